This design comes from an exercise in tuning for small area, a short achievable clock period and few clock cycles per item on the open sky130 flow, not from production work. At most, simulation tests tie the RTL to the original design; equivalence was not proved. The runs stand in the order in which they began. Some may have run side by side, so a run need not build on the results above it, and the first need not be the original design. Not every run is shown, and edits may drop behaviour that the tests do not exercise. No functional check of the RTL was part of runs 2 to 5, 8, 9, 12 and 18. Power figures rest on the tool's default switching activity, not on a simulated workload.

==> flow/design.v <==
module blackhole_core (
    input  wire        clk,
    input  wire        rst,
    input  wire        cmd_valid,
    input  wire [31:0] cmd_word,
    output wire        cmd_ready,
    output wire        busy,
    input  wire [2:0]  sr_sel,
    output reg  [31:0] sr_data,
    output wire        map_req,
    output wire [1:0]  map_space,
    output wire [31:0] map_size,
    input  wire        map_ok,
    input  wire        map_fail,
    output wire        rd_req,
    output wire [1:0]  rd_space,
    output wire [31:0] rd_addr,
    input  wire        rd_ack,
    input  wire [7:0]  rd_data,
    output wire        wr_req,
    output wire [1:0]  wr_sink,
    output wire [3:0]  wr_len,
    output wire [63:0] wr_data,
    input  wire        wr_ack,
    input  wire [3:0]  wr_accepted,
    input  wire        wr_fail
);
    localparam PAGE = 8;
    localparam [2:0] PH_START = 3'd0, PH_OPENED = 3'd1, PH_PROC = 3'd2,
                     PH_FINAL = 3'd3, PH_DONE = 3'd4, PH_FAILED = 3'd5;
    localparam [2:0] E_IO = 3'd1, E_SIZE = 3'd2, E_LEN = 3'd3, E_CRC = 3'd4,
                     E_INDEX = 3'd5;
    localparam [3:0] OP_DECOMP = 4'd1, OP_LOOKUP = 4'd2, OP_PUSH = 4'd3,
                     OP_PFIN = 4'd4, OP_CRCINIT = 4'd5, OP_CRCUPD = 4'd6,
                     OP_CRCFIN = 4'd7, OP_RSET = 4'd8, OP_RECON = 4'd9,
                     OP_RFIN = 4'd10, OP_OBSCURE = 4'd11, OP_REVEAL = 4'd12,
                     OP_RESET = 4'd13;
    localparam [1:0] SP_PLAIN = 2'd0, SP_OBS = 2'd1, SP_MAP = 2'd2;
    localparam [1:0] SK_A = 2'd0, SK_B = 2'd1, SK_P = 2'd2;
    localparam [2:0] WS_BUFT = 3'd0, WS_BUFM = 3'd1, WS_OBUF = 3'd2,
                     WS_HDRA = 3'd3, WS_HDRB = 3'd4;
    localparam [5:0]
        S_IDLE      = 6'd0,
        S_EXEC      = 6'd1,
        S_MAP       = 6'd2,
        S_READ      = 6'd3,
        S_WRITE     = 6'd4,
        S_PUSH      = 6'd5,
        S_PFIN_PAD  = 6'd6,
        S_PFIN_WR   = 6'd7,
        S_REC_HI    = 6'd8,
        S_REC_LO    = 6'd9,
        S_REC_END   = 6'd10,
        S_RFIN      = 6'd11,
        S_O_OPENED  = 6'd12,
        S_O_CRCLOOP = 6'd13,
        S_O_CRCUPD  = 6'd14,
        S_O_HDRA    = 6'd15,
        S_O_HDRB    = 6'd16,
        S_O_LOOP    = 6'd17,
        S_O_PUSHT   = 6'd18,
        S_O_PUSHM   = 6'd19,
        S_O_NEXT    = 6'd20,
        S_O_FINT    = 6'd21,
        S_O_FINM    = 6'd22,
        S_O_DONE    = 6'd23,
        S_V_MAP2    = 6'd24,
        S_V_OPENED  = 6'd25,
        S_V_CHECK   = 6'd26,
        S_V_HDR     = 6'd27,
        S_V_HDRST   = 6'd28,
        S_V_LCHK    = 6'd29,
        S_V_LOOP    = 6'd30,
        S_V_GOTO    = 6'd31,
        S_V_GOTM    = 6'd32,
        S_V_FIN     = 6'd33,
        S_V_CRC     = 6'd34;
    function [31:0] crc_update;
        input [31:0] c;
        input [7:0]  b;
        integer k;
        reg [31:0] t;
        begin
            t = c ^ {24'd0, b};
            for (k = 0; k < 8; k = k + 1)
                t = t[0] ? ((t >> 1) ^ 32'hEDB88320) : (t >> 1);
            crc_update = t;
        end
    endfunction
    reg [2:0]  phase;
    reg [2:0]  err;
    reg        dir;
    reg [31:0] pos;
    reg [31:0] size_a, size_b;
    reg [31:0] len;
    reg [31:0] crcref;
    reg [31:0] res;
    reg        resv;
    reg [31:0] crc;
    reg [31:0] count;
    reg        half_t, half_m;
    reg [3:0]  hold_t, hold_m;
    reg [3:0]  fill_t, fill_m;
    reg [7:0]  buf_t [0:PAGE-1];
    reg [7:0]  buf_m [0:PAGE-1];
    reg [3:0]  ofill;
    reg [7:0]  obuf  [0:PAGE-1];
    reg [5:0]  st;
    reg [5:0]  ret;          
    reg [3:0]  op;           
    reg [15:0] opnd;         
    reg [31:0] ext1, ext2;   
    reg [1:0]  asm_cnt;      
    reg        composite;    
    reg [1:0]  xsp;          
    reg [31:0] xaddr;        
    reg [7:0]  rbyte;        
    reg [7:0]  obyte, mbyte;
    reg [2:0]  wsel;
    reg [3:0]  wlen;
    reg [2:0]  hdr_i;
    wire [3:0] w_op = cmd_word[31:28];
    reg        w_legal;
    always @* begin
        w_legal = 1'b0;
        if (cmd_word[27:16] == 12'd0) begin
            case (w_op)
                OP_DECOMP, OP_CRCUPD: w_legal = (cmd_word[15:8] == 8'd0);
                OP_LOOKUP, OP_RECON:  w_legal = 1'b1;
                OP_PUSH:              w_legal = (cmd_word[15:9] == 7'd0) && (cmd_word[7:4] == 4'd0);
                OP_PFIN:              w_legal = (cmd_word[15:9] == 7'd0) && (cmd_word[7:0] == 8'd0);
                OP_CRCINIT, OP_CRCFIN, OP_RSET, OP_RFIN,
                OP_OBSCURE, OP_REVEAL, OP_RESET:
                                      w_legal = (cmd_word[15:0] == 16'd0);
                default:              w_legal = 1'b0;
            endcase
        end
    end
    wire idle = (st == S_IDLE);
    assign busy = !idle;
    assign cmd_ready = idle && ((asm_cnt != 2'd0) ||
                                (phase == PH_START && w_legal) ||
                                ((phase == PH_DONE || phase == PH_FAILED) &&
                                 cmd_word == 32'hD000_0000));
    wire take = cmd_valid && cmd_ready;
    assign map_req   = (st == S_MAP);
    assign map_space = xsp;
    assign map_size  = xaddr;
    assign rd_req    = (st == S_READ);
    assign rd_space  = xsp;
    assign rd_addr   = xaddr;
    assign wr_req    = (st == S_WRITE);
    assign wr_len    = wlen;
    assign wr_sink   = (wsel == WS_BUFT || wsel == WS_HDRA) ? SK_A :
                       (wsel == WS_BUFM || wsel == WS_HDRB) ? SK_B : SK_P;
    reg [63:0] wdata;
    integer i;
    always @* begin
        wdata = 64'd0;
        case (wsel)
            WS_BUFT: for (i = 0; i < PAGE; i = i + 1) wdata[8*i +: 8] = buf_t[i];
            WS_BUFM: for (i = 0; i < PAGE; i = i + 1) wdata[8*i +: 8] = buf_m[i];
            WS_OBUF: for (i = 0; i < PAGE; i = i + 1) wdata[8*i +: 8] = obuf[i];
            WS_HDRA: wdata[31:0] = len;
            WS_HDRB: wdata[31:0] = crcref;
            default: wdata = 64'd0;
        endcase
    end
    assign wr_data = wdata;
    wire wr_ok = !wr_fail && (wr_accepted == wlen);
    always @* begin
        case (sr_sel)
            3'd0:    sr_data = {22'd0, dir, half_m, half_t, resv, err, phase};
            3'd1:    sr_data = res;
            3'd2:    sr_data = len;
            3'd3:    sr_data = crcref;
            3'd4:    sr_data = count;
            default: sr_data = 32'd0;
        endcase
    end
    wire [33:0] two_s   = {1'b0, size_a - 32'd4, 1'b0};
    wire [33:0] len34   = {2'd0, len};
    wire        len_ok  = (two_s == len34) || (two_s + 34'd1 == len34) ||
                          (two_s == len34 + 34'd1);
    wire [7:0] rec_hi = {obyte[7:4], mbyte[7:4]};
    wire [7:0] rec_lo = {obyte[3:0], mbyte[3:0]};
    always @(posedge clk) begin
        if (rst || (st == S_EXEC && op == OP_RESET)) begin
            phase <= PH_START; err <= 3'd0; dir <= 1'b0;
            pos <= 32'd0; size_a <= 32'd0; size_b <= 32'd0;
            len <= 32'd0; crcref <= 32'd0; resv <= 1'b0;
            crc <= 32'hFFFF_FFFF; count <= 32'd0;
            half_t <= 1'b0; half_m <= 1'b0; fill_t <= 4'd0; fill_m <= 4'd0;
            ofill <= 4'd0;
            st <= S_IDLE; asm_cnt <= 2'd0;
        end else begin
            case (st)
            S_IDLE: begin
                if (take) begin
                    if (asm_cnt == 2'd0) begin
                        op   <= w_op;
                        opnd <= cmd_word[15:0];
                        if (w_op == OP_RSET || w_op == OP_OBSCURE) asm_cnt <= 2'd1;
                        else if (w_op == OP_REVEAL)                 asm_cnt <= 2'd2;
                        else                                         st <= S_EXEC;
                    end else begin
                        if ((op == OP_REVEAL && asm_cnt == 2'd2) || op != OP_REVEAL)
                            ext1 <= cmd_word;
                        else
                            ext2 <= cmd_word;
                        asm_cnt <= asm_cnt - 2'd1;
                        if (asm_cnt == 2'd1) st <= S_EXEC;
                    end
                end
            end
            S_EXEC: begin
                st <= S_IDLE;
                composite <= 1'b0;
                case (op)
                OP_DECOMP: begin
                    res <= {20'd0, opnd[7:4], 4'd0, opnd[3:0]};
                    resv <= 1'b1;
                end
                OP_LOOKUP: begin
                    if (opnd[15:12] != 4'd0 || opnd[7:4] != 4'd0) begin
                        phase <= PH_FAILED; err <= E_INDEX;
                    end else begin
                        res <= {24'd0, opnd[11:8], opnd[3:0]};
                        resv <= 1'b1;
                    end
                end
                OP_PUSH:    st <= S_PUSH;
                OP_PFIN:    st <= S_PFIN_PAD;
                OP_CRCINIT: crc <= 32'hFFFF_FFFF;
                OP_CRCUPD:  crc <= crc_update(crc, opnd[7:0]);
                OP_CRCFIN: begin
                    res <= ~crc;
                    resv <= 1'b1;
                end
                OP_RSET: begin
                    len <= ext1; count <= 32'd0; ofill <= 4'd0;
                end
                OP_RECON: begin
                    obyte <= opnd[15:8]; mbyte <= opnd[7:0];
                    st <= S_REC_HI;
                end
                OP_RFIN:    st <= S_RFIN;
                OP_OBSCURE: begin
                    half_t <= 1'b0; half_m <= 1'b0; fill_t <= 4'd0; fill_m <= 4'd0;
                    count <= 32'd0; ofill <= 4'd0; crc <= 32'hFFFF_FFFF; pos <= 32'd0;
                    dir <= 1'b0; len <= ext1;
                    xsp <= SP_PLAIN; xaddr <= ext1;
                    st <= S_MAP; ret <= S_O_OPENED;
                end
                OP_REVEAL: begin
                    half_t <= 1'b0; half_m <= 1'b0; fill_t <= 4'd0; fill_m <= 4'd0;
                    count <= 32'd0; ofill <= 4'd0; crc <= 32'hFFFF_FFFF; pos <= 32'd0;
                    dir <= 1'b1; size_a <= ext1; size_b <= ext2;
                    xsp <= SP_OBS; xaddr <= ext1;
                    st <= S_MAP; ret <= S_V_MAP2;
                end
                default: ;
                endcase
            end
            S_MAP: begin
                if (map_ok) st <= ret;
                else if (map_fail) begin
                    phase <= PH_FAILED; err <= E_IO; st <= S_IDLE;
                end
            end
            S_READ: begin
                if (rd_ack) begin
                    rbyte <= rd_data;
                    st <= ret;
                end
            end
            S_WRITE: begin
                if (wr_ack) begin
                    if (wr_ok) begin
                        case (wsel)
                            WS_BUFT: fill_t <= 4'd0;
                            WS_BUFM: fill_m <= 4'd0;
                            WS_OBUF: ofill  <= 4'd0;
                            default: ;
                        endcase
                        st <= ret;
                    end else begin
                        phase <= PH_FAILED; err <= E_IO; st <= S_IDLE;
                    end
                end
            end
            S_PUSH: begin
                st <= S_IDLE;
                if (!opnd[8]) begin
                    if (!half_t) begin
                        hold_t <= opnd[3:0]; half_t <= 1'b1;
                    end else begin
                        buf_t[fill_t[2:0]] <= {hold_t, opnd[3:0]};
                        fill_t <= fill_t + 4'd1; half_t <= 1'b0;
                        if (fill_t == PAGE - 1) begin
                            wsel <= WS_BUFT; wlen <= PAGE; st <= S_WRITE; ret <= S_IDLE;
                        end
                    end
                end else begin
                    if (!half_m) begin
                        hold_m <= opnd[3:0]; half_m <= 1'b1;
                    end else begin
                        buf_m[fill_m[2:0]] <= {hold_m, opnd[3:0]};
                        fill_m <= fill_m + 4'd1; half_m <= 1'b0;
                        if (fill_m == PAGE - 1) begin
                            wsel <= WS_BUFM; wlen <= PAGE; st <= S_WRITE; ret <= S_IDLE;
                        end
                    end
                end
            end
            S_PFIN_PAD: begin
                st <= S_PFIN_WR;
                if (!opnd[8]) begin
                    if (half_t) begin
                        buf_t[fill_t[2:0]] <= {hold_t, 4'd0};
                        fill_t <= fill_t + 4'd1; half_t <= 1'b0;
                    end
                end else begin
                    if (half_m) begin
                        buf_m[fill_m[2:0]] <= {hold_m, 4'd0};
                        fill_m <= fill_m + 4'd1; half_m <= 1'b0;
                    end
                end
            end
            S_PFIN_WR: begin
                st <= S_IDLE;
                if (!opnd[8]) begin
                    if (fill_t != 4'd0) begin
                        wsel <= WS_BUFT; wlen <= fill_t; st <= S_WRITE; ret <= S_IDLE;
                    end
                end else begin
                    if (fill_m != 4'd0) begin
                        wsel <= WS_BUFM; wlen <= fill_m; st <= S_WRITE; ret <= S_IDLE;
                    end
                end
            end
            S_REC_HI: begin
                if (count >= len) st <= S_REC_END;
                else begin
                    obuf[ofill[2:0]] <= rec_hi;
                    ofill <= ofill + 4'd1;
                    count <= count + 32'd1;
                    crc <= crc_update(crc, rec_hi);
                    if (ofill == PAGE - 1) begin
                        wsel <= WS_OBUF; wlen <= PAGE; st <= S_WRITE; ret <= S_REC_LO;
                    end else
                        st <= S_REC_LO;
                end
            end
            S_REC_LO: begin
                if (count >= len) st <= S_REC_END;
                else begin
                    obuf[ofill[2:0]] <= rec_lo;
                    ofill <= ofill + 4'd1;
                    count <= count + 32'd1;
                    crc <= crc_update(crc, rec_lo);
                    if (ofill == PAGE - 1) begin
                        wsel <= WS_OBUF; wlen <= PAGE; st <= S_WRITE; ret <= S_REC_END;
                    end else
                        st <= S_REC_END;
                end
            end
            S_REC_END: begin
                if (!composite) st <= S_IDLE;
                else begin
                    pos <= pos + 32'd1;
                    if (count >= len) st <= S_V_FIN;
                    else              st <= S_V_LOOP;
                end
            end
            S_RFIN: begin
                st <= S_IDLE;
                if (ofill != 4'd0) begin
                    wsel <= WS_OBUF; wlen <= ofill; st <= S_WRITE; ret <= S_IDLE;
                end
            end
            S_O_OPENED: begin
                phase <= PH_OPENED;
                st <= S_O_CRCLOOP;
            end
            S_O_CRCLOOP: begin
                phase <= PH_PROC;
                if (pos == len) begin
                    crcref <= ~crc;
                    st <= S_O_HDRA;
                end else begin
                    xsp <= SP_PLAIN; xaddr <= pos;
                    st <= S_READ; ret <= S_O_CRCUPD;
                end
            end
            S_O_CRCUPD: begin
                crc <= crc_update(crc, rbyte);
                pos <= pos + 32'd1;
                st <= S_O_CRCLOOP;
            end
            S_O_HDRA: begin
                wsel <= WS_HDRA; wlen <= 4'd4; st <= S_WRITE; ret <= S_O_HDRB;
            end
            S_O_HDRB: begin
                wsel <= WS_HDRB; wlen <= 4'd4; st <= S_WRITE; ret <= S_O_LOOP;
                pos <= 32'd0;
            end
            S_O_LOOP: begin
                if (pos == len) begin
                    phase <= PH_FINAL;
                    st <= S_O_FINT;
                end else begin
                    xsp <= SP_PLAIN; xaddr <= pos;
                    st <= S_READ; ret <= S_O_PUSHT;
                end
            end
            S_O_PUSHT: begin
                st <= S_O_PUSHM;
                if (!half_t) begin
                    hold_t <= rbyte[7:4]; half_t <= 1'b1;
                end else begin
                    buf_t[fill_t[2:0]] <= {hold_t, rbyte[7:4]};
                    fill_t <= fill_t + 4'd1; half_t <= 1'b0;
                    if (fill_t == PAGE - 1) begin
                        wsel <= WS_BUFT; wlen <= PAGE; st <= S_WRITE; ret <= S_O_PUSHM;
                    end
                end
            end
            S_O_PUSHM: begin
                st <= S_O_NEXT;
                if (!half_m) begin
                    hold_m <= rbyte[3:0]; half_m <= 1'b1;
                end else begin
                    buf_m[fill_m[2:0]] <= {hold_m, rbyte[3:0]};
                    fill_m <= fill_m + 4'd1; half_m <= 1'b0;
                    if (fill_m == PAGE - 1) begin
                        wsel <= WS_BUFM; wlen <= PAGE; st <= S_WRITE; ret <= S_O_NEXT;
                    end
                end
            end
            S_O_NEXT: begin
                pos <= pos + 32'd1;
                st <= S_O_LOOP;
            end
            S_O_FINT: begin
                if (half_t) begin
                    buf_t[fill_t[2:0]] <= {hold_t, 4'd0};
                    fill_t <= fill_t + 4'd1; half_t <= 1'b0;
                end else if (fill_t != 4'd0) begin
                    wsel <= WS_BUFT; wlen <= fill_t; st <= S_WRITE; ret <= S_O_FINM;
                end else
                    st <= S_O_FINM;
            end
            S_O_FINM: begin
                if (half_m) begin
                    buf_m[fill_m[2:0]] <= {hold_m, 4'd0};
                    fill_m <= fill_m + 4'd1; half_m <= 1'b0;
                end else if (fill_m != 4'd0) begin
                    wsel <= WS_BUFM; wlen <= fill_m; st <= S_WRITE; ret <= S_O_DONE;
                end else
                    st <= S_O_DONE;
            end
            S_O_DONE: begin
                phase <= PH_DONE;
                st <= S_IDLE;
            end
            S_V_MAP2: begin
                xsp <= SP_MAP; xaddr <= size_b;
                st <= S_MAP; ret <= S_V_OPENED;
            end
            S_V_OPENED: begin
                phase <= PH_OPENED;
                st <= S_V_CHECK;
            end
            S_V_CHECK: begin
                if (size_a != size_b) begin
                    phase <= PH_FAILED; err <= E_SIZE; st <= S_IDLE;
                end else if (size_a < 32'd4) begin
                    phase <= PH_FAILED; err <= E_LEN; st <= S_IDLE;
                end else begin
                    hdr_i <= 3'd0;
                    st <= S_V_HDR;
                end
            end
            S_V_HDR: begin
                xsp <= hdr_i[2] ? SP_MAP : SP_OBS;
                xaddr <= {30'd0, hdr_i[1:0]};
                st <= S_READ; ret <= S_V_HDRST;
            end
            S_V_HDRST: begin
                case (hdr_i)
                    3'd0: len[7:0]      <= rbyte;
                    3'd1: len[15:8]     <= rbyte;
                    3'd2: len[23:16]    <= rbyte;
                    3'd3: len[31:24]    <= rbyte;
                    3'd4: crcref[7:0]   <= rbyte;
                    3'd5: crcref[15:8]  <= rbyte;
                    3'd6: crcref[23:16] <= rbyte;
                    default: crcref[31:24] <= rbyte;
                endcase
                hdr_i <= hdr_i + 3'd1;
                if (hdr_i == 3'd7) st <= S_V_LCHK;
                else               st <= S_V_HDR;
            end
            S_V_LCHK: begin
                if (!len_ok) begin
                    phase <= PH_FAILED; err <= E_LEN; st <= S_IDLE;
                end else begin
                    phase <= PH_PROC;
                    pos <= 32'd4;
                    composite <= 1'b1;
                    st <= S_V_LOOP;
                end
            end
            S_V_LOOP: begin
                if (pos == size_a) st <= S_V_FIN;
                else begin
                    xsp <= SP_OBS; xaddr <= pos;
                    st <= S_READ; ret <= S_V_GOTO;
                end
            end
            S_V_GOTO: begin
                obyte <= rbyte;
                xsp <= SP_MAP; xaddr <= pos;
                st <= S_READ; ret <= S_V_GOTM;
            end
            S_V_GOTM: begin
                mbyte <= rbyte;
                st <= S_REC_HI;
            end
            S_V_FIN: begin
                phase <= PH_FINAL;
                if (ofill != 4'd0) begin
                    wsel <= WS_OBUF; wlen <= ofill; st <= S_WRITE; ret <= S_V_CRC;
                end else
                    st <= S_V_CRC;
            end
            S_V_CRC: begin
                st <= S_IDLE;
                if (~crc != crcref) begin
                    phase <= PH_FAILED; err <= E_CRC;
                end else
                    phase <= PH_DONE;
            end
            default: st <= S_IDLE;
            endcase
        end
    end
endmodule
==> flow/run.sh <==
#!/bin/bash
# synth_recipe.tcl (not shown) runs the flow's synth.tcl, then flattens the netlist and writes it again
# the make line also repeats each setting of config.mk as NAME=value (left out here)
make -C /OpenROAD-flow-scripts/flow DESIGN_CONFIG=/design/flow/config.mk WORK_HOME=/design/flow/orfs CLKGATE_MAP_FILE= SYNTH_SCRIPT=/design/flow/synth_recipe.tcl finish
==> flow/config.mk <==
export PLATFORM = sky130hd
export DESIGN_NAME = blackhole_core
export DESIGN_NICKNAME = blackhole_core
export VERILOG_FILES = /design/flow/design.v
export SDC_FILE = /design/flow/constraint.sdc
export NUM_CORES = 4
export LEC_CHECK = 0
export CAP_MARGIN = 20
export CORE_MARGIN = 2
export CORE_UTILIZATION = 40
export PLACE_DENSITY = 0.6
export SLEW_MARGIN = 20
==> flow/constraint.sdc <==
create_clock -name core_clock -period 8.0 [get_ports {clk}]
set_input_delay 1.6000 -clock core_clock [delete_from_list [all_inputs] [get_ports {clk}]]
set_output_delay 1.6000 -clock core_clock [all_outputs]
set_load 0.01 [all_outputs]
==> flow_metrics.py, run 1 <==
metrics = {
    "cts": {
        "cts.sinks": 645,
        "root_buffer": "clkbuf_16",
        "cts_made_buffers": 73,
        "cts.repair.resized": 0,
        "cts.path.max_buffers": 3,
        "h-tree-depth": 3,
        "tritoncts": "done",
        "clkLatencyLatePin_ps": 680,
        "postCtsSetupBuffers": 0,
        "cts_hold_buf": 0,
        "clkTransAtPathRegs_ps": 60,
    },
    "yosys": {
        "yosysWarnings": 1,
        "synth_cell_types": 89,
        "ys.flop_type": "edfxtp_1",
        "synth_edf_count": 391,
        "synth_area_leaders": "edfxtp_1 (32%), dfxtp_1 (14%), xnor2_1 (8.6%)",
        "ys_ff_latch": 645,
        "synthCells": 3894,
        "netlist.area_leader.share": 0.319,
        "yosysSeqAreaShare": 0.457,
        "synthesis.area_um2": 36800,
        "synth.largest_area_cell": "edfxtp_1",
        "synth-async-reset-ratio": 0,
        "avgSynthCellArea_um2": 9.46,
    },
    "routing": {
        "viasPerCell": 6.29,
        "wl_per_cell_um": 29.3,
        "route.detailed.drc": 0,
        "drt-initial-drc-count": 4784,
        "drtAntennaViolNets": 0,
        "first_pass_iters": 9,
        "finalWirelength_um": 152000,
        "via_count": 32700,
    },
    "grt": {
        "grt_max_degree": 65,
        "grt_pass1_wl_um": 214000,
        "grt-ovfl-total": 0,
        "grt_use_total": 0.311,
        "grt_pass1_vias": 29900,
        "antenna_found_initial": 9,
    },
    "timing": {
        "rsz0062_at_grt": "false",
        "min_period_ps": 6740,
        "max_slew_margin": 0.237,
        "finalSetupTns_ps": 0,
        "tightest_slew_ps": 1150,
        "hold_viol": 0,
        "setup_violations": 0,
        "drv_slew": 0,
        "max_freq_ghz": 0.148,
        "finClkSkew_ps": 41.5,
        "period_share": 0.843,
    },
    "worst_setup_path": {
        "required_ps": 6400,
        "path_max_fanout": 23,
        "crit_path_start_kind": "input port",
        "worst-setup-path-type": "in -> out",
        "worst_ep_arrival_time_ps": 5140,
        "worstSetupEndpointType": "output pin",
    },
    "floorplanning": {
        "io-pin-count": 230,
        "die-area_um2": 94500,
        "start_util": 0.403,
        "fp.dieW_um": 307,
        "dieHeight_um": 307,
        "rows": 111,
        "core_um2": 91400,
    },
    "layout": {
        "nets": 4048,
        "multi_input_area_um2": 18300,
        "area_delta_synth_final_pct": 15.5,
        "fillers": 8718,
        "area.sequential_um2": 16800,
        "layout-drive-gt1-share": 0.0789,
    },
    "place": {
        "dp_hpwl_um": 111000,
        "gp_congestion": 1.02,
        "portBuffers": 229,
    },
    "job": {
        "maxCapViolCount": 0,
    },
    "outcome": {
        "status": "no timing/DRC/antenna violations",
    },
    "worst_hold_path": {
        "hp-class": "reg -> reg",
    },
}
## layout make-up
type / instances / share of cell area
clock buffers: 96 / 0.0457
multi-input cells: 2782 / 0.430
repair buffers: 340 / 0.0736
clock inverters: 40 / 0.0112
inverters: 103 / 0.00909
diodes: 2 / 0.000118
well taps: 1186 / 0.0349
flip-flops and latches: 645 / 0.396
## layout by cell type, fill, tap and decap left out, types with 38 or more instances in the layout
| cell | n |
|---|---|
| nor4_1 | 73 |
| clkbuf_16 | 73 |
| nand3_1 | 60 |
| o211ai_1 | 68 |
| xnor2_1 | 363 |
| nor2_1 | 341 |
| inv_1 | 102 |
| o22ai_1 | 57 |
| o21ai_0 | 171 |
| edfxtp_1 | 391 |
| nand2_1 | 422 |
| a21oi_1 | 210 |
| nor3_1 | 60 |
| nand4_1 | 54 |
| clkdlybuf4s50_1 | 229 |
| dfxtp_1 | 254 |
| buf_4 | 110 |
| xor2_1 | 150 |
| a22oi_1 | 87 |
| ha_1 | 48 |
| a221o_1 | 38 |
| mux2i_1 | 77 |
## final timing paths
check / from / end / slack (ps) / cells past startpoint
max reg2reg: len[15] / pos[21] / 2660 / 11
max: sr_sel[0] / sr_data[23] / 1260 / 7
min: resv / resv / 460 / 1
min reg2reg: resv / resv / 460 / 1
## state kept, by name, indices dropped and copies added, names as in the netlist, 16 cells and up
register  flops
buf_m        64
buf_t        64
obuf         64
count        32
crc          32
crcref       32
ext1         32
ext2         32
len          32
pos          32
res          32
size_a       32
size_b       32
xaddr        32
opnd         16
## through the flow
stage / utilization / std cells / hold WS (ps) / setup slack (ps) / instance area [µm²]
after floorplan: - / 3894 / 427 / 2020 / 36800
after global placement: 0.438 / 5053 / 461 / 1450 / 40000
after detailed placement: 0.438 / 5054 / 456 / 1410 / 40100
after CTS: 0.465 / 5190 / 469 / 1410 / 42500
after global routing: 0.465 / 5194 / 501 / 1180 / 42500
final: 0.465 / 5194 / 465 / 1260 / 42500
## cells in the mapped netlist, types with 48 or more instances
cell      count
nand4_1      54
o22ai_1      57
nor2_1      347
nand2_1     423
o21ai_0     172
nand3_1      60
xor2_1      150
nor3_1       66
o211ai_1     68
dfxtp_1     254
ha_1         48
clkbuf_1    298
a22oi_1      87
edfxtp_1    391
mux2i_1      77
a21oi_1     211
inv_1       102
nor4_1       76
xnor2_1     363
## critical path, cell delays in order
cell and delay [ps]:
clkdlybuf4s50_1 900, nor2b_1 720, nor2b_1 740, buf_4 390, a22oi_1 130, nand2_1 110, clkdlybuf4s50_1 530
## per-layer routing
layer	GRT usage	wire length [µm]	vias up
li1	-	-	14200
met1	0.430	61100	15900
met2	0.458	65300	2145
met3	0.0804	18600	434
met4	0.135	7370	8
met5	0	46	-
## cell families (layout without fill, tap and decap cells)
family / Yosys count / count (layout) / synth area share
and+or+nand+nor: 1208 / 1208 / 0.154
AOI/OAI and AO/OA: 900 / 900 / 0.166
DFF: 645 / 645 / 0.457
xor gates and xnor gates: 515 / 515 / 0.123
buffers and inverters: 467 / 579 / 0.0522
muxes: 111 / 111 / 0.0313
adders and majority gates: 48 / 48 / 0.0163
other: 0 / 2 / 0
Testbench counts, summed over its fixed seeds: cycles 47,572, bytes 5,372.
Power of run 1 is not shown: the default activity estimate is doubtful for this run.
==> run 2: changes to the inputs <==
==> flow/design.v (replaced) <==
module blackhole_core (
    input  wire        clk,
    input  wire        rst,
    input  wire        cmd_valid,
    input  wire [31:0] cmd_word,
    output wire        cmd_ready,
    output wire        busy,
    input  wire [2:0]  sr_sel,
    output reg  [31:0] sr_data,
    output wire        map_req,
    output wire [1:0]  map_space,
    output wire [31:0] map_size,
    input  wire        map_ok,
    input  wire        map_fail,
    output wire        rd_req,
    output wire [1:0]  rd_space,
    output wire [31:0] rd_addr,
    input  wire        rd_ack,
    input  wire [7:0]  rd_data,
    output wire        wr_req,
    output wire [1:0]  wr_sink,
    output wire [3:0]  wr_len,
    output wire [63:0] wr_data,
    input  wire        wr_ack,
    input  wire [3:0]  wr_accepted,
    input  wire        wr_fail
);
    localparam [2:0] PH_START = 3'd0, PH_DONE = 3'd4, PH_FAILED = 3'd5;
    localparam [2:0] E_IO = 3'd1, E_SIZE = 3'd2, E_LEN = 3'd3, E_CRC = 3'd4,
                     E_INDEX = 3'd5;
    localparam [3:0] OP_DECOMP = 4'd1, OP_LOOKUP = 4'd2, OP_PUSH = 4'd3,
                     OP_PFIN = 4'd4, OP_CRCINIT = 4'd5, OP_CRCUPD = 4'd6,
                     OP_CRCFIN = 4'd7, OP_RSET = 4'd8, OP_RECON = 4'd9,
                     OP_RFIN = 4'd10, OP_OBSCURE = 4'd11, OP_REVEAL = 4'd12,
                     OP_RESET = 4'd13;
    localparam [2:0] WS_T = 3'b000, WS_M = 3'b001, WS_P = 3'b010,
                     WS_HA = 3'b100, WS_HB = 3'b101;
    localparam [1:0] A_RSET = 2'd0, A_OBS = 2'd1, A_REV = 2'd2;
    localparam [4:0]
        S_IDLE  = 5'd0,  S_BRC  = 5'd1,  S_BFOLD = 5'd2,  S_VCHK = 5'd3,
        S_OMAP  = 5'd8,  S_VM1  = 5'd9,  S_VM2   = 5'd10,
        S_ORD1  = 5'd16, S_ORD2 = 5'd17, S_VHO   = 5'd18, S_VHM  = 5'd19,
        S_VRO   = 5'd20, S_VRM  = 5'd21,
        S_OHA   = 5'd24, S_OHB  = 5'd25, S_OWT   = 5'd26, S_OWM  = 5'd27,
        S_VWP   = 5'd28, S_VWF  = 5'd29, S_BW    = 5'd30, S_BWP  = 5'd31;
    function [31:0] crc_update;
        input [31:0] c;
        input [7:0]  b;
        integer k;
        reg [31:0] t;
        begin
            t = c ^ {24'd0, b};
            for (k = 0; k < 8; k = k + 1)
                t = t[0] ? ((t >> 1) ^ 32'hEDB88320) : (t >> 1);
            crc_update = t;
        end
    endfunction
    reg [4:0]  st;
    reg [2:0]  phase, err;
    reg        dir, resv;
    reg [31:0] res, len, crcref, count, crc;
    reg [31:0] xaddr;         
    reg [1:0]  asm_cnt;       
    reg [1:0]  aop;           
    reg        half_t, half_m;
    reg [3:0]  hold_t, hold_m;
    reg [2:0]  fill_t, fill_m, ofill;
    reg [7:0]  buf_t [0:6];
    reg [7:0]  buf_m [0:6];
    reg [7:0]  obuf  [0:6];
    reg [7:0]  slot7;         
    reg [7:0]  obyte;         
    reg        lofold;        
    reg        lopend;        
    reg        mdef;          
    reg [2:0]  wsel;
    reg [3:0]  wlen;
    reg        f_lt0, f_lt1, f_exit, lastf;
    reg        lenok, vshort, vempty, vexit;
    wire [3:0] w_op = cmd_word[31:28];
    reg        w_legal;
    always @* begin
        w_legal = 1'b0;
        if (cmd_word[27:16] == 12'd0) begin
            case (w_op)
                OP_DECOMP, OP_CRCUPD: w_legal = (cmd_word[15:8] == 8'd0);
                OP_LOOKUP, OP_RECON:  w_legal = 1'b1;
                OP_PUSH:              w_legal = (cmd_word[15:9] == 7'd0) && (cmd_word[7:4] == 4'd0);
                OP_PFIN:              w_legal = (cmd_word[15:9] == 7'd0) && (cmd_word[7:0] == 8'd0);
                OP_CRCINIT, OP_CRCFIN, OP_RSET, OP_RFIN,
                OP_OBSCURE, OP_REVEAL, OP_RESET:
                                      w_legal = (cmd_word[15:0] == 16'd0);
                default:              w_legal = 1'b0;
            endcase
        end
    end
    wire idle = (st == S_IDLE);
    assign busy = !idle;
    assign cmd_ready = idle && ((asm_cnt != 2'd0) ||
                                (phase == PH_START && w_legal) ||
                                ((phase == PH_DONE || phase == PH_FAILED) &&
                                 cmd_word == 32'hD000_0000));
    wire take  = cmd_valid && cmd_ready;
    wire take0 = take && (asm_cnt == 2'd0);
    wire takex = take && (asm_cnt != 2'd0);
    assign map_req   = (st[4:3] == 2'b01);
    assign rd_req    = (st[4:3] == 2'b10);
    assign wr_req    = (st[4:3] == 2'b11);
    wire   sp_obs    = (st == S_VM1) || (st == S_VHO) || (st == S_VRO);
    wire   sp_map    = (st == S_VM2) || (st == S_VHM) || (st == S_VRM);
    assign map_space = {sp_map, sp_obs};
    assign rd_space  = {sp_map, sp_obs};
    assign map_size  = xaddr;
    assign rd_addr   = xaddr;
    assign wr_sink   = wsel[1:0];
    assign wr_len    = wlen;
    wire [55:0] pg_t = {buf_t[6], buf_t[5], buf_t[4], buf_t[3], buf_t[2], buf_t[1], buf_t[0]};
    wire [55:0] pg_m = {buf_m[6], buf_m[5], buf_m[4], buf_m[3], buf_m[2], buf_m[1], buf_m[0]};
    wire [55:0] pg_p = {obuf[6], obuf[5], obuf[4], obuf[3], obuf[2], obuf[1], obuf[0]};
    wire [55:0] pg   = wsel[1] ? pg_p : wsel[0] ? pg_m : pg_t;
    assign wr_data[63:56] = slot7;
    assign wr_data[55:32] = pg[55:32];
    assign wr_data[31:0]  = wsel[2] ? (wsel[0] ? crcref : len) : pg[31:0];
    wire wr_ok  = !wr_fail && (wr_accepted == wlen);
    wire wr_good = wr_ack && wr_ok;
    wire wr_bad  = wr_ack && !wr_ok;
    always @* begin
        case (sr_sel)
            3'd0:    sr_data = {22'd0, dir, half_m, half_t, resv, err, phase};
            3'd1:    sr_data = res;
            3'd2:    sr_data = len;
            3'd3:    sr_data = crcref;
            3'd4:    sr_data = count;
            default: sr_data = 32'd0;
        endcase
    end
    wire       em_rev = (st == S_VRM) && rd_ack;
    wire       em     = em_rev || (st == S_BRC);
    wire [7:0] m_src  = em_rev ? rd_data : xaddr[7:0];
    wire [7:0] e_hi_b = {obyte[7:4], m_src[7:4]};
    wire [7:0] e_lo_b = {obyte[3:0], m_src[3:0]};
    wire       em_hi  = em && f_lt0;
    wire       em_lo  = em && f_lt1 && (ofill != 3'd7);    
    wire       em_pnd = em && f_lt1 && (ofill == 3'd7);    
    wire       em_full = em_hi && ((ofill == 3'd7) || (f_lt1 && ofill == 3'd6));
    wire [2:0] ofill_em = ofill + 3'd1 + {2'd0, f_lt1 && (ofill != 3'd7)};
    wire       pnd_go = ((st == S_VWP) || (st == S_BWP)) && wr_good && lopend;
    wire       t_ev_o = (st == S_ORD2) && rd_ack;
    wire       blk_pk = take0 && (w_op == OP_PUSH || w_op == OP_PFIN);
    wire       t_ev   = t_ev_o || (blk_pk && !cmd_word[8]);
    wire       t_push = t_ev_o || (w_op == OP_PUSH);
    wire [3:0] t_n    = t_ev_o ? rd_data[7:4] : cmd_word[3:0];
    wire       t_fin  = t_ev_o ? lastf : (w_op == OP_PFIN);
    wire       t_cpl  = half_t || (t_push && t_fin);
    wire [7:0] t_byte = half_t ? {hold_t, t_push ? t_n : 4'd0} : {t_n, 4'd0};
    wire [3:0] t_wlen = {1'b0, fill_t} + {3'd0, t_cpl};
    wire       t_wr   = t_fin ? (t_wlen != 4'd0) : (t_cpl && fill_t == 3'd7);
    wire       t_pf    = half_t && (fill_t == 3'd7);
    wire       m_ev_o1 = t_ev_o && !t_pf;
    wire       m_ev_o2 = (st == S_OWT) && wr_good;
    wire       m_ev    = m_ev_o1 || m_ev_o2 || (blk_pk && cmd_word[8]);
    wire       m_push  = m_ev_o1 || (m_ev_o2 ? mdef : (w_op == OP_PUSH));
    wire [3:0] m_n     = m_ev_o1 ? rd_data[3:0] : m_ev_o2 ? obyte[3:0] : cmd_word[3:0];
    wire       m_fin   = m_ev_o1 ? 1'b0 : m_ev_o2 ? !mdef : (w_op == OP_PFIN);
    wire       m_cpl   = half_m || (m_push && m_fin);
    wire [7:0] m_byte  = half_m ? {hold_m, m_push ? m_n : 4'd0} : {m_n, 4'd0};
    wire [3:0] m_wlen  = {1'b0, fill_m} + {3'd0, m_cpl};
    wire       m_wr    = m_fin ? (m_wlen != 4'd0) : (m_cpl && fill_m == 3'd7);
    wire       crc_ord1 = (st == S_ORD1) && rd_ack;
    wire [7:0] crc_b = lofold ? obyte : crc_ord1 ? rd_data : em ? e_hi_b : cmd_word[7:0];
    wire [31:0] crc_f = crc_update(crc, crc_b);
    wire       crc_ok = (~crc == crcref);
    wire [33:0] two_s = {1'b0, crcref - 32'd4, 1'b0};
    wire [33:0] len34 = {2'd0, len};
    wire [31:0] dlc   = len - count;     
    integer i;
    always @(posedge clk) begin
        f_lt0  <= (dlc != 32'd0);
        f_lt1  <= (dlc[31:1] != 31'd0);
        f_exit <= (dlc[31:2] == 30'd0) && (dlc[1:0] != 2'd3 || vshort);
        lastf  <= (xaddr + 32'd1 == len);
        if (st == S_VHM && xaddr[1:0] == 2'd0) begin
            lenok  <= (two_s == len34) || (two_s + 34'd1 == len34) || (two_s == len34 + 34'd1);
            vshort <= (two_s + 34'd1 == len34);
            vempty <= (crcref == 32'd4);
        end
        for (i = 0; i < 7; i = i + 1) begin
            if (t_ev && t_cpl && fill_t == i) buf_t[i] <= t_byte;
            if (m_ev && m_cpl && fill_m == i) buf_m[i] <= m_byte;
            if (em_hi && ofill == i)              obuf[i] <= e_hi_b;
            else if (em_lo && ofill + 3'd1 == i)  obuf[i] <= e_lo_b;
        end
        if (pnd_go) obuf[0] <= obyte;
        if (t_ev && t_cpl && fill_t == 3'd7) slot7 <= t_byte;
        if (m_ev && m_cpl && fill_m == 3'd7) slot7 <= m_byte;
        if (em_hi && ofill == 3'd7)          slot7 <= e_hi_b;
        if (em_lo && ofill == 3'd6)          slot7 <= e_lo_b;
        if (t_ev && t_push && !half_t && !t_fin) hold_t <= t_n;
        if (m_ev && m_push && !half_m && !m_fin) hold_m <= m_n;
        lofold <= 1'b0;
        if (rst || (take0 && w_op == OP_RESET)) begin
            st <= S_IDLE; asm_cnt <= 2'd0;
            phase <= PH_START; err <= 3'd0; dir <= 1'b0; resv <= 1'b0;
            len <= 32'd0; crcref <= 32'd0; count <= 32'd0; crc <= 32'hFFFF_FFFF;
            half_t <= 1'b0; half_m <= 1'b0; fill_t <= 3'd0; fill_m <= 3'd0;
            ofill <= 3'd0; lofold <= 1'b0; lopend <= 1'b0;
        end else begin
            if (lofold || crc_ord1 || em_hi || (take0 && w_op == OP_CRCUPD))
                crc <= crc_f;
            if (t_ev) begin
                if (t_cpl) begin fill_t <= fill_t + 3'd1; half_t <= 1'b0; end
                else if (t_push && !t_fin) half_t <= 1'b1;
            end
            if (m_ev) begin
                if (m_cpl) begin fill_m <= fill_m + 3'd1; half_m <= 1'b0; end
                else if (m_push && !m_fin) half_m <= 1'b1;
            end
            if (em_hi) begin
                ofill <= ofill_em;
                count <= count + (em_lo ? 32'd2 : 32'd1);
                obyte <= e_lo_b;
                lofold <= em_lo;
                lopend <= em_pnd;
            end
            if (pnd_go) begin
                ofill <= 3'd1;
                count <= count + 32'd1;
                lofold <= 1'b1;
                lopend <= 1'b0;
            end
            case (st)
            S_IDLE: if (take0) begin
                case (w_op)
                OP_DECOMP: begin
                    res <= {20'd0, cmd_word[7:4], 4'd0, cmd_word[3:0]};
                    resv <= 1'b1;
                end
                OP_LOOKUP: begin
                    if (cmd_word[15:12] != 4'd0 || cmd_word[7:4] != 4'd0) begin
                        phase <= PH_FAILED; err <= E_INDEX;
                    end else begin
                        res <= {24'd0, cmd_word[11:8], cmd_word[3:0]};
                        resv <= 1'b1;
                    end
                end
                OP_PUSH, OP_PFIN: begin
                    if (cmd_word[8] ? m_wr : t_wr) begin
                        wsel <= cmd_word[8] ? WS_M : WS_T;
                        wlen <= cmd_word[8] ? m_wlen : t_wlen;
                        st <= S_BW;
                    end
                end
                OP_CRCINIT: crc <= 32'hFFFF_FFFF;
                OP_CRCFIN: begin
                    res <= ~crc;
                    resv <= 1'b1;
                end
                OP_RSET: begin
                    asm_cnt <= 2'd1; aop <= A_RSET;
                end
                OP_RECON: begin
                    obyte <= cmd_word[15:8];
                    xaddr[7:0] <= cmd_word[7:0];
                    st <= S_BRC;
                end
                OP_RFIN: begin
                    if (ofill != 3'd0) begin
                        wsel <= WS_P; wlen <= {1'b0, ofill}; st <= S_BW;
                    end
                end
                OP_OBSCURE: begin
                    asm_cnt <= 2'd1; aop <= A_OBS;
                end
                OP_REVEAL: begin
                    asm_cnt <= 2'd2; aop <= A_REV;
                end
                default: ;
                endcase
            end else if (takex) begin
                asm_cnt <= asm_cnt - 2'd1;
                if (aop == A_RSET) begin
                    len <= cmd_word; count <= 32'd0; ofill <= 3'd0;
                end else if (aop == A_REV && asm_cnt == 2'd2) begin
                    xaddr <= cmd_word;
                end else begin
                    half_t <= 1'b0; half_m <= 1'b0; fill_t <= 3'd0; fill_m <= 3'd0;
                    count <= 32'd0; ofill <= 3'd0; crc <= 32'hFFFF_FFFF;
                    if (aop == A_OBS) begin
                        dir <= 1'b0; len <= cmd_word; xaddr <= cmd_word;
                        st <= S_OMAP;
                    end else begin
                        dir <= 1'b1; crcref <= cmd_word;    
                        st <= S_VM1;
                    end
                end
            end
            S_BW: begin
                if (wr_good) begin
                    case (wsel[1:0])
                        2'd0: fill_t <= 3'd0;
                        2'd1: fill_m <= 3'd0;
                        default: ofill <= 3'd0;
                    endcase
                    st <= S_IDLE;
                end
            end
            S_BRC: begin
                if (em_full) begin
                    wsel <= WS_P; wlen <= 4'd8; st <= S_BWP;
                end else if (em_lo)
                    st <= S_BFOLD;
                else
                    st <= S_IDLE;
            end
            S_BWP: begin
                if (wr_good) begin
                    if (!lopend) ofill <= 3'd0;
                    st <= lopend ? S_BFOLD : S_IDLE;
                end
            end
            S_BFOLD: st <= S_IDLE;
            S_OMAP: begin
                if (map_ok) begin
                    xaddr <= 32'd0;
                    if (len == 32'd0) begin
                        wsel <= WS_HA; wlen <= 4'd4; st <= S_OHA;
                    end else
                        st <= S_ORD1;
                end
            end
            S_ORD1: begin
                if (rd_ack) begin
                    if (lastf) begin
                        wsel <= WS_HA; wlen <= 4'd4; st <= S_OHA;
                    end else
                        xaddr <= xaddr + 32'd1;
                end
            end
            S_OHA: begin
                if (wr_ack) begin
                    crcref <= ~crc;
                    wsel <= WS_HB; st <= S_OHB;
                end
            end
            S_OHB: begin
                if (wr_good) begin
                    xaddr <= 32'd0;
                    if (len == 32'd0) begin
                        phase <= PH_DONE; st <= S_IDLE;
                    end else
                        st <= S_ORD2;
                end
            end
            S_ORD2: begin
                if (rd_ack) begin
                    if (t_wr) begin
                        obyte[3:0] <= rd_data[3:0];
                        mdef <= t_pf;
                        wsel <= WS_T; wlen <= t_wlen; st <= S_OWT;
                    end else
                        xaddr <= xaddr + 32'd1;
                end
            end
            S_OWT: begin
                if (wr_good) begin
                    fill_t <= 3'd0;
                    if (m_wr) begin
                        wsel <= WS_M; wlen <= m_wlen; st <= S_OWM;
                    end else if (lastf) begin
                        phase <= PH_DONE; st <= S_IDLE;
                    end else begin
                        xaddr <= xaddr + 32'd1; st <= S_ORD2;
                    end
                end
            end
            S_OWM: begin
                if (wr_good) begin
                    fill_m <= 3'd0;
                    if (lastf) begin
                        phase <= PH_DONE; st <= S_IDLE;
                    end else begin
                        xaddr <= xaddr + 32'd1; st <= S_ORD2;
                    end
                end
            end
            S_VM1: begin
                if (map_ok) begin
                    xaddr <= crcref; crcref <= xaddr;    
                    st <= S_VM2;
                end else if (map_fail)
                    crcref <= 32'd0;
            end
            S_VM2: begin
                if (map_ok) begin
                    if (xaddr != crcref) begin
                        phase <= PH_FAILED; err <= E_SIZE; crcref <= 32'd0; st <= S_IDLE;
                    end else if (crcref < 32'd4) begin
                        phase <= PH_FAILED; err <= E_LEN; crcref <= 32'd0; st <= S_IDLE;
                    end else begin
                        xaddr <= 32'd0; st <= S_VHO;
                    end
                end else if (map_fail)
                    crcref <= 32'd0;
            end
            S_VHO: begin
                if (rd_ack) begin
                    case (xaddr[1:0])
                        2'd0: len[7:0]   <= rd_data;
                        2'd1: len[15:8]  <= rd_data;
                        2'd2: len[23:16] <= rd_data;
                        default: len[31:24] <= rd_data;
                    endcase
                    xaddr[1:0] <= xaddr[1:0] + 2'd1;
                    if (xaddr[1:0] == 2'd3) st <= S_VHM;
                end
            end
            S_VHM: begin
                if (rd_ack) begin
                    case (xaddr[1:0])
                        2'd0: crcref[7:0]   <= rd_data;
                        2'd1: crcref[15:8]  <= rd_data;
                        2'd2: crcref[23:16] <= rd_data;
                        default: crcref[31:24] <= rd_data;
                    endcase
                    xaddr[1:0] <= xaddr[1:0] + 2'd1;
                    if (xaddr[1:0] == 2'd3) begin
                        if (!lenok) begin
                            phase <= PH_FAILED; err <= E_LEN; st <= S_IDLE;
                        end else if (vempty)
                            st <= S_VCHK;
                        else begin
                            xaddr <= 32'd4; st <= S_VRO;
                        end
                    end
                end
            end
            S_VCHK: begin
                st <= S_IDLE;
                if (crc_ok) phase <= PH_DONE;
                else begin phase <= PH_FAILED; err <= E_CRC; end
            end
            S_VRO: begin
                if (rd_ack) begin
                    obyte <= rd_data; st <= S_VRM;
                end
            end
            S_VRM: begin
                if (rd_ack) begin
                    xaddr <= xaddr + 32'd1;
                    vexit <= f_exit;
                    if (em_full) begin
                        wsel <= WS_P; wlen <= 4'd8; st <= S_VWP;
                    end else if (f_exit) begin
                        wsel <= WS_P; wlen <= {1'b0, ofill_em}; st <= S_VWF;
                    end else
                        st <= S_VRO;
                end
            end
            S_VWP: begin
                if (wr_good) begin
                    if (!lopend) ofill <= 3'd0;
                    if (!vexit)
                        st <= S_VRO;
                    else if (lopend) begin
                        wlen <= 4'd1; st <= S_VWF;
                    end else begin
                        st <= S_IDLE;
                        if (crc_ok) phase <= PH_DONE;
                        else begin phase <= PH_FAILED; err <= E_CRC; end
                    end
                end
            end
            S_VWF: begin
                if (wr_good) begin
                    ofill <= 3'd0; st <= S_IDLE;
                    if (crc_ok) phase <= PH_DONE;
                    else begin phase <= PH_FAILED; err <= E_CRC; end
                end
            end
            default: st <= S_IDLE;
            endcase
            if (map_req && !map_ok && map_fail) begin
                phase <= PH_FAILED; err <= E_IO; st <= S_IDLE;
            end
            if (wr_req && wr_bad) begin
                phase <= PH_FAILED; err <= E_IO; st <= S_IDLE;
            end
        end
    end
endmodule
==> flow_metrics.py, run 2 <==
metrics = {
    "timing": {
        "finalSetupTns_ps": 0,
        "tightest_slew_ps": 1270,
        "finClkSkew_ps": 32.5,
        "max_freq_ghz": 0.147,
        "hold_viol": 0,
        "period_share": 0.849,
        "setup_violations": 0,
        "max_slew_margin": 0.149,
        "min_period_ps": 6790,
        "drv_slew": 0,
        "rsz0062_at_grt": "false",
    },
    "worst_setup_path": {
        "worstSetupEndpointType": "output pin",
        "rr_worst_depth": 11,
        "required_ps": 6400,
        "path_max_fanout": 8,
        "cpPeakStageDelay_ps": 960,
        "crit_path_start_kind": "input port",
        "path_cells": "clkdlybuf4s50_1 -> nor4_1 -> nor4_1 -> or4bb_1 -> a31oi_2 -> nor3_1 -> buf_4 -> nor2_1 -> clkdlybuf4s50_1",
        "worst-setup-path-type": "in -> out",
        "critical_path.slowest_cell": "nor4_1",
        "worst_ep_arrival_time_ps": 5190,
    },
    "grt": {
        "antenna_found_initial": 8,
        "grt_pass1_wl_um": 192000,
        "grt_pass1_vias": 27100,
        "grt_use_total": 0.335,
        "grt-ovfl-total": 0,
        "grt_max_degree": 92,
    },
    "cts": {
        "clkTransAtPathRegs_ps": 70,
        "tritoncts": "done",
        "cts_made_buffers": 49,
        "cts.repair.resized": 0,
        "postCtsSetupBuffers": 0,
        "root_buffer": "clkbuf_16",
        "cts_hold_buf": 0,
        "cts.path.max_buffers": 3,
        "clkLatencyLatePin_ps": 620,
        "cts.sinks": 430,
        "h-tree-depth": 2,
    },
    "routing": {
        "drt-initial-drc-count": 4150,
        "via_count": 29300,
        "finalWirelength_um": 135000,
        "viasPerCell": 6.55,
        "first_pass_iters": 7,
        "route.detailed.drc": 0,
        "wl_per_cell_um": 30.2,
        "drtAntennaViolNets": 0,
    },
    "floorplanning": {
        "start_util": 0.406,
        "dieHeight_um": 279,
        "rows": 100,
        "core_um2": 74800,
        "die-area_um2": 78100,
        "io-pin-count": 230,
        "fp.dieW_um": 279,
    },
    "pwr": {
        "power_switching_uw": 5500,
        "p_total_uw": 12400,
        "comb_power_share": 0.517,
        "power_density_nw_per_um2": 357,
        "switching_share": 0.442,
        "peakVddDrop_v": 0.000270,
        "clkPwrFrac": 0.201,
        "p_leak_uw": 0.0123,
        "seq_power_share": 0.283,
        "p_int_uw": 6940,
    },
    "layout": {
        "nets": 3576,
        "area_delta_synth_final_pct": 15.0,
        "final_cell_area_um2": 34900,
        "final_cell_mix": "nor2_1 (305), edfxtp_1 (270), nand2_1 (246), xnor2_1 (238), a21oi_1 (234)",
        "fillers": 7221,
        "layout-drive-gt1-share": 0.0787,
        "mostFrequentLayoutCell": "nor2_1",
    },
    "place": {
        "dp_hpwl_um": 97800,
        "portBuffers": 229,
        "dpl-instance-area_um2": 33100,
        "gp_congestion": 0.995,
    },
    "yosys": {
        "synthCells": 3418,
        "avgSynthCellArea_um2": 8.88,
        "synth_area_leaders": "edfxtp_1 (27%), dfxtp_1 (11%), xnor2_1 (6.9%)",
        "synth_most_common_cell": "nor2_1",
        "yosysSeqAreaShare": 0.373,
        "synth_cell_types": 98,
        "netlist.area_leader.share": 0.267,
        "yosysWarnings": 4,
        "synth.largest_area_cell": "edfxtp_1",
        "synth_edf_count": 270,
        "ys.flop_type": "edfxtp_1",
        "synth-async-reset-ratio": 0,
        "synth_common_cells": "nor2_1 (306), edfxtp_1 (270), nand2_1 (248), xnor2_1 (238), clkbuf_1 (237)",
        "synthesis.area_um2": 30300,
        "ys_ff_latch": 430,
    },
    "worst_hold_path": {
        "hp-class": "reg -> reg",
        "hold_depth": 2,
    },
    "outcome": {
        "status": "no timing/DRC/antenna violations",
    },
    "job": {
        "maxCapViolCount": 0,
    },
}
-- run 2: worst paths after layout --
| path | start | end | slack (ps) |
|---|---|---|---|
| max | cmd_word[1] | cmd_ready | 1210 |
| max reg2reg | st[0] | buf_t[1][2] | 2960 |
| min reg2reg | asm_cnt[1] | asm_cnt[1] | 510 |
| min | asm_cnt[1] | asm_cnt[1] | 510 |
-- run 2: cells by family (layout without fill, tap and decap cells) --
kind of cell,after synthesis,after routing,synth area share
compound gates,894,894,0.195
fa+ha+maj,66,66,0.0277
simple gates,1073,1073,0.176
other cells,0,3,0
xor+xnor,323,323,0.0969
flops,430,430,0.373
buf+inv,418,496,0.0585
mux,214,214,0.0729
-- run 2: cell type report --
class / instances / area (µm²) / area share
Multi-Input combinational cell: 2570 / 17300 / 0.497
Sequential cell: 430 / 11300 / 0.324
Timing Repair Buffer: 306 / 2880 / 0.0825
Clock buffer: 59 / 1290 / 0.0371
Tap cell: 969 / 1210 / 0.0348
Clock inverter: 33 / 465 / 0.0133
Inverter: 98 / 368 / 0.0105
Antenna cell: 3 / 7.51 / 0.000215
-- run 2: per-layer routing --
metal  wire [µm]  vias up  part of all wire  GRT usage
li1            -    12600                 -          -
met2       57700     2094              0.43      0.505
met4        7350        8             0.054      0.154
met5          51        -           0.00038          0
met3       16700      456              0.12     0.0847
met1       53200    14100              0.39      0.452
-- run 2: critical path: cells and delay by family --
family	cells	cell delay (ps)
AO/OA/AOI/OAI	1	310
AND/OR/NAND/NOR	5	1810
buffers and inverters	3	1460
-- run 2: through the flow --
stage / cells / hold slack [ps] / utilization / setup WS (ps)
2_1_floorplan: 3418 / 437 / - / 62.0
3_3_place_gp: 4373 / 481 / 0.443 / 1430
3_5_place_dp: 4373 / 494 / 0.443 / 1380
4_1_cts: 4465 / 506 / 0.466 / 1360
5_1_grt: 4467 / 527 / 0.466 / 1130
6_report: 4468 / 506 / 0.466 / 1210
-- run 2: power groups by stage --
stage / registers, µW / logic, µW / clock network [µW]
after CTS: 3450 / 6300 / 2510
after global routing: 3500 / 6840 / 2580
after global placement: 3500 / 6260 / 0
final: 3520 / 6430 / 2500
after floorplan: 2980 / 4540 / 0
after detailed placement: 3490 / 6270 / 0
==> run 3: changes to the inputs <==
--- a/flow/design.v
+++ b/flow/design.v
@@ -71,12 +71,11 @@
     reg [7:0]  slot7;         
     reg [7:0]  obyte;         
     reg        lofold;        
-    reg        lopend;        
     reg        mdef;          
     reg [2:0]  wsel;
     reg [3:0]  wlen;
     reg        f_lt0, f_lt1, f_exit, lastf;
-    reg        lenok, vshort, vempty, vexit;
+    reg        lenok, vshort, vempty, vexit, seq;
     wire [3:0] w_op = cmd_word[31:28];
     reg        w_legal;
     always @* begin
@@ -140,11 +139,9 @@
     wire [7:0] e_hi_b = {obyte[7:4], m_src[7:4]};
     wire [7:0] e_lo_b = {obyte[3:0], m_src[3:0]};
     wire       em_hi  = em && f_lt0;
-    wire       em_lo  = em && f_lt1 && (ofill != 3'd7);    
-    wire       em_pnd = em && f_lt1 && (ofill == 3'd7);    
-    wire       em_full = em_hi && ((ofill == 3'd7) || (f_lt1 && ofill == 3'd6));
-    wire [2:0] ofill_em = ofill + 3'd1 + {2'd0, f_lt1 && (ofill != 3'd7)};
-    wire       pnd_go = ((st == S_VWP) || (st == S_BWP)) && wr_good && lopend;
+    wire       em_lo  = em && f_lt1;
+    wire       em_full = em_lo && (ofill[2:1] == 2'd3);
+    wire [2:0] ofill_em = f_lt1 ? {ofill[2:1] + 2'd1, 1'b0} : {ofill[2:1], 1'b1};
     wire       t_ev_o = (st == S_ORD2) && rd_ack;
     wire       blk_pk = take0 && (w_op == OP_PUSH || w_op == OP_PFIN);
     wire       t_ev   = t_ev_o || (blk_pk && !cmd_word[8]);
@@ -170,8 +167,7 @@
     wire [7:0] crc_b = lofold ? obyte : crc_ord1 ? rd_data : em ? e_hi_b : cmd_word[7:0];
     wire [31:0] crc_f = crc_update(crc, crc_b);
     wire       crc_ok = (~crc == crcref);
-    wire [33:0] two_s = {1'b0, crcref - 32'd4, 1'b0};
-    wire [33:0] len34 = {2'd0, len};
+    wire [31:0] adiff = crcref - {1'b0, len[31:1]};
     wire [31:0] dlc   = len - count;     
     integer i;
     always @(posedge clk) begin
@@ -180,21 +176,21 @@
         f_exit <= (dlc[31:2] == 30'd0) && (dlc[1:0] != 2'd3 || vshort);
         lastf  <= (xaddr + 32'd1 == len);
         if (st == S_VHM && xaddr[1:0] == 2'd0) begin
-            lenok  <= (two_s == len34) || (two_s + 34'd1 == len34) || (two_s == len34 + 34'd1);
-            vshort <= (two_s + 34'd1 == len34);
+            lenok  <= (adiff == 32'd4) || (len[0] && adiff == 32'd5);
+            vshort <= len[0] && (adiff == 32'd4);
             vempty <= (crcref == 32'd4);
         end
         for (i = 0; i < 7; i = i + 1) begin
             if (t_ev && t_cpl && fill_t == i) buf_t[i] <= t_byte;
             if (m_ev && m_cpl && fill_m == i) buf_m[i] <= m_byte;
-            if (em_hi && ofill == i)              obuf[i] <= e_hi_b;
-            else if (em_lo && ofill + 3'd1 == i)  obuf[i] <= e_lo_b;
         end
-        if (pnd_go) obuf[0] <= obyte;
+        for (i = 0; i < 4; i = i + 1) begin
+            if (em_hi && ofill[2:1] == i) obuf[2*i] <= e_hi_b;
+            if (i < 3 && em_lo && ofill[2:1] == i) obuf[2*i+1] <= e_lo_b;
+        end
         if (t_ev && t_cpl && fill_t == 3'd7) slot7 <= t_byte;
         if (m_ev && m_cpl && fill_m == 3'd7) slot7 <= m_byte;
-        if (em_hi && ofill == 3'd7)          slot7 <= e_hi_b;
-        if (em_lo && ofill == 3'd6)          slot7 <= e_lo_b;
+        if (em_lo && ofill[2:1] == 2'd3)     slot7 <= e_lo_b;
         if (t_ev && t_push && !half_t && !t_fin) hold_t <= t_n;
         if (m_ev && m_push && !half_m && !m_fin) hold_m <= m_n;
         lofold <= 1'b0;
@@ -203,7 +199,7 @@
             phase <= PH_START; err <= 3'd0; dir <= 1'b0; resv <= 1'b0;
             len <= 32'd0; crcref <= 32'd0; count <= 32'd0; crc <= 32'hFFFF_FFFF;
             half_t <= 1'b0; half_m <= 1'b0; fill_t <= 3'd0; fill_m <= 3'd0;
-            ofill <= 3'd0; lofold <= 1'b0; lopend <= 1'b0;
+            ofill <= 3'd0; lofold <= 1'b0;
         end else begin
             if (lofold || crc_ord1 || em_hi || (take0 && w_op == OP_CRCUPD))
                 crc <= crc_f;
@@ -217,16 +213,9 @@
             end
             if (em_hi) begin
                 ofill <= ofill_em;
-                count <= count + (em_lo ? 32'd2 : 32'd1);
+                count <= count + {30'd0, em_lo, !em_lo};
                 obyte <= e_lo_b;
                 lofold <= em_lo;
-                lopend <= em_pnd;
-            end
-            if (pnd_go) begin
-                ofill <= 3'd1;
-                count <= count + 32'd1;
-                lofold <= 1'b1;
-                lopend <= 1'b0;
             end
             case (st)
             S_IDLE: if (take0) begin
@@ -314,8 +303,7 @@
             end
             S_BWP: begin
                 if (wr_good) begin
-                    if (!lopend) ofill <= 3'd0;
-                    st <= lopend ? S_BFOLD : S_IDLE;
+                    ofill <= 3'd0; st <= S_IDLE;
                 end
             end
             S_BFOLD: st <= S_IDLE;
@@ -385,14 +373,15 @@
             end
             S_VM1: begin
                 if (map_ok) begin
-                    xaddr <= crcref; crcref <= xaddr;    
+                    seq <= (xaddr == crcref);
+                    xaddr <= crcref;                     
                     st <= S_VM2;
                 end else if (map_fail)
                     crcref <= 32'd0;
             end
             S_VM2: begin
                 if (map_ok) begin
-                    if (xaddr != crcref) begin
+                    if (!seq) begin
                         phase <= PH_FAILED; err <= E_SIZE; crcref <= 32'd0; st <= S_IDLE;
                     end else if (crcref < 32'd4) begin
                         phase <= PH_FAILED; err <= E_LEN; crcref <= 32'd0; st <= S_IDLE;
@@ -429,7 +418,7 @@
                         end else if (vempty)
                             st <= S_VCHK;
                         else begin
-                            xaddr <= 32'd4; st <= S_VRO;
+                            xaddr[2] <= 1'b1; st <= S_VRO;    
                         end
                     end
                 end
@@ -458,12 +447,10 @@
             end
             S_VWP: begin
                 if (wr_good) begin
-                    if (!lopend) ofill <= 3'd0;
+                    ofill <= 3'd0;
                     if (!vexit)
                         st <= S_VRO;
-                    else if (lopend) begin
-                        wlen <= 4'd1; st <= S_VWF;
-                    end else begin
+                    else begin
                         st <= S_IDLE;
                         if (crc_ok) phase <= PH_DONE;
                         else begin phase <= PH_FAILED; err <= E_CRC; end
--- a/flow/config.mk
+++ b/flow/config.mk
@@ -9,4 +9,5 @@
 export CORE_MARGIN = 2
 export CORE_UTILIZATION = 40
 export PLACE_DENSITY = 0.6
+export SETUP_SLACK_MARGIN = 3.0
 export SLEW_MARGIN = 20
==> flow_metrics.py, run 3 <==
metrics = {
    "worst_setup_path": {
        "cpPeakStageDelay_ps": 440,
        "path_max_fanout": 8,
        "crit_path_start_kind": "input port",
        "critPathTopFamily": "simple AND/OR/NAND/NOR gates",
        "r2r_start": "len[0]",
        "required_ps": 6400,
        "worstSetupEndpointType": "output pin",
        "path_buf_inv": 2,
        "worst-setup-path-type": "in -> out",
        "path_cells": "buf_2 -> nor4_4 -> nand4_1 -> o22ai_4 -> nand4_4 -> nor2_2 -> nor2_1 -> nor2_1 -> buf_2",
        "rr_worst_depth": 14,
        "worst_ep_arrival_time_ps": 3480,
        "r2r-end": "f_lt0",
        "critical_path.slowest_cell": "nor4_4",
        "r2r_setup_slack_ps": 3100,
    },
    "routing": {
        "wl_per_cell_um": 29.7,
        "first_pass_iters": 6,
        "via_count": 28600,
        "finalWirelength_um": 133000,
        "viasPerCell": 6.41,
        "drt-initial-drc-count": 4354,
        "drtAntennaViolNets": 0,
        "route.detailed.drc": 0,
    },
    "layout": {
        "final_cell_mix": "nor2_1 (324), a21oi_1 (285), nand2_1 (275), edfxtp_1 (271), o21ai_0 (216)",
        "fillers": 6910,
        "nets": 3608,
        "mostFrequentLayoutCell": "nor2_1",
        "area_delta_synth_final_pct": 16.9,
        "layout-drive-gt1-share": 0.0863,
    },
    "yosys": {
        "synth_edf_count": 271,
        "yosysWarnings": 4,
        "avgSynthCellArea_um2": 8.75,
        "netlist.area_leader.share": 0.277,
        "ys.flop_type": "edfxtp_1",
        "synth_area_leaders": "edfxtp_1 (28%), dfxtp_1 (11%), a21oi_1 (4.9%)",
        "ys_ff_latch": 430,
        "synth_common_cells": "nor2_1 (330), a21oi_1 (288), nand2_1 (277), edfxtp_1 (271), o21ai_0 (222)",
        "synth_cell_types": 102,
        "yosysSeqAreaShare": 0.385,
        "synth.largest_area_cell": "edfxtp_1",
        "synthesis.area_um2": 29400,
        "synth-async-reset-ratio": 0,
        "synth_most_common_cell": "nor2_1",
        "synthCells": 3362,
    },
    "grt": {
        "antenna_found_initial": 8,
        "grt-ovfl-total": 0,
        "grt_pass1_wl_um": 186000,
        "grt_max_degree": 92,
        "grt_use_total": 0.340,
        "grt_pass1_vias": 26100,
    },
    "timing": {
        "hold_viol": 0,
        "period_share": 0.635,
        "finalSetupTns_ps": 0,
        "max_slew_margin": 0.202,
        "setup_violations": 0,
        "max_freq_ghz": 0.197,
        "drv_slew": 0,
        "min_period_ps": 5080,
        "tightest_slew_ps": 1190,
        "finClkSkew_ps": 32.6,
        "setup_ws_ps": 2920,
        "rsz0062_at_grt": "true",
    },
    "cts": {
        "cts_made_buffers": 49,
        "root_buffer": "clkbuf_16",
        "tritoncts": "done",
        "clkLatencyLatePin_ps": 630,
        "cts.sinks": 430,
        "cts.path.max_buffers": 3,
        "h-tree-depth": 2,
        "clkTransAtPathRegs_ps": 60,
    },
    "worst_hold_path": {
        "hold_depth": 2,
        "hold_path_end": "asm_cnt[0]",
        "hp-class": "reg -> reg",
        "holdCritStartpoint": "asm_cnt[0]",
    },
    "floorplanning": {
        "rows": 99,
        "dieHeight_um": 275,
        "io-pin-count": 230,
        "die-area_um2": 75800,
        "fp.dieW_um": 275,
        "start_util": 0.403,
        "core_um2": 73000,
    },
    "place": {
        "dp_hpwl_um": 99800,
        "gp_congestion": 1.03,
        "place_ws_ps": 1300,
        "portBuffers": 229,
    },
    "outcome": {
        "status": "no timing/DRC/antenna violations",
    },
    "pwr": {
        "power_density_nw_per_um2": 298,
        "peakVddDrop_v": 0.000191,
        "p_leak_uw": 0.0130,
    },
    "job": {
        "maxCapViolCount": 0,
    },
}
==> run 3: logic make-up after synthesis <==
group	after synthesis	share of synthesized area
compound gates	977	0.212
simple gates	1030	0.167
xor+xnor	268	0.0843
buf+inv	413	0.0591
mux	151	0.0518
flops	430	0.385
fa+ha+maj	93	0.0403
==> run 3: worst max path at each step <==
stage,startpoint,to,slack [ps],depth (start not counted)
floorplan,rd_ack,xaddr[10],3030,15
global placement,cmd_word[1],buf_m[6][2],1250,9
detailed placement,cmd_word[0],buf_m[6][2],1300,9
CTS,cmd_word[9],cmd_ready,2920,9
global route,cmd_word[1],cmd_ready,2850,9
finish,cmd_word[1],cmd_ready,2920,9
==> run 3: stage by stage <==
step | cell area, µm² | hold WS (ps) | total power [µW] | utilization | instances
after floorplan | 29500 | 422 | 6040 | - | 3362
after global placement | 32300 | 444 | 7680 | 0.443 | 4346
after detailed placement | 32300 | 459 | 7660 | 0.443 | 4346
after CTS | 34200 | 482 | 10000 | 0.469 | 4441
after global routing | 34400 | 499 | 10600 | 0.472 | 4458
final | 34400 | 482 | 10300 | 0.472 | 4459
==> run 3: timing repair <==
action,in CTS,in global routing
pin swaps,9,11
setup buffers,5,14
cloned,1,1
hold buffers,0,0
setup endpoints to repair,404,208
gates resized for setup,117,72
==> run 3: per-layer routing <==
layer	up-vias	part of all wire	GRT usage
li1	12500	-	-
met1	13600	0.40	0.463
met2	2016	0.41	0.491
met3	449	0.12	0.0780
met4	6	0.071	0.200
met5	-	0.00028	0
==> run 3: cell type report <==
type                            count  area [µm²]  share of cell area
Sequential cell                   430       11300               0.329
Inverter                          138         522              0.0152
Timing Repair Buffer              322        3020              0.0877
Multi-Input combinational cell   2519       16700               0.485
Clock inverter                     22         310             0.00902
Antenna cell                        2        5.00            0.000145
Tap cell                          959        1200              0.0349
Clock buffer                       67        1350              0.0391
==> run 3: power by group <==
group | total (µW) | switching (µW) | internal, µW
Clock | 2380 | 1000 | 1380
Combinational | 4750 | 2870 | 1880
Sequential | 3130 | 511 | 2620
==> run 3: worst min-delay path, stage by stage, from the launching register on <==
cell and delay, ps:
dfxtp_1 310, nand2_1 60, a21oi_1 60
==> run 4: changes to the inputs <==
--- a/flow/config.mk
+++ b/flow/config.mk
@@ -9,5 +9,5 @@
 export CORE_MARGIN = 2
 export CORE_UTILIZATION = 40
 export PLACE_DENSITY = 0.6
-export SETUP_SLACK_MARGIN = 3.0
+export SETUP_SLACK_MARGIN = 4.0
 export SLEW_MARGIN = 20
==> flow_metrics.py, run 4 <==
metrics = {
    "layout": {
        "fillers": 6651,
        "area_delta_synth_final_pct": 29.0,
        "mostFrequentLayoutCell": "nor2_1",
        "layout-drive-gt1-share": 0.197,
        "nets": 3783,
        "final_cell_area_um2": 38000,
        "fin_util": 0.520,
        "final_cell_mix": "nor2_1 (307), edfxtp_1 (271), nand2_1 (269), a21oi_1 (257), o21ai_0 (192)",
    },
    "routing": {
        "viasPerCell": 6.46,
        "via_count": 30000,
        "route.detailed.drc": 0,
        "drtAntennaViolNets": 0,
        "finalWirelength_um": 142000,
        "first_pass_iters": 6,
        "wl_per_cell_um": 30.6,
        "drt-initial-drc-count": 4739,
    },
    "floorplanning": {
        "core_um2": 73000,
        "die-area_um2": 75800,
        "start_util": 0.403,
        "rows": 99,
        "io-pin-count": 230,
        "fp.dieW_um": 275,
        "dieHeight_um": 275,
    },
    "yosys": {
        "synthCells": 3362,
        "synthesis.area_um2": 29400,
        "netlist.area_leader.share": 0.277,
        "ys_ff_latch": 430,
        "synth.largest_area_cell": "edfxtp_1",
        "synth_common_cells": "nor2_1 (330), a21oi_1 (288), nand2_1 (277), edfxtp_1 (271), o21ai_0 (222)",
        "yosysSeqAreaShare": 0.385,
        "synth_cell_types": 102,
        "synth_most_common_cell": "nor2_1",
        "yosysWarnings": 4,
        "synth_area_leaders": "edfxtp_1 (28%), dfxtp_1 (11%), a21oi_1 (4.9%)",
        "synth-xor-area-share": 0.0843,
        "ys.flop_type": "edfxtp_1",
        "synth-async-reset-ratio": 0,
        "synth-simple-area-share": 0.167,
        "synth_edf_count": 271,
        "synth-adder-area-share": 0.0403,
        "synthMuxAreaShare": 0.0518,
        "avgSynthCellArea_um2": 8.75,
        "synth-compound-area-share": 0.212,
        "synth_comb_area_leader": "compound AO/OA/AOI/OAI gates",
    },
    "pwr": {
        "clkPwrFrac": 0.224,
        "comb_power_share": 0.496,
        "power_switching_uw": 4670,
        "p_int_uw": 6260,
        "power_density_nw_per_um2": 288,
        "seq_power_share": 0.280,
        "p_total_uw": 10900,
        "switching_share": 0.428,
        "p_leak_uw": 0.0146,
        "peakVddDrop_v": 0.000189,
    },
    "cts": {
        "cts.path.max_buffers": 3,
        "clkTransAtPathRegs_ps": 50,
        "cts.sinks": 430,
        "cts_made_buffers": 50,
        "root_buffer": "clkbuf_16",
        "tritoncts": "done",
        "h-tree-depth": 2,
        "clkLatencyLatePin_ps": 660,
    },
    "job": {
        "maxCapViolCount": 0,
    },
    "place": {
        "dpl-instance-area_um2": 32700,
        "gp_congestion": 1.01,
        "dp_hpwl_um": 98600,
        "portBuffers": 229,
    },
    "timing": {
        "drv_slew": 0,
        "finClkSkew_ps": 67.7,
        "hold_viol": 0,
        "min_period_ps": 5100,
        "setup_violations": 0,
        "tightest_slew_ps": 1250,
        "max_freq_ghz": 0.196,
        "rsz0062_at_grt": "true",
        "period_share": 0.638,
        "max_slew_margin": 0.162,
        "finalSetupTns_ps": 0,
    },
    "worst_setup_path": {
        "worst-setup-path-type": "in -> out",
        "crit_path_start_kind": "input port",
        "worstSetupEndpointType": "output pin",
        "path_max_fanout": 3,
        "required_ps": 6400,
        "worst_ep_arrival_time_ps": 3500,
        "critical_path.slowest_cell": "or3b_4",
        "path_cells": "buf_12 -> nor4_4 -> or3b_4 -> buf_6 -> a211oi_4 -> nor4_4 -> nor2_4 -> nor2_1 -> nor2_1 -> buf_2",
        "cpPeakStageDelay_ps": 480,
    },
    "grt": {
        "grt_pass1_wl_um": 196000,
        "grt_max_degree": 65,
        "antenna_found_initial": 5,
        "grt_pass1_vias": 27100,
        "grt_use_total": 0.357,
        "grt-ovfl-total": 0,
    },
    "outcome": {
        "status": "no timing/DRC/antenna violations",
    },
    "worst_hold_path": {
        "hp-class": "reg -> reg",
    },
}
## run 4: cell counts after synthesis
No cell type changed its count.
## run 4: final cells by class
cell class                 count  area, µm²  area share
timing repair buffer         489       5070       0.134
multi-input combinational   2526      18100       0.476
antenna                        1       2.50   0.0000659
inverter                     138        539      0.0142
clock inverter                34        430      0.0113
sequential                   430      11400       0.299
tap                          959       1200      0.0316
clock buffer                  59       1290      0.0341
## run 4: kinds of logic after synthesis
| family | count (synthesis) |
|---|---|
| xor+xnor | 268 |
| buf+inv | 413 |
| fa+ha+maj | 93 |
| simple gates | 1030 |
| compound gates | 977 |
| mux | 151 |
| flops | 430 |
## run 4: metal layers
metal	part of all wire	up-vias	GRT usage	wire length (µm)
li1	-	12900	-	-
met1	0.40	14300	0.494	56000
met2	0.41	2318	0.515	57900
met3	0.13	475	0.0925	18700
met4	0.064	4	0.178	9040
met5	0.00019	-	0	27
## run 4: through the flow
step	instances	setup WS [ps]	hold slack, ps
after detailed placement	4360	1660	453
after floorplan	3362	3230	422
after CTS	4581	2940	460
after global routing	4635	2840	489
after global placement	4360	1560	450
final	4636	2900	463
## run 4: power groups by stage
stage / combinational [µW] / sequential [µW] / clock (µW)
after floorplan: 3240 / 2830 / 0
after global placement: 4590 / 3070 / 0
after detailed placement: 4580 / 3070 / 0
after CTS: 5020 / 3040 / 2450
after global routing: 5680 / 3060 / 2530
final: 5420 / 3060 / 2450
## run 4: final timing paths
kind | from | end | slack [ps] | depth (start not counted)
hold reg to reg | asm_cnt[0] | asm_cnt[0] | 460 | 2
setup / recovery | cmd_word[13] | cmd_ready | 2900 | 10
setup reg to reg | st[0] | xaddr[6] | 4000 | 18
hold / removal | asm_cnt[0] | asm_cnt[0] | 460 | 2
## run 4: what timing repair did
item | 4_1_cts | 5_1_grt
endpoints found under the setup margin | 513 | 405
setup buffers | 100 | 46
resized for setup | 596 | 167
pin swaps | 47 | 45
hold buffers | 0 | 0
gates cloned | 28 | 8
## run 4: critical path, delay by kind of cell
| kind | cells | cell delay (ps) |
|---|---|---|
| AO/OA/AOI/OAI | 1 | 270 |
| buffers and inverters | 3 | 390 |
| AND/OR/NAND/NOR | 6 | 1230 |
==> run 5: changes to the inputs <==
--- a/flow/config.mk
+++ b/flow/config.mk
@@ -7,7 +7,7 @@
 export LEC_CHECK = 0
 export CAP_MARGIN = 20
 export CORE_MARGIN = 2
-export CORE_UTILIZATION = 40
-export PLACE_DENSITY = 0.6
-export SETUP_SLACK_MARGIN = 4.0
+export CORE_UTILIZATION = 55
+export PLACE_DENSITY = 0.7
+export SETUP_SLACK_MARGIN = 3.5
 export SLEW_MARGIN = 20
==> flow_metrics.py, run 5 <==
metrics = {
    "worst_hold_path": {
        "hp-class": "reg -> reg",
        "hold_depth": 2,
    },
    "timing": {
        "hold_viol": 0,
        "min_period_ps": 4970,
        "drv_slew": 0,
        "max_freq_ghz": 0.201,
        "tightest_slew_ps": 1280,
        "period_share": 0.622,
        "rsz0062_at_grt": "true",
        "setup_violations": 0,
        "max_slew_margin": 0.140,
        "finalSetupTns_ps": 0,
        "finClkSkew_ps": 44.6,
    },
    "pwr": {
        "p_leak_uw": 0.0134,
        "peakVddDrop_v": 0.000328,
        "p_total_uw": 10400,
        "power_density_nw_per_um2": 297,
    },
    "routing": {
        "finalWirelength_um": 134000,
        "first_pass_iters": 9,
        "route.detailed.drc": 0,
        "viasPerCell": 7.14,
        "wl_per_cell_um": 31.6,
        "drt-initial-drc-count": 5267,
        "drtAntennaViolNets": 0,
        "via_count": 30200,
    },
    "yosys": {
        "synth_comb_area_leader": "compound AO/OA/AOI/OAI gates",
        "synth_area_leaders": "edfxtp_1 (28%), dfxtp_1 (11%), a21oi_1 (4.9%)",
        "synthCells": 3362,
        "ys.flop_type": "edfxtp_1",
        "synth-adder-area-share": 0.0403,
        "synth-compound-area-share": 0.212,
        "synth-async-reset-ratio": 0,
        "netlist.area_leader.share": 0.277,
        "synth_common_cells": "nor2_1 (330), a21oi_1 (288), nand2_1 (277), edfxtp_1 (271), o21ai_0 (222)",
        "synthesis.area_um2": 29400,
        "synth_edf_count": 271,
        "yosysWarnings": 4,
        "avgSynthCellArea_um2": 8.75,
        "synth_most_common_cell": "nor2_1",
        "synth.largest_area_cell": "edfxtp_1",
        "synth-xor-area-share": 0.0843,
        "yosysSeqAreaShare": 0.385,
        "synth_cell_types": 102,
        "synthMuxAreaShare": 0.0518,
        "ys_ff_latch": 430,
        "synth-simple-area-share": 0.167,
    },
    "job": {
        "maxCapViolCount": 0,
    },
    "place": {
        "dpl-instance-area_um2": 32000,
        "dp_hpwl_um": 96000,
        "portBuffers": 229,
        "gp_congestion": 1.04,
    },
    "worst_setup_path": {
        "worstSetupEndpointType": "output pin",
        "worst_ep_arrival_time_ps": 3370,
        "crit_path_start_kind": "input port",
        "required_ps": 6400,
        "worst-setup-path-type": "in -> out",
        "rr_worst_depth": 13,
        "path_max_fanout": 4,
    },
    "floorplanning": {
        "fp.dieW_um": 235,
        "io-pin-count": 230,
        "start_util": 0.558,
        "die-area_um2": 55400,
        "dieHeight_um": 235,
        "rows": 84,
        "core_um2": 52800,
    },
    "cts": {
        "cts.sinks": 430,
        "cts.path.max_buffers": 3,
        "cts_made_buffers": 47,
        "clkTransAtPathRegs_ps": 60,
        "clkLatencyLatePin_ps": 620,
        "root_buffer": "clkbuf_16",
        "tritoncts": "done",
        "h-tree-depth": 2,
        "cts_hold_buf": 0,
    },
    "layout": {
        "area_delta_synth_final_pct": 18.6,
        "nets": 3643,
        "mostFrequentLayoutCell": "nor2_1",
        "layout-drive-gt1-share": 0.119,
        "final_cell_area_um2": 34900,
        "final_cell_mix": "nor2_1 (324), a21oi_1 (283), nand2_1 (271), edfxtp_1 (271), o21ai_0 (210)",
    },
    "grt": {
        "antenna_found_initial": 7,
        "grt_use_total": 0.464,
        "grt_max_degree": 89,
        "grt_pass1_vias": 27900,
        "grt-ovfl-total": 0,
        "grt_pass1_wl_um": 190000,
    },
    "outcome": {
        "status": "no timing/DRC/antenna violations",
    },
}
[run 5: final cells by class]
cell class	instances	area [µm²]
clock buffer	55	1250
tap	688	861
timing repair buffer	356	3500
multi-input combinational	2522	17000
clock inverter	31	368
fill	4290	17900
inverter	138	532
sequential	430	11300
antenna	9	22.5
[run 5: worst max-delay path, stage by stage]
cell,delay (ps)
buf_12,100
or3_4,380
or3b_4,450
buf_4,160
o21ai_4,130
nor4_4,70
nor2_2,130
nor2_1,50
nor2_1,140
buf_2,160
[run 5: what timing repair did]
item,in CTS,in global routing
setup buffers,42,12
endpoints found under the setup margin,459,248
pin swaps,18,19
gates resized for setup,282,111
gates cloned,9,1
endpoints found under the hold margin,0,0
[run 5: final timing paths]
check / start / to / slack [ps]
worst max register to register: crcref[0] / vshort / 3490
worst max-delay path: cmd_word[10] / cmd_ready / 3030
worst min-delay path: asm_cnt[0] / asm_cnt[0] / 480
worst min register to register: asm_cnt[0] / asm_cnt[0] / 480
[run 5: per-layer routing]
metal	routed length, µm	track usage	part of all wire
met3	20500	0.153	0.15
met1	48200	0.606	0.36
met5	30	0	0.00022
met4	11000	0.298	0.083
met2	53900	0.660	0.40
[run 5: per-stage QoR]
step | utilization | worst slack, ps | cells | hold WS, ps
after detailed placement | 0.606 | 1620 | 4070 | 460
after global routing | 0.661 | 2980 | 4220 | 514
final | 0.662 | 3030 | 4229 | 475
after CTS | 0.655 | 3010 | 4207 | 469
after global placement | 0.606 | 1760 | 4070 | 440
after floorplan | - | 3230 | 3362 | 422
[run 5: cell families after synthesis]
kind of cell             after synthesis
AO/OA/AOI/OAI                        977
multiplexers                         151
buffers and inverters                413
AND/OR/NAND/NOR                     1030
adder cells (fa/ha/maj)               93
flip-flops                           430
XOR/XNOR                             268
[run 5: report_power, final]
| part | switching [µW] | internal [µW] | total, µW |
|---|---|---|---|
| clock network | 1000 | 1320 | 2320 |
| logic | 2950 | 1960 | 4910 |
| registers | 503 | 2620 | 3120 |
| total | 4460 | 5900 | 10400 |
==> run 6: changes to the inputs <==
--- a/flow/design.v
+++ b/flow/design.v
@@ -55,6 +55,15 @@
             crc_update = t;
         end
     endfunction
+    function [30:0] inc31;
+        input [30:0] a;
+        input        cin;
+        integer k;
+        begin
+            for (k = 0; k < 31; k = k + 1)
+                inc31[k] = a[k] ^ (cin & (&(a | ~((31'd1 << k) - 31'd1))));
+        end
+    endfunction
     reg [4:0]  st;
     reg [2:0]  phase, err;
     reg        dir, resv;
@@ -75,33 +84,21 @@
     reg [2:0]  wsel;
     reg [3:0]  wlen;
     reg        f_lt0, f_lt1, f_exit, lastf;
-    reg        lenok, vshort, vempty, vexit, seq;
+    reg        lenok, vshort, vempty, vexit, seq, in_vhm;
     wire [3:0] w_op = cmd_word[31:28];
-    reg        w_legal;
-    always @* begin
-        w_legal = 1'b0;
-        if (cmd_word[27:16] == 12'd0) begin
-            case (w_op)
-                OP_DECOMP, OP_CRCUPD: w_legal = (cmd_word[15:8] == 8'd0);
-                OP_LOOKUP, OP_RECON:  w_legal = 1'b1;
-                OP_PUSH:              w_legal = (cmd_word[15:9] == 7'd0) && (cmd_word[7:4] == 4'd0);
-                OP_PFIN:              w_legal = (cmd_word[15:9] == 7'd0) && (cmd_word[7:0] == 8'd0);
-                OP_CRCINIT, OP_CRCFIN, OP_RSET, OP_RFIN,
-                OP_OBSCURE, OP_REVEAL, OP_RESET:
-                                      w_legal = (cmd_word[15:0] == 16'd0);
-                default:              w_legal = 1'b0;
-            endcase
-        end
-    end
+    wire       w_reset;
     wire idle = (st == S_IDLE);
     assign busy = !idle;
-    assign cmd_ready = idle && ((asm_cnt != 2'd0) ||
-                                (phase == PH_START && w_legal) ||
-                                ((phase == PH_DONE || phase == PH_FAILED) &&
-                                 cmd_word == 32'hD000_0000));
+    wire rdy_asm   = idle && (asm_cnt != 2'd0);
+    wire rdy_start = idle && (phase == PH_START);
+    wire rdy_df    = idle && ((phase == PH_DONE) || (phase == PH_FAILED));
+    blackhole_cmd_ready u_rdy (
+        .w(cmd_word), .rdy_asm(rdy_asm), .rdy_start(rdy_start), .rdy_df(rdy_df),
+        .ready(cmd_ready), .w_reset(w_reset));
     wire take  = cmd_valid && cmd_ready;
     wire take0 = take && (asm_cnt == 2'd0);
     wire takex = take && (asm_cnt != 2'd0);
+    wire take_rst = cmd_valid && !rdy_asm && (rdy_start || rdy_df) && w_reset;
     assign map_req   = (st[4:3] == 2'b01);
     assign rd_req    = (st[4:3] == 2'b10);
     assign wr_req    = (st[4:3] == 2'b11);
@@ -123,16 +120,11 @@
     wire wr_ok  = !wr_fail && (wr_accepted == wlen);
     wire wr_good = wr_ack && wr_ok;
     wire wr_bad  = wr_ack && !wr_ok;
-    always @* begin
-        case (sr_sel)
-            3'd0:    sr_data = {22'd0, dir, half_m, half_t, resv, err, phase};
-            3'd1:    sr_data = res;
-            3'd2:    sr_data = len;
-            3'd3:    sr_data = crcref;
-            3'd4:    sr_data = count;
-            default: sr_data = 32'd0;
-        endcase
-    end
+    wire [31:0] sr_mux;
+    blackhole_status u_sr (
+        .sel(sr_sel), .s0({22'd0, dir, half_m, half_t, resv, err, phase}),
+        .s1(res), .s2(len), .s3(crcref), .s4(count), .q(sr_mux));
+    always @* sr_data = sr_mux;
     wire       em_rev = (st == S_VRM) && rd_ack;
     wire       em     = em_rev || (st == S_BRC);
     wire [7:0] m_src  = em_rev ? rd_data : xaddr[7:0];
@@ -167,14 +159,34 @@
     wire [7:0] crc_b = lofold ? obyte : crc_ord1 ? rd_data : em ? e_hi_b : cmd_word[7:0];
     wire [31:0] crc_f = crc_update(crc, crc_b);
     wire       crc_ok = (~crc == crcref);
-    wire [31:0] adiff = crcref - {1'b0, len[31:1]};
-    wire [31:0] dlc   = len - count;     
+    wire        sub_v = in_vhm;
+    wire [31:0] dlc   = (sub_v ? crcref : len) - (sub_v ? {1'b0, len[31:1]} : count);
+    wire [31:0] adiff = dlc;
+    wire [31:0] xaddr1 = {inc31(xaddr[31:1], xaddr[0]), !xaddr[0]};
+    wire [31:0] count_em = {inc31(count[31:1], f_lt1 | count[0]), count[0] ^ !f_lt1};
+    wire x_zero = (st == S_OMAP) || (st == S_OHB) || (st == S_VM2);
+    wire [31:0] xaddr_d = idle ? cmd_word :
+                          (st == S_VM1) ? crcref :                  
+                          x_zero ? 32'd0 :
+                          (st == S_VHO) ? {30'd0, xaddr1[1:0]} :    
+                          xaddr1;               
+    wire xaddr_we = (takex && (aop == A_OBS || (aop == A_REV && asm_cnt == 2'd2))) ||
+                    (take0 && w_op == OP_RECON) ||
+                    (map_req && map_ok) ||
+                    (((st == S_ORD1) || (st == S_VHO) || (st == S_VHM) || (st == S_VRM)) && rd_ack) ||
+                    ((st == S_ORD2) && rd_ack && !t_wr) ||
+                    (((st == S_OHB) || (st == S_OWM)) && wr_ack) ||
+                    ((st == S_OWT) && wr_good && !m_wr && !lastf);
     integer i;
     always @(posedge clk) begin
+        if (xaddr_we) xaddr <= xaddr_d;
+        if (rst) in_vhm <= 1'b0;
+        else if ((st == S_VHO) && rd_ack && xaddr[1:0] == 2'd3) in_vhm <= 1'b1;
+        else if ((st == S_VHM) && rd_ack && xaddr[1:0] == 2'd3) in_vhm <= 1'b0;
         f_lt0  <= (dlc != 32'd0);
         f_lt1  <= (dlc[31:1] != 31'd0);
         f_exit <= (dlc[31:2] == 30'd0) && (dlc[1:0] != 2'd3 || vshort);
-        lastf  <= (xaddr + 32'd1 == len);
+        lastf  <= (xaddr1 == len);
         if (st == S_VHM && xaddr[1:0] == 2'd0) begin
             lenok  <= (adiff == 32'd4) || (len[0] && adiff == 32'd5);
             vshort <= len[0] && (adiff == 32'd4);
@@ -194,7 +206,7 @@
         if (t_ev && t_push && !half_t && !t_fin) hold_t <= t_n;
         if (m_ev && m_push && !half_m && !m_fin) hold_m <= m_n;
         lofold <= 1'b0;
-        if (rst || (take0 && w_op == OP_RESET)) begin
+        if (rst || take_rst) begin
             st <= S_IDLE; asm_cnt <= 2'd0;
             phase <= PH_START; err <= 3'd0; dir <= 1'b0; resv <= 1'b0;
             len <= 32'd0; crcref <= 32'd0; count <= 32'd0; crc <= 32'hFFFF_FFFF;
@@ -213,7 +225,7 @@
             end
             if (em_hi) begin
                 ofill <= ofill_em;
-                count <= count + {30'd0, em_lo, !em_lo};
+                count <= count_em;
                 obyte <= e_lo_b;
                 lofold <= em_lo;
             end
@@ -249,7 +261,6 @@
                 end
                 OP_RECON: begin
                     obyte <= cmd_word[15:8];
-                    xaddr[7:0] <= cmd_word[7:0];
                     st <= S_BRC;
                 end
                 OP_RFIN: begin
@@ -270,12 +281,11 @@
                 if (aop == A_RSET) begin
                     len <= cmd_word; count <= 32'd0; ofill <= 3'd0;
                 end else if (aop == A_REV && asm_cnt == 2'd2) begin
-                    xaddr <= cmd_word;
                 end else begin
                     half_t <= 1'b0; half_m <= 1'b0; fill_t <= 3'd0; fill_m <= 3'd0;
                     count <= 32'd0; ofill <= 3'd0; crc <= 32'hFFFF_FFFF;
                     if (aop == A_OBS) begin
-                        dir <= 1'b0; len <= cmd_word; xaddr <= cmd_word;
+                        dir <= 1'b0; len <= cmd_word;
                         st <= S_OMAP;
                     end else begin
                         dir <= 1'b1; crcref <= cmd_word;    
@@ -309,7 +319,6 @@
             S_BFOLD: st <= S_IDLE;
             S_OMAP: begin
                 if (map_ok) begin
-                    xaddr <= 32'd0;
                     if (len == 32'd0) begin
                         wsel <= WS_HA; wlen <= 4'd4; st <= S_OHA;
                     end else
@@ -320,8 +329,7 @@
                 if (rd_ack) begin
                     if (lastf) begin
                         wsel <= WS_HA; wlen <= 4'd4; st <= S_OHA;
-                    end else
-                        xaddr <= xaddr + 32'd1;
+                    end
                 end
             end
             S_OHA: begin
@@ -332,7 +340,6 @@
             end
             S_OHB: begin
                 if (wr_good) begin
-                    xaddr <= 32'd0;
                     if (len == 32'd0) begin
                         phase <= PH_DONE; st <= S_IDLE;
                     end else
@@ -345,8 +352,7 @@
                         obyte[3:0] <= rd_data[3:0];
                         mdef <= t_pf;
                         wsel <= WS_T; wlen <= t_wlen; st <= S_OWT;
-                    end else
-                        xaddr <= xaddr + 32'd1;
+                    end
                 end
             end
             S_OWT: begin
@@ -357,7 +363,7 @@
                     end else if (lastf) begin
                         phase <= PH_DONE; st <= S_IDLE;
                     end else begin
-                        xaddr <= xaddr + 32'd1; st <= S_ORD2;
+                        st <= S_ORD2;
                     end
                 end
             end
@@ -367,14 +373,13 @@
                     if (lastf) begin
                         phase <= PH_DONE; st <= S_IDLE;
                     end else begin
-                        xaddr <= xaddr + 32'd1; st <= S_ORD2;
+                        st <= S_ORD2;
                     end
                 end
             end
             S_VM1: begin
                 if (map_ok) begin
                     seq <= (xaddr == crcref);
-                    xaddr <= crcref;                     
                     st <= S_VM2;
                 end else if (map_fail)
                     crcref <= 32'd0;
@@ -383,10 +388,10 @@
                 if (map_ok) begin
                     if (!seq) begin
                         phase <= PH_FAILED; err <= E_SIZE; crcref <= 32'd0; st <= S_IDLE;
-                    end else if (crcref < 32'd4) begin
+                    end else if (crcref[31:2] == 30'd0) begin
                         phase <= PH_FAILED; err <= E_LEN; crcref <= 32'd0; st <= S_IDLE;
                     end else begin
-                        xaddr <= 32'd0; st <= S_VHO;
+                        st <= S_VHO;
                     end
                 end else if (map_fail)
                     crcref <= 32'd0;
@@ -399,7 +404,6 @@
                         2'd2: len[23:16] <= rd_data;
                         default: len[31:24] <= rd_data;
                     endcase
-                    xaddr[1:0] <= xaddr[1:0] + 2'd1;
                     if (xaddr[1:0] == 2'd3) st <= S_VHM;
                 end
             end
@@ -411,14 +415,13 @@
                         2'd2: crcref[23:16] <= rd_data;
                         default: crcref[31:24] <= rd_data;
                     endcase
-                    xaddr[1:0] <= xaddr[1:0] + 2'd1;
                     if (xaddr[1:0] == 2'd3) begin
                         if (!lenok) begin
                             phase <= PH_FAILED; err <= E_LEN; st <= S_IDLE;
                         end else if (vempty)
                             st <= S_VCHK;
                         else begin
-                            xaddr[2] <= 1'b1; st <= S_VRO;    
+                            st <= S_VRO;    
                         end
                     end
                 end
@@ -435,7 +438,6 @@
             end
             S_VRM: begin
                 if (rd_ack) begin
-                    xaddr <= xaddr + 32'd1;
                     vexit <= f_exit;
                     if (em_full) begin
                         wsel <= WS_P; wlen <= 4'd8; st <= S_VWP;
@@ -475,3 +477,48 @@
         end
     end
 endmodule
+module blackhole_cmd_ready (
+    input  wire [31:0] w,
+    input  wire        rdy_asm,
+    input  wire        rdy_start,
+    input  wire        rdy_df,
+    output wire        ready,
+    output wire        w_reset
+);
+    wire [3:0] op = w[31:28];
+    wire z_hi  = (w[27:16] == 12'd0);
+    wire z_y   = (w[15:8] == 8'd0);
+    wire z_y71 = (w[15:9] == 7'd0);
+    wire z_xh  = (w[7:4] == 4'd0);
+    wire z_x   = (w[7:0] == 8'd0);
+    wire op_any = (op == 4'd2) || (op == 4'd9);
+    wire op_y0  = (op == 4'd1) || (op == 4'd6);
+    wire op_all = (op == 4'd5) || (op == 4'd7) || (op == 4'd8) || (op == 4'd10) ||
+                  (op == 4'd11) || (op == 4'd12) || (op == 4'd13);
+    wire legal = z_hi && (op_any || (op_y0 && z_y) ||
+                          ((op == 4'd3) && z_y71 && z_xh) ||
+                          ((op == 4'd4) && z_y71 && z_x) ||
+                          (op_all && z_y && z_x));
+    assign w_reset = z_hi && (op == 4'd13) && z_y && z_x;
+    assign ready = rdy_asm || (rdy_start && legal) || (rdy_df && w_reset);
+endmodule
+module blackhole_status (
+    input  wire [2:0]  sel,
+    input  wire [31:0] s0,
+    input  wire [31:0] s1,
+    input  wire [31:0] s2,
+    input  wire [31:0] s3,
+    input  wire [31:0] s4,
+    output reg  [31:0] q
+);
+    always @* begin
+        case (sel)
+            3'd0:    q = s0;
+            3'd1:    q = s1;
+            3'd2:    q = s2;
+            3'd3:    q = s3;
+            3'd4:    q = s4;
+            default: q = 32'd0;
+        endcase
+    end
+endmodule
--- a/flow/config.mk
+++ b/flow/config.mk
@@ -7,7 +7,9 @@
 export LEC_CHECK = 0
 export CAP_MARGIN = 20
 export CORE_MARGIN = 2
-export CORE_UTILIZATION = 55
-export PLACE_DENSITY = 0.7
+export CORE_UTILIZATION = 40
+export CTS_BUF_LIST = sky130_fd_sc_hd__clkbuf_4 sky130_fd_sc_hd__clkbuf_8
+export PLACE_DENSITY = 0.6
 export SETUP_SLACK_MARGIN = 3.5
 export SLEW_MARGIN = 20
+export SYNTH_HIERARCHICAL = 1
==> flow_metrics.py, run 6 <==
metrics = {
    "worst_setup_path": {
        "r2r_start": "xaddr[5]",
        "path_max_fanout": 6,
        "r2r_setup_slack_ps": 3490,
        "required_ps": 6400,
        "worst-setup-path-type": "in -> out",
        "worst_ep_arrival_time_ps": 3110,
        "crit_start": "cmd_word[12]",
        "r2r-end": "lastf",
        "crit_path_start_kind": "input port",
        "rr_worst_depth": 10,
        "worstSetupEndpointType": "output pin",
    },
    "layout": {
        "area_delta_synth_final_pct": 21.4,
        "layout-drive-gt1-share": 0.152,
        "nets": 3355,
        "mostFrequentLayoutCell": "nor2_1",
        "fillers": 6578,
        "final_cell_mix": "nor2_1 (330), nand2_1 (271), edfxtp_1 (271), a21oi_1 (223), clkdlybuf4s50_1 (160)",
    },
    "yosys": {
        "ys_ff_latch": 431,
        "synth_cell_types": 101,
        "synth_most_common_cell": "nor2_1",
        "synth-async-reset-ratio": 0,
        "avgSynthCellArea_um2": 9.15,
        "synth_common_cells": "nor2_1 (336), nand2_1 (273), edfxtp_1 (271), a21oi_1 (228), clkbuf_1 (178)",
        "netlist.area_leader.share": 0.291,
        "synthesis.area_um2": 28000,
        "yosysSeqAreaShare": 0.405,
        "synthCells": 3060,
        "synth_area_leaders": "edfxtp_1 (29%), dfxtp_1 (11%), mux2i_1 (5.2%)",
        "ys.flop_type": "edfxtp_1",
        "synth.largest_area_cell": "edfxtp_1",
        "yosysWarnings": 11,
        "synth_edf_count": 271,
    },
    "place": {
        "dp_hpwl_um": 92600,
        "portBuffers": 229,
        "gp_congestion": 1.05,
    },
    "worst_hold_path": {
        "hold_path_end": "err[2]",
        "hp-class": "reg -> reg",
        "holdCritStartpoint": "err[2]",
        "hold_depth": 2,
    },
    "pwr": {
        "peakVddDrop_v": 0.000223,
        "clkPwrFrac": 0.202,
        "seq_power_share": 0.297,
        "comb_power_share": 0.501,
        "power_density_nw_per_um2": 335,
        "p_leak_uw": 0.0128,
        "switching_share": 0.444,
        "power_switching_uw": 5060,
        "p_int_uw": 6340,
    },
    "cts": {
        "clkLatencyLatePin_ps": 720,
        "cts.sinks": 431,
        "clkTransAtPathRegs_ps": 50,
        "cts_hold_buf": 0,
        "tritoncts": "done",
        "root_buffer": "clkbuf_8",
        "cts.path.max_buffers": 3,
        "cts_made_buffers": 78,
        "h-tree-depth": 3,
    },
    "grt": {
        "grt_pass1_vias": 25000,
        "antenna_found_initial": 10,
        "grt_pass1_wl_um": 181000,
        "grt_max_degree": 76,
        "grt-ovfl-total": 0,
        "grt_use_total": 0.350,
    },
    "timing": {
        "max_slew_margin": 0.182,
        "worst_hold_slack_ps": 479,
        "tightest_slew_ps": 1220,
        "hold_viol": 0,
        "max_freq_ghz": 0.212,
        "rsz0062_at_grt": "true",
        "drv_slew": 0,
        "finClkSkew_ps": 47.0,
        "period_share": 0.589,
        "min_period_ps": 4710,
        "setup_violations": 0,
        "finalSetupTns_ps": 0,
    },
    "floorplanning": {
        "core_um2": 69700,
        "io-pin-count": 230,
        "start_util": 0.402,
        "rows": 97,
        "die-area_um2": 72100,
        "fp.dieW_um": 269,
        "dieHeight_um": 269,
    },
    "routing": {
        "via_count": 27100,
        "first_pass_iters": 8,
        "finalWirelength_um": 130000,
        "drt-initial-drc-count": 4167,
        "drtAntennaViolNets": 0,
        "viasPerCell": 6.39,
        "route.detailed.drc": 0,
        "wl_per_cell_um": 30.7,
    },
    "outcome": {
        "status": "no timing/DRC/antenna violations",
    },
    "job": {
        "maxCapViolCount": 0,
    },
}
-- run 6: power groups by stage --
stage / registers (µW) / logic, µW / clock network, µW
after global placement: 3390 / 5160 / 0
final: 3390 / 5710 / 2300
after CTS: 3350 / 5490 / 2310
after detailed placement: 3390 / 5190 / 0
after floorplan: 2980 / 3730 / 0
after global routing: 3370 / 6050 / 2410
-- run 6: per-layer routing --
layer  GRT usage  vias up  part of all wire  routed length [µm]
li1            -    11600                 -                   -
met1       0.478    13100              0.40               51700
met2       0.514     2012              0.42               54700
met3      0.0918      418              0.13               16300
met4       0.172        6             0.058                7550
met5           0        -           0.00066                  86
-- run 6: layout make-up --
| class | count | area [µm²] | area share |
|---|---|---|---|
| repair inverters | 1 | 5.00 | 0.000147 |
| clock buffers | 101 | 1270 | 0.0374 |
| diodes | 3 | 7.51 | 0.000221 |
| multi-input cells | 2320 | 16000 | 0.471 |
| well taps | 940 | 1180 | 0.0346 |
| inverters | 69 | 270 | 0.00795 |
| flip-flops and latches | 431 | 11300 | 0.334 |
| clock inverters | 40 | 388 | 0.0114 |
| repair buffers | 339 | 3510 | 0.103 |
-- run 6: repair_timing --
action                                  CTS  global route
endpoints found under the setup margin  499           200
gates cloned                             12             3
pin swaps                                33            16
gates resized for setup                 392            64
setup buffers                            33            16
-- run 6: cells by family (layout without fill, tap and decap cells) --
group | after synthesis | in the layout | synth area share
AO/OA/AOI/OAI | 797 | 797 | 0.184
XOR/XNOR | 245 | 245 | 0.0815
adder cells (fa/ha/maj) | 60 | 60 | 0.0271
buffers and inverters | 332 | 550 | 0.0529
flip-flops | 431 | 431 | 0.405
multiplexers | 217 | 217 | 0.0844
other | 1 | 25 | 0.000134
AND/OR/NAND/NOR | 977 | 979 | 0.165
-- run 6: how the worst max path moves through the flow --
stage          slack, ps          end  cells past startpoint
2_1_floorplan       3270       res[0]                      9
3_3_place_gp        1810  buf_t[6][0]                     11
3_5_place_dp        1790   crcref[24]                     14
4_1_cts             3300    cmd_ready                      7
5_1_grt             3260    cmd_ready                      7
6_report            3290    cmd_ready                      7
-- run 6: critical path: stages --
cell and delay (ps):
buf_2 210, nor4_4 290, nand2_4 140, nor3_4 250, nor4_4 80, o31ai_4 370, buf_6 170
-- run 6: stage by stage --
stage | total power, µW | area [µm²] | utilization | worst slack [ps] | instances
floorplan | 6710 | 28200 | - | 3270 | 3081
global placement | 8540 | 30800 | 0.442 | 1810 | 4034
detailed placement | 8580 | 30800 | 0.442 | 1790 | 4034
CTS | 11100 | 33500 | 0.481 | 3300 | 4220
global route | 11800 | 34000 | 0.488 | 3260 | 4242
finish | 11400 | 34000 | 0.488 | 3290 | 4244
-- run 6: per-module statistics from Yosys, one instance, submodules excluded --
module,cells,area (µm²),flip-flops and latches,times used
blackhole_core,2871,26400,431,1
blackhole_status,158,1340,0,1
blackhole_cmd_ready,31,233,0,1
Testbench counts for the RTL of run 6, summed over its fixed seeds: cycles 20,438, bytes 5,372.
==> run 7: changes to the inputs <==
==> flow/flow/run.sh (new file) <==
#!/bin/bash
# The standard layout, with the port buffers made of buf_1 cells (the
# standard flow's buffer_ports picks clkdlybuf4s50_1, which is larger and
# slower); repair may still resize them.
set -euo pipefail
export BUFFER_PORTS_ARGS="-buffer_cell sky130_fd_sc_hd__buf_1"
bash standard.sh > standard.log 2>&1
==> flow/standard.sh (new file) <==
#!/bin/bash
# synth_recipe.tcl (not shown) runs the flow's synth.tcl, then flattens the netlist and writes it again
# the make line also repeats each setting of config.mk as NAME=value (left out here)
make -C /OpenROAD-flow-scripts/flow DESIGN_CONFIG=/design/flow/config.mk WORK_HOME=/design/flow/orfs CLKGATE_MAP_FILE= SYNTH_SCRIPT=/design/flow/synth_recipe.tcl "${@:-finish}"
removed: flow/run.sh
==> flow_metrics.py, run 7 <==
metrics = {
    "grt": {
        "antenna_found_initial": 11,
        "grt_max_degree": 76,
        "grt-ovfl-total": 0,
        "grt_pass1_vias": 23900,
        "grt_pass1_wl_um": 171000,
        "grt_use_total": 0.328,
    },
    "timing": {
        "min_period_ps": 4760,
        "hold_viol": 0,
        "setup_violations": 0,
        "max_slew_margin": 0.275,
        "max_freq_ghz": 0.210,
        "period_share": 0.595,
        "drv_slew": 0,
        "rsz0062_at_grt": "true",
        "finalSetupTns_ps": 0,
        "tightest_slew_ps": 1080,
        "finClkSkew_ps": 58.4,
        "setup_ws_ps": 3240,
        "worst_hold_slack_ps": 458,
    },
    "floorplanning": {
        "core_um2": 69700,
        "dieHeight_um": 269,
        "start_util": 0.402,
        "die-area_um2": 72100,
        "rows": 97,
        "io-pin-count": 230,
        "fp.dieW_um": 269,
    },
    "place": {
        "place_ws_ps": 2330,
        "dp_hpwl_um": 87400,
        "portBuffers": 229,
        "gp_congestion": 1.00,
    },
    "worst_setup_path": {
        "worst_ep_arrival_time_ps": 3160,
        "worst-setup-path-type": "in -> out",
        "crit_start": "cmd_word[16]",
        "worstSetupEndpointType": "output pin",
        "path_cells": "buf_12 -> nor4_4 -> nand4_1 -> nor4_4 -> a21oi_2 -> o31ai_2 -> buf_4",
        "required_ps": 6400,
        "critical_path.slowest_cell": "nor4_4",
        "path_depth": 7,
        "critPathTopFamily": "simple AND/OR/NAND/NOR gates",
        "crit_path_start_kind": "input port",
        "path_buf_inv": 2,
        "path_max_fanout": 3,
        "rr_worst_depth": 11,
        "cp_common_cell": "nor4_4",
        "cpPeakStageDelay_ps": 460,
        "r2r_start": "xaddr[1]",
    },
    "yosys": {
        "avgSynthCellArea_um2": 9.15,
        "ys.flop_type": "edfxtp_1",
        "synthesis.area_um2": 28000,
        "ys_ff_latch": 431,
        "yosysSeqAreaShare": 0.405,
        "synth_common_cells": "nor2_1 (336), nand2_1 (273), edfxtp_1 (271), a21oi_1 (228), clkbuf_1 (178)",
        "synth_most_common_cell": "nor2_1",
        "synth-async-reset-ratio": 0,
        "yosysWarnings": 11,
        "synthCells": 3060,
        "synth_area_leaders": "edfxtp_1 (29%), dfxtp_1 (11%), mux2i_1 (5.2%)",
        "netlist.area_leader.share": 0.291,
        "synth_cell_types": 101,
        "synth.largest_area_cell": "edfxtp_1",
        "synth_edf_count": 271,
    },
    "pwr": {
        "peakVddDrop_v": 0.000265,
        "p_leak_uw": 0.0119,
        "power_density_nw_per_um2": 332,
    },
    "cts": {
        "cts_made_buffers": 76,
        "h-tree-depth": 3,
        "root_buffer": "clkbuf_8",
        "cts.sinks": 431,
        "clkTransAtPathRegs_ps": 60,
        "cts.path.max_buffers": 3,
        "tritoncts": "done",
        "clkLatencyLatePin_ps": 700,
    },
    "routing": {
        "drtAntennaViolNets": 0,
        "wl_per_cell_um": 28.9,
        "viasPerCell": 6.25,
        "via_count": 26400,
        "route.detailed.drc": 0,
        "drt-initial-drc-count": 3676,
        "finalWirelength_um": 122000,
        "first_pass_iters": 6,
    },
    "layout": {
        "nets": 3341,
        "fillers": 6772,
        "mostFrequentLayoutCell": "nor2_1",
        "final_cell_mix": "nor2_1 (330), edfxtp_1 (271), nand2_1 (270), a21oi_1 (225), buf_1 (201)",
        "area_delta_synth_final_pct": 14.1,
        "layout-drive-gt1-share": 0.130,
    },
    "outcome": {
        "status": "no timing/DRC/antenna violations",
    },
    "job": {
        "maxCapViolCount": 0,
    },
    "worst_hold_path": {
        "hp-class": "reg -> reg",
        "hold_depth": 1,
        "holdCritStartpoint": "resv",
    },
}
[run 7: cell counts after synthesis]
No cell type changed its count.
[run 7: worst paths after layout]
path / end / slack [ps]
worst max-delay path: cmd_ready / 3240
worst min-delay path: resv / 460
worst max register to register: lastf / 3640
worst min register to register: resv / 460
[run 7: power breakdown]
group	switching (µW)	internal (µW)
registers	654	2690
logic	3150	2040
clock network	1010	1070
[run 7: kinds of logic after synthesis]
group                      count (synthesis)  share of synthesized area
buffers and inverters                    332                     0.0529
and+or+nand+nor                          977                      0.165
muxes                                    217                     0.0844
other                                      1                   0.000134
DFF                                      431                      0.405
AOI/OAI and AO/OA                        797                      0.184
xor gates and xnor gates                 245                     0.0815
adders and majority gates                 60                     0.0271
[run 7: per-module statistics from Yosys, one instance, submodules excluded]
module / cells inside / cell area [µm²]
blackhole_core: 2871 / 26400
blackhole_status: 158 / 1340
blackhole_cmd_ready: 31 / 233
[run 7: final cells by class]
class,instances,area (µm²),share of cell area
multi-input combinational,2319,15700,0.492
sequential,431,11300,0.355
timing repair buffer,328,1940,0.0608
clock buffer,105,1300,0.0407
tap,940,1180,0.0368
inverter,69,270,0.00846
clock inverter,30,190,0.00595
timing repair inverter,1,5.00,0.000157
antenna,2,5.00,0.000157
[run 7: routing by layer]
layer | GRT usage | up-vias | wire, µm
met3 | 0.0904 | 352 | 15100
li1 | - | 11500 | -
met5 | 0 | - | 70
met4 | 0.153 | 10 | 6210
met2 | 0.471 | 1831 | 50900
met1 | 0.456 | 12700 | 49700
[run 7: stage by stage]
stage                     instance area [µm²]  total power, µW  utilization  instances
after floorplan                         28200             6710            -       3081
after global placement                  29500             8230        0.423       4046
after detailed placement                29500             8230        0.423       4047
after CTS                               31500            10400        0.452       4200
after global routing                    32000            11100        0.459       4225
final                                   32000            10600        0.459       4225
[run 7: worst register-to-register path: stages, from the launching register on]
cell	delay, ps
edfxtp_1	660
ha_2	460
xor2_1	250
xor2_1	100
a2111oi_0	430
nand3_1	140
nor3_1	520
o2111a_1	280
o2111ai_1	100
or4_1	570
a2111oi_0	410
o2111a_1	380
[run 7: what timing repair did]
item,4_1_cts,5_1_grt
hold buffers,0,0
setup endpoints to repair,283,225
setup buffers,15,22
cloned,3,1
resized for setup,89,78
pin swaps,14,13
==> run 8: changes to the inputs <==
--- a/flow/design.v
+++ b/flow/design.v
@@ -86,7 +86,7 @@
     reg        f_lt0, f_lt1, f_exit, lastf;
     reg        lenok, vshort, vempty, vexit, seq, in_vhm;
     wire [3:0] w_op = cmd_word[31:28];
-    wire       w_reset;
+    wire       w_reset, w_legal;
     wire idle = (st == S_IDLE);
     assign busy = !idle;
     wire rdy_asm   = idle && (asm_cnt != 2'd0);
@@ -94,10 +94,9 @@
     wire rdy_df    = idle && ((phase == PH_DONE) || (phase == PH_FAILED));
     blackhole_cmd_ready u_rdy (
         .w(cmd_word), .rdy_asm(rdy_asm), .rdy_start(rdy_start), .rdy_df(rdy_df),
-        .ready(cmd_ready), .w_reset(w_reset));
-    wire take  = cmd_valid && cmd_ready;
-    wire take0 = take && (asm_cnt == 2'd0);
-    wire takex = take && (asm_cnt != 2'd0);
+        .ready(cmd_ready), .w_reset(w_reset), .w_legal(w_legal));
+    wire take0 = cmd_valid && !rdy_asm && ((rdy_start && w_legal) || (rdy_df && w_reset));
+    wire takex = cmd_valid && rdy_asm;
     wire take_rst = cmd_valid && !rdy_asm && (rdy_start || rdy_df) && w_reset;
     assign map_req   = (st[4:3] == 2'b01);
     assign rd_req    = (st[4:3] == 2'b10);
@@ -483,7 +482,8 @@
     input  wire        rdy_start,
     input  wire        rdy_df,
     output wire        ready,
-    output wire        w_reset
+    output wire        w_reset,
+    output wire        w_legal
 );
     wire [3:0] op = w[31:28];
     wire z_hi  = (w[27:16] == 12'd0);
@@ -501,6 +501,7 @@
                           (op_all && z_y && z_x));
     assign w_reset = z_hi && (op == 4'd13) && z_y && z_x;
     assign ready = rdy_asm || (rdy_start && legal) || (rdy_df && w_reset);
+    assign w_legal = legal;
 endmodule
 module blackhole_status (
     input  wire [2:0]  sel,
==> flow_metrics.py, run 8 <==
metrics = {
    "outcome": {
        "status": "no timing/DRC/antenna violations",
    },
    "timing": {
        "tightest_slew_ps": 1210,
        "rsz0062_at_grt": "true",
        "max_slew_margin": 0.188,
        "min_period_ps": 4980,
        "hold_viol": 0,
        "setup_ws_ps": 3020,
        "finClkSkew_ps": 47.3,
        "max_freq_ghz": 0.201,
        "drv_slew": 0,
        "finalSetupTns_ps": 0,
        "period_share": 0.623,
        "setup_violations": 0,
    },
    "routing": {
        "finalWirelength_um": 125000,
        "route.detailed.drc": 0,
        "viasPerCell": 6.40,
        "route.met3.wl_um": 17100,
        "drt-initial-drc-count": 4535,
        "met2_length_um": 52400,
        "wl_met1_um": 50200,
        "first_pass_iters": 6,
        "highest_layer": "met5",
        "wl_per_cell_um": 29.7,
        "via_count": 27000,
        "drtAntennaViolNets": 0,
    },
    "cts": {
        "cts_hold_buf": 0,
        "h-tree-depth": 3,
        "tritoncts": "done",
        "cts_made_buffers": 76,
        "cts.sinks": 431,
        "cts.path.max_buffers": 3,
        "clkLatencyLatePin_ps": 710,
        "root_buffer": "clkbuf_8",
        "clkTransAtPathRegs_ps": 50,
    },
    "layout": {
        "area_delta_synth_final_pct": 13.7,
        "final_cell_mix": "nor2_1 (324), edfxtp_1 (271), a21oi_1 (229), nand2_1 (218), buf_1 (214)",
        "layout-drive-gt1-share": 0.136,
        "nets": 3332,
        "final-instance-count-excl-fill": 4225,
        "final_cell_area_um2": 32100,
        "mostFrequentLayoutCell": "nor2_1",
    },
    "pwr": {
        "power_density_nw_per_um2": 336,
        "peakVddDrop_v": 0.000224,
        "p_leak_uw": 0.0118,
    },
    "yosys": {
        "netlist.area_leader.share": 0.288,
        "yosysWarnings": 11,
        "synth_area_leaders": "edfxtp_1 (29%), dfxtp_1 (11%), mux2i_1 (5.4%)",
        "ys_ff_latch": 431,
        "yosysSeqAreaShare": 0.402,
        "ys.flop_type": "edfxtp_1",
        "synth_cell_types": 108,
        "synthCells": 3050,
        "synth-async-reset-ratio": 0,
        "synth_common_cells": "nor2_1 (331), edfxtp_1 (271), a21oi_1 (235), nand2_1 (219), clkbuf_1 (173)",
        "synthesis.area_um2": 28200,
        "avgSynthCellArea_um2": 9.25,
        "synth.largest_area_cell": "edfxtp_1",
        "synth_edf_count": 271,
        "synth_most_common_cell": "nor2_1",
    },
    "grt": {
        "antenna_found_initial": 13,
        "grt_pass1_vias": 24000,
        "grt_pass1_wl_um": 175000,
        "grt_use_total": 0.330,
        "grt_max_degree": 75,
        "grt-ovfl-total": 0,
    },
    "floorplanning": {
        "dieHeight_um": 270,
        "fp.dieW_um": 270,
        "rows": 97,
        "die-area_um2": 72700,
        "core_um2": 69900,
        "start_util": 0.404,
        "io-pin-count": 230,
    },
    "worst_setup_path": {
        "worst-setup-path-type": "in -> out",
        "crit_path_start_kind": "input port",
        "worst_ep_arrival_time_ps": 3380,
        "path_cells": "buf_1 -> or4_1 -> nor3_4 -> and4_1 -> a21oi_1 -> o21ai_2 -> buf_2",
        "worstSetupEndpointType": "output pin",
        "required_ps": 6400,
        "critical_path.slowest_cell": "or4_1",
        "path_max_fanout": 6,
        "cpPeakStageDelay_ps": 660,
        "rr_worst_depth": 12,
    },
    "place": {
        "portBuffers": 229,
        "place_ws_ps": 2500,
        "dpl-instance-area_um2": 29800,
        "dp_hpwl_um": 88700,
        "placed_cells": 4051,
        "gp_congestion": 0.995,
    },
    "worst_hold_path": {
        "hold_depth": 2,
        "hp-class": "reg -> reg",
    },
    "job": {
        "maxCapViolCount": 0,
    },
}
run 8: final cells by class:
type                            count  area (µm²)
Sequential cell                   431       11400
Inverter                           77         293
Timing Repair Buffer              328        1870
Clock buffer                      108        1360
Antenna cell                        8        20.0
Tap cell                          940        1180
Multi-Input combinational cell   2302       15800
Fill cell                        6855       37800
Timing Repair inverter              1        5.00
Clock inverter                     30         205
run 8: path summary, 6_finish.rpt:
check,from,slack (ps),to
worst min-delay path,asm_cnt[0],480,asm_cnt[0]
worst max-delay path,cmd_word[5],3020,cmd_ready
worst min register to register,asm_cnt[0],480,asm_cnt[0]
worst max register to register,len[5],3420,f_lt0
run 8: stage by stage:
step	util	total power, µW	hold WS [ps]
3_3_place_gp	0.425	8260	457
4_1_cts	0.453	10400	482
5_1_grt	0.459	11200	509
3_5_place_dp	0.426	8260	473
2_1_floorplan	-	6680	435
6_report	0.459	10800	477
run 8: worst max-delay path, delay by kind of cell:
kind | cells | cell delay, ps
compound gates | 2 | 210
simple gates | 3 | 1150
buf+inv | 2 | 420
run 8: cells by family (layout without fill, tap and decap cells):
family / Yosys count / after routing / share of synthesized area
AND/OR/NAND/NOR: 915 / 918 / 0.157
AO/OA/AOI/OAI: 842 / 842 / 0.194
buffers and inverters: 341 / 544 / 0.0542
other: 1 / 30 / 0.000133
flip-flops: 431 / 431 / 0.402
XOR/XNOR: 235 / 235 / 0.0788
adder cells (fa/ha/maj): 60 / 60 / 0.0269
multiplexers: 225 / 225 / 0.0868
run 8: timing repair:
| item | in CTS | in global routing |
|---|---|---|
| pin swaps | 5 | 13 |
| setup buffers | 10 | 11 |
| cloned | 5 | 2 |
| gates resized for setup | 41 | 70 |
| endpoints found under the hold margin | 0 | 0 |
| setup endpoints to repair | 208 | 180 |
run 8: where the power goes:
group	internal (µW)	switching, µW	total, µW
registers	2640	634	3270
clock network	1160	998	2160
logic	2140	3200	5340
run 8: Yosys stat by module (local to each module, per instance):
module / cell area (µm²) / cells inside / flops+latches / times used
blackhole_cmd_ready: 208 / 32 / 0 / 1
blackhole_status: 1340 / 158 / 0 / 1
blackhole_core: 26700 / 2860 / 431 / 1
run 8: layer usage:
layer  vias to the layer above  track usage
met3                       340       0.0903
met1                     13000        0.463
met5                         -            0
met2                      2132        0.475
met4                        12        0.135
li1                      11600            -
==> run 9: changes to the inputs <==
--- a/flow/design.v
+++ b/flow/design.v
@@ -86,7 +86,7 @@
     reg        f_lt0, f_lt1, f_exit, lastf;
     reg        lenok, vshort, vempty, vexit, seq, in_vhm;
     wire [3:0] w_op = cmd_word[31:28];
-    wire       w_reset, w_legal;
+    wire       w_reset, ready_int, w_reset_unused;
     wire idle = (st == S_IDLE);
     assign busy = !idle;
     wire rdy_asm   = idle && (asm_cnt != 2'd0);
@@ -94,9 +94,13 @@
     wire rdy_df    = idle && ((phase == PH_DONE) || (phase == PH_FAILED));
     blackhole_cmd_ready u_rdy (
         .w(cmd_word), .rdy_asm(rdy_asm), .rdy_start(rdy_start), .rdy_df(rdy_df),
-        .ready(cmd_ready), .w_reset(w_reset), .w_legal(w_legal));
-    wire take0 = cmd_valid && !rdy_asm && ((rdy_start && w_legal) || (rdy_df && w_reset));
-    wire takex = cmd_valid && rdy_asm;
+        .ready(cmd_ready), .w_reset(w_reset_unused));
+    blackhole_cmd_ready u_rdy_int (
+        .w(cmd_word), .rdy_asm(rdy_asm), .rdy_start(rdy_start), .rdy_df(rdy_df),
+        .ready(ready_int), .w_reset(w_reset));
+    wire take  = cmd_valid && ready_int;
+    wire take0 = take && (asm_cnt == 2'd0);
+    wire takex = take && (asm_cnt != 2'd0);
     wire take_rst = cmd_valid && !rdy_asm && (rdy_start || rdy_df) && w_reset;
     assign map_req   = (st[4:3] == 2'b01);
     assign rd_req    = (st[4:3] == 2'b10);
@@ -482,8 +486,7 @@
     input  wire        rdy_start,
     input  wire        rdy_df,
     output wire        ready,
-    output wire        w_reset,
-    output wire        w_legal
+    output wire        w_reset
 );
     wire [3:0] op = w[31:28];
     wire z_hi  = (w[27:16] == 12'd0);
@@ -501,7 +504,6 @@
                           (op_all && z_y && z_x));
     assign w_reset = z_hi && (op == 4'd13) && z_y && z_x;
     assign ready = rdy_asm || (rdy_start && legal) || (rdy_df && w_reset);
-    assign w_legal = legal;
 endmodule
 module blackhole_status (
     input  wire [2:0]  sel,
==> flow_metrics.py, run 9 <==
metrics = {
    "timing": {
        "worst_hold_slack_ps": 456,
        "max_slew_margin": 0.217,
        "finalSetupTns_ps": 0,
        "drv_slew": 0,
        "setup_violations": 0,
        "period_share": 0.598,
        "max_freq_ghz": 0.209,
        "hold_viol": 0,
        "finClkSkew_ps": 38.6,
        "tightest_slew_ps": 1170,
        "rsz0062_at_grt": "true",
        "min_period_ps": 4780,
    },
    "routing": {
        "viasPerCell": 6.25,
        "route.detailed.drc": 0,
        "route.met3.wl_um": 15100,
        "first_pass_iters": 8,
        "highest_layer": "met5",
        "via_count": 26700,
        "met2_length_um": 51200,
        "wl_per_cell_um": 28.4,
        "finalWirelength_um": 121000,
        "wl_met1_um": 49000,
        "drt-initial-drc-count": 3826,
        "drtAntennaViolNets": 0,
    },
    "cts": {
        "clkTransAtPathRegs_ps": 60,
        "cts_hold_buf": 0,
        "h-tree-depth": 3,
        "tritoncts": "done",
        "clkLatencyLatePin_ps": 700,
        "root_buffer": "clkbuf_8",
        "cts.sinks": 431,
        "cts_made_buffers": 77,
        "cts.path.max_buffers": 3,
    },
    "outcome": {
        "status": "no timing/DRC/antenna violations",
    },
    "place": {
        "gp_congestion": 1.02,
        "portBuffers": 229,
        "dp_hpwl_um": 86600,
    },
    "worst_hold_path": {
        "hp-class": "reg -> reg",
    },
    "worst_setup_path": {
        "worst_ep_arrival_time_ps": 3180,
        "crit_path_start_kind": "flip-flop",
        "worstSetupEndpointType": "output pin",
        "path_max_fanout": 7,
        "required_ps": 6400,
        "cpPeakStageDelay_ps": 440,
        "critical_path.slowest_cell": "nand4_1",
        "worst-setup-path-type": "reg -> out",
        "path_cells": "nor2_2 -> and3_1 -> clkinv_1 -> nor4_4 -> nand4_1 -> o31ai_4 -> buf_2",
    },
    "yosys": {
        "yosysSeqAreaShare": 0.402,
        "synth-async-reset-ratio": 0,
        "synth_cell_types": 101,
        "synthesis.area_um2": 28200,
        "synthCells": 3091,
        "ys.flop_type": "edfxtp_1",
        "synth_most_common_cell": "nor2_1",
        "avgSynthCellArea_um2": 9.13,
        "synth_edf_count": 271,
        "synth_area_leaders": "edfxtp_1 (29%), dfxtp_1 (11%), mux2i_1 (5.1%)",
        "synth_common_cells": "nor2_1 (337), nand2_1 (274), edfxtp_1 (271), a21oi_1 (231), clkbuf_1 (178)",
        "ys_ff_latch": 431,
        "netlist.area_leader.share": 0.288,
        "synth.largest_area_cell": "edfxtp_1",
        "yosysWarnings": 11,
    },
    "grt": {
        "grt-ovfl-total": 0,
        "grt_pass1_vias": 24200,
        "grt_max_degree": 91,
        "grt_pass1_wl_um": 171000,
        "grt_use_total": 0.320,
        "antenna_found_initial": 13,
    },
    "floorplanning": {
        "rows": 97,
        "dieHeight_um": 270,
        "core_um2": 69900,
        "fp.dieW_um": 270,
        "die-area_um2": 72700,
        "io-pin-count": 230,
        "start_util": 0.404,
    },
    "pwr": {
        "power_density_nw_per_um2": 331,
        "clkPwrFrac": 0.202,
        "p_leak_uw": 0.0119,
        "switching_share": 0.449,
        "p_int_uw": 5860,
        "power_switching_uw": 4780,
        "seq_power_share": 0.313,
        "comb_power_share": 0.485,
        "peakVddDrop_v": 0.000277,
    },
    "layout": {
        "fin_util": 0.460,
        "layout-drive-gt1-share": 0.131,
        "final_cell_mix": "nor2_1 (331), nand2_1 (271), edfxtp_1 (271), a21oi_1 (228), buf_1 (208)",
        "fillers": 6824,
        "mostFrequentLayoutCell": "nor2_1",
        "area_delta_synth_final_pct": 13.9,
        "nets": 3378,
    },
    "job": {
        "maxCapViolCount": 0,
    },
}
==> run 9: changes by cell type after synthesis, sizes merged, moves of 7 or more <==
cell    delta
and3      -12
nand2b    -14
o21ai     -17
a211oi    -10
nor3      +14
inv        -8
o311ai     -8
nand2     +58
o211ai     -9
xor2      +15
nand4     +15
nor4b      +7
==> run 9: area by class of cell <==
class | count | area [µm²] | share of cell area
well taps | 940 | 1180 | 0.0366
repair inverters | 1 | 5.00 | 0.000156
diodes | 9 | 22.5 | 0.000701
multi-input cells | 2347 | 15900 | 0.494
inverters | 71 | 274 | 0.00852
clock inverters | 31 | 229 | 0.00712
flip-flops and latches | 431 | 11300 | 0.353
repair buffers | 334 | 1900 | 0.0591
clock buffers | 105 | 1310 | 0.0407
==> run 9: logic make-up (layout without fill, tap and decap cells) <==
logic type | after synthesis | after routing | synth area share
fa+ha+maj | 60 | 60 | 0.0269
compound gates | 804 | 804 | 0.184
xor+xnor | 245 | 245 | 0.0809
buf+inv | 334 | 542 | 0.0527
flops | 431 | 431 | 0.402
mux | 217 | 217 | 0.0837
simple gates | 999 | 999 | 0.170
other cells | 1 | 31 | 0.000133
==> run 9: power groups by stage <==
stage	combinational (µW)	sequential, µW	clock (µW)
floorplan	3740	2980	0
global placement	4920	3340	0
detailed placement	4910	3330	0
CTS	4990	3290	2150
global route	5510	3330	2240
finish	5160	3330	2140
==> run 9: per-stage QoR <==
stage / power, µW / setup WS [ps] / instance area [µm²] / std cells
2_1_floorplan: 6720 / 3420 / 28400 / 3112
5_1_grt: 11100 / 3210 / 32100 / 4265
3_5_place_dp: 8240 / 2270 / 29800 / 4091
6_report: 10600 / 3220 / 32100 / 4269
3_3_place_gp: 8250 / 2350 / 29800 / 4090
4_1_cts: 10400 / 3270 / 31800 / 4243
==> run 9: final timing paths <==
check	endpoint	slack (ps)	cells past startpoint	start
setup / recovery	cmd_ready	3220	7	st[1]
hold / removal	resv	460	1	resv
setup reg to reg	f_lt0	3650	13	in_vhm
hold reg to reg	resv	460	1	resv
==> run 9: per-module statistics from Yosys, one instance, submodules excluded <==
module	flops+latches	times used	area [µm²]	cells inside
blackhole_cmd_ready	0	2	233	31
blackhole_core	431	1	26400	2871
blackhole_status	0	1	1340	158
==> run 9: metal layers <==
layer / global-route usage / up-vias
li1: - / 11700
met1: 0.440 / 12800
met2: 0.467 / 1861
met3: 0.0817 / 354
met4: 0.152 / 8
met5: 0 / -
==> run 9: critical path: cells and delay by family (launching register included) <==
family | cells | cell delay (ps)
buffers and inverters | 2 | 350
AOI/OAI and AO/OA | 1 | 430
DFF | 1 | 310
and+or+nand+nor | 4 | 1400
==> run 9: what timing repair did <==
item                       in CTS  in global routing
setup buffers                  14                 15
resized for setup              77                 50
setup endpoints to repair     329                251
pin swaps                      15                 12
gates cloned                    2                  2
==> run 10: changes to the inputs <==
--- a/flow/design.v
+++ b/flow/design.v
@@ -86,7 +86,7 @@
     reg        f_lt0, f_lt1, f_exit, lastf;
     reg        lenok, vshort, vempty, vexit, seq, in_vhm;
     wire [3:0] w_op = cmd_word[31:28];
-    wire       w_reset, ready_int, w_reset_unused;
+    wire       w_reset;
     wire idle = (st == S_IDLE);
     assign busy = !idle;
     wire rdy_asm   = idle && (asm_cnt != 2'd0);
@@ -94,11 +94,8 @@
     wire rdy_df    = idle && ((phase == PH_DONE) || (phase == PH_FAILED));
     blackhole_cmd_ready u_rdy (
         .w(cmd_word), .rdy_asm(rdy_asm), .rdy_start(rdy_start), .rdy_df(rdy_df),
-        .ready(cmd_ready), .w_reset(w_reset_unused));
-    blackhole_cmd_ready u_rdy_int (
-        .w(cmd_word), .rdy_asm(rdy_asm), .rdy_start(rdy_start), .rdy_df(rdy_df),
-        .ready(ready_int), .w_reset(w_reset));
-    wire take  = cmd_valid && ready_int;
+        .ready(cmd_ready), .w_reset(w_reset));
+    wire take  = cmd_valid && cmd_ready;
     wire take0 = take && (asm_cnt == 2'd0);
     wire takex = take && (asm_cnt != 2'd0);
     wire take_rst = cmd_valid && !rdy_asm && (rdy_start || rdy_df) && w_reset;
--- a/flow/config.mk
+++ b/flow/config.mk
@@ -8,7 +8,9 @@
 export CAP_MARGIN = 20
 export CORE_MARGIN = 2
 export CORE_UTILIZATION = 40
-export CTS_BUF_LIST = sky130_fd_sc_hd__clkbuf_4 sky130_fd_sc_hd__clkbuf_8
+export CTS_BUF_LIST = sky130_fd_sc_hd__clkbuf_16
+export CTS_CLUSTER_DIAMETER = 60
+export CTS_CLUSTER_SIZE = 25
 export PLACE_DENSITY = 0.6
 export SETUP_SLACK_MARGIN = 3.5
 export SLEW_MARGIN = 20
==> flow_metrics.py, run 10 <==
metrics = {
    "floorplanning": {
        "io-pin-count": 230,
        "fp.dieW_um": 269,
        "rows": 97,
        "core_um2": 69700,
        "start_util": 0.402,
        "die-area_um2": 72100,
        "dieHeight_um": 269,
    },
    "timing": {
        "period_share": 0.596,
        "finalSetupTns_ps": 0,
        "hold_viol": 0,
        "min_period_ps": 4770,
        "max_freq_ghz": 0.210,
        "rsz0062_at_grt": "true",
        "tightest_slew_ps": 1150,
        "drv_slew": 0,
        "finClkSkew_ps": 49.4,
        "setup_violations": 0,
        "max_slew_margin": 0.226,
    },
    "pwr": {
        "peakVddDrop_v": 0.000256,
        "power_density_nw_per_um2": 332,
        "seq_power_share": 0.316,
        "p_int_uw": 5690,
        "power_switching_uw": 4860,
        "comb_power_share": 0.490,
        "switching_share": 0.461,
        "clkPwrFrac": 0.194,
        "p_leak_uw": 0.0117,
    },
    "yosys": {
        "synth.largest_area_cell": "edfxtp_1",
        "avgSynthCellArea_um2": 9.15,
        "yosysSeqAreaShare": 0.405,
        "synth-async-reset-ratio": 0,
        "synthesis.area_um2": 28000,
        "ys_ff_latch": 431,
        "synthCells": 3060,
        "synth_most_common_cell": "nor2_1",
        "synth_cell_types": 101,
        "ys.flop_type": "edfxtp_1",
        "netlist.area_leader.share": 0.291,
        "synth_edf_count": 271,
        "yosysWarnings": 11,
        "synth_common_cells": "nor2_1 (336), nand2_1 (273), edfxtp_1 (271), a21oi_1 (228), clkbuf_1 (178)",
        "synth_area_leaders": "edfxtp_1 (29%), dfxtp_1 (11%), mux2i_1 (5.2%)",
    },
    "cts": {
        "cts_made_buffers": 39,
        "clkLatencyLatePin_ps": 610,
        "cts.path.max_buffers": 3,
        "tritoncts": "done",
        "root_buffer": "clkbuf_16",
        "h-tree-depth": 2,
        "clkTransAtPathRegs_ps": 70,
        "cts.sinks": 431,
    },
    "worst_setup_path": {
        "cp_common_cell": "buf_4",
        "critPathTopFamily": "compound AO/OA/AOI/OAI gates",
        "worst_ep_arrival_time_ps": 3170,
        "worstSetupEndpointType": "output pin",
        "worst-setup-path-type": "in -> out",
        "required_ps": 6400,
        "r2r_start": "in_vhm",
        "path_max_fanout": 8,
        "r2r-end": "f_lt1",
        "path_cells": "buf_4 -> nor4_4 -> nand3b_4 -> o31ai_1 -> a21oi_1 -> o31ai_2 -> buf_4",
        "rr_worst_depth": 13,
        "critical_path.slowest_cell": "o31ai_2",
        "r2r_setup_slack_ps": 3500,
        "cpPeakStageDelay_ps": 350,
        "path_buf_inv": 2,
        "crit_path_start_kind": "input port",
    },
    "grt": {
        "grt_pass1_wl_um": 169000,
        "grt-ovfl-total": 0,
        "grt_max_degree": 76,
        "antenna_found_initial": 8,
        "grt_pass1_vias": 23400,
        "grt_use_total": 0.325,
    },
    "routing": {
        "drtAntennaViolNets": 0,
        "finalWirelength_um": 121000,
        "first_pass_iters": 7,
        "via_count": 26300,
        "drt-initial-drc-count": 3774,
        "wl_per_cell_um": 29.2,
        "route.detailed.drc": 0,
        "viasPerCell": 6.31,
    },
    "place": {
        "gp_congestion": 1.00,
        "dp_hpwl_um": 87400,
        "portBuffers": 229,
    },
    "worst_hold_path": {
        "holdCritStartpoint": "resv",
        "hold_depth": 1,
        "hp-class": "reg -> reg",
        "hold_path_end": "resv",
    },
    "layout": {
        "area_delta_synth_final_pct": 13.6,
        "nets": 3308,
        "layout-drive-gt1-share": 0.115,
        "final_cell_mix": "nor2_1 (329), nand2_1 (271), edfxtp_1 (271), a21oi_1 (225), buf_1 (208)",
        "fillers": 6759,
        "fin_util": 0.457,
        "mostFrequentLayoutCell": "nor2_1",
    },
    "outcome": {
        "status": "no timing/DRC/antenna violations",
    },
    "job": {
        "maxCapViolCount": 0,
    },
}
## run 10: cell count changes in the layout (fill, tap and decap cells not counted), moves of 8 or more
cell       change
clkbuf_8      -83
clkbuf_16     +40
buf_4         +10
clkbuf_4      -22
clkinv_1      -12
diode_2        -8
buf_2          -8
## run 10: worst register-to-register path: stages (launching register included)
cell	delay, ps
dfxtp_4	500
buf_4	180
mux2i_1	400
ha_1	400
a21o_1	230
a21oi_1	150
o21ai_0	140
a221oi_4	400
a21oi_1	170
a221o_1	390
a211oi_1	330
xor2_1	240
nand2_2	190
or4b_1	650
## run 10: worst max-delay path by stage
stage                       from           to  depth (start not counted)
floorplan            cmd_word[6]       res[0]                          9
detailed placement  cmd_word[25]  buf_t[2][5]                         11
global route        cmd_word[20]    cmd_ready                          8
finish               cmd_word[3]    cmd_ready                          7
global placement    cmd_word[23]  buf_t[4][0]                         11
CTS                  cmd_word[5]    cmd_ready                          7
## run 10: what timing repair did
action / 4_1_cts / 5_1_grt
endpoints found under the setup margin: 279 / 267
gates resized for setup: 86 / 58
cloned: 3 / 2
setup buffers: 15 / 25
hold buffers: 0 / 0
pin swaps: 13 / 13
## run 10: metrics by stage
stage	worst slack, ps	hold WS [ps]	instance area, µm²	std cells	total power (µW)
after floorplan	3270	427	28200	3081	6710
after global placement	2290	440	29500	4046	8230
after detailed placement	2330	446	29500	4047	8230
after CTS	3270	464	31300	4136	10300
after global routing	3180	489	31800	4164	11000
final	3230	463	31800	4164	10600
## run 10: power by group through the flow
stage	Combinational [µW]	Sequential, µW	Clock (µW)
3_3_place_gp	4880	3350	0
5_1_grt	5580	3330	2130
6_report	5170	3330	2050
2_1_floorplan	3730	2980	0
4_1_cts	4980	3300	2060
3_5_place_dp	4890	3340	0
## run 10: area by class of cell
class / count / area (µm²) / area share
inverters: 69 / 267 / 0.00838
clock buffers: 39 / 976 / 0.0307
diodes: 1 / 2.50 / 0.0000787
flip-flops and latches: 431 / 11300 / 0.357
multi-input cells: 2319 / 15700 / 0.495
repair inverters: 1 / 5.00 / 0.000157
clock inverters: 32 / 373 / 0.0117
well taps: 940 / 1180 / 0.0370
repair buffers: 332 / 1930 / 0.0606
## run 10: per-layer routing
layer / up-vias / share of wire / track usage
met1: 12600 / 0.41 / 0.460
met2: 1872 / 0.42 / 0.469
met3: 347 / 0.12 / 0.0826
li1: 11500 / - / -
met5: - / 0.00038 / 0
met4: 8 / 0.050 / 0.138
## run 10: logic make-up (layout without fill, tap and decap cells)
kind of cell,Yosys count,count (layout),synth area share
AND/OR/NAND/NOR,977,978,0.165
AO/OA/AOI/OAI,797,797,0.184
flip-flops,431,431,0.405
buffers and inverters,332,473,0.0529
XOR/XNOR,245,245,0.0815
multiplexers,217,217,0.0844
adder cells (fa/ha/maj),60,60,0.0271
other,1,23,0.000134
## run 10: Yosys stat by module (local to each module, per instance)
module,cells,cell area [µm²]
blackhole_status,158,1340
blackhole_core,2871,26400
blackhole_cmd_ready,31,233
Testbench counts for the RTL of run 10, summed over its fixed seeds: cycles 20,438, bytes 5,372.
==> run 11: changes to the inputs <==
--- a/flow/config.mk
+++ b/flow/config.mk
@@ -12,6 +12,6 @@
 export CTS_CLUSTER_DIAMETER = 60
 export CTS_CLUSTER_SIZE = 25
 export PLACE_DENSITY = 0.6
-export SETUP_SLACK_MARGIN = 3.5
+export SETUP_SLACK_MARGIN = 3.25
 export SLEW_MARGIN = 20
 export SYNTH_HIERARCHICAL = 1
==> flow_metrics.py, run 11 <==
metrics = {
    "floorplanning": {
        "core_um2": 69700,
        "die-area_um2": 72100,
        "start_util": 0.402,
        "rows": 97,
        "io-pin-count": 230,
        "dieHeight_um": 269,
        "fp.dieW_um": 269,
    },
    "place": {
        "dp_hpwl_um": 85700,
        "dpl-instance-area_um2": 29500,
        "gp_congestion": 1.04,
        "portBuffers": 229,
        "placed_cells": 4057,
    },
    "layout": {
        "fillers": 6750,
        "antenna_cells": 0,
        "final-instance-count-excl-fill": 4145,
        "final_cell_area_um2": 31400,
        "nets": 3290,
        "mostFrequentLayoutCell": "nor2_1",
        "final_cell_mix": "nor2_1 (331), nand2_1 (272), edfxtp_1 (271), a21oi_1 (224), buf_1 (204)",
        "layout-drive-gt1-share": 0.105,
        "area_delta_synth_final_pct": 12.3,
    },
    "cts": {
        "clkTransAtPathRegs_ps": 80,
        "cts_made_buffers": 38,
        "h-tree-depth": 2,
        "cts_hold_buf": 0,
        "cts.sinks": 431,
        "tritoncts": "done",
        "clkLatencyLatePin_ps": 600,
        "root_buffer": "clkbuf_16",
        "cts.path.max_buffers": 3,
    },
    "outcome": {
        "status": "no timing/DRC/antenna violations",
    },
    "pwr": {
        "seq_power_share": 0.317,
        "switching_share": 0.461,
        "clkPwrFrac": 0.197,
        "power_switching_uw": 4830,
        "comb_power_share": 0.486,
        "peakVddDrop_v": 0.000251,
        "p_leak_uw": 0.0115,
        "power_density_nw_per_um2": 333,
        "p_int_uw": 5640,
    },
    "routing": {
        "viasPerCell": 6.28,
        "drt-initial-drc-count": 3951,
        "route.detailed.drc": 0,
        "via_count": 26000,
        "wl_per_cell_um": 28.6,
        "first_pass_iters": 6,
        "finalWirelength_um": 118000,
        "drtAntennaViolNets": 0,
    },
    "yosys": {
        "avgSynthCellArea_um2": 9.15,
        "netlist.area_leader.share": 0.291,
        "synth_edf_count": 271,
        "synth_cell_types": 101,
        "yosysSeqAreaShare": 0.405,
        "yosysWarnings": 11,
        "synth_common_cells": "nor2_1 (336), nand2_1 (273), edfxtp_1 (271), a21oi_1 (228), clkbuf_1 (178)",
        "ys.flop_type": "edfxtp_1",
        "synth_area_leaders": "edfxtp_1 (29%), dfxtp_1 (11%), mux2i_1 (5.2%)",
        "synth_most_common_cell": "nor2_1",
        "synth-async-reset-ratio": 0,
        "synth.largest_area_cell": "edfxtp_1",
        "synthesis.area_um2": 28000,
        "synthCells": 3060,
        "ys_ff_latch": 431,
    },
    "worst_setup_path": {
        "r2r-end": "f_lt0",
        "worstSetupEndpointType": "output pin",
        "crit_path_start_kind": "input port",
        "path_max_fanout": 4,
        "cp_common_cell": "nor4_4",
        "r2r_setup_slack_ps": 3430,
        "critical_path.slowest_cell": "nor4_4",
        "worst-setup-path-type": "in -> out",
        "path_cells": "clkbuf_2 -> nor4_4 -> nand4_1 -> nor4_4 -> a21oi_2 -> o31ai_2 -> buf_4 -> buf_6",
        "worst_ep_arrival_time_ps": 3250,
        "critPathTopFamily": "simple AND/OR/NAND/NOR gates",
        "cpPeakStageDelay_ps": 390,
        "r2r_start": "len[7]",
        "rr_worst_depth": 12,
        "required_ps": 6400,
        "path_buf_inv": 3,
    },
    "timing": {
        "rsz0062_at_grt": "true",
        "tightest_slew_ps": 1250,
        "hold_viol": 0,
        "finalSetupTns_ps": 0,
        "drv_slew": 0,
        "min_period_ps": 4850,
        "finClkSkew_ps": 38.2,
        "worst_hold_slack_ps": 463,
        "max_freq_ghz": 0.206,
        "period_share": 0.606,
        "max_slew_margin": 0.163,
        "setup_violations": 0,
    },
    "grt": {
        "grt-ovfl-total": 0,
        "antenna_found_initial": 7,
        "grt_pass1_wl_um": 167000,
        "grt_pass1_vias": 23400,
        "grt_use_total": 0.318,
        "grt_max_degree": 91,
    },
    "worst_hold_path": {
        "hold_path_end": "dir",
        "hold_depth": 2,
        "hp-class": "reg -> reg",
        "holdCritStartpoint": "dir",
    },
    "job": {
        "maxCapViolCount": 0,
    },
}
-- run 11: metrics by stage --
step	total power, µW	worst slack [ps]	util
6_report	10500	3150	0.451
5_1_grt	10900	3100	0.451
3_5_place_dp	8210	1960	0.424
2_1_floorplan	6710	3270	-
3_3_place_gp	8210	2090	0.424
4_1_cts	10300	3260	0.447
-- run 11: logic make-up after synthesis --
group	Yosys count	share of synthesized area
AO/OA/AOI/OAI	797	0.184
XOR/XNOR	245	0.0815
adder cells (fa/ha/maj)	60	0.0271
buffers and inverters	332	0.0529
flip-flops	431	0.405
multiplexers	217	0.0844
other	1	0.000134
AND/OR/NAND/NOR	977	0.165
-- run 11: area by class of cell --
class,instances,area [µm²],share of cell area
tap,940,1180,0.0374
sequential,431,11300,0.361
clock inverter,32,419,0.0133
timing repair inverter,1,5.00,0.000159
timing repair buffer,316,1720,0.0548
multi-input combinational,2318,15600,0.495
inverter,69,263,0.00836
clock buffer,38,951,0.0302
-- run 11: how the worst max path moves through the flow --
stage / startpoint / endpoint / slack (ps) / cells after the start
2_1_floorplan: cmd_word[6] / res[0] / 3270 / 9
3_3_place_gp: rd_ack / wlen[1] / 2090 / 15
3_5_place_dp: rd_ack / wlen[1] / 1960 / 15
4_1_cts: cmd_word[6] / cmd_ready / 3260 / 9
5_1_grt: cmd_word[29] / cmd_ready / 3100 / 9
6_report: cmd_word[26] / cmd_ready / 3150 / 8
-- run 11: tightest hold or removal path: stages (launching register included) --
cell	delay (ps)
dfxtp_1	320
nand2_1	50
a21oi_1	50
-- run 11: modules after synthesis (local to each module, per instance) --
| module | times used | flip-flops and latches |
|---|---|---|
| blackhole_cmd_ready | 1 | 0 |
| blackhole_core | 1 | 431 |
| blackhole_status | 1 | 0 |
-- run 11: what timing repair did --
action | 4_1_cts | 5_1_grt
pin swaps | 8 | 13
cloned | 1 | 1
setup buffers | 8 | 8
resized for setup | 45 | 61
setup endpoints to repair | 159 | 161
-- run 11: power groups by stage --
stage | logic, µW | registers, µW | clock network [µW]
after floorplan | 3730 | 2980 | 0
after CTS | 4930 | 3290 | 2070
after global placement | 4870 | 3340 | 0
final | 5090 | 3320 | 2060
after global routing | 5480 | 3320 | 2150
after detailed placement | 4870 | 3340 | 0
-- run 11: per-layer routing --
metal,vias to the layer above,global-route usage,routed length [µm]
li1,11400,-,-
met1,12500,0.450,48800
met2,1754,0.469,50100
met3,304,0.0787,14400
met4,8,0.114,5200
met5,-,0,58
==> run 12: changes to the inputs <==
--- a/flow/design.v
+++ b/flow/design.v
@@ -86,7 +86,7 @@
     reg        f_lt0, f_lt1, f_exit, lastf;
     reg        lenok, vshort, vempty, vexit, seq, in_vhm;
     wire [3:0] w_op = cmd_word[31:28];
-    wire       w_reset;
+    wire       w_reset, ready_int, w_reset_unused;
     wire idle = (st == S_IDLE);
     assign busy = !idle;
     wire rdy_asm   = idle && (asm_cnt != 2'd0);
@@ -94,8 +94,11 @@
     wire rdy_df    = idle && ((phase == PH_DONE) || (phase == PH_FAILED));
     blackhole_cmd_ready u_rdy (
         .w(cmd_word), .rdy_asm(rdy_asm), .rdy_start(rdy_start), .rdy_df(rdy_df),
-        .ready(cmd_ready), .w_reset(w_reset));
-    wire take  = cmd_valid && cmd_ready;
+        .ready(cmd_ready), .w_reset(w_reset_unused));
+    blackhole_cmd_ready u_rdy_int (
+        .w(cmd_word), .rdy_asm(rdy_asm), .rdy_start(rdy_start), .rdy_df(rdy_df),
+        .ready(ready_int), .w_reset(w_reset));
+    wire take  = cmd_valid && ready_int;
     wire take0 = take && (asm_cnt == 2'd0);
     wire takex = take && (asm_cnt != 2'd0);
     wire take_rst = cmd_valid && !rdy_asm && (rdy_start || rdy_df) && w_reset;
==> flow/flow/run.sh (replaced) <==
#!/bin/bash
# The standard layout, with the port buffers made of buf_2 cells (the
# standard flow's buffer_ports picks clkdlybuf4s50_1, which is larger and
# slower); repair may still resize them.
set -euo pipefail
export BUFFER_PORTS_ARGS="-buffer_cell sky130_fd_sc_hd__buf_2"
bash standard.sh > standard.log 2>&1
--- a/flow/config.mk
+++ b/flow/config.mk
@@ -12,6 +12,6 @@
 export CTS_CLUSTER_DIAMETER = 60
 export CTS_CLUSTER_SIZE = 25
 export PLACE_DENSITY = 0.6
-export SETUP_SLACK_MARGIN = 3.25
+export SETUP_SLACK_MARGIN = 3.5
 export SLEW_MARGIN = 20
 export SYNTH_HIERARCHICAL = 1
==> flow_metrics.py, run 12 <==
metrics = {
    "grt": {
        "grt_pass1_wl_um": 173000,
        "antenna_found_initial": 9,
        "grt_pass1_vias": 24000,
        "grt_max_degree": 91,
        "grt_use_total": 0.323,
        "grt-ovfl-total": 0,
    },
    "routing": {
        "wl_per_cell_um": 29.3,
        "first_pass_iters": 6,
        "route.detailed.drc": 0,
        "via_count": 26400,
        "finalWirelength_um": 123000,
        "drtAntennaViolNets": 0,
        "viasPerCell": 6.32,
        "drt-initial-drc-count": 4115,
    },
    "yosys": {
        "synthCells": 3091,
        "netlist.area_leader.share": 0.288,
        "synthesis.area_um2": 28200,
        "synth_common_cells": "nor2_1 (337), nand2_1 (274), edfxtp_1 (271), a21oi_1 (231), clkbuf_1 (178)",
        "synth-async-reset-ratio": 0,
        "avgSynthCellArea_um2": 9.13,
        "ys_ff_latch": 431,
        "synth_edf_count": 271,
        "synth.largest_area_cell": "edfxtp_1",
        "synth_cell_types": 101,
        "synth_area_leaders": "edfxtp_1 (29%), dfxtp_1 (11%), mux2i_1 (5.1%)",
        "yosysWarnings": 11,
        "synth_most_common_cell": "nor2_1",
        "ys.flop_type": "edfxtp_1",
        "yosysSeqAreaShare": 0.402,
    },
    "cts": {
        "cts.path.max_buffers": 3,
        "clkLatencyLatePin_ps": 610,
        "cts_made_buffers": 36,
        "h-tree-depth": 2,
        "root_buffer": "clkbuf_16",
        "cts_hold_buf": 0,
        "clkTransAtPathRegs_ps": 70,
        "cts.sinks": 431,
        "tritoncts": "done",
    },
    "worst_hold_path": {
        "hold_depth": 2,
        "hp-class": "reg -> reg",
    },
    "timing": {
        "worst_hold_slack_ps": 481,
        "hold_viol": 0,
        "max_freq_ghz": 0.212,
        "rsz0062_at_grt": "true",
        "drv_slew": 0,
        "finClkSkew_ps": 50.1,
        "max_slew_margin": 0.255,
        "tightest_slew_ps": 1110,
        "min_period_ps": 4730,
        "period_share": 0.591,
        "setup_violations": 0,
        "finalSetupTns_ps": 0,
    },
    "layout": {
        "nets": 3330,
        "mostFrequentLayoutCell": "nor2_1",
        "final_cell_area_um2": 32300,
        "final_cell_mix": "nor2_1 (332), nand2_1 (271), edfxtp_1 (271), a21oi_1 (226), buf_2 (210)",
        "fillers": 6808,
        "area_delta_synth_final_pct": 14.4,
        "layout-drive-gt1-share": 0.180,
    },
    "floorplanning": {
        "dieHeight_um": 270,
        "start_util": 0.404,
        "rows": 97,
        "fp.dieW_um": 270,
        "core_um2": 69900,
        "io-pin-count": 230,
        "die-area_um2": 72700,
    },
    "pwr": {
        "power_density_nw_per_um2": 329,
        "comb_power_share": 0.496,
        "peakVddDrop_v": 0.000214,
        "switching_share": 0.455,
        "power_switching_uw": 4830,
        "seq_power_share": 0.312,
        "p_int_uw": 5790,
        "clkPwrFrac": 0.191,
        "p_leak_uw": 0.0124,
    },
    "worst_setup_path": {
        "required_ps": 6400,
        "critical_path.slowest_cell": "nor4_4",
        "critPathTopFamily": "simple AND/OR/NAND/NOR gates",
        "path_cells": "buf_4 -> nor4_4 -> nand2_2 -> nor3_2 -> nor4_4 -> o31ai_4 -> buf_2",
        "path_depth": 7,
        "crit_path_start_kind": "input port",
        "cpPeakStageDelay_ps": 310,
        "worst_ep_arrival_time_ps": 3130,
        "path_max_fanout": 7,
        "worstSetupEndpointType": "output pin",
        "rr_worst_depth": 11,
        "path_buf_inv": 2,
        "worst-setup-path-type": "in -> out",
        "cp_common_cell": "nor4_4",
    },
    "outcome": {
        "status": "no timing/DRC/antenna violations",
    },
    "place": {
        "gp_congestion": 1.02,
        "dp_hpwl_um": 88100,
        "dpl-instance-area_um2": 30000,
        "portBuffers": 229,
    },
    "job": {
        "maxCapViolCount": 0,
    },
}
## run 12: per-module statistics from Yosys, one instance, submodules excluded
module | cells inside | area (µm²) | flops+latches
blackhole_core | 2871 | 26400 | 431
blackhole_status | 158 | 1340 | 0
blackhole_cmd_ready | 31 | 233 | 0
## run 12: per-layer routing
| layer | vias to the layer above | global-route usage | routed length, µm | part of all wire |
|---|---|---|---|---|
| met4 | 6 | 0.141 | 6620 | 0.054 |
| met1 | 12700 | 0.445 | 49300 | 0.40 |
| li1 | 11600 | - | - | - |
| met3 | 363 | 0.0873 | 14900 | 0.12 |
| met2 | 1822 | 0.473 | 51600 | 0.42 |
| met5 | - | 0 | 40 | 0.00033 |
## run 12: stage by stage
step | util | cells | setup WS [ps] | total power (µW)
2_1_floorplan | - | 3112 | 3420 | 6720
3_3_place_gp | 0.429 | 4078 | 2380 | 8310
6_report | 0.462 | 4184 | 3270 | 10600
3_5_place_dp | 0.429 | 4078 | 2400 | 8310
5_1_grt | 0.462 | 4184 | 3220 | 11100
4_1_cts | 0.456 | 4160 | 3350 | 10400
## run 12: logic make-up (layout without fill, tap and decap cells)
kind of cell	after synthesis	in the layout	synth area share
other cells	1	25	0.000133
buf+inv	334	461	0.0527
flops	431	431	0.402
mux	217	217	0.0837
simple gates	999	1001	0.170
fa+ha+maj	60	60	0.0269
compound gates	804	804	0.184
xor+xnor	245	245	0.0809
## run 12: final timing paths
kind | start | to | slack, ps
setup / recovery | cmd_word[13] | cmd_ready | 3270
hold / removal | err[2] | err[2] | 480
setup reg to reg | xaddr[1] | lastf | 3590
hold reg to reg | err[2] | err[2] | 480
## run 12: worst register-to-register path: stages (launching register included)
cell	delay (ps)
edfxtp_1	640
ha_1	460
xor2_1	270
xor2_1	90
a2111oi_0	410
nand3_1	130
nor3_1	550
o2111a_1	280
o2111ai_1	100
or4_1	560
a2111oi_0	420
o2111a_1	430
## run 12: power by group through the flow
stage	sequential, µW	clock [µW]	combinational, µW
after floorplan	2980	0	3740
after global placement	3340	0	4970
after detailed placement	3340	0	4970
after CTS	3290	2050	5060
after global routing	3320	2120	5650
final	3320	2030	5270
## run 12: layout make-up
type                    instances  area [µm²]  area share
repair buffers                326        2150      0.0665
clock inverters                27         397      0.0123
inverters                      71         270     0.00837
diodes                          3        7.51    0.000232
multi-input cells            2349       16000       0.496
clock buffers                  37         926      0.0287
well taps                     940        1180      0.0364
flip-flops and latches        431       11300       0.351
## run 12: timing repair
action | CTS | global route
setup endpoints to repair | 217 | 252
gates resized for setup | 83 | 61
setup buffers | 15 | 20
pin swaps | 10 | 9
cloned | 3 | 1
==> run 13: changes to the inputs <==
--- a/flow/design.v
+++ b/flow/design.v
@@ -86,7 +86,7 @@
     reg        f_lt0, f_lt1, f_exit, lastf;
     reg        lenok, vshort, vempty, vexit, seq, in_vhm;
     wire [3:0] w_op = cmd_word[31:28];
-    wire       w_reset, ready_int, w_reset_unused;
+    wire       w_reset;
     wire idle = (st == S_IDLE);
     assign busy = !idle;
     wire rdy_asm   = idle && (asm_cnt != 2'd0);
@@ -94,11 +94,8 @@
     wire rdy_df    = idle && ((phase == PH_DONE) || (phase == PH_FAILED));
     blackhole_cmd_ready u_rdy (
         .w(cmd_word), .rdy_asm(rdy_asm), .rdy_start(rdy_start), .rdy_df(rdy_df),
-        .ready(cmd_ready), .w_reset(w_reset_unused));
-    blackhole_cmd_ready u_rdy_int (
-        .w(cmd_word), .rdy_asm(rdy_asm), .rdy_start(rdy_start), .rdy_df(rdy_df),
-        .ready(ready_int), .w_reset(w_reset));
-    wire take  = cmd_valid && ready_int;
+        .ready(cmd_ready), .w_reset(w_reset));
+    wire take  = cmd_valid && cmd_ready;
     wire take0 = take && (asm_cnt == 2'd0);
     wire takex = take && (asm_cnt != 2'd0);
     wire take_rst = cmd_valid && !rdy_asm && (rdy_start || rdy_df) && w_reset;
==> flow_metrics.py, run 13 <==
metrics = {
    "outcome": {
        "status": "no timing/DRC/antenna violations",
    },
    "grt": {
        "antenna_found_initial": 5,
        "grt_pass1_vias": 23300,
        "grt_max_degree": 91,
        "grt_use_total": 0.321,
        "grt_pass1_wl_um": 167000,
        "grt-ovfl-total": 0,
    },
    "floorplanning": {
        "dieHeight_um": 269,
        "die-area_um2": 72100,
        "start_util": 0.402,
        "rows": 97,
        "core_um2": 69700,
        "io-pin-count": 230,
        "fp.dieW_um": 269,
    },
    "timing": {
        "finalSetupTns_ps": 0,
        "period_share": 0.583,
        "hold_viol": 0,
        "tightest_slew_ps": 1250,
        "setup_violations": 0,
        "min_period_ps": 4670,
        "max_freq_ghz": 0.214,
        "drv_slew": 0,
        "finClkSkew_ps": 31.4,
        "max_slew_margin": 0.163,
        "rsz0062_at_grt": "true",
    },
    "yosys": {
        "ys.flop_type": "edfxtp_1",
        "synth_cell_types": 101,
        "yosysWarnings": 11,
        "ys_ff_latch": 431,
        "avgSynthCellArea_um2": 9.15,
        "synthesis.area_um2": 28000,
        "netlist.area_leader.share": 0.291,
        "synth_common_cells": "nor2_1 (336), nand2_1 (273), edfxtp_1 (271), a21oi_1 (228), clkbuf_1 (178)",
        "synth_edf_count": 271,
        "synth.largest_area_cell": "edfxtp_1",
        "synthCells": 3060,
        "synth_most_common_cell": "nor2_1",
        "yosysSeqAreaShare": 0.405,
        "synth_area_leaders": "edfxtp_1 (29%), dfxtp_1 (11%), mux2i_1 (5.2%)",
        "synth-async-reset-ratio": 0,
    },
    "cts": {
        "cts_made_buffers": 39,
        "clkTransAtPathRegs_ps": 80,
        "cts.sinks": 431,
        "tritoncts": "done",
        "h-tree-depth": 2,
        "root_buffer": "clkbuf_16",
        "cts.path.max_buffers": 3,
        "cts_hold_buf": 0,
        "clkLatencyLatePin_ps": 600,
    },
    "worst_setup_path": {
        "worstSetupEndpointType": "output pin",
        "crit_path_start_kind": "input port",
        "worst-setup-path-type": "in -> out",
        "critical_path.slowest_cell": "nor4_4",
        "path_cells": "buf_4 -> nor4_4 -> nand4_1 -> nor4_4 -> a21oi_2 -> o31ai_2 -> buf_4 -> buf_6",
        "critPathTopFamily": "simple AND/OR/NAND/NOR gates",
        "path_max_fanout": 4,
        "required_ps": 6400,
        "worst_ep_arrival_time_ps": 3070,
        "path_buf_inv": 3,
        "cpPeakStageDelay_ps": 410,
    },
    "routing": {
        "first_pass_iters": 9,
        "wl_per_cell_um": 28.9,
        "route.detailed.drc": 0,
        "drtAntennaViolNets": 0,
        "viasPerCell": 6.31,
        "finalWirelength_um": 120000,
        "drt-initial-drc-count": 3735,
        "via_count": 26200,
    },
    "job": {
        "maxCapViolCount": 0,
    },
    "place": {
        "portBuffers": 229,
        "dp_hpwl_um": 86400,
        "gp_congestion": 1.04,
        "dpl-instance-area_um2": 29800,
    },
    "layout": {
        "layout-drive-gt1-share": 0.174,
        "final_cell_area_um2": 32100,
        "nets": 3305,
        "final_cell_mix": "nor2_1 (330), nand2_1 (271), edfxtp_1 (271), a21oi_1 (225), buf_2 (207)",
        "mostFrequentLayoutCell": "nor2_1",
        "area_delta_synth_final_pct": 14.6,
    },
    "pwr": {
        "p_leak_uw": 0.0124,
        "peakVddDrop_v": 0.000268,
        "power_density_nw_per_um2": 332,
    },
    "worst_hold_path": {
        "hp-class": "reg -> reg",
    },
}
==> run 13: cell types whose count changed in the layout (fill, tap and decap cells not counted), sizes merged, moves of 2 or more <==
cell / previous run / this run
clkbuf: 38 / 46
nor4: 52 / 44
a21oi: 232 / 229
nand4: 51 / 48
nor3: 60 / 57
nand2: 277 / 275
nor2b: 19 / 17
o31ai: 10 / 8
==> run 13: per-stage QoR <==
step                      power (µW)  instances  hold WS (ps)  worst slack (ps)   util
after floorplan                 6710       3081           427              3270      -
after global placement          8270       4049           442              2440  0.427
after detailed placement        8270       4049           441              2370  0.427
after CTS                      10400       4126           462              3370  0.453
after global routing           11100       4161           493              3260  0.460
final                          10600       4162           464              3330  0.460
==> run 13: area by class of cell <==
| class | count | area, µm² |
|---|---|---|
| Clock buffer | 41 | 1030 |
| Tap cell | 940 | 1180 |
| Antenna cell | 2 | 5.00 |
| Fill cell | 6793 | 37600 |
| Inverter | 69 | 262 |
| Sequential cell | 431 | 11300 |
| Timing Repair Buffer | 331 | 2230 |
| Multi-Input combinational cell | 2318 | 15600 |
| Clock inverter | 30 | 387 |
==> run 13: Yosys stat by module, one instance, submodules excluded <==
| module | cells inside | flip-flops and latches | area (µm²) |
|---|---|---|---|
| blackhole_core | 2871 | 431 | 26400 |
| blackhole_cmd_ready | 31 | 0 | 233 |
| blackhole_status | 158 | 0 | 1340 |
==> run 13: what timing repair did <==
| action | in CTS | in global routing |
|---|---|---|
| setup buffers | 5 | 31 |
| resized for setup | 73 | 44 |
| cloned | 1 | 3 |
| endpoints found under the setup margin | 241 | 222 |
| pin swaps | 8 | 10 |
==> run 13: worst paths after layout <==
check          startpoint         to  slack, ps  depth (start not counted)
max          cmd_word[19]  cmd_ready       3330                          8
min                  resv       resv        460                          1
max reg2reg        in_vhm      f_lt0       3670                         13
min reg2reg          resv       resv        460                          1
==> run 13: worst reg2reg max path: stages (launching register included) <==
cell	delay, ps
dfxtp_4	480
buf_16	240
mux2_2	380
ha_1	380
a21o_1	230
a21oi_1	140
o21ai_0	110
a221oi_2	430
a21oi_1	180
a221o_1	400
xor2_1	160
a311oi_1	210
nand4_1	310
or4_1	570
==> run 13: report_power, final <==
group          internal [µW]  switching (µW)
registers               2680             634
logic                   2070            3130
clock network           1070            1050
==> run 13: logic make-up (layout without fill, tap and decap cells) <==
family,count (synthesis),after routing,synth area share
flip-flops,431,431,0.405
AND/OR/NAND/NOR,977,977,0.165
AO/OA/AOI/OAI,797,797,0.184
adder cells (fa/ha/maj),60,60,0.0271
XOR/XNOR,245,245,0.0815
buffers and inverters,332,471,0.0529
other,1,24,0.000134
multiplexers,217,217,0.0844
==> run 13: layer usage <==
| metal | GRT usage | up-vias | share of wire |
|---|---|---|---|
| met3 | 0.0823 | 343 | 0.13 |
| li1 | - | 11500 | - |
| met5 | 0.00338 | - | 0.00047 |
| met2 | 0.466 | 1838 | 0.42 |
| met1 | 0.452 | 12600 | 0.40 |
| met4 | 0.134 | 6 | 0.049 |
Testbench counts for the RTL of run 13, summed over its fixed seeds: cycles 20,438, bytes 5,372.
==> run 14: changes to the inputs <==
--- a/flow/config.mk
+++ b/flow/config.mk
@@ -8,9 +8,9 @@
 export CAP_MARGIN = 20
 export CORE_MARGIN = 2
 export CORE_UTILIZATION = 40
-export CTS_BUF_LIST = sky130_fd_sc_hd__clkbuf_16
-export CTS_CLUSTER_DIAMETER = 60
-export CTS_CLUSTER_SIZE = 25
+export CTS_BUF_LIST = sky130_fd_sc_hd__clkbuf_8
+export CTS_CLUSTER_DIAMETER = 50
+export CTS_CLUSTER_SIZE = 20
 export PLACE_DENSITY = 0.6
 export SETUP_SLACK_MARGIN = 3.5
 export SLEW_MARGIN = 20
==> flow_metrics.py, run 14 <==
metrics = {
    "outcome": {
        "status": "no timing/DRC/antenna violations",
    },
    "routing": {
        "first_pass_iters": 7,
        "via_count": 26200,
        "drtAntennaViolNets": 0,
        "wl_per_cell_um": 28.9,
        "route.detailed.drc": 0,
        "viasPerCell": 6.26,
        "drt-initial-drc-count": 3657,
        "finalWirelength_um": 121000,
    },
    "grt": {
        "grt_pass1_wl_um": 168000,
        "grt_pass1_vias": 23400,
        "grt_max_degree": 91,
        "grt-ovfl-total": 0,
        "use_met3": 0.0858,
        "grt_use_total": 0.322,
        "use_met2": 0.466,
        "use_met1": 0.453,
        "grt-busiest-layer": "met2",
        "antenna_found_initial": 7,
    },
    "yosys": {
        "synth_most_common_cell": "nor2_1",
        "netlist.area_leader.share": 0.291,
        "synth_area_leaders": "edfxtp_1 (29%), dfxtp_1 (11%), mux2i_1 (5.2%)",
        "synthCells": 3060,
        "yosysWarnings": 11,
        "synth_edf_count": 271,
        "ys.flop_type": "edfxtp_1",
        "avgSynthCellArea_um2": 9.15,
        "synthesis.area_um2": 28000,
        "ys_ff_latch": 431,
        "synth-async-reset-ratio": 0,
        "synth_common_cells": "nor2_1 (336), nand2_1 (273), edfxtp_1 (271), a21oi_1 (228), clkbuf_1 (178)",
        "yosysSeqAreaShare": 0.405,
        "synth_cell_types": 101,
        "synth.largest_area_cell": "edfxtp_1",
    },
    "floorplanning": {
        "start_util": 0.402,
        "dieHeight_um": 269,
        "fp.dieW_um": 269,
        "core_um2": 69700,
        "io-pin-count": 230,
        "rows": 97,
        "die-area_um2": 72100,
    },
    "timing": {
        "period_share": 0.586,
        "max_slew_margin": 0.246,
        "max_freq_ghz": 0.213,
        "setup_ws_ps": 3310,
        "hold_viol": 0,
        "min_period_ps": 4690,
        "rsz0062_at_grt": "true",
        "finalSetupTns_ps": 0,
        "finClkSkew_ps": 65.5,
        "setup_violations": 0,
        "drv_slew": 0,
        "tightest_slew_ps": 1130,
        "worst_hold_slack_ps": 469,
    },
    "cts": {
        "cts.sinks": 431,
        "h-tree-depth": 2,
        "tritoncts": "done",
        "cts.path.max_buffers": 3,
        "root_buffer": "clkbuf_8",
        "cts_hold_buf": 0,
        "cts_made_buffers": 52,
        "clkTransAtPathRegs_ps": 80,
        "clkLatencyLatePin_ps": 740,
    },
    "layout": {
        "final-instance-count-excl-fill": 4184,
        "fillers": 6815,
        "mostFrequentLayoutCell": "nor2_1",
        "multi_input_area_um2": 15600,
        "nets": 3312,
        "area_delta_synth_final_pct": 14.0,
        "final_cell_mix": "nor2_1 (331), nand2_1 (272), edfxtp_1 (271), a21oi_1 (226), buf_2 (204)",
        "layout-drive-gt1-share": 0.179,
        "fin_util": 0.458,
        "area.sequential_um2": 11300,
    },
    "place": {
        "placed_cells": 4049,
        "portBuffers": 229,
        "dp_hpwl_um": 86400,
        "gp_congestion": 1.04,
        "place_ws_ps": 2370,
    },
    "worst_setup_path": {
        "worstSetupEndpointType": "output pin",
        "path_max_fanout": 6,
        "worst_ep_arrival_time_ps": 3090,
        "critical_path.slowest_cell": "nor4_4",
        "worst-setup-path-type": "in -> out",
        "cpPeakStageDelay_ps": 360,
        "r2r_setup_slack_ps": 3660,
        "crit_path_start_kind": "input port",
        "required_ps": 6400,
        "path_cells": "buf_4 -> nor4_4 -> nand2_2 -> nor4_4 -> a21oi_2 -> o31ai_2 -> buf_4 -> buf_6",
    },
    "pwr": {
        "p_leak_uw": 0.0123,
        "peakVddDrop_v": 0.000271,
        "power_density_nw_per_um2": 328,
    },
    "worst_hold_path": {
        "hp-class": "reg -> reg",
    },
    "job": {
        "maxCapViolCount": 0,
    },
}
## run 14: where the power goes
part           leakage, µW  internal (µW)  switching [µW]
clock network     0.000646            811            1140
registers          0.00394           2680             635
logic              0.00772           2070            3130
total               0.0123           5570            4910
## run 14: modules after synthesis (local to each module, per instance)
module,times used,cells,area [µm²]
blackhole_cmd_ready,1,31,233
blackhole_core,1,2871,26400
blackhole_status,1,158,1340
## run 14: layout make-up
type | count | share of cell area
diodes | 3 | 0.000235
clock buffers | 53 | 0.0229
clock inverters | 45 | 0.0184
inverters | 69 | 0.00819
multi-input cells | 2318 | 0.489
flip-flops and latches | 431 | 0.355
well taps | 940 | 0.0368
repair buffers | 325 | 0.0688
## run 14: worst paths after layout
path / cells past startpoint / endpoint / startpoint
max: 8 / cmd_ready / cmd_word[13]
min: 1 / resv / resv
max reg2reg: 10 / lastf / xaddr[5]
min reg2reg: 1 / resv / resv
## run 14: kinds of logic (layout without fill, tap and decap cells)
family | count (synthesis) | count (layout) | share of synthesized area
flip-flops | 431 | 431 | 0.405
adder cells (fa/ha/maj) | 60 | 60 | 0.0271
XOR/XNOR | 245 | 245 | 0.0815
other | 1 | 25 | 0.000134
buffers and inverters | 332 | 492 | 0.0529
multiplexers | 217 | 217 | 0.0844
AND/OR/NAND/NOR | 977 | 977 | 0.165
AO/OA/AOI/OAI | 797 | 797 | 0.184
## run 14: through the flow
step           area (µm²)  power [µW]
2_1_floorplan       28200        6710
6_report            31900       10500
3_5_place_dp        29800        8270
3_3_place_gp        29800        8270
5_1_grt             31900       10900
4_1_cts             31400       10200
## run 14: worst max-delay path, delay by kind of cell
kind,cells,cell delay [ps]
buffers and inverters,3,470
and+or+nand+nor,3,820
AOI/OAI and AO/OA,2,170
## run 14: repair_timing
action	4_1_cts	5_1_grt
setup buffers	5	24
pin swaps	12	15
setup endpoints to repair	180	185
gates cloned	1	4
gates resized for setup	61	59
## run 14: routing by layer
layer	wire, µm	part of all wire
met1	49300	0.41
met5	41	0.00034
met3	15200	0.13
met2	50700	0.42
met4	5820	0.048
==> run 15: changes to the inputs <==
==> flow/config.mk (replaced) <==
export PLATFORM = sky130hd
export DESIGN_NAME = blackhole_core
export DESIGN_NICKNAME = blackhole_core
export VERILOG_FILES = /design/flow/design.v
export SDC_FILE = /design/flow/constraint.sdc
export NUM_CORES = 4
export LEC_CHECK = 0
export CAP_MARGIN = 20
export CORE_MARGIN = 2
export CORE_UTILIZATION = 55
export CTS_BUF_LIST = sky130_fd_sc_hd__clkbuf_16
export CTS_CLUSTER_DIAMETER = 60
export CTS_CLUSTER_SIZE = 25
export PLACE_DENSITY = 0.75
export SETUP_SLACK_MARGIN = 3.5
export SLEW_MARGIN = 20
export SYNTH_HIERARCHICAL = 1
==> flow_metrics.py, run 15 <==
metrics = {
    "worst_setup_path": {
        "worst_ep_arrival_time_ps": 3120,
        "cpPeakStageDelay_ps": 370,
        "worstSetupEndpointType": "output pin",
        "path_buf_inv": 3,
        "critPathTopFamily": "simple AND/OR/NAND/NOR gates",
        "path_cells": "buf_4 -> nor4_4 -> nand4_1 -> nor4_4 -> a21oi_2 -> o31ai_2 -> buf_4 -> buf_6",
        "crit_path_start_kind": "input port",
        "critical_path.slowest_cell": "nor4_4",
        "required_ps": 6400,
        "worst-setup-path-type": "in -> out",
        "path_max_fanout": 4,
    },
    "floorplanning": {
        "die-area_um2": 52700,
        "dieHeight_um": 230,
        "core_um2": 50200,
        "fp.dieW_um": 230,
        "rows": 82,
        "io-pin-count": 230,
        "start_util": 0.558,
    },
    "cts": {
        "cts.path.max_buffers": 3,
        "root_buffer": "clkbuf_16",
        "h-tree-depth": 2,
        "cts_hold_buf": 0,
        "clkLatencyLatePin_ps": 610,
        "cts_made_buffers": 38,
        "tritoncts": "done",
        "clkTransAtPathRegs_ps": 80,
        "cts.sinks": 431,
    },
    "grt": {
        "grt_pass1_wl_um": 175000,
        "grt_pass1_vias": 25100,
        "grt_use_total": 0.454,
        "antenna_found_initial": 11,
        "grt-ovfl-total": 0,
        "grt_max_degree": 92,
    },
    "timing": {
        "finClkSkew_ps": 46.4,
        "max_freq_ghz": 0.212,
        "min_period_ps": 4720,
        "drv_slew": 0,
        "max_slew_margin": 0.251,
        "setup_ws_ps": 3280,
        "finalSetupTns_ps": 0,
        "worst_hold_slack_ps": 477,
        "tightest_slew_ps": 1120,
        "period_share": 0.590,
        "hold_viol": 0,
        "rsz0062_at_grt": "true",
        "setup_violations": 0,
    },
    "layout": {
        "fillers": 4164,
        "area_delta_synth_final_pct": 13.3,
        "layout-drive-gt1-share": 0.176,
        "mostFrequentLayoutCell": "nor2_1",
        "fin_util": 0.632,
        "final_cell_mix": "nor2_1 (328), nand2_1 (271), edfxtp_1 (271), a21oi_1 (225), buf_2 (204)",
        "nets": 3283,
    },
    "pwr": {
        "p_leak_uw": 0.0123,
        "peakVddDrop_v": 0.000300,
        "power_density_nw_per_um2": 340,
        "p_total_uw": 10800,
    },
    "yosys": {
        "synth-async-reset-ratio": 0,
        "ys_ff_latch": 431,
        "ys.flop_type": "edfxtp_1",
        "netlist.area_leader.share": 0.291,
        "synthMuxAreaShare": 0.0844,
        "synth-adder-area-share": 0.0271,
        "yosysWarnings": 11,
        "synth_area_leaders": "edfxtp_1 (29%), dfxtp_1 (11%), mux2i_1 (5.2%)",
        "synth_cell_types": 101,
        "synth.largest_area_cell": "edfxtp_1",
        "synth_common_cells": "nor2_1 (336), nand2_1 (273), edfxtp_1 (271), a21oi_1 (228), clkbuf_1 (178)",
        "yosysSeqAreaShare": 0.405,
        "avgSynthCellArea_um2": 9.15,
        "synthCells": 3060,
        "synth_edf_count": 271,
        "synthesis.area_um2": 28000,
        "synth-simple-area-share": 0.165,
        "synth_comb_area_leader": "compound AO/OA/AOI/OAI gates",
        "synth-compound-area-share": 0.184,
        "synth_most_common_cell": "nor2_1",
        "synth-xor-area-share": 0.0815,
    },
    "worst_hold_path": {
        "hp-class": "reg -> reg",
    },
    "routing": {
        "finalWirelength_um": 124000,
        "route.detailed.drc": 0,
        "drt-initial-drc-count": 4790,
        "wl_per_cell_um": 31.9,
        "first_pass_iters": 8,
        "drtAntennaViolNets": 0,
        "via_count": 27200,
        "viasPerCell": 7.02,
    },
    "outcome": {
        "status": "no timing/DRC/antenna violations",
    },
    "place": {
        "place_ws_ps": 2370,
        "portBuffers": 229,
        "gp_congestion": 1.08,
        "dp_hpwl_um": 89900,
    },
    "job": {
        "maxCapViolCount": 0,
    },
}
==> run 15: logic make-up after synthesis <==
| family | after synthesis |
|---|---|
| simple gates | 977 |
| compound gates | 797 |
| xor+xnor | 245 |
| mux | 217 |
| other cells | 1 |
| buf+inv | 332 |
| fa+ha+maj | 60 |
| flops | 431 |
==> run 15: path summary, 6_finish.rpt <==
check             slack, ps          from  cells past startpoint   endpoint
setup reg to reg       3590         st[1]                     18     err[1]
setup / recovery       3280  cmd_word[27]                      8  cmd_ready
hold / removal          480        err[2]                      2     err[2]
hold reg to reg         480        err[2]                      2     err[2]
==> run 15: stage by stage <==
step / cells / area, µm²
global placement: 3772 / 29400
finish: 3876 / 31700
CTS: 3850 / 31200
floorplan: 3081 / 28200
detailed placement: 3772 / 29400
global route: 3872 / 31700
==> run 15: cell type report <==
cell class                      instances  area (µm²)  share of cell area
Timing Repair Buffer                  309        2090              0.0658
Clock inverter                         29         428              0.0135
Tap cell                              672         841              0.0265
Inverter                               69         263             0.00828
Multi-Input combinational cell       2319       15700               0.496
Sequential cell                       431       11300               0.358
Clock buffer                           41        1030              0.0323
Antenna cell                            6        15.0            0.000473
==> run 15: modules after synthesis (local to each module, per instance) <==
module,flip-flops and latches,cells,cell area (µm²),times used
blackhole_core,431,2871,26400,1
blackhole_status,0,158,1340,1
blackhole_cmd_ready,0,31,233,1
==> run 15: power breakdown <==
group / internal, µW / switching, µW
combinational: 2090 / 3160
sequential: 2680 / 700
clock: 1100 / 1040
total: 5870 / 4910
==> run 15: metal layers <==
metal  global-route usage  wire, µm
met5              0.00735       100
met4                0.242      7990
met2                0.635     50200
met1                0.627     47100
met3                0.139     18200
==> run 15: worst reg2reg max path: stages, from the launching register on <==
cell	delay, ps
dfxtp_1	310
buf_4	240
nor2_4	220
and3_1	240
buf_12	250
inv_1	170
nor4_1	270
nand4_1	180
o31ai_2	270
buf_4	170
and3_2	340
nand3_1	150
nand2_1	90
nand4_1	130
nor3_4	250
o21ai_1	230
a31o_2	320
or3_1	340
nor3b_1	150
==> run 15: what timing repair did <==
| item | 4_1_cts | 5_1_grt |
|---|---|---|
| endpoints found under the hold margin | 0 | 0 |
| resized for setup | 74 | 82 |
| setup endpoints to repair | 251 | 236 |
| pin swaps | 7 | 20 |
| gates cloned | 1 | 2 |
| setup buffers | 7 | 17 |
==> run 16: changes to the inputs <==
--- a/flow/design.v
+++ b/flow/design.v
@@ -120,11 +120,16 @@
     wire wr_ok  = !wr_fail && (wr_accepted == wlen);
     wire wr_good = wr_ack && wr_ok;
     wire wr_bad  = wr_ack && !wr_ok;
-    wire [31:0] sr_mux;
-    blackhole_status u_sr (
-        .sel(sr_sel), .s0({22'd0, dir, half_m, half_t, resv, err, phase}),
-        .s1(res), .s2(len), .s3(crcref), .s4(count), .q(sr_mux));
-    always @* sr_data = sr_mux;
+    always @* begin
+        case (sr_sel)
+            3'd0:    sr_data = {22'd0, dir, half_m, half_t, resv, err, phase};
+            3'd1:    sr_data = res;
+            3'd2:    sr_data = len;
+            3'd3:    sr_data = crcref;
+            3'd4:    sr_data = count;
+            default: sr_data = 32'd0;
+        endcase
+    end
     wire       em_rev = (st == S_VRM) && rd_ack;
     wire       em     = em_rev || (st == S_BRC);
     wire [7:0] m_src  = em_rev ? rd_data : xaddr[7:0];
@@ -502,23 +507,3 @@
     assign w_reset = z_hi && (op == 4'd13) && z_y && z_x;
     assign ready = rdy_asm || (rdy_start && legal) || (rdy_df && w_reset);
 endmodule
-module blackhole_status (
-    input  wire [2:0]  sel,
-    input  wire [31:0] s0,
-    input  wire [31:0] s1,
-    input  wire [31:0] s2,
-    input  wire [31:0] s3,
-    input  wire [31:0] s4,
-    output reg  [31:0] q
-);
-    always @* begin
-        case (sel)
-            3'd0:    q = s0;
-            3'd1:    q = s1;
-            3'd2:    q = s2;
-            3'd3:    q = s3;
-            3'd4:    q = s4;
-            default: q = 32'd0;
-        endcase
-    end
-endmodule
--- a/flow/config.mk
+++ b/flow/config.mk
@@ -7,11 +7,11 @@
 export LEC_CHECK = 0
 export CAP_MARGIN = 20
 export CORE_MARGIN = 2
-export CORE_UTILIZATION = 55
+export CORE_UTILIZATION = 40
 export CTS_BUF_LIST = sky130_fd_sc_hd__clkbuf_16
 export CTS_CLUSTER_DIAMETER = 60
 export CTS_CLUSTER_SIZE = 25
-export PLACE_DENSITY = 0.75
+export PLACE_DENSITY = 0.6
 export SETUP_SLACK_MARGIN = 3.5
 export SLEW_MARGIN = 20
 export SYNTH_HIERARCHICAL = 1
==> flow_metrics.py, run 16 <==
metrics = {
    "place": {
        "gp_congestion": 1.05,
        "portBuffers": 229,
        "dp_hpwl_um": 91600,
        "place_ws_ps": 2190,
    },
    "floorplanning": {
        "io-pin-count": 230,
        "fp.dieW_um": 267,
        "start_util": 0.403,
        "dieHeight_um": 267,
        "rows": 96,
        "core_um2": 68500,
        "die-area_um2": 71000,
    },
    "timing": {
        "setup_violations": 0,
        "finClkSkew_ps": 36.9,
        "finalSetupTns_ps": 0,
        "worst_hold_slack_ps": 470,
        "tightest_slew_ps": 1070,
        "hold_viol": 0,
        "max_slew_margin": 0.282,
        "drv_slew": 0,
        "min_period_ps": 4640,
        "setup_ws_ps": 3360,
        "period_share": 0.581,
        "rsz0062_at_grt": "true",
        "max_freq_ghz": 0.215,
    },
    "worst_setup_path": {
        "rr_worst_depth": 15,
        "path_max_fanout": 8,
        "r2r_setup_slack_ps": 3640,
        "r2r-end": "obyte[5]",
        "required_ps": 6400,
        "crit_path_start_kind": "input port",
        "crit_end": "cmd_ready",
        "worst-setup-path-type": "in -> out",
        "crit_start": "cmd_word[3]",
        "worst_ep_arrival_time_ps": 3040,
        "worstSetupEndpointType": "output pin",
        "r2r_start": "st[2]",
    },
    "routing": {
        "route.detailed.drc": 0,
        "wl_per_cell_um": 30.8,
        "first_pass_iters": 9,
        "finalWirelength_um": 123000,
        "via_count": 25800,
        "viasPerCell": 6.46,
        "drt-initial-drc-count": 4194,
        "drtAntennaViolNets": 0,
    },
    "pwr": {
        "comb_power_share": 0.454,
        "seq_power_share": 0.324,
        "clkPwrFrac": 0.222,
        "p_leak_uw": 0.0122,
        "power_switching_uw": 4420,
        "peakVddDrop_v": 0.000299,
        "power_density_nw_per_um2": 313,
        "switching_share": 0.450,
        "p_int_uw": 5410,
    },
    "layout": {
        "layout-drive-gt1-share": 0.178,
        "fillers": 6625,
        "nets": 3200,
        "final_cell_mix": "nor2_1 (371), edfxtp_1 (271), nand2_1 (236), buf_2 (217), a21oi_1 (204)",
        "fin_util": 0.458,
        "multi_input_area_um2": 15200,
        "mostFrequentLayoutCell": "nor2_1",
        "area.sequential_um2": 11300,
        "area_delta_synth_final_pct": 13.8,
    },
    "cts": {
        "clkTransAtPathRegs_ps": 70,
        "tritoncts": "done",
        "root_buffer": "clkbuf_16",
        "cts.path.max_buffers": 3,
        "cts_made_buffers": 39,
        "cts.sinks": 431,
        "clkLatencyLatePin_ps": 610,
        "h-tree-depth": 2,
    },
    "yosys": {
        "ys.flop_type": "edfxtp_1",
        "avgSynthCellArea_um2": 9.17,
        "synthCells": 3005,
        "synth.largest_area_cell": "edfxtp_1",
        "synth_cell_types": 103,
        "ys_ff_latch": 431,
        "yosysSeqAreaShare": 0.411,
        "netlist.area_leader.share": 0.295,
        "synth_area_leaders": "edfxtp_1 (30%), dfxtp_1 (12%), mux2i_1 (5.3%)",
        "synth_edf_count": 271,
        "yosysWarnings": 10,
        "synth-async-reset-ratio": 0,
        "synth_most_common_cell": "nor2_1",
        "synthesis.area_um2": 27600,
        "synth_common_cells": "nor2_1 (375), edfxtp_1 (271), nand2_1 (236), a21oi_1 (209), clkbuf_1 (195)",
    },
    "job": {
        "maxCapViolCount": 0,
    },
    "grt": {
        "grt_pass1_wl_um": 173000,
        "grt-ovfl-total": 0,
        "grt_use_total": 0.336,
        "antenna_found_initial": 5,
        "grt_pass1_vias": 23900,
        "grt_max_degree": 90,
    },
    "outcome": {
        "status": "no timing/DRC/antenna violations",
    },
    "worst_hold_path": {
        "hp-class": "reg -> reg",
    },
}
[run 16: cell types whose count changed after synthesis, sizes merged, moves of 28 or more]
cell / change
o21ai: -34
xnor2: +35
a22oi: +40
nand2: -36
nor2: +42
a32oi: -28
xor2: -31
[run 16: what timing repair did]
| item | in CTS | in global routing |
|---|---|---|
| setup endpoints to repair | 286 | 253 |
| gates resized for setup | 69 | 57 |
| hold buffers | 0 | 0 |
| setup buffers | 9 | 8 |
| pin swaps | 15 | 7 |
| cloned | 3 | 1 |
[run 16: cell families after synthesis]
kind of cell	Yosys count	synth area share
compound gates	749	0.179
flops	431	0.411
fa+ha+maj	60	0.0275
simple gates	986	0.172
buf+inv	338	0.0526
mux	193	0.0723
xor+xnor	248	0.0850
[run 16: area by class of cell]
class	instances	area share
clock inverters	33	0.0161
flip-flops and latches	431	0.361
clock buffers	39	0.0311
inverters	64	0.00777
well taps	882	0.0352
repair buffers	313	0.0630
multi-input cells	2236	0.485
diodes	1	0.0000797
[run 16: worst min-delay path by stage]
stage / startpoint / end / slack [ps] / cells past startpoint
2_1_floorplan: resv / resv / 430 / 1
3_3_place_gp: resv / resv / 440 / 1
3_5_place_dp: resv / resv / 450 / 1
4_1_cts: resv / resv / 470 / 1
5_1_grt: resv / resv / 480 / 1
6_report: resv / resv / 470 / 1
[run 16: through the flow]
| step | instances | total power (µW) | instance area, µm² |
|---|---|---|---|
| after floorplan | 3005 | 5990 | 27600 |
| after global placement | 3905 | 7430 | 29100 |
| after detailed placement | 3905 | 7430 | 29100 |
| after CTS | 3989 | 9640 | 31000 |
| after global routing | 3998 | 10200 | 31400 |
| final | 3999 | 9830 | 31400 |
[run 16: modules after synthesis (local to each module, per instance)]
module | cells inside | flops+latches | cell area (µm²) | copies in the design
blackhole_cmd_ready | 31 | 0 | 233 | 1
blackhole_core | 2974 | 431 | 27300 | 1
[run 16: worst max-delay path, cell delays in order]
cell	delay [ps]
buf_8	130
nor4_4	370
nand3b_4	180
o31ai_4	260
a21oi_2	70
o31ai_4	270
buf_6	160
[run 16: metal layers]
| layer | share of wire | routed length (µm) | GRT usage | up-vias |
|---|---|---|---|---|
| li1 | - | - | - | 11100 |
| met1 | 0.41 | 50700 | 0.479 | 12500 |
| met2 | 0.42 | 51100 | 0.485 | 1859 |
| met3 | 0.12 | 15300 | 0.0842 | 341 |
| met4 | 0.049 | 6000 | 0.130 | 4 |
| met5 | 0.00032 | 40 | 0 | - |
[run 16: power by group through the flow]
stage	Sequential, µW	Clock (µW)	Combinational [µW]
5_1_grt	3180	2280	4740
6_report	3180	2180	4470
3_3_place_gp	3210	0	4220
3_5_place_dp	3210	0	4230
4_1_cts	3150	2200	4290
2_1_floorplan	2910	0	3080
Testbench counts for the RTL of run 16, summed over its fixed seeds: cycles 20,438, bytes 5,372.
==> run 17: changes to the inputs <==
--- a/flow/config.mk
+++ b/flow/config.mk
@@ -12,6 +12,6 @@
 export CTS_CLUSTER_DIAMETER = 60
 export CTS_CLUSTER_SIZE = 25
 export PLACE_DENSITY = 0.6
-export SETUP_SLACK_MARGIN = 3.5
+export SETUP_SLACK_MARGIN = 3.7
 export SLEW_MARGIN = 20
 export SYNTH_HIERARCHICAL = 1
==> flow_metrics.py, run 17 <==
metrics = {
    "worst_setup_path": {
        "path_buf_inv": 2,
        "path_max_fanout": 8,
        "critPathTopFamily": "simple AND/OR/NAND/NOR gates",
        "r2r_setup_slack_ps": 3780,
        "path_depth": 7,
        "worstSetupEndpointType": "output pin",
        "critical_path.slowest_cell": "nor4_4",
        "path_cells": "buf_2 -> nor4_4 -> nand4_1 -> a21oi_4 -> nor4_4 -> o31ai_4 -> buf_2",
        "rr_worst_depth": 7,
        "cpPeakStageDelay_ps": 350,
        "required_ps": 6400,
        "crit_path_start_kind": "input port",
        "worst_ep_arrival_time_ps": 3140,
        "worst-setup-path-type": "in -> out",
    },
    "pwr": {
        "power_switching_uw": 4390,
        "power_density_nw_per_um2": 306,
        "p_int_uw": 5470,
        "p_leak_uw": 0.0125,
        "switching_share": 0.445,
        "p_total_uw": 9870,
        "seq_power_share": 0.323,
        "comb_power_share": 0.461,
        "clkPwrFrac": 0.217,
        "peakVddDrop_v": 0.000238,
    },
    "floorplanning": {
        "dieHeight_um": 267,
        "die-area_um2": 71000,
        "core_um2": 68500,
        "fp.dieW_um": 267,
        "rows": 96,
        "start_util": 0.403,
        "io-pin-count": 230,
    },
    "timing": {
        "drv_slew": 0,
        "period_share": 0.593,
        "tightest_slew_ps": 1390,
        "max_freq_ghz": 0.211,
        "rsz0062_at_grt": "true",
        "max_slew_margin": 0.0669,
        "hold_viol": 0,
        "finalSetupTns_ps": 0,
        "min_period_ps": 4740,
        "finClkSkew_ps": 28.6,
        "setup_violations": 0,
    },
    "yosys": {
        "avgSynthCellArea_um2": 9.17,
        "ys.flop_type": "edfxtp_1",
        "synthMuxAreaShare": 0.0723,
        "synth-adder-area-share": 0.0275,
        "synth_area_leaders": "edfxtp_1 (30%), dfxtp_1 (12%), mux2i_1 (5.3%)",
        "synth-compound-area-share": 0.179,
        "ys_ff_latch": 431,
        "synth-async-reset-ratio": 0,
        "netlist.area_leader.share": 0.295,
        "synth_edf_count": 271,
        "synth.largest_area_cell": "edfxtp_1",
        "synth-simple-area-share": 0.172,
        "yosysWarnings": 10,
        "synthesis.area_um2": 27600,
        "synth_comb_area_leader": "compound AO/OA/AOI/OAI gates",
        "synthCells": 3005,
        "synth-xor-area-share": 0.0850,
        "synth_common_cells": "nor2_1 (375), edfxtp_1 (271), nand2_1 (236), a21oi_1 (209), clkbuf_1 (195)",
        "synth_most_common_cell": "nor2_1",
        "synth_cell_types": 103,
        "yosysSeqAreaShare": 0.411,
    },
    "worst_hold_path": {
        "hold_depth": 2,
        "hp-class": "reg -> reg",
    },
    "routing": {
        "drt-initial-drc-count": 3602,
        "via_count": 26000,
        "finalWirelength_um": 128000,
        "wl_per_cell_um": 31.7,
        "viasPerCell": 6.45,
        "route.detailed.drc": 0,
        "drtAntennaViolNets": 0,
        "first_pass_iters": 8,
    },
    "place": {
        "portBuffers": 229,
        "dpl-instance-area_um2": 29200,
        "dp_hpwl_um": 93800,
        "gp_congestion": 1.02,
    },
    "layout": {
        "area_delta_synth_final_pct": 17.1,
        "nets": 3230,
        "layout-drive-gt1-share": 0.206,
        "final_cell_area_um2": 32300,
        "final_cell_mix": "nor2_1 (369), edfxtp_1 (271), nand2_1 (230), buf_2 (207), a21oi_1 (204)",
        "fillers": 6522,
        "antenna_cells": 0,
        "mostFrequentLayoutCell": "nor2_1",
    },
    "grt": {
        "grt_pass1_vias": 24400,
        "grt_pass1_wl_um": 177000,
        "grt_max_degree": 75,
        "grt_use_total": 0.346,
        "grt-ovfl-total": 0,
        "antenna_found_initial": 4,
    },
    "cts": {
        "clkTransAtPathRegs_ps": 70,
        "tritoncts": "done",
        "cts_hold_buf": 0,
        "h-tree-depth": 2,
        "cts.sinks": 431,
        "root_buffer": "clkbuf_16",
        "clkLatencyLatePin_ps": 610,
        "cts.path.max_buffers": 3,
        "cts_made_buffers": 40,
    },
    "outcome": {
        "status": "no timing/DRC/antenna violations",
    },
    "job": {
        "maxCapViolCount": 0,
    },
}
## run 17: cell counts after synthesis
No cell type changed its count.
## run 17: logic make-up (layout without fill, tap and decap cells)
family | after synthesis | after routing
compound gates | 749 | 749
xor+xnor | 248 | 248
fa+ha+maj | 60 | 60
buf+inv | 338 | 480
flops | 431 | 431
mux | 193 | 193
simple gates | 986 | 986
## run 17: power by group through the flow
| stage | sequential [µW] | combinational, µW | clock, µW |
|---|---|---|---|
| 6_report | 3180 | 4550 | 2140 |
| 5_1_grt | 3180 | 4820 | 2220 |
| 4_1_cts | 3150 | 4370 | 2150 |
| 3_5_place_dp | 3190 | 4250 | 0 |
| 3_3_place_gp | 3190 | 4250 | 0 |
| 2_1_floorplan | 2910 | 3080 | 0 |
## run 17: final timing paths
check	startpoint	end
worst max-delay path	cmd_word[3]	cmd_ready
worst min-delay path	err[2]	err[2]
worst max register to register	st[1]	res[20]
worst min register to register	err[2]	err[2]
## run 17: routing by layer
metal / vias to the layer above / global-route usage / share of wire
li1: 11100 / - / -
met1: 12600 / 0.485 / 0.41
met2: 1866 / 0.503 / 0.42
met3: 329 / 0.0878 / 0.12
met4: 4 / 0.145 / 0.047
met5: - / 0 / 0.00017
## run 17: timing repair
item                                    CTS  global route
resized for setup                       165            91
endpoints found under the setup margin  403           289
pin swaps                                45            45
setup buffers                            24            12
gates cloned                              9             2
hold endpoints to repair                  0             0
## run 17: worst register-to-register path, delay by kind of cell (launching register included)
family / cells / cell delay (ps)
DFF: 1 / 310
buffers and inverters: 2 / 1280
and+or+nand+nor: 4 / 1880
AOI/OAI and AO/OA: 1 / 330
## run 17: area by class of cell
cell class                 count  area, µm²  share of cell area
clock buffer                  41       1030              0.0318
inverter                      64        244             0.00756
timing repair buffer         342       2510              0.0779
tap                          882       1100              0.0342
sequential                   431      11300               0.351
clock inverter                33        408              0.0126
multi-input combinational   2236      15600               0.485
## run 17: modules after synthesis (local to each module, per instance)
module	flip-flops and latches	cells	area, µm²
blackhole_core	431	2974	27300
blackhole_cmd_ready	0	31	233
## run 17: through the flow
step                      setup slack (ps)  std cells   util  hold WS, ps
after floorplan                       3710       3005      -          427
after global placement                2190       3908  0.426          481
after detailed placement              2110       3908  0.426          492
after CTS                             3360       4015  0.463          521
after global routing                  3240       4029  0.472          527
final                                 3260       4029  0.472          523
==> run 18: changes to the inputs <==
--- a/flow/design.v
+++ b/flow/design.v
@@ -86,7 +86,7 @@
     reg        f_lt0, f_lt1, f_exit, lastf;
     reg        lenok, vshort, vempty, vexit, seq, in_vhm;
     wire [3:0] w_op = cmd_word[31:28];
-    wire       w_reset;
+    wire       w_reset, ready_int, w_reset_unused;
     wire idle = (st == S_IDLE);
     assign busy = !idle;
     wire rdy_asm   = idle && (asm_cnt != 2'd0);
@@ -94,8 +94,11 @@
     wire rdy_df    = idle && ((phase == PH_DONE) || (phase == PH_FAILED));
     blackhole_cmd_ready u_rdy (
         .w(cmd_word), .rdy_asm(rdy_asm), .rdy_start(rdy_start), .rdy_df(rdy_df),
-        .ready(cmd_ready), .w_reset(w_reset));
-    wire take  = cmd_valid && cmd_ready;
+        .ready(cmd_ready), .w_reset(w_reset_unused));
+    blackhole_cmd_ready u_rdy_int (
+        .w(cmd_word), .rdy_asm(rdy_asm), .rdy_start(rdy_start), .rdy_df(rdy_df),
+        .ready(ready_int), .w_reset(w_reset));
+    wire take  = cmd_valid && ready_int;
     wire take0 = take && (asm_cnt == 2'd0);
     wire takex = take && (asm_cnt != 2'd0);
     wire take_rst = cmd_valid && !rdy_asm && (rdy_start || rdy_df) && w_reset;
--- a/flow/config.mk
+++ b/flow/config.mk
@@ -12,6 +12,6 @@
 export CTS_CLUSTER_DIAMETER = 60
 export CTS_CLUSTER_SIZE = 25
 export PLACE_DENSITY = 0.6
-export SETUP_SLACK_MARGIN = 3.7
+export SETUP_SLACK_MARGIN = 3.5
 export SLEW_MARGIN = 20
 export SYNTH_HIERARCHICAL = 1
==> flow_metrics.py, run 18 <==
metrics = {
    "worst_setup_path": {
        "required_ps": 6400,
        "crit_path_start_kind": "input port",
        "r2r-end": "crcref[7]",
        "r2r_setup_slack_ps": 3620,
        "worst_ep_arrival_time_ps": 3040,
        "r2r_start": "st[2]",
        "path_max_fanout": 8,
        "crit_start": "cmd_word[6]",
        "rr_worst_depth": 17,
        "worst-setup-path-type": "in -> out",
        "worstSetupEndpointType": "output pin",
    },
    "grt": {
        "grt_pass1_vias": 24200,
        "grt_max_degree": 75,
        "antenna_found_initial": 6,
        "grt_pass1_wl_um": 175000,
        "grt_use_total": 0.338,
        "grt-ovfl-total": 0,
    },
    "routing": {
        "wl_per_cell_um": 30.5,
        "met2_length_um": 52400,
        "finalWirelength_um": 125000,
        "route.detailed.drc": 0,
        "route.met3.wl_um": 14900,
        "drt-initial-drc-count": 3791,
        "highest_layer": "met5",
        "wl_met1_um": 52000,
        "first_pass_iters": 7,
        "viasPerCell": 6.33,
        "via_count": 25900,
        "drtAntennaViolNets": 0,
    },
    "yosys": {
        "yosysWarnings": 10,
        "synth_area_leaders": "edfxtp_1 (29%), dfxtp_1 (12%), mux2i_1 (5.3%)",
        "synthCells": 3036,
        "synth_edf_count": 271,
        "synth_cell_types": 103,
        "synth_most_common_cell": "nor2_1",
        "synth_common_cells": "nor2_1 (376), edfxtp_1 (271), nand2_1 (237), a21oi_1 (212), clkbuf_1 (195)",
        "yosysSeqAreaShare": 0.408,
        "ys.flop_type": "edfxtp_1",
        "synthesis.area_um2": 27800,
        "ys_ff_latch": 431,
        "synth.largest_area_cell": "edfxtp_1",
        "netlist.area_leader.share": 0.293,
        "avgSynthCellArea_um2": 9.16,
        "synth-async-reset-ratio": 0,
    },
    "cts": {
        "root_buffer": "clkbuf_16",
        "cts.sinks": 431,
        "h-tree-depth": 2,
        "cts_made_buffers": 40,
        "cts_hold_buf": 0,
        "clkTransAtPathRegs_ps": 70,
        "tritoncts": "done",
        "cts.path.max_buffers": 3,
        "clkLatencyLatePin_ps": 610,
    },
    "timing": {
        "rsz0062_at_grt": "true",
        "hold_viol": 0,
        "drv_slew": 0,
        "max_slew_margin": 0.192,
        "period_share": 0.580,
        "finalSetupTns_ps": 0,
        "worst_hold_slack_ps": 495,
        "max_freq_ghz": 0.216,
        "min_period_ps": 4640,
        "setup_violations": 0,
        "finClkSkew_ps": 32.6,
        "tightest_slew_ps": 1200,
    },
    "floorplanning": {
        "io-pin-count": 230,
        "fp.dieW_um": 268,
        "die-area_um2": 71600,
        "rows": 96,
        "dieHeight_um": 268,
        "core_um2": 68700,
        "start_util": 0.405,
    },
    "job": {
        "maxCapViolCount": 0,
    },
    "place": {
        "dp_hpwl_um": 92800,
        "portBuffers": 229,
        "dpl-instance-area_um2": 29500,
        "gp_congestion": 1.06,
    },
    "layout": {
        "area_delta_synth_final_pct": 14.2,
        "final_cell_area_um2": 31700,
        "final_cell_mix": "nor2_1 (373), edfxtp_1 (271), nand2_1 (237), buf_2 (208), a21oi_1 (204)",
        "layout-drive-gt1-share": 0.179,
        "mostFrequentLayoutCell": "nor2_1",
        "nets": 3238,
    },
    "worst_hold_path": {
        "hold_path_end": "err[2]",
        "holdCritStartpoint": "err[2]",
        "hp-class": "reg -> reg",
        "hold_depth": 2,
    },
    "outcome": {
        "status": "no timing/DRC/antenna violations",
    },
    "pwr": {
        "peakVddDrop_v": 0.000365,
        "power_density_nw_per_um2": 309,
        "p_total_uw": 9790,
        "p_leak_uw": 0.0123,
    },
}
-- run 18: power breakdown --
part           leakage [µW]  internal [µW]  switching (µW)
Sequential          0.00390           2660             481
Combinational       0.00772           1690            2820
Clock              0.000711           1090            1050
Total                0.0123           5440            4350
-- run 18: kinds of logic (layout without fill, tap and decap cells) --
kind of cell,count (synthesis),in the layout,synth area share
AOI/OAI and AO/OA,756,756,0.179
xor gates and xnor gates,248,248,0.0843
adders and majority gates,60,60,0.0273
buffers and inverters,340,458,0.0525
DFF,431,431,0.408
muxes,193,193,0.0717
other,0,2,0
and+or+nand+nor,1008,1008,0.177
-- run 18: critical path, cell delays in order --
cell      delay, ps
buf_12          130
nor4_4          410
buf_4           190
a211oi_2         60
a21oi_2         160
nor4_2           70
o31ai_2         240
buf_2           180
-- run 18: routing by layer --
layer  track usage  vias up
li1              -    11200
met1         0.493    12500
met2         0.493     1817
met3        0.0631      302
met4         0.128        2
met5             0        -
-- run 18: cell type report --
class                           instances  area (µm²)
Tap cell                              931        1160
Multi-Input combinational cell       2265       15400
Timing Repair Buffer                  319        2100
Clock buffer                           40        1000
Sequential cell                       431       11300
Clock inverter                         33         464
Inverter                               66         251
Antenna cell                            2        5.00
Fill cell                            6688       37000
-- run 18: worst max path at each step --
stage | end | slack [ps]
6_report | cmd_ready | 3360
5_1_grt | cmd_ready | 3310
4_1_cts | cmd_ready | 3280
3_5_place_dp | buf_t[0][6] | 2520
3_3_place_gp | buf_t[6][2] | 2560
2_1_floorplan | lenok | 3590
-- run 18: what timing repair did --
action,in CTS,in global routing
setup buffers,5,11
setup endpoints to repair,225,250
cloned,3,3
resized for setup,74,74
pin swaps,13,15
-- run 18: metrics by stage --
stage	instances	worst slack, ps	utilization
after floorplan	3036	3590	-
after global placement	3990	2560	0.429
after detailed placement	3990	2520	0.429
after CTS	4071	3280	0.456
after global routing	4085	3310	0.462
final	4087	3360	0.462
-- run 18: Yosys stat by module (local to each module, per instance) --
module	cells	times used	cell area, µm²	flops+latches
blackhole_core	2974	1	27300	431
blackhole_cmd_ready	31	2	233	0

==> what the ideal ports hide <==
In the flow no input, the clock included, has a driving cell. The finished layouts below were timed again as built, in two steps.
Step 1 (the two cells are an assumption about what drives the block):
set clk [get_ports {clk}]
set_driving_cell -lib_cell sky130_fd_sc_hd__clkbuf_16 $clk
set_driving_cell -lib_cell sky130_fd_sc_hd__buf_2 [delete_from_list [all_inputs] $clk]
Step 2, shift: input delay + t, output delay - t, t = (earliest + latest rising clock arrival at the registers) / 2. This alone moves slack from input paths to output paths.
Three values: no drivers, after step 1, after step 2; two values: the first two.
| run | t (ns) | setup slack, ns | latest minus earliest clock arrival (ns) | worst slew at a driven data input, ns |
|---|---|---|---|---|
| run 1 | 0.724 | 1.257 / 1.236 / 1.236 | 0.047 / 0.047 | 0.07 |
| run 2 | 0.675 | 1.210 / 1.144 / 1.144 | 0.035 / 0.035 | 0.11 |
| run 3 | 0.676 | 2.919 / 2.872 / 2.300 | 0.035 / 0.035 | 0.09 |
| run 4 | 0.686 | 2.896 / 2.803 / 2.803 | 0.068 / 0.068 | 0.13 |
| run 5 | 0.665 | 3.025 / 2.978 / 2.762 | 0.050 / 0.049 | 0.07 |
| run 6 | 0.762 | 3.291 / 3.258 / 2.852 | 0.047 / 0.047 | 0.09 |
| run 7 | 0.734 | 3.241 / 3.176 / 2.870 | 0.058 / 0.058 | 0.12 |
| run 8 | 0.746 | 3.016 / 2.995 / 2.756 | 0.048 / 0.048 | 0.13 |
| run 9 | 0.736 | 3.218 / 3.150 / 2.891 | 0.041 / 0.041 | 0.13 |
| run 10 | 0.653 | 3.234 / 3.174 / 2.959 | 0.050 / 0.050 | 0.11 |
| run 11 | 0.657 | 3.154 / 3.125 / 2.718 | 0.039 / 0.039 | 0.10 |
| run 12 | 0.642 | 3.273 / 3.193 / 2.932 | 0.050 / 0.050 | 0.12 |
| run 13 | 0.655 | 3.334 / 3.287 / 2.985 | 0.031 / 0.031 | 0.13 |
| run 14 | 0.770 | 3.315 / 3.272 / 2.860 | 0.065 / 0.066 | 0.12 |
| run 15 | 0.652 | 3.277 / 3.212 / 2.830 | 0.050 / 0.050 | 0.09 |
| run 16 | 0.656 | 3.356 / 3.318 / 2.909 | 0.037 / 0.038 | 0.06 |
| run 17 | 0.663 | 3.258 / 3.231 / 3.022 | 0.032 / 0.031 | 0.08 |
| run 18 | 0.655 | 3.361 / 3.313 / 2.883 | 0.037 / 0.037 | 0.06 |
After both steps every run listed still meets setup and hold. For run 3, which loses most, drivers alone change the setup slack by -0.047 ns; drivers and shift together by -0.619 ns.
